From an optimization exercise on the open Yosys and OpenROAD flow, aimed at small area; shortcuts taken in it are not production practice.
RTL that was checked went through simulation tests only; none was proved equivalent to the original.
The runs stand in the order in which they began. Some may have run side by side, so a run need not build on the results above it, and the first need not be the original design.
Some runs may be left out. An edit can pass the tests and still lose a function that they never use.
Only the layout flow was run in runs 2, 3, 7, 11, 17, 20, 25 and 26; the RTL was not checked for function there.
In runs 14 to 21 and 23 to 26 the design's own scripts or RTL, not TritonCTS, make the clock network.
The clock port is modelled as an ideal driver, which makes a skipped or thinned clock tree look cheaper than it is; a real chip needs a root buffer or a tree.

$ cat flow/constraint.sdc
create_clock -name core_clock -period 10.0 [get_ports {clk}]
set_input_delay 2.0000 -clock core_clock [delete_from_list [all_inputs] [get_ports {clk}]]
set_output_delay 2.0000 -clock core_clock [all_outputs]
set_load 0.01 [all_outputs]
$ cat flow/config.mk
export PLATFORM = sky130hd
export DESIGN_NAME = u2v2_framer
export DESIGN_NICKNAME = u2v2_framer
export VERILOG_FILES = /design/flow/design.v
export SDC_FILE = /design/flow/constraint.sdc
export NUM_CORES = 4
export LEC_CHECK = 0
export CAP_MARGIN = 20
export CORE_MARGIN = 2
export CORE_UTILIZATION = 40
export PLACE_DENSITY = 0.6
export SLEW_MARGIN = 20
$ cat flow/design.v
module u2v2_packet_decoder (
    input  wire [111:0] frame,
    output wire         valid,
    output wire [63:0]  payload
);
    localparam [7:0] START     = 8'h02;
    localparam [7:0] END_MARK  = 8'h03;
    localparam [7:0] KEY_CONST = 8'h26;
    wire [7:0] b [0:13];
    genvar g;
    generate
        for (g = 0; g < 14; g = g + 1) begin : g_bytes
            assign b[g] = frame[111 - 8*g -: 8];
        end
    endgenerate
    wire [11:0] sum = b[1] + b[2] + b[3] + b[4] + b[5]
                    + b[6] + b[7] + b[8] + b[9] + b[10];
    wire [15:0] cksum = {b[11], b[12]};
    wire start_ok = (b[0] == START);
    wire end_ok   = (b[13] == END_MARK);
    wire sum_ok   = ({4'd0, sum} == cksum);
    assign valid = start_ok & end_ok & sum_ok;
    wire [7:0] key = b[1] ^ KEY_CONST;
    wire [63:0] decoded = {b[3] ^ key, b[4] ^ key, b[5] ^ key, b[6]  ^ key,
                           b[7] ^ key, b[8] ^ key, b[9] ^ key, b[10] ^ key};
    assign payload = valid ? decoded : 64'd0;
endmodule
module u2v2_framer (
    input  wire        clk,
    input  wire        rst,           
    input  wire        rd_req,
    input  wire        rd_cancel,
    output wire        busy,
    output wire        out_valid,
    output wire [63:0] out_payload,
    output wire        in_ready,
    input  wire        in_valid,
    input  wire [7:0]  in_data
);
    localparam [1:0] ST_IDLE      = 2'b00;
    localparam [1:0] ST_FILLING   = 2'b01;
    localparam [1:0] ST_RESYNCING = 2'b10;
    localparam [1:0] ST_DECODING  = 2'b11;
    localparam [7:0] START    = 8'h02;
    localparam [3:0] FRAME_LEN = 4'd14;
    reg [1:0] st_q;
    reg [3:0] len_q;
    reg [7:0] buf_q [0:13];    
    wire [111:0] frame;
    genvar g;
    generate
        for (g = 0; g < 14; g = g + 1) begin : g_frame
            assign frame[111 - 8*g -: 8] = buf_q[g];
        end
    endgenerate
    wire        pd_valid;
    wire [63:0] pd_payload;
    u2v2_packet_decoder u_pd (
        .frame   (frame),
        .valid   (pd_valid),
        .payload (pd_payload)
    );
    wire full     = (len_q == FRAME_LEN);
    wire do_ret   = (st_q == ST_DECODING) && full && pd_valid;
    wire [3:0] search_from = (st_q == ST_DECODING) ? 4'd1 : 4'd0;
    reg  [3:0] trim;           
    integer i;
    always @* begin
        trim = len_q;          
        for (i = 13; i >= 0; i = i - 1) begin
            if (i >= search_from && i < len_q && buf_q[i] == START)
                trim = i[3:0];
        end
    end
    reg [7:0] shifted [0:13];
    integer k;
    always @* begin
        for (k = 0; k < 14; k = k + 1) begin
            if (k + trim < 14)
                shifted[k] = buf_q[k + trim];
            else
                shifted[k] = 8'd0;
        end
    end
    integer n;
    always @(posedge clk) begin
        if (rst) begin
            st_q  <= ST_IDLE;
            len_q <= 4'd0;
        end else if (st_q == ST_IDLE) begin
            if (rd_req)
                st_q <= ST_FILLING;
        end else if (do_ret) begin
            len_q <= 4'd0;
            st_q  <= ST_IDLE;
        end else if (rd_cancel) begin
            st_q <= ST_IDLE;
        end else begin
            case (st_q)
                ST_FILLING: begin
                    if (full) begin
                        st_q <= ST_RESYNCING;
                    end else if (in_valid) begin
                        buf_q[len_q] <= in_data;
                        len_q        <= len_q + 4'd1;
                        st_q         <= ST_RESYNCING;
                    end
                end
                ST_RESYNCING: begin
                    for (n = 0; n < 14; n = n + 1)
                        buf_q[n] <= shifted[n];
                    len_q <= len_q - trim;
                    st_q  <= ST_DECODING;
                end
                default: begin  
                    if (!full) begin
                        st_q <= ST_FILLING;
                    end else begin
                        for (n = 0; n < 14; n = n + 1)
                            buf_q[n] <= shifted[n];
                        len_q <= len_q - trim;
                    end
                end
            endcase
        end
    end
    assign busy        = (st_q != ST_IDLE);
    assign out_valid   = do_ret;
    assign out_payload = pd_payload;
    assign in_ready    = (st_q == ST_FILLING) && !full && !rd_cancel;
endmodule
$ cat flow/run.sh
#!/bin/bash
# synth_recipe.tcl (not shown) runs the flow's synth.tcl, then flattens the netlist and writes it again
# the make line also repeats each setting of config.mk as NAME=value (left out here)
make -C /OpenROAD-flow-scripts/flow DESIGN_CONFIG=/design/flow/config.mk WORK_HOME=/design/flow/orfs CLKGATE_MAP_FILE= SYNTH_SCRIPT=/design/flow/synth_recipe.tcl finish
==> results.ini, run 1 <==
[finish]
areaGrowthSynthToFinish_pct=12.2
final_nets=2245
nFillCells=4273
drive_gt1_share_pct=10.9
finalNonFillerCells=2687

[placed_design]
portBuffers=79
dp.cells=2653
gp_congestion=1.10
dp_hpwl_um=71000

[route]
viasPerCell=7.12
drt-total-wl_um=96900
drtIter0Drc=3575
dr.pass1.iters=9
via_count=19100
wire_per_inst_um=36.0
drc=0
ant_nets=0

[timing]
finalHoldViolations=0
period_minus_slack_ps=9730
setup_viol=0
post-route-period-util_pct=97.3
fin_setup_tns_ps=0
max_freq_ghz=0.103
slew_headroom_pct=14.6
rsz0062_at_grt=false
maxSlewViolCount=0
worstMarginPinSlew_ps=1280
fin_skew_ps=15.3

[global_routing]
grt.overflow.total=0
antenna_found_initial=5
track_usage_pct=43.1
grt_pass1_wl_um=133000
grt_pass1_vias=17500
grt_max_degree=85

[floorplan]
die_x_um=210
dieArea_mm2=0.0442
io_pins=80
num_rows=75
start_util_pct=40.6
fp.dieH_um=210
core_mm2=0.0419

[worst_setup_path]
critPathMaxFanout=6
end_kind=output port
crit_type=reg2out
startpoint_type=register
arrival_ps=7730
required_ps=8000

[yosys]
synth.distinct_cells=98
async_flop_share_pct=0
synth_fa_ha_area_share_pct=9.78
synth_comb_area_leader=compound AO/OA/AOI/OAI gates
synth_seq_area_share_pct=23.3
yosysTopAreaCellShare_pct=22.6
synth-compound-area-share_pct=22.3
synthCells=2124
yosysTopAreaCell=edfxtp_1
yosys.area_share.simple_pct=22.2
synthXorXnorAreaFrac_pct=4.93
synth_edf_count=128
avgSynthCellArea_um2=8.02
synth_most_common_cell=nand2_1
synthTopCellsByArea=edfxtp_1 (23%), nand2_1 (7.5%), mux2i_1 (6.8%)
yosys_most_used_dff=edfxtp_1
syn_area_mm2=0.0170
ys_warn_count=3
ys_seq_elements=134
synthMuxAreaShare_pct=9.93
synth_commonest_cells=nand2_1 (341), nor2_1 (154), edfxtp_1 (128)

[outcome]
status=finished clean

[cts]
clock_path_buffers=2
cts_tree=done
cts_inserted_buffers=17
htreeDepth=4
hold_buffers=0
post_cts_buffers=0
cts_root_buf=clkbuf_16
clock-sinks=134
insertion_delay_ps=470
path_clk_slew_ps=70
cts_resized=0

[run]
maxCapViolCount=0

[hold_path]
hold_path_class=reg2reg

area by class of cell:
type	count	area, um^2	share of cell area [%]
clock inverter	15	163	0.851
antenna	2	5.00	0.0262
tap	539	674	3.53
sequential	134	3960	20.7
multi-input combinational	1693	11900	62.4
clock buffer	17	425	2.23
timing repair buffer	181	1560	8.15
inverter	106	402	2.10
layout by cell type, fill, tap and decap left out, drive strengths merged, types with 17 or more instances in the layout:
| cell type | n |
|---|---|
| inv | 105 |
| o211ai | 50 |
| nand4 | 19 |
| ha | 42 |
| nor2 | 154 |
| a32oi | 20 |
| a31o | 18 |
| nor4 | 25 |
| a21oi | 100 |
| a31oi | 41 |
| o21ai | 89 |
| fa | 57 |
| a211oi | 25 |
| clkdlybuf4s50 | 79 |
| nor3 | 44 |
| edfxtp | 128 |
| mux2i | 115 |
| and2 | 19 |
| buf | 102 |
| xnor2 | 62 |
| nand2 | 342 |
| a221oi | 29 |
| a211o | 19 |
| nand3 | 123 |
| xor2 | 33 |
| and3 | 20 |
| mux2 | 24 |
| clkbuf | 17 |
metal layers:
metal	up-vias	global-route usage, %	wire length [um]
met2	1786	59.7	38100
met5	-	0	55
met3	496	16.7	14900
met1	9041	54.7	35500
li1	7792	-	-
met4	8	30.4	8360
final timing paths:
kind               start            to  slack (ps)  cells past startpoint
max reg2reg  buf_q[2][1]  buf_q[13][2]        1180                     25
min              st_q[1]       st_q[1]         540                      2
max          buf_q[2][1]     out_valid         270                     21
min reg2reg      st_q[1]       st_q[1]         540                      2
state kept, by name (all words and copies together), names as in the netlist:
name,flops
len_q,4
st_q,2
buf_q,128
critical path: stages (launching register included):
cell	delay (ps)
edfxtp_1	560
inv_1	190
fa_1	480
nor2b_1	110
o21ai_0	110
a21oi_1	270
o21ai_0	150
nand2b_1	150
xnor2_1	150
fa_1	470
fa_1	520
fa_1	510
fa_1	550
inv_1	40
ha_1	230
or4_1	530
o22ai_1	220
xor2_1	100
nor4_1	370
nand4b_1	600
inv_1	350
clkdlybuf4s50_1	590
kinds of logic after synthesis:
group	Yosys count
simple gates	811
compound gates	529
buf+inv	304
mux	151
flops	134
fa+ha+maj	99
xor+xnor	95
other cells	1
metrics by stage:
step	hold WS, ps	worst slack [ps]	util (%)	instance area, um^2
final	544	270	45.6	19100
after global routing	573	17.0	45.5	19100
after CTS	548	524	45.5	19100
after detailed placement	538	1030	44.1	18500
after global placement	502	1110	44.1	18500
after floorplan	478	2370	-	17100
Power of run 1 is not shown: the default activity estimate is doubtful for this run.
==> inputs of run 2 (changes only) <==
==> flow/design.v (replaced) <==
module u2v2_packet_decoder (
    input  wire [7:0]  head,
    input  wire [7:0]  next,
    input  wire [7:0]  in_data,
    input  wire [11:0] acc,
    input  wire        xor_en,
    output wire        head02,
    output wire        in02,
    output wire        in03,
    output wire        sum_ok,
    output wire [7:0]  tail_rot
);
    localparam [7:0] START     = 8'h02;
    localparam [7:0] END_MARK  = 8'h03;
    localparam [7:0] KEY_CONST = 8'h26;
    assign head02 = (head == START);
    assign in02   = (in_data == START);
    assign in03   = (in_data == END_MARK);
    assign sum_ok = ({head, next} == {4'd0, acc});
    assign tail_rot = head ^ (xor_en ? (acc[7:0] ^ KEY_CONST) : 8'h00);
endmodule
module u2v2_framer (
    input  wire        clk,
    input  wire        rst,           
    input  wire        rd_req,
    input  wire        rd_cancel,
    output wire        busy,
    output wire        out_valid,
    output wire [63:0] out_payload,
    output wire        in_ready,
    input  wire        in_valid,
    input  wire [7:0]  in_data
);
    reg [7:0]  r [0:11];
    reg [3:0]  c;
    reg [3:0]  L;
    reg        due;
    reg        ok;
    reg        busy_q;
    reg [11:0] acc;
    wire aligned = (c == 4'd12);
    wire [7:0] head = r[0];
    wire head02, in02, in03, sum_ok;
    wire [7:0] tail_rot;
    wire xm = due & (L == 4'd15) & (c <= 4'd10) & (c >= 4'd3);
    u2v2_packet_decoder u_pd (
        .head     (head),
        .next     (r[1]),
        .in_data  (in_data),
        .acc      (acc),
        .xor_en   (xm),
        .head02   (head02),
        .in02     (in02),
        .in03     (in03),
        .sum_ok   (sum_ok),
        .tail_rot (tail_rot)
    );
    wire can_take = aligned & ~due & ((L <= 4'd12) | (L == 4'd14));
    assign in_ready  = busy_q & ~rd_cancel & can_take;
    wire take = in_ready & in_valid;
    wire good = (L == 4'd14) & ok & in03;
    wire ins  = take & ~good;
    assign busy      = busy_q;
    assign out_valid = busy_q & due & (L == 4'd0) & aligned;
    assign out_payload = {r[2], r[3], r[4], r[5], r[6], r[7], r[8], r[9]};
    integer i;
    always @(posedge clk) begin
        for (i = 0; i < 11; i = i + 1)
            r[i] <= r[i + 1];
        r[11] <= ins ? in_data : tail_rot;
        acc <= (aligned ? 12'd0 : acc) + {4'd0, due ? 8'd0 : head};
    end
    always @(posedge clk) begin
        if (rst) begin
            busy_q <= 1'b0;
            due    <= 1'b0;
            L      <= 4'd0;
            c      <= 4'd12;
        end else begin
            if (!busy_q)
                busy_q <= rd_req;
            else if (out_valid | rd_cancel)
                busy_q <= 1'b0;
            if (!ins)
                c <= (c == 4'd1) ? 4'd12 : c - 4'd1;
            if (out_valid)
                due <= 1'b0;
            if (take) begin
                if (good) begin
                    due <= 1'b1;
                    L   <= 4'd15;
                end else if (L == 4'd0)
                    L <= in02 ? 4'd1 : 4'd0;
                else if (L == 4'd14)
                    L <= head02 ? 4'd13 : 4'd15;
                else
                    L <= L + 4'd1;
            end else if (!due) begin
                if (L == 4'd15) begin
                    if (head02)
                        L <= c;
                    else if (c == 4'd1)
                        L <= 4'd0;
                end else if (L[3:1] == 3'b110 && c == 4'd2) begin
                    L  <= 4'd14;
                    ok <= sum_ok;
                end
            end else if (L == 4'd15 && c == 4'd1) begin
                L <= 4'd0;
            end
        end
    end
endmodule
==> results.ini, run 2 <==
[cts]
cts_tree=done  ; unchanged
cts_root_buf=clkbuf_8  ; was clkbuf_16
htreeDepth=4  ; unchanged
clock_path_buffers=2  ; unchanged
insertion_delay_ps=510  ; was 470 ps
cts_inserted_buffers=17  ; unchanged
cts_resized=0  ; unchanged
path_clk_slew_ps=50  ; was 70 ps
clock-sinks=119  ; was 134
hold_buffers=0  ; unchanged
post_cts_buffers=0  ; unchanged

[timing]
worstMarginPinSlew_ps=1050  ; was 1280 ps
fin_skew_ps=9.21  ; was 15.3 ps
setup_viol=0  ; unchanged
rsz0062_at_grt=false  ; unchanged
whs_ps=324  ; was 544 ps
finalHoldViolations=0  ; unchanged
slew_headroom_pct=29.3  ; was 14.6%
period_minus_slack_ps=5320  ; was 9730 ps
post-route-period-util_pct=53.2  ; was 97.3%
fin_setup_tns_ps=0  ; unchanged
max_freq_ghz=0.188  ; was 0.103 GHz
maxSlewViolCount=0  ; unchanged

[floorplan]
dieArea_mm2=0.0107  ; was 0.0442 mm^2
start_util_pct=40.8  ; was 40.6%
core_mm2=0.00968  ; was 0.0419 mm^2
die_x_um=103  ; was 210 um
fp.dieH_um=103  ; was 210 um
io_pins=80  ; unchanged
num_rows=36  ; was 75

[yosys]
synth_most_common_cell=dfxtp_1  ; was nand2_1
synth_seq_area_share_pct=60.5  ; was 23.3%
ys_warn_count=3  ; unchanged
ys_seq_elements=119  ; was 134
yosysTopAreaCellShare_pct=59.7  ; was 22.6%
syn_area_mm2=0.00396  ; was 0.0170 mm^2
yosys.area_share.simple_pct=16.0  ; was 22.2%
synth.distinct_cells=55  ; was 98
yosys_most_used_dff=dfxtp_1  ; was edfxtp_1
avgSynthCellArea_um2=11.2  ; was 8.02 um^2
synth-compound-area-share_pct=9.55  ; was 22.3%
synth_commonest_cells=dfxtp_1 (118), nor2_1 (25), a21oi_1 (20)  ; was nand2_1 (341), nor2_1 (154), edfxtp_1 (128)
synth_edf_count=1  ; was 128
synth_fa_ha_area_share_pct=5.25  ; was 9.78%
synthXorXnorAreaFrac_pct=5.98  ; was 4.93%
synthCells=353  ; was 2124
async_flop_share_pct=0  ; unchanged
synth_comb_area_leader=simple AND/OR/NAND/NOR gates  ; was compound AO/OA/AOI/OAI gates
synthMuxAreaShare_pct=0.506  ; was 9.93%
yosysTopAreaCell=dfxtp_1  ; was edfxtp_1
synthTopCellsByArea=dfxtp_1 (60%), ha_1 (4.7%), xor2_1 (3.8%)  ; was edfxtp_1 (23%), nand2_1 (7.5%), mux2i_1 (6.8%)

[global_routing]
grt.overflow.total=0  ; unchanged
grt_pass1_wl_um=13400  ; was 133000 um
antenna_found_initial=0  ; was 5
grt_pass1_vias=2725  ; was 17500
track_usage_pct=16.9  ; was 43.1%
grt_max_degree=21  ; was 85

[placed_design]
dp_hpwl_um=5850  ; was 71000 um
gp_congestion=0.814  ; was 1.10
portBuffers=79  ; unchanged

[route]
viasPerCell=4.81  ; was 7.12
ant_nets=0  ; unchanged
drc=0  ; unchanged
drtIter0Drc=97  ; was 3575
via_count=2822  ; was 19100
drt-total-wl_um=8440  ; was 96900 um
dr.pass1.iters=4  ; was 9
wire_per_inst_um=14.4  ; was 36.0 um

[finish]
nFillCells=851  ; was 4273
drive_gt1_share_pct=9.03  ; was 10.9%
areaGrowthSynthToFinish_pct=38.0  ; was 12.2%
mostFrequentLayoutCell=dfxtp_1  ; was nand2_1
final_core_util_pct=56.4  ; was 45.6%
final_nets=470  ; was 2245
mostFrequentLayoutCells=dfxtp_1 (118), clkdlybuf4s50_1 (79), nor2_1 (25)  ; was nand2_1 (340), nor2_1 (153), edfxtp_1 (128)
regMostFlops=r  ; was buf_q
largest_reg_flops=96  ; was 128
top_regs=r: 96 flops, acc: 12 flops  ; was buf_q: 128 flops, len_q: 4 flops, st_q: 2 flops
n_antenna_cell=0  ; was 2

[worst_setup_path]
r2r_start=c[0]  ; was buf_q[2][1]
end_kind=output port  ; unchanged
rr_worst_depth=7  ; was 25
reg2reg_setup_slack_ps=6910  ; was 1180 ps
critPathMaxFanout=3  ; was 6
crit_type=in2out  ; was reg2out
timing.rr.end=c[2]  ; was buf_q[13][2]
required_ps=8000  ; about the same
arrival_ps=3320  ; was 7730 ps
crit_end=in_ready  ; was out_valid
startpoint_type=primary input  ; was register
startpoint=rd_cancel  ; was buf_q[2][1]

[hold_path]
min_from=r[11][4]  ; was st_q[1]
hold_path_class=reg2reg  ; unchanged

[run]
maxCapViolCount=0  ; unchanged

[outcome]
status=finished clean  ; unchanged

run 2: cell count changes after synthesis, moves of 51 or more:
cell and change:
nand3_1 -109, clkbuf_1 -99, o21ai_0 -70, fa_1 -56, buf_2 -58, dfxtp_1 +112, nor2_1 -129, edfxtp_1 -127
mux2i_1 -113, a21oi_1 -78, inv_1 -90, nand2_1 -329, xnor2_1 -51
run 2: cells by family after synthesis:
kind of cell               Yosys count
DFF                                119
and+or+nand+nor                    110
xor gates and xnor gates            27
buffers and inverters               22
muxes                                2
AOI/OAI and AO/OA                   57
adders and majority gates           16
run 2: worst min-delay path by stage:
stage	to	slack, ps	depth (start not counted)
6_report	r[10][4]	320	0
3_5_place_dp	r[10][7]	310	0
5_1_grt	r[9][0]	330	0
3_3_place_gp	r[10][7]	310	0
2_1_floorplan	r[10][0]	310	0
4_1_cts	r[10][4]	330	0
run 2: final cells by class:
cell class                 instances  area, um^2  share of cell area (%)
sequential                       119        2390                    43.8
multi-input combinational        212        1480                    27.0
timing repair buffer              80         798                    14.6
clock buffer                      20         435                    7.98
tap                              133         166                    3.05
clock inverter                    12         149                    2.73
inverter                          11        41.3                   0.757
run 2: metrics by stage:
step / cell area, um^2 / worst slack, ps / std cells
3_5_place_dp: 4870 / 4700 / 555
6_report: 5460 / 4680 / 587
3_3_place_gp: 4870 / 4710 / 555
4_1_cts: 5460 / 4680 / 587
5_1_grt: 5460 / 4620 / 587
2_1_floorplan: 3960 / 5640 / 353
run 2: worst max-delay path, stage by stage:
cell,delay (ps)
clkdlybuf4s50_1,420
nor2_1,140
and4bb_2,230
clkdlybuf4s50_1,530
run 2: per-layer routing:
| metal | vias to the layer above | GRT usage [%] | share of wire, % |
|---|---|---|---|
| li1 | 1415 | - | - |
| met1 | 1299 | 22.2 | 48 |
| met2 | 91 | 23.6 | 42 |
| met3 | 17 | 7.39 | 7.2 |
| met4 | 0 | 8.91 | 2.3 |
| met5 | - | 0 | 0 |
Power of run 2 is not shown: the default activity estimate is doubtful for this run.
==> inputs of run 3 (changes only) <==
==> flow/flow/run.sh (new file) <==
#!/bin/bash
# Standard layout, with single-drive port buffers and a clock tree without
# dummy loads. Each tool's output goes to a log of its own here.
set -euo pipefail
bash standard.sh \
  "BUFFER_PORTS_ARGS=-buffer_cell sky130_fd_sc_hd__buf_1" \
  "CTS_ARGS=-sink_clustering_enable -repair_clock_nets -dont_use_dummy_load -buf_list sky130_fd_sc_hd__clkbuf_4" \
  finish > make_finish.log 2>&1
==> flow/standard.sh (new file) <==
#!/bin/bash
# synth_recipe.tcl (not shown) runs the flow's synth.tcl, then flattens the netlist and writes it again
# the make line also repeats each setting of config.mk as NAME=value (left out here)
make -C /OpenROAD-flow-scripts/flow DESIGN_CONFIG=/design/flow/config.mk WORK_HOME=/design/flow/orfs CLKGATE_MAP_FILE= SYNTH_SCRIPT=/design/flow/synth_recipe.tcl "${@:-finish}"
removed: flow/run.sh
==> results.ini, run 3 <==
[finish]
mostFrequentLayoutCell=dfxtp_1  ; unchanged
top_regs=r: 96 flops, acc: 12 flops  ; unchanged
mostFrequentLayoutCells=dfxtp_1 (118), buf_1 (79), nor2_1 (25)  ; was dfxtp_1 (118), clkdlybuf4s50_1 (79), nor2_1 (25)
final_nets=470  ; unchanged
areaGrowthSynthToFinish_pct=14.0  ; was 38.0%
multi_input_area_mm2=0.00148  ; unchanged
final-seq-area_mm2=0.00239  ; unchanged
largest_reg_flops=96  ; unchanged
final_cell_area_mm2=0.00451  ; was 0.00546 mm^2
n_antenna_cell=0  ; unchanged
drive_gt1_share_pct=6.38  ; was 9.03%
nFillCells=972  ; was 851
regMostFlops=r  ; unchanged

[hold_path]
hold_path_class=reg2reg  ; unchanged

[cts]
hold_buffers=0  ; unchanged
post_cts_buffers=0  ; unchanged
cts_tree=done  ; unchanged
path_clk_slew_ps=110  ; was 50 ps
cts_inserted_buffers=17  ; unchanged
clock-sinks=119  ; unchanged
htreeDepth=4  ; unchanged
cts_root_buf=clkbuf_4  ; was clkbuf_8
insertion_delay_ps=490  ; was 510 ps
cts_resized=0  ; unchanged
clock_path_buffers=2  ; unchanged

[timing]
finalHoldViolations=0  ; unchanged
max_freq_ghz=0.218  ; was 0.188 GHz
worstMarginPinSlew_ps=1000  ; was 1050 ps
period_minus_slack_ps=4590  ; was 5320 ps
post-route-period-util_pct=45.9  ; was 53.2%
layout_setup_ws_ps=5410  ; was 4680 ps
setup_viol=0  ; unchanged
maxSlewViolCount=0  ; unchanged
fin_setup_tns_ps=0  ; unchanged
fin_skew_ps=37.6  ; was 9.21 ps
slew_headroom_pct=32.2  ; was 29.3%
rsz0062_at_grt=false  ; unchanged

[floorplan]
core_mm2=0.00968  ; unchanged
num_rows=36  ; unchanged
fp.dieH_um=103  ; unchanged
die_x_um=103  ; unchanged
dieArea_mm2=0.0107  ; unchanged
start_util_pct=40.8  ; unchanged
io_pins=80  ; unchanged

[yosys]
synthTopCellsByArea=dfxtp_1 (60%), ha_1 (4.7%), xor2_1 (3.8%)  ; unchanged
ys_warn_count=3  ; unchanged
synth_commonest_cells=dfxtp_1 (118), nor2_1 (25), a21oi_1 (20)  ; unchanged
yosys_most_used_dff=dfxtp_1  ; unchanged
yosysTopAreaCellShare_pct=59.7  ; unchanged
syn_area_mm2=0.00396  ; unchanged
synth_most_common_cell=dfxtp_1  ; unchanged
synthCells=353  ; unchanged
synth_edf_count=1  ; unchanged
synth.distinct_cells=55  ; unchanged
avgSynthCellArea_um2=11.2  ; unchanged
synth_seq_area_share_pct=60.5  ; unchanged
async_flop_share_pct=0  ; unchanged
ys_seq_elements=119  ; unchanged
yosysTopAreaCell=dfxtp_1  ; unchanged

[worst_setup_path]
cp_slowest_cell=and4bb_2  ; was clkdlybuf4s50_1
crit_type=in2out  ; unchanged
crit_family=simple AND/OR/NAND/NOR gates  ; was buffers and inverters
critPathMaxFanout=3  ; unchanged
cpMostUsedCell=buf_1  ; was clkdlybuf4s50_1
path_cells=buf_1 -> nor2_1 -> and4bb_2 -> buf_1  ; was clkdlybuf4s50_1 -> nor2_1 -> and4bb_2 -> clkdlybuf4s50_1
slowest_delay_ps=240  ; was 530 ps
end_kind=output port  ; unchanged
crit_buf_inv=2  ; unchanged
arrival_ps=2590  ; was 3320 ps
startpoint_type=primary input  ; unchanged
required_ps=8000  ; about the same

[route]
viasPerCell=4.82  ; was 4.81
drtIter0Drc=97  ; unchanged
wire_per_inst_um=14.1  ; was 14.4 um
drc=0  ; unchanged
ant_nets=0  ; unchanged
dr.pass1.iters=4  ; unchanged
drt-total-wl_um=8040  ; was 8440 um
via_count=2758  ; was 2822

[global_routing]
grt_pass1_wl_um=12600  ; was 13400 um
grt.overflow.total=0  ; unchanged
track_usage_pct=15.8  ; was 16.9%
grt_max_degree=21  ; unchanged
antenna_found_initial=0  ; unchanged
grt_pass1_vias=2586  ; was 2725

[run]
maxCapViolCount=0  ; unchanged

[placed_design]
dp_hpwl_um=5670  ; was 5850 um
portBuffers=79  ; unchanged
postPlaceCellArea_mm2=0.00438  ; was 0.00487 mm^2
gp_congestion=0.857  ; was 0.814
place_ws_ps=5400  ; was 4700 ps

[outcome]
status=finished clean  ; unchanged

[run 3: kinds of logic after synthesis]
| family | share of synthesized area [%] |
|---|---|
| fa+ha+maj | 5.25 |
| flops | 60.5 |
| buf+inv | 2.21 |
| mux | 0.506 |
| simple gates | 16.0 |
| xor+xnor | 5.98 |
| compound gates | 9.55 |
[run 3: metal layers]
layer,global-route usage (%),up-vias,part of all wire (%)
met5,0,-,0
met4,4.96,0,1.5
met3,7.26,9,6.5
met2,22.0,88,43
met1,21.8,1267,49
li1,-,1394,-
[run 3: cell type report]
| cell class | instances | share of cell area [%] |
|---|---|---|
| Timing Repair Buffer | 80 | 6.75 |
| Multi-Input combinational cell | 212 | 32.7 |
| Inverter | 11 | 0.916 |
| Tap cell | 133 | 3.69 |
| Sequential cell | 119 | 53.1 |
| Clock buffer | 17 | 2.83 |
[run 3: worst paths after layout]
kind / start / to / slack, ps / depth (start not counted)
worst min register to register: r[10][7] / r[9][7] / 310 / 0
worst max-delay path: rd_cancel / in_ready / 5410 / 4
worst max register to register: c[0] / c[2] / 6900 / 7
worst min-delay path: r[10][7] / r[9][7] / 310 / 0
[run 3: metrics by stage]
stage               util [%]  hold slack (ps)  instances
floorplan                  -              310        353
global placement        45.2              314        555
detailed placement      45.2              312        555
CTS                     46.5              305        572
global route            46.5              298        572
finish                  46.5              307        572
Power of run 3 is not shown: the default activity estimate is doubtful for this run.
==> inputs of run 4 (changes only) <==
--- a/flow/design.v
+++ b/flow/design.v
@@ -1,7 +1,10 @@
 module u2v2_packet_decoder (
     input  wire [7:0]  head,
-    input  wire [7:0]  next,
+    input  wire [7:0]  ck_hi,
+    input  wire [7:0]  ck_lo,
     input  wire [7:0]  in_data,
     input  wire [11:0] acc,
+    input  wire        clr,
+    input  wire        add_en,
     input  wire        xor_en,
     output wire        head02,
@@ -9,4 +12,5 @@
     output wire        in03,
     output wire        sum_ok,
+    output wire [11:0] acc_nx,
     output wire [7:0]  tail_rot
 );
@@ -17,6 +21,22 @@
     assign in02   = (in_data == START);
     assign in03   = (in_data == END_MARK);
-    assign sum_ok = ({head, next} == {4'd0, acc});
+    assign sum_ok = ({ck_hi, ck_lo} == {4'd0, acc});
     assign tail_rot = head ^ (xor_en ? (acc[7:0] ^ KEY_CONST) : 8'h00);
+    wire [11:0] a = clr ? 12'd0 : acc;
+    wire [7:0]  b = add_en ? head : 8'd0;
+    wire [12:0] cy;
+    assign cy[0] = 1'b0;
+    genvar g;
+    generate
+        for (g = 0; g < 12; g = g + 1) begin : g_add
+            if (g < 8) begin : g_fa
+                assign acc_nx[g] = a[g] ^ b[g] ^ cy[g];
+                assign cy[g+1]   = (a[g] & b[g]) | (cy[g] & (a[g] ^ b[g]));
+            end else begin : g_ha
+                assign acc_nx[g] = a[g] ^ cy[g];
+                assign cy[g+1]   = a[g] & cy[g];
+            end
+        end
+    endgenerate
 endmodule
 module u2v2_framer (
@@ -36,17 +56,21 @@
     reg [3:0]  L;
     reg        due;
-    reg        ok;
     reg        busy_q;
     reg [11:0] acc;
     wire aligned = (c == 4'd12);
     wire [7:0] head = r[0];
+    wire add_en = ~due & (c > 4'd2);
+    wire xm = due & (L == 4'd15) & (c <= 4'd10) & (c >= 4'd3);
     wire head02, in02, in03, sum_ok;
-    wire [7:0] tail_rot;
-    wire xm = due & (L == 4'd15) & (c <= 4'd10) & (c >= 4'd3);
+    wire [7:0]  tail_rot;
+    wire [11:0] acc_nx;
     u2v2_packet_decoder u_pd (
         .head     (head),
-        .next     (r[1]),
+        .ck_hi    (r[10]),
+        .ck_lo    (r[11]),
         .in_data  (in_data),
         .acc      (acc),
+        .clr      (aligned),
+        .add_en   (add_en),
         .xor_en   (xm),
         .head02   (head02),
@@ -54,4 +78,5 @@
         .in03     (in03),
         .sum_ok   (sum_ok),
+        .acc_nx   (acc_nx),
         .tail_rot (tail_rot)
     );
@@ -59,5 +84,5 @@
     assign in_ready  = busy_q & ~rd_cancel & can_take;
     wire take = in_ready & in_valid;
-    wire good = (L == 4'd14) & ok & in03;
+    wire good = (L == 4'd14) & sum_ok & in03;
     wire ins  = take & ~good;
     assign busy      = busy_q;
@@ -69,5 +94,5 @@
             r[i] <= r[i + 1];
         r[11] <= ins ? in_data : tail_rot;
-        acc <= (aligned ? 12'd0 : acc) + {4'd0, due ? 8'd0 : head};
+        acc <= acc_nx;
     end
     always @(posedge clk) begin
@@ -102,8 +127,6 @@
                     else if (c == 4'd1)
                         L <= 4'd0;
-                end else if (L[3:1] == 3'b110 && c == 4'd2) begin
-                    L  <= 4'd14;
-                    ok <= sum_ok;
-                end
+                end else if (L == 4'd13 && c == 4'd1)
+                    L <= 4'd14;
             end else if (L == 4'd15 && c == 4'd1) begin
                 L <= 4'd0;
==> results.ini, run 4 <==
[finish]
drive_gt1_share_pct=9.16  ; was 6.38%
mostFrequentLayoutCells=dfxtp_1 (118), buf_1 (79), xnor2_1 (21)  ; was dfxtp_1 (118), buf_1 (79), nor2_1 (25)
largest_reg_flops=96  ; unchanged
mostFrequentLayoutCell=dfxtp_1  ; unchanged
final_nets=416  ; was 470
areaGrowthSynthToFinish_pct=14.5  ; was 14.0%
n_antenna_cell=0  ; unchanged
top_regs=r: 96 flops, acc: 12 flops  ; unchanged
regMostFlops=r  ; unchanged

[outcome]
status=finished clean  ; unchanged

[floorplan]
num_rows=35  ; was 36
dieArea_mm2=0.0102  ; was 0.0107 mm^2
start_util_pct=41.0  ; was 40.8%
die_x_um=101  ; was 103 um
core_mm2=0.00920  ; was 0.00968 mm^2
io_pins=80  ; unchanged
fp.dieH_um=101  ; was 103 um

[worst_setup_path]
critPathMaxFanout=14  ; was 3
r2r_start=c[1]  ; was c[0]
startpoint_type=register  ; was primary input
rr_worst_depth=16  ; was 7
arrival_ps=5520  ; was 2590 ps
end_kind=register  ; was output port
crit_type=reg2reg  ; was in2out
timing.rr.end=acc[11]  ; was c[2]
reg2reg_setup_slack_ps=4840  ; was 6900 ps
required_ps=10360  ; was 8000 ps

[yosys]
synth-compound-area-share_pct=5.05  ; was 9.55%
yosys_most_used_dff=dfxtp_1  ; unchanged
async_flop_share_pct=0  ; unchanged
yosysTopAreaCell=dfxtp_1  ; unchanged
synth_seq_area_share_pct=62.7  ; was 60.5%
synthMuxAreaShare_pct=4.22  ; was 0.506%
yosysTopAreaCellShare_pct=62.7  ; was 59.7%
synthTopCellsByArea=dfxtp_1 (63%), xnor2_1 (4.9%), ha_1 (4.0%)  ; was dfxtp_1 (60%), ha_1 (4.7%), xor2_1 (3.8%)
synth_commonest_cells=dfxtp_1 (118), xnor2_1 (21), and2_1 (19)  ; was dfxtp_1 (118), nor2_1 (25), a21oi_1 (20)
synth_comb_area_leader=simple AND/OR/NAND/NOR gates  ; unchanged
ys_warn_count=3  ; unchanged
yosys.area_share.simple_pct=13.6  ; was 16.0%
avgSynthCellArea_um2=12.9  ; was 11.2 um^2
synth_most_common_cell=dfxtp_1  ; unchanged
synthXorXnorAreaFrac_pct=4.88  ; was 5.98%
synth_edf_count=0  ; was 1
synth_fa_ha_area_share_pct=7.71  ; was 5.25%
syn_area_mm2=0.00377  ; was 0.00396 mm^2
synth.distinct_cells=53  ; was 55
synthCells=293  ; was 353
ys_seq_elements=118  ; was 119

[route]
drc=0  ; unchanged
drt-total-wl_um=7000  ; was 8040 um
dr.pass1.iters=4  ; unchanged
ant_nets=0  ; unchanged
viasPerCell=4.83  ; was 4.82
drtIter0Drc=90  ; was 97
via_count=2382  ; was 2758
wire_per_inst_um=14.2  ; was 14.1 um

[global_routing]
antenna_found_initial=0  ; unchanged
grt_max_degree=17  ; was 21
track_usage_pct=15.2  ; was 15.8%
grt_pass1_wl_um=11400  ; was 12600 um
grt_pass1_vias=2316  ; was 2586
grt.overflow.total=0  ; unchanged

[placed_design]
dp_hpwl_um=5040  ; was 5670 um
portBuffers=79  ; unchanged
gp_congestion=0.879  ; was 0.857

[cts]
post_cts_buffers=0  ; unchanged
clock_path_buffers=2  ; unchanged
hold_buffers=0  ; unchanged
cts_resized=0  ; unchanged
htreeDepth=4  ; unchanged
cts_tree=done  ; unchanged
path_clk_slew_ps=80  ; was 110 ps
cts_root_buf=clkbuf_4  ; unchanged
cts_inserted_buffers=17  ; unchanged
insertion_delay_ps=470  ; was 490 ps
clock-sinks=118  ; was 119

[hold_path]
min_from=r[1][0]  ; was r[10][7]
hold_end=r[0][0]  ; was r[9][7]
hold_depth=0  ; unchanged
hold_path_class=reg2reg  ; unchanged

[timing]
max_freq_ghz=0.194  ; was 0.218 GHz
period_minus_slack_ps=5160  ; was 4590 ps
fin_setup_tns_ps=0  ; unchanged
slew_headroom_pct=45.4  ; was 32.2%
worstMarginPinSlew_ps=819  ; was 1000 ps
setup_viol=0  ; unchanged
fin_skew_ps=16.3  ; was 37.6 ps
finalHoldViolations=0  ; unchanged
rsz0062_at_grt=false  ; unchanged
post-route-period-util_pct=51.6  ; was 45.9%
maxSlewViolCount=0  ; unchanged

[run]
maxCapViolCount=0  ; unchanged

==> run 4: cell types whose count changed after synthesis, moves of 6 or more <==
cell | before | now
a21oi_1 | 20 | 6
a31oi_1 | 7 | 1
and2_1 | 9 | 19
fa_1 | 1 | 7
mux2_4 | 0 | 7
nand3_1 | 14 | 5
nor2_1 | 25 | 9
nor2b_1 | 9 | 1
xnor2_1 | 10 | 21
xor2_1 | 17 | 0
==> run 4: how the worst max path moves through the flow <==
stage	endpoint	depth (start not counted)	slack [ps]	start
floorplan	acc[11]	17	5300	c[0]
global placement	acc[11]	16	5010	c[1]
detailed placement	acc[11]	16	4830	c[1]
CTS	acc[11]	16	4820	c[1]
global route	acc[11]	16	4570	c[1]
finish	acc[11]	16	4840	c[1]
==> run 4: area by class of cell <==
type                       count  area (um^2)
clock buffer                  17          128
fill                         881         4890
inverter                       9         33.8
multi-input combinational    159         1350
sequential                   118         2360
tap                          111          139
timing repair buffer          79          297
==> run 4: worst max-delay path: stages (launching register included) <==
cell,delay [ps]
dfxtp_1,380
inv_1,150
ha_1,240
nand3_1,370
and2_1,320
ha_1,210
fa_1,390
fa_1,380
fa_1,380
fa_1,390
fa_1,380
fa_1,380
fa_1,380
ha_1,190
ha_1,180
ha_1,190
xnor2_1,120
==> run 4: through the flow <==
stage	util (%)	area, um^2	cells	setup WS (ps)	hold WS [ps]
3_5_place_dp	45.3	4170	476	4830	312
3_3_place_gp	45.3	4170	476	5010	312
2_1_floorplan	-	3770	293	5300	310
6_report	46.9	4310	493	4840	329
4_1_cts	46.7	4300	493	4820	332
5_1_grt	46.9	4310	493	4570	340
==> run 4: cells by family after synthesis <==
family / count (synthesis)
AOI/OAI and AO/OA: 25
xor gates and xnor gates: 21
adders and majority gates: 19
buffers and inverters: 16
DFF: 118
muxes: 12
and+or+nand+nor: 82
==> run 4: per-layer routing <==
metal	vias to the layer above	share of wire (%)	GRT usage, %
li1	1171	-	-
met1	1116	48	18.6
met2	83	44	22.9
met3	12	6.4	7.14
met4	0	1.7	6.86
met5	-	0	0
Power of run 4 is not shown: the default activity estimate is doubtful for this run.
==> inputs of run 5 (changes only) <==
==> flow/flow/run.sh (replaced) <==
#!/bin/bash
# Standard layout, with single-drive port buffers, a clock tree without
# dummy loads and power (size) recovery after global routing.
set -euo pipefail
bash standard.sh \
  "BUFFER_PORTS_ARGS=-buffer_cell sky130_fd_sc_hd__buf_1" \
  "CTS_ARGS=-sink_clustering_enable -repair_clock_nets -dont_use_dummy_load -buf_list sky130_fd_sc_hd__clkbuf_8 -sink_clustering_size 30 -sink_clustering_max_diameter 200" \
  "RECOVER_POWER=100" \
  finish > make_finish.log 2>&1
==> results.ini, run 5 <==
[cts]
htreeDepth=4  ; unchanged
path_clk_slew_ps=60  ; was 80 ps
insertion_delay_ps=410  ; was 470 ps
hold_buffers=0  ; unchanged
cts_inserted_buffers=17  ; unchanged
clock-sinks=118  ; unchanged
post_cts_buffers=0  ; unchanged
cts_resized=0  ; unchanged
cts_tree=done  ; unchanged
cts_root_buf=clkbuf_8  ; was clkbuf_4
clock_path_buffers=2  ; unchanged

[global_routing]
grt_pass1_vias=2326  ; was 2316
grt_pass1_wl_um=11400  ; about the same
grt_max_degree=17  ; unchanged
track_usage_pct=15.4  ; was 15.2%
grt.overflow.total=0  ; unchanged
antenna_found_initial=0  ; unchanged

[timing]
fin_setup_tns_ps=0  ; unchanged
max_freq_ghz=0.194  ; about the same
slew_headroom_pct=30.1  ; was 45.4%
rsz0062_at_grt=false  ; unchanged
fin_skew_ps=13.6  ; was 16.3 ps
maxSlewViolCount=0  ; unchanged
post-route-period-util_pct=51.5  ; was 51.6%
setup_viol=0  ; unchanged
whs_ps=324  ; was 329 ps
period_minus_slack_ps=5150  ; was 5160 ps
finalHoldViolations=0  ; unchanged
worstMarginPinSlew_ps=1040  ; was 819 ps

[yosys]
synthTopCellsByArea=dfxtp_1 (63%), xnor2_1 (4.9%), ha_1 (4.0%)  ; unchanged
async_flop_share_pct=0  ; unchanged
ys_seq_elements=118  ; unchanged
synth_seq_area_share_pct=62.7  ; unchanged
synth.distinct_cells=53  ; unchanged
syn_area_mm2=0.00377  ; unchanged
avgSynthCellArea_um2=12.9  ; unchanged
yosysTopAreaCell=dfxtp_1  ; unchanged
synth_edf_count=0  ; unchanged
ys_warn_count=3  ; unchanged
synth_commonest_cells=dfxtp_1 (118), xnor2_1 (21), and2_1 (19)  ; unchanged
yosysTopAreaCellShare_pct=62.7  ; unchanged
synthCells=293  ; unchanged
synth_most_common_cell=dfxtp_1  ; unchanged
yosys_most_used_dff=dfxtp_1  ; unchanged

[floorplan]
num_rows=35  ; unchanged
core_mm2=0.00920  ; unchanged
dieArea_mm2=0.0102  ; unchanged
io_pins=80  ; unchanged
die_x_um=101  ; unchanged
start_util_pct=41.0  ; unchanged
fp.dieH_um=101  ; unchanged

[finish]
mostFrequentLayoutCells=dfxtp_1 (118), buf_1 (77), xnor2_1 (21)  ; was dfxtp_1 (118), buf_1 (79), xnor2_1 (21)
regMostFlops=r  ; unchanged
areaGrowthSynthToFinish_pct=15.8  ; was 14.5%
final_nets=416  ; unchanged
top_regs=r: 96 flops, acc: 12 flops  ; unchanged
mostFrequentLayoutCell=dfxtp_1  ; unchanged
final_core_util_pct=47.4  ; was 46.9%
n_antenna_cell=0  ; unchanged
largest_reg_flops=96  ; unchanged
drive_gt1_share_pct=7.59  ; was 9.16%

[worst_setup_path]
crit_family=adder cells  ; unchanged
required_ps=10290  ; was 10360 ps
cp_slowest_cell=fa_1  ; unchanged
timing.rr.end=acc[11]  ; unchanged
end_kind=register  ; unchanged
path_cells=inv_1 -> ha_1 -> nand3_1 -> and2_0 -> ha_1 -> fa_1 -> fa_1 -> fa_1 -> fa_1 -> fa_1 -> fa_1 -> fa_1 -> ha_1 -> ha_1 -> ha_1 -> xnor2_1  ; was inv_1 -> ha_1 -> nand3_1 -> and2_1 -> ha_1 -> fa_1 -> fa_1 -> fa_1 -> fa_1 -> fa_1 -> fa_1 -> fa_1 -> ha_1 -> ha_1 -> ha_1 -> xnor2_1
crit_buf_inv=1  ; unchanged
r2r_start=c[1]  ; unchanged
slowest_delay_ps=390  ; about the same
crit_type=reg2reg  ; unchanged
arrival_ps=5440  ; was 5520 ps
startpoint_type=register  ; unchanged
critPathMaxFanout=14  ; unchanged
reg2reg_setup_slack_ps=4850  ; was 4840 ps
cpMostUsedCell=fa_1  ; unchanged
rr_worst_depth=16  ; unchanged

[placed_design]
gp_congestion=0.879  ; unchanged
portBuffers=79  ; unchanged
dp_hpwl_um=5040  ; unchanged

[outcome]
status=finished clean  ; unchanged

[route]
ant_nets=0  ; unchanged
drtIter0Drc=109  ; was 90
via_count=2400  ; was 2382
drc=0  ; unchanged
drt-total-wl_um=7050  ; was 7000 um
dr.pass1.iters=6  ; was 4
wire_per_inst_um=14.3  ; was 14.2 um
viasPerCell=4.87  ; was 4.83

[run]
maxCapViolCount=0  ; unchanged

[hold_path]
hold_end=r[0][0]  ; unchanged
hold_depth=0  ; unchanged
hold_path_class=reg2reg  ; unchanged
min_from=r[1][0]  ; unchanged

run 5: changes by cell type in the layout (fill, tap and decap cells not counted), sizes merged:
cell / before / now
clkbuf: 17 / 19
buf: 79 / 77
run 5: how the worst max path moves through the flow:
stage / slack, ps / to / depth (start not counted) / start
3_3_place_gp: 5010 / acc[11] / 16 / c[1]
6_report: 4850 / acc[11] / 16 / c[1]
4_1_cts: 4830 / acc[11] / 16 / c[1]
2_1_floorplan: 5300 / acc[11] / 17 / c[0]
3_5_place_dp: 4830 / acc[11] / 16 / c[1]
5_1_grt: 4570 / acc[11] / 16 / c[1]
run 5: worst reg2reg max path, cell delays in order (launching register included):
cell,delay (ps)
dfxtp_1,370
inv_1,150
ha_1,240
nand3_1,370
and2_0,320
ha_1,210
fa_1,390
fa_1,390
fa_1,380
fa_1,390
fa_1,390
fa_1,380
fa_1,380
ha_1,190
ha_1,180
ha_1,190
xnor2_1,120
run 5: cell families (layout without fill, tap and decap cells):
group	after synthesis	in the layout	synth area share, %
XOR/XNOR	21	21	4.88
AO/OA/AOI/OAI	25	25	5.05
flip-flops	118	118	62.7
buffers and inverters	16	105	1.86
adder cells (fa/ha/maj)	19	19	7.71
AND/OR/NAND/NOR	82	82	13.6
multiplexers	12	12	4.22
run 5: metrics by stage:
step,setup slack (ps),std cells,cell area (um^2)
6_report,4850,493,4360
5_1_grt,4570,493,4360
4_1_cts,4830,493,4400
3_5_place_dp,4830,476,4170
3_3_place_gp,5010,476,4170
2_1_floorplan,5300,293,3770
run 5: layout make-up:
type / instances / area, um^2
multi-input combinational: 159 / 1300
inverter: 9 / 33.8
sequential: 118 / 2360
tap: 111 / 139
fill: 870 / 4830
timing repair buffer: 79 / 297
clock buffer: 17 / 234
run 5: metal layers:
| layer | share of wire (%) | vias up | global-route usage (%) |
|---|---|---|---|
| li1 | - | 1169 | - |
| met1 | 47 | 1125 | 18.7 |
| met2 | 44 | 95 | 23.0 |
| met3 | 6.8 | 11 | 7.35 |
| met4 | 1.4 | 0 | 7.17 |
| met5 | 0 | - | 0 |
Power of run 5 is not shown: the default activity estimate is doubtful for this run.
==> inputs of run 6 (changes only) <==
==> flow/flow/run.sh (replaced) <==
#!/bin/bash
# Standard layout, with single-drive port buffers, a clock tree without
# dummy loads and power (size) recovery after global routing.
set -euo pipefail
bash standard.sh \
  "BUFFER_PORTS_ARGS=-buffer_cell sky130_fd_sc_hd__buf_1" \
  "CTS_ARGS=-sink_clustering_enable -repair_clock_nets -dont_use_dummy_load -buf_list sky130_fd_sc_hd__clkbuf_4" \
  "RECOVER_POWER=100" \
  finish > make_finish.log 2>&1
==> results.ini, run 6 <==
[floorplan]
num_rows=35  ; unchanged
dieArea_mm2=0.0102  ; unchanged
die_x_um=101  ; unchanged
core_mm2=0.00920  ; unchanged
start_util_pct=41.0  ; unchanged
fp.dieH_um=101  ; unchanged
io_pins=80  ; unchanged

[route]
drtIter0Drc=97  ; was 109
via_count=2378  ; was 2400
drt-total-wl_um=6970  ; was 7050 um
viasPerCell=4.82  ; was 4.87
drc=0  ; unchanged
ant_nets=0  ; unchanged
wire_per_inst_um=14.1  ; was 14.3 um
dr.pass1.iters=4  ; was 6

[timing]
rsz0062_at_grt=false  ; unchanged
setup_viol=0  ; unchanged
period_minus_slack_ps=5140  ; was 5150 ps
max_freq_ghz=0.194  ; about the same
fin_skew_ps=16.2  ; was 13.6 ps
maxSlewViolCount=0  ; unchanged
slew_headroom_pct=29.6  ; was 30.1%
post-route-period-util_pct=51.4  ; was 51.5%
finalHoldViolations=0  ; unchanged
worstMarginPinSlew_ps=1050  ; was 1040 ps
fin_setup_tns_ps=0  ; unchanged

[cts]
cts_inserted_buffers=17  ; unchanged
cts_tree=done  ; unchanged
clock-sinks=118  ; unchanged
path_clk_slew_ps=80  ; was 60 ps
hold_buffers=0  ; unchanged
cts_resized=0  ; unchanged
clock_path_buffers=2  ; unchanged
insertion_delay_ps=470  ; was 410 ps
cts_root_buf=clkbuf_4  ; was clkbuf_8
htreeDepth=4  ; unchanged
post_cts_buffers=0  ; unchanged

[finish]
n_antenna_cell=0  ; unchanged
nFillCells=891  ; was 870
drive_gt1_share_pct=7.59  ; unchanged
areaGrowthSynthToFinish_pct=13.0  ; was 15.8%
final_nets=416  ; unchanged
top_regs=r: 96 flops, acc: 12 flops  ; unchanged
multi_input_area_mm2=0.00130  ; unchanged
regMostFlops=r  ; unchanged
final-seq-area_mm2=0.00236  ; unchanged
mostFrequentLayoutCell=dfxtp_1  ; unchanged
final_cell_area_mm2=0.00426  ; was 0.00436 mm^2
largest_reg_flops=96  ; unchanged
mostFrequentLayoutCells=dfxtp_1 (118), buf_1 (77), xnor2_1 (21)  ; unchanged

[yosys]
synth_edf_count=0  ; unchanged
yosysTopAreaCellShare_pct=62.7  ; unchanged
synth.distinct_cells=53  ; unchanged
ys_warn_count=3  ; unchanged
yosys_most_used_dff=dfxtp_1  ; unchanged
synthCells=293  ; unchanged
syn_area_mm2=0.00377  ; unchanged
synthTopCellsByArea=dfxtp_1 (63%), xnor2_1 (4.9%), ha_1 (4.0%)  ; unchanged
synth_most_common_cell=dfxtp_1  ; unchanged
synth_commonest_cells=dfxtp_1 (118), xnor2_1 (21), and2_1 (19)  ; unchanged
synth_seq_area_share_pct=62.7  ; unchanged
yosysTopAreaCell=dfxtp_1  ; unchanged
avgSynthCellArea_um2=12.9  ; unchanged
ys_seq_elements=118  ; unchanged
async_flop_share_pct=0  ; unchanged

[global_routing]
track_usage_pct=15.2  ; was 15.4%
grt_pass1_wl_um=11400  ; about the same
grt.overflow.total=0  ; unchanged
antenna_found_initial=0  ; unchanged
grt_max_degree=17  ; unchanged
grt_pass1_vias=2316  ; was 2326

[worst_setup_path]
arrival_ps=5500  ; was 5440 ps
required_ps=10360  ; was 10290 ps
rr_worst_depth=16  ; unchanged
startpoint_type=register  ; unchanged
critPathMaxFanout=14  ; unchanged
end_kind=register  ; unchanged
timing.rr.end=acc[11]  ; unchanged
reg2reg_setup_slack_ps=4860  ; was 4850 ps
startpoint=c[1]  ; unchanged
r2r_start=c[1]  ; unchanged
crit_type=reg2reg  ; unchanged

[hold_path]
hold_path_class=reg2reg  ; unchanged
hold_depth=0  ; unchanged
hold_end=r[0][0]  ; unchanged
min_from=r[1][0]  ; unchanged

[outcome]
status=finished clean  ; unchanged

[placed_design]
postPlaceCellArea_mm2=0.00417  ; unchanged
gp_congestion=0.879  ; unchanged
dp_hpwl_um=5040  ; unchanged
portBuffers=79  ; unchanged

[run]
maxCapViolCount=0  ; unchanged

## run 6: worst max-delay path, cell delays in order (launching register included)
cell     delay [ps]
dfxtp_1         380
inv_1           150
ha_1            230
nand3_1         370
and2_0          310
ha_1            210
fa_1            390
fa_1            390
fa_1            380
fa_1            390
fa_1            390
fa_1            380
fa_1            380
ha_1            190
ha_1            180
ha_1            190
xnor2_1         120
## run 6: worst max-delay path by stage
stage	to	slack, ps	cells after the start
after detailed placement	acc[11]	4830	16
after floorplan	acc[11]	5300	17
after global placement	acc[11]	5010	16
after CTS	acc[11]	4820	16
final	acc[11]	4860	16
after global routing	acc[11]	4570	16
## run 6: stage by stage
| step | utilization, % | setup WS [ps] | hold WS [ps] | instances |
|---|---|---|---|---|
| finish | 46.3 | 4860 | 329 | 493 |
| global route | 46.3 | 4570 | 340 | 493 |
| CTS | 46.7 | 4820 | 332 | 493 |
| detailed placement | 45.3 | 4830 | 312 | 476 |
| global placement | 45.3 | 5010 | 312 | 476 |
| floorplan | - | 5300 | 310 | 293 |
## run 6: kinds of logic after synthesis
group / share of synthesized area, %
and+or+nand+nor: 13.6
adders and majority gates: 7.71
muxes: 4.22
DFF: 62.7
xor gates and xnor gates: 4.88
AOI/OAI and AO/OA: 5.05
buffers and inverters: 1.86
## run 6: area by class of cell
cell class | count | area share, %
tap | 111 | 3.26
inverter | 9 | 0.794
clock buffer | 17 | 3.00
multi-input combinational | 159 | 30.5
sequential | 118 | 55.5
timing repair buffer | 79 | 6.97
## run 6: layer usage
metal / routed length, um / global-route usage (%) / share of wire, %
met1: 3320 / 18.6 / 48
met3: 444 / 7.14 / 6.4
met2: 3090 / 22.9 / 44
met4: 113 / 6.86 / 1.6
met5: 0 / 0 / 0
Power of run 6 is not shown: the default activity estimate is doubtful for this run.
==> inputs of run 7 (changes only) <==
--- a/flow/design.v
+++ b/flow/design.v
@@ -61,5 +61,5 @@
     wire [7:0] head = r[0];
     wire add_en = ~due & (c > 4'd2);
-    wire xm = due & (L == 4'd15) & (c <= 4'd10) & (c >= 4'd3);
+    wire xm = due & L[0];
     wire head02, in02, in03, sum_ok;
     wire [7:0]  tail_rot;
@@ -87,5 +87,5 @@
     wire ins  = take & ~good;
     assign busy      = busy_q;
-    assign out_valid = busy_q & due & (L == 4'd0) & aligned;
+    assign out_valid = busy_q & due & ~L[0] & aligned;
     assign out_payload = {r[2], r[3], r[4], r[5], r[6], r[7], r[8], r[9]};
     integer i;
@@ -129,5 +129,5 @@
                 end else if (L == 4'd13 && c == 4'd1)
                     L <= 4'd14;
-            end else if (L == 4'd15 && c == 4'd1) begin
+            end else if (c == 4'd1) begin
                 L <= 4'd0;
             end
==> results.ini, run 7 <==
[cts]
clock-sinks=118  ; unchanged
insertion_delay_ps=480  ; was 470 ps
hold_buffers=0  ; unchanged
cts_tree=done  ; unchanged
htreeDepth=4  ; unchanged
cts_resized=0  ; unchanged
clock_path_buffers=2  ; unchanged
cts_root_buf=clkbuf_4  ; unchanged
cts_inserted_buffers=17  ; unchanged
post_cts_buffers=0  ; unchanged
path_clk_slew_ps=100  ; was 80 ps

[timing]
whs_ps=311  ; was 329 ps
maxSlewViolCount=15  ; was 0
finalHoldViolations=0  ; unchanged
period_minus_slack_ps=5070  ; was 5140 ps
max_freq_ghz=0.197  ; was 0.194 GHz
fin_skew_ps=41.7  ; was 16.2 ps
setup_viol=0  ; unchanged
rsz0062_at_grt=false  ; unchanged
slew_headroom_pct=-54.1  ; was 29.6%
worstMarginPinSlew_ps=2290  ; was 1050 ps
post-route-period-util_pct=50.7  ; was 51.4%
fin_setup_tns_ps=0  ; unchanged

[finish]
areaGrowthSynthToFinish_pct=12.6  ; was 13.0%
mostFrequentLayoutCells=dfxtp_1 (118), buf_1 (78), and2_1 (17), clkbuf_4 (17), nor2_1 (15)  ; was dfxtp_1 (118), buf_1 (77), xnor2_1 (21)
n_antenna_cell=0  ; unchanged
drive_gt1_share_pct=8.36  ; was 7.59%
top_regs=r: 96 flops, acc: 12 flops  ; unchanged
regMostFlops=r  ; unchanged
final_nets=416  ; unchanged
nFillCells=871  ; was 891
largest_reg_flops=96  ; unchanged
finalNonFillerCells=512  ; was 493
mostFrequentLayoutCell=dfxtp_1  ; unchanged
final_cell_area_mm2=0.00428  ; was 0.00426 mm^2

[placed_design]
gp_congestion=0.833  ; was 0.879
portBuffers=79  ; unchanged
dp.cells=495  ; was 476
postPlaceCellArea_mm2=0.00417  ; about the same
dp_hpwl_um=5200  ; was 5040 um

[global_routing]
grt_pass1_wl_um=11000  ; was 11400 um
antenna_found_initial=0  ; unchanged
track_usage_pct=14.6  ; was 15.2%
grt_pass1_vias=2272  ; was 2316
grt_max_degree=17  ; unchanged
grt.overflow.total=0  ; unchanged

[yosys]
synthCells=295  ; was 293
async_flop_share_pct=0  ; unchanged
ys_seq_elements=118  ; unchanged
yosys_most_used_dff=dfxtp_1  ; unchanged
synthTopCellsByArea=dfxtp_1 (62%), fa_1 (3.7%), ha_1 (3.6%)  ; was dfxtp_1 (63%), xnor2_1 (4.9%), ha_1 (4.0%)
avgSynthCellArea_um2=12.9  ; about the same
synth_commonest_cells=dfxtp_1 (118), and2_1 (19), nor2_1 (15)  ; was dfxtp_1 (118), xnor2_1 (21), and2_1 (19)
yosysTopAreaCellShare_pct=62.1  ; was 62.7%
synth.distinct_cells=47  ; was 53
synth_seq_area_share_pct=62.1  ; was 62.7%
ys_warn_count=3  ; unchanged
synth_edf_count=0  ; unchanged
synth_most_common_cell=dfxtp_1  ; unchanged
syn_area_mm2=0.00380  ; was 0.00377 mm^2
yosysTopAreaCell=dfxtp_1  ; unchanged

[worst_setup_path]
startpoint=c[0]  ; was c[1]
timing.rr.end=acc[11]  ; unchanged
cp_slowest_cell=fa_1  ; unchanged
worst-path-stages=16  ; unchanged
arrival_ps=5400  ; was 5500 ps
crit_family=adder cells  ; unchanged
crit_end=acc[11]  ; unchanged
critPathMaxFanout=12  ; was 14
slowest_delay_ps=400  ; was 390 ps
rr_worst_depth=16  ; unchanged
startpoint_type=register  ; unchanged
crit_type=reg2reg  ; unchanged
end_kind=register  ; unchanged
path_cells=inv_1 -> ha_1 -> nand3_1 -> and2_0 -> ha_1 -> fa_1 -> fa_1 -> fa_1 -> fa_1 -> fa_1 -> fa_1 -> fa_1 -> ha_1 -> ha_1 -> ha_1 -> xnor2_1  ; unchanged
crit_buf_inv=1  ; unchanged
cpMostUsedCell=fa_1  ; unchanged
required_ps=10340  ; was 10360 ps
r2r_start=c[0]  ; was c[1]
reg2reg_setup_slack_ps=4930  ; was 4860 ps

[run]
maxCapViolCount=1  ; was 0

[floorplan]
dieArea_mm2=0.0103  ; was 0.0102 mm^2
start_util_pct=41.1  ; was 41.0%
die_x_um=101  ; about the same
fp.dieH_um=101  ; about the same
io_pins=80  ; unchanged
num_rows=35  ; unchanged
core_mm2=0.00924  ; was 0.00920 mm^2

[route]
viasPerCell=4.68  ; was 4.82
drt-total-wl_um=7130  ; was 6970 um
drtIter0Drc=117  ; was 97
drc=0  ; unchanged
wire_per_inst_um=13.9  ; was 14.1 um
via_count=2395  ; was 2378
ant_nets=0  ; unchanged
dr.pass1.iters=6  ; was 4

[hold_path]
hold_path_class=reg2reg  ; unchanged

[outcome]
status=finished with violations  ; was finished clean
so.violations=capacitance limit, slew limit

==> run 7: cell type report <==
type / instances / area (um^2) / area share (%)
timing repair buffer: 79 / 297 / 6.93
multi-input combinational: 164 / 1320 / 30.7
sequential: 118 / 2360 / 55.2
inverter: 5 / 18.8 / 0.438
tap: 129 / 161 / 3.77
clock buffer: 17 / 128 / 2.98
==> run 7: cell families after synthesis <==
family                   Yosys count  synth area share [%]
buffers and inverters             13                  2.93
multiplexers                      13                  3.88
XOR/XNOR                          21                  4.84
AO/OA/AOI/OAI                     23                  4.64
adder cells (fa/ha/maj)           18                  7.31
AND/OR/NAND/NOR                   89                  14.3
flip-flops                       118                  62.1
==> run 7: worst min path at each step <==
stage	from	to	slack, ps	cells past startpoint
final	r[1][6]	r[0][6]	310	0
after global routing	r[1][6]	r[0][6]	310	0
after CTS	r[1][6]	r[0][6]	310	0
after detailed placement	r[1][2]	r[0][2]	310	0
after global placement	r[1][3]	r[0][3]	310	0
after floorplan	r[1][0]	r[0][0]	310	0
==> run 7: stage by stage <==
| step | worst slack [ps] | utilization (%) |
|---|---|---|
| 2_1_floorplan | 5370 | - |
| 3_3_place_gp | 5160 | 45.1 |
| 3_5_place_dp | 4930 | 45.1 |
| 4_1_cts | 4860 | 46.5 |
| 5_1_grt | 4620 | 46.3 |
| 6_report | 4930 | 46.3 |
==> run 7: per-layer routing <==
| metal | track usage (%) | vias to the layer above | part of all wire (%) |
|---|---|---|---|
| met3 | 5.59 | 11 | 4.2 |
| met1 | 17.6 | 1147 | 46 |
| met5 | 0 | - | 0 |
| li1 | - | 1172 | - |
| met4 | 7.07 | 0 | 1.8 |
| met2 | 23.0 | 65 | 48 |
Power of run 7 is not shown: the default activity estimate is doubtful for this run.
==> inputs of run 8 (changes only) <==
--- a/flow/design.v
+++ b/flow/design.v
@@ -1,9 +1,9 @@
 module u2v2_packet_decoder (
     input  wire [7:0]  head,
-    input  wire [7:0]  ck_hi,
+    input  wire [7:0]  tap,
     input  wire [7:0]  ck_lo,
     input  wire [7:0]  in_data,
     input  wire [11:0] acc,
-    input  wire        clr,
+    input  wire        ld,
     input  wire        add_en,
     input  wire        xor_en,
@@ -21,9 +21,9 @@
     assign in02   = (in_data == START);
     assign in03   = (in_data == END_MARK);
-    assign sum_ok = ({ck_hi, ck_lo} == {4'd0, acc});
-    assign tail_rot = head ^ (xor_en ? (acc[7:0] ^ KEY_CONST) : 8'h00);
-    wire [11:0] a = clr ? 12'd0 : acc;
-    wire [7:0]  b = add_en ? head : 8'd0;
+    assign sum_ok = (&acc) & (tap[7:4] == 4'd0);
+    assign tail_rot = head ^ (xor_en ? (~acc[7:0] ^ KEY_CONST) : 8'h00);
+    wire [7:0]  b = add_en ? tap : 8'd0;
     wire [12:0] cy;
+    wire [11:0] sum;
     assign cy[0] = 1'b0;
     genvar g;
@@ -31,12 +31,13 @@
         for (g = 0; g < 12; g = g + 1) begin : g_add
             if (g < 8) begin : g_fa
-                assign acc_nx[g] = a[g] ^ b[g] ^ cy[g];
-                assign cy[g+1]   = (a[g] & b[g]) | (cy[g] & (a[g] ^ b[g]));
+                assign sum[g]  = acc[g] ^ b[g] ^ cy[g];
+                assign cy[g+1] = (acc[g] & b[g]) | (cy[g] & (acc[g] ^ b[g]));
             end else begin : g_ha
-                assign acc_nx[g] = a[g] ^ cy[g];
-                assign cy[g+1]   = a[g] & cy[g];
+                assign sum[g]  = acc[g] ^ cy[g];
+                assign cy[g+1] = acc[g] & cy[g];
             end
         end
     endgenerate
+    assign acc_nx = ld ? ~{tap[3:0], ck_lo} : sum;
 endmodule
 module u2v2_framer (
@@ -60,5 +61,6 @@
     wire aligned = (c == 4'd12);
     wire [7:0] head = r[0];
-    wire add_en = ~due & (c > 4'd2);
+    wire ld     = due ? (c == 4'd11) : aligned;
+    wire add_en = ~due & ~aligned & (c != 4'd11);
     wire xm = due & L[0];
     wire head02, in02, in03, sum_ok;
@@ -67,9 +69,9 @@
     u2v2_packet_decoder u_pd (
         .head     (head),
-        .ck_hi    (r[10]),
+        .tap      (r[10]),
         .ck_lo    (r[11]),
         .in_data  (in_data),
         .acc      (acc),
-        .clr      (aligned),
+        .ld       (ld),
         .add_en   (add_en),
         .xor_en   (xm),
==> results.ini, run 8 <==
[timing]
slew_headroom_pct=-42.0  ; was -54.1%
maxSlewViolCount=34  ; was 15
fin_skew_ps=28.3  ; was 41.7 ps
whs_ps=327  ; was 311 ps
post-route-period-util_pct=58.9  ; was 50.7%
worstMarginPinSlew_ps=2110  ; was 2290 ps
finalHoldViolations=0  ; unchanged
max_freq_ghz=0.170  ; was 0.197 GHz
period_minus_slack_ps=5890  ; was 5070 ps
rsz0062_at_grt=false  ; unchanged
setup_viol=0  ; unchanged
fin_setup_tns_ps=0  ; unchanged

[cts]
htreeDepth=4  ; unchanged
cts_inserted_buffers=17  ; unchanged
path_clk_slew_ps=90  ; was 100 ps
cts_tree=done  ; unchanged
post_cts_buffers=0  ; unchanged
insertion_delay_ps=480  ; about the same
cts_root_buf=clkbuf_4  ; unchanged
clock_path_buffers=2  ; unchanged
clock-sinks=118  ; unchanged
cts_resized=0  ; unchanged
hold_buffers=0  ; unchanged

[worst_setup_path]
crit_type=in2reg  ; was reg2reg
startpoint=rd_cancel  ; was c[0]
path_cells=buf_1 -> or2_0 -> a2111oi_0 -> a21boi_0 -> o21ai_0  ; was inv_1 -> ha_1 -> nand3_1 -> and2_0 -> ha_1 -> fa_1 -> fa_1 -> fa_1 -> fa_1 -> fa_1 -> fa_1 -> fa_1 -> ha_1 -> ha_1 -> ha_1 -> xnor2_1
cp_slowest_cell=a21boi_0  ; was fa_1
startpoint_type=primary input  ; was register
r2r_start=L[0]  ; was c[0]
critPathMaxFanout=23  ; was 12
crit_buf_inv=1  ; unchanged
arrival_ps=6110  ; was 5400 ps
end_kind=register  ; unchanged
required_ps=10210  ; was 10340 ps
slowest_delay_ps=1700  ; was 400 ps
crit_family=compound AO/OA/AOI/OAI gates  ; was adder cells

[route]
drt-total-wl_um=6860  ; was 7130 um
drtIter0Drc=80  ; was 117
viasPerCell=4.79  ; was 4.68
via_count=2423  ; was 2395
wire_per_inst_um=13.6  ; was 13.9 um
dr.pass1.iters=4  ; was 6
ant_nets=0  ; unchanged
drc=0  ; unchanged

[finish]
mostFrequentLayoutCells=dfxtp_1 (118), buf_1 (78), nand2_1 (29)  ; was dfxtp_1 (118), buf_1 (78), and2_1 (17), clkbuf_4 (17), nor2_1 (15)
top_regs=r: 96 flops, acc: 12 flops  ; unchanged
n_antenna_cell=0  ; unchanged
nFillCells=869  ; was 871
largest_reg_flops=96  ; unchanged
regMostFlops=r  ; unchanged
drive_gt1_share_pct=6.58  ; was 8.36%
areaGrowthSynthToFinish_pct=12.7  ; was 12.6%
final_nets=428  ; was 416
mostFrequentLayoutCell=dfxtp_1  ; unchanged

[global_routing]
grt_max_degree=24  ; was 17
grt_pass1_wl_um=11200  ; was 11000 um
grt.overflow.total=0  ; unchanged
grt.met3_usage_pct=6.06  ; was 5.59%
grtUsageMet1_pct=17.8  ; was 17.6%
grt_use_met2_pct=23.3  ; was 23.0%
grt_pass1_vias=2429  ; was 2272
track_usage_pct=14.8  ; was 14.6%
grt-busiest-layer=met2  ; unchanged
antenna_found_initial=0  ; unchanged

[yosys]
synth_commonest_cells=dfxtp_1 (118), nand2_1 (29), o21ai_0 (20)  ; was dfxtp_1 (118), and2_1 (19), nor2_1 (15)
async_flop_share_pct=0  ; unchanged
synthTopCellsByArea=dfxtp_1 (64%), fa_1 (3.8%), ha_1 (3.7%)  ; was dfxtp_1 (62%), fa_1 (3.7%), ha_1 (3.6%)
synth_seq_area_share_pct=64.0  ; was 62.1%
synth.distinct_cells=58  ; was 47
avgSynthCellArea_um2=11.9  ; was 12.9 um^2
synth_edf_count=0  ; unchanged
yosysTopAreaCell=dfxtp_1  ; unchanged
ys_warn_count=3  ; unchanged
synth_most_common_cell=dfxtp_1  ; unchanged
yosys_most_used_dff=dfxtp_1  ; unchanged
yosysTopAreaCellShare_pct=64.0  ; was 62.1%
syn_area_mm2=0.00369  ; was 0.00380 mm^2
synthCells=309  ; was 295
ys_seq_elements=118  ; unchanged

[outcome]
status=finished with violations  ; unchanged
so.violations=capacitance limit, slew limit  ; unchanged

[placed_design]
gp_congestion=0.886  ; was 0.833
portBuffers=79  ; unchanged
dp_hpwl_um=4910  ; was 5200 um

[floorplan]
dieArea_mm2=0.0100  ; was 0.0103 mm^2
die_x_um=100  ; was 101 um
core_mm2=0.00911  ; was 0.00924 mm^2
io_pins=80  ; unchanged
fp.dieH_um=100  ; was 101 um
num_rows=35  ; unchanged
start_util_pct=40.5  ; was 41.1%

[run]
maxCapViolCount=2  ; was 1

[hold_path]
hold_path_class=reg2reg  ; unchanged
min_from=r[2][6]  ; was r[1][6]

-- run 8: cell type report --
type	instances	area, um^2	area share, %
clock buffer	17	128	3.07
tap	111	139	3.34
sequential	118	2360	56.8
multi-input combinational	167	1180	28.4
timing repair buffer	79	297	7.13
inverter	14	52.6	1.26
-- run 8: worst paths after layout --
| check | end | slack, ps | depth (start not counted) |
|---|---|---|---|
| worst max-delay path | r[11][6] | 4110 | 5 |
| worst min-delay path | r[1][6] | 330 | 0 |
| worst max register to register | r[11][6] | 4880 | 6 |
| worst min register to register | r[1][6] | 330 | 0 |
-- run 8: logic make-up after synthesis --
kind of cell / after synthesis / share of synthesized area [%]
flops: 118 / 64.0
simple gates: 84 / 12.5
compound gates: 50 / 9.32
buf+inv: 24 / 2.85
fa+ha+maj: 18 / 7.53
xor+xnor: 9 / 2.14
mux: 6 / 1.66
-- run 8: through the flow --
stage / std cells / instance area (um^2) / utilization, % / setup WS, ps
floorplan: 309 / 3690 / - / 5400
global placement: 489 / 4070 / 44.7 / 5280
detailed placement: 489 / 4070 / 44.7 / 5200
CTS: 506 / 4200 / 46.1 / 5170
global route: 506 / 4160 / 45.7 / 3510
finish: 506 / 4160 / 45.7 / 4110
-- run 8: routing by layer --
layer | up-vias | wire (um)
met2 | 59 | 3290
met3 | 11 | 309
met1 | 1147 | 3150
li1 | 1206 | -
met5 | - | 0
met4 | 0 | 110
Power of run 8 is not shown: the default activity estimate is doubtful for this run.
==> inputs of run 9 (changes only) <==
==> flow/flow/run.sh (replaced) <==
#!/bin/bash
# Standard layout, with single-drive port buffers, a clock tree without
# dummy loads and power (size) recovery after global routing, followed by
# a slew/capacitance repair (flow/post_grt.tcl).
set -euo pipefail
here=$(pwd)
bash standard.sh \
  "BUFFER_PORTS_ARGS=-buffer_cell sky130_fd_sc_hd__buf_1" \
  "CTS_ARGS=-sink_clustering_enable -repair_clock_nets -dont_use_dummy_load -buf_list sky130_fd_sc_hd__clkbuf_4" \
  "RECOVER_POWER=100" \
  "POST_GLOBAL_ROUTE_TCL=$here/flow/post_grt.tcl" \
  finish > make_finish.log 2>&1
==> flow/flow/post_grt.tcl (new file) <==
# Sourced by ORFS at the end of global routing (POST_GLOBAL_ROUTE_TCL), after
# power recovery has downsized gates: fix the max-slew and max-capacitance
# violations the downsizing can leave, re-legalise, reroute the changed
# nets and rewrite the route guides.
global_route -start_incremental
repair_design_helper
detailed_placement
global_route -end_incremental
estimate_parasitics -global_routing
report_check_types -max_slew -max_capacitance -violators
write_guides $::env(RESULTS_DIR)/route.guide
==> results.ini, run 9 <==
[outcome]
status=finished clean  ; was finished with violations

[route]
wire_per_inst_um=13.5  ; was 13.6 um
ant_nets=0  ; unchanged
viasPerCell=4.79  ; about the same
dr.pass1.iters=4  ; unchanged
drc=0  ; unchanged
via_count=2427  ; was 2423
drt-total-wl_um=6860  ; about the same
drtIter0Drc=67  ; was 80

[finish]
multi_input_area_mm2=0.00119  ; was 0.00118 mm^2
final-seq-area_mm2=0.00236  ; unchanged
areaGrowthSynthToFinish_pct=13.3  ; was 12.7%
top_regs=r: 96 flops, acc: 12 flops  ; unchanged
mostFrequentLayoutCell=dfxtp_1  ; unchanged
n_antenna_cell=0  ; unchanged
regMostFlops=r  ; unchanged
nFillCells=865  ; was 869
largest_reg_flops=96  ; unchanged
drive_gt1_share_pct=7.32  ; was 6.58%
final_nets=429  ; was 428
mostFrequentLayoutCells=dfxtp_1 (118), buf_1 (78), nand2_1 (29)  ; unchanged

[floorplan]
start_util_pct=40.5  ; unchanged
dieArea_mm2=0.0100  ; unchanged
die_x_um=100  ; unchanged
core_mm2=0.00911  ; unchanged
num_rows=35  ; unchanged
fp.dieH_um=100  ; unchanged
io_pins=80  ; unchanged

[yosys]
synthTopCellsByArea=dfxtp_1 (64%), fa_1 (3.8%), ha_1 (3.7%)  ; unchanged
avgSynthCellArea_um2=11.9  ; unchanged
synth.distinct_cells=58  ; unchanged
yosysTopAreaCellShare_pct=64.0  ; unchanged
synth_most_common_cell=dfxtp_1  ; unchanged
synth_commonest_cells=dfxtp_1 (118), nand2_1 (29), o21ai_0 (20)  ; unchanged
yosysTopAreaCell=dfxtp_1  ; unchanged
ys_warn_count=3  ; unchanged
synth_edf_count=0  ; unchanged
async_flop_share_pct=0  ; unchanged
syn_area_mm2=0.00369  ; unchanged
ys_seq_elements=118  ; unchanged
synth_seq_area_share_pct=64.0  ; unchanged
synthCells=309  ; unchanged
yosys_most_used_dff=dfxtp_1  ; unchanged

[timing]
finalHoldViolations=0  ; unchanged
setup_viol=0  ; unchanged
whs_ps=327  ; about the same
post-route-period-util_pct=47.7  ; was 58.9%
fin_skew_ps=28.4  ; was 28.3 ps
worstMarginPinSlew_ps=880  ; was 2110 ps
slew_headroom_pct=41.2  ; was -42.0%
max_freq_ghz=0.209  ; was 0.170 GHz
period_minus_slack_ps=4770  ; was 5890 ps
fin_setup_tns_ps=0  ; unchanged
maxSlewViolCount=0  ; was 34

[worst_setup_path]
startpoint_type=register  ; was primary input
required_ps=10370  ; was 10210 ps
slowest_delay_ps=470  ; was 1700 ps
crit_type=reg2reg  ; was in2reg
reg2reg_setup_slack_ps=5230  ; was 4880 ps
cp_slowest_cell=a21oi_1  ; was a21boi_0
cpMostUsedCell=fa_1
arrival_ps=5150  ; was 6110 ps
end_kind=register  ; unchanged
path_cells=inv_1 -> ha_1 -> mux2_2 -> a21oi_1 -> and2_0 -> ha_1 -> inv_1 -> fa_1 -> fa_1 -> inv_1 -> fa_1 -> fa_1 -> fa_1 -> fa_1 -> inv_1 -> fa_1 -> inv_1 -> ha_1 -> ha_1 -> ha_1 -> xor2_1 -> nand2_1 -> o21ai_0  ; was buf_1 -> or2_0 -> a2111oi_0 -> a21boi_0 -> o21ai_0
r2r_start=c[0]  ; was L[0]
critPathMaxFanout=8  ; was 23
startpoint=c[0]  ; was rd_cancel

[global_routing]
grt.overflow.total=0  ; unchanged
antenna_found_initial=0  ; unchanged
grt_max_degree=24  ; unchanged
grt_pass1_wl_um=11200  ; unchanged
track_usage_pct=14.8  ; unchanged
grt_pass1_vias=2429  ; unchanged

[cts]
hold_buffers=0  ; unchanged
post_cts_buffers=0  ; unchanged
cts_resized=0  ; unchanged
insertion_delay_ps=480  ; about the same
cts_tree=done  ; unchanged
clock_path_buffers=2  ; unchanged
cts_root_buf=clkbuf_4  ; unchanged
clock-sinks=118  ; unchanged
htreeDepth=4  ; unchanged
cts_inserted_buffers=17  ; unchanged
path_clk_slew_ps=90  ; about the same

[placed_design]
gp_congestion=0.886  ; unchanged
dp_hpwl_um=4910  ; unchanged
portBuffers=79  ; unchanged

[hold_path]
min_from=r[2][6]  ; unchanged
hold_path_class=reg2reg  ; unchanged

[run]
maxCapViolCount=0  ; was 2

[run 9: cell types whose count changed in the layout (fill, tap and decap cells not counted), sizes merged]
cell | before | now
buf | 78 | 79
[run 9: worst max-delay path: cells and delay by family, from the launching register on]
| family | cells | cell delay [ps] |
|---|---|---|
| adders and majority gates | 12 | 2700 |
| and+or+nand+nor | 2 | 260 |
| muxes | 1 | 270 |
| xor gates and xnor gates | 1 | 150 |
| AOI/OAI and AO/OA | 2 | 560 |
| buffers and inverters | 5 | 330 |
| DFF | 1 | 440 |
[run 9: routing by layer]
layer	track usage (%)	wire (um)	vias to the layer above
met5	0	0	-
met1	17.8	3160	1156
li1	-	-	1209
met4	6.74	85	0
met2	23.3	3320	55
met3	6.06	291	7
[run 9: final timing paths]
kind / end / depth (start not counted)
hold / removal: r[1][6] / 0
setup / recovery: acc[11] / 23
hold reg to reg: r[1][6] / 0
setup reg to reg: acc[11] / 23
[run 9: through the flow]
step	setup slack, ps	instance area, um^2	util, %	instances
6_report	5230	4180	45.9	507
4_1_cts	5170	4200	46.1	506
3_5_place_dp	5200	4070	44.7	489
3_3_place_gp	5280	4070	44.7	489
2_1_floorplan	5400	3690	-	309
[run 9: logic make-up after synthesis]
logic type      after synthesis  synth area share, %
compound gates               50                 9.32
fa+ha+maj                    18                 7.53
xor+xnor                      9                 2.14
mux                           6                 1.66
buf+inv                      24                 2.85
flops                       118                 64.0
simple gates                 84                 12.5
[run 9: final cells by class]
| cell class | count | area share (%) |
|---|---|---|
| clock buffers | 17 | 3.05 |
| well taps | 111 | 3.32 |
| flip-flops and latches | 118 | 56.5 |
| multi-input cells | 167 | 28.5 |
| inverters | 14 | 1.26 |
| repair buffers | 80 | 7.36 |
Power of run 9 is not shown: the default activity estimate is doubtful for this run.
==> inputs of run 10 (changes only) <==
--- a/flow/design.v
+++ b/flow/design.v
@@ -59,8 +59,10 @@
     reg        busy_q;
     reg [11:0] acc;
-    wire aligned = (c == 4'd12);
+    wire aligned = c[3] & c[2];                
+    wire c_end   = ~c[3] & ~c[2] & ~c[1];      
+    wire c_11    = c[3] & c[1] & c[0];         
     wire [7:0] head = r[0];
-    wire ld     = due ? (c == 4'd11) : aligned;
-    wire add_en = ~due & ~aligned & (c != 4'd11);
+    wire ld     = due ? c_11 : aligned;
+    wire add_en = ~due & ~aligned & ~c_11;
     wire xm = due & L[0];
     wire head02, in02, in03, sum_ok;
@@ -83,9 +85,17 @@
         .tail_rot (tail_rot)
     );
-    wire can_take = aligned & ~due & ((L <= 4'd12) | (L == 4'd14));
+    wire L0  = (L == 4'd0);
+    wire L13 = (L == 4'd13);
+    wire L14 = (L == 4'd14);
+    wire L15 = (L == 4'd15);
+    wire can_take = aligned & ~due & ~L13 & ~L15;    
     assign in_ready  = busy_q & ~rd_cancel & can_take;
     wire take = in_ready & in_valid;
-    wire good = (L == 4'd14) & sum_ok & in03;
+    wire good = L14 & sum_ok & in03;
     wire ins  = take & ~good;
+    wire hit  = ~due & L15 & head02;                
+    wire ld13 = take & L14 & ~good & head02;        
+    wire inc  = take ? ((~L0 | in02) & ~ld13)
+                     : (c_end & (L13 | L15) & ~hit);
     assign busy      = busy_q;
     assign out_valid = busy_q & due & ~L[0] & aligned;
@@ -110,28 +120,12 @@
                 busy_q <= 1'b0;
             if (!ins)
-                c <= (c == 4'd1) ? 4'd12 : c - 4'd1;
-            if (out_valid)
-                due <= 1'b0;
-            if (take) begin
-                if (good) begin
-                    due <= 1'b1;
-                    L   <= 4'd15;
-                end else if (L == 4'd0)
-                    L <= in02 ? 4'd1 : 4'd0;
-                else if (L == 4'd14)
-                    L <= head02 ? 4'd13 : 4'd15;
-                else
-                    L <= L + 4'd1;
-            end else if (!due) begin
-                if (L == 4'd15) begin
-                    if (head02)
-                        L <= c;
-                    else if (c == 4'd1)
-                        L <= 4'd0;
-                end else if (L == 4'd13 && c == 4'd1)
-                    L <= 4'd14;
-            end else if (c == 4'd1) begin
-                L <= 4'd0;
-            end
+                c <= c_end ? 4'd12 : c - 4'd1;
+            due <= (take & good) | (due & ~out_valid);
+            if (hit)
+                L <= c;
+            else if (ld13)
+                L <= 4'd13;
+            else if (inc)
+                L <= L + 4'd1;
         end
     end
==> flow/flow/run.sh (replaced) <==
#!/bin/bash
# Standard layout, with single-drive port buffers, a clock tree without
# dummy loads and power (size) recovery after global routing, followed by
# a slew/capacitance repair (flow/post_grt.tcl); heavily loaded clock
# leaves are upsized after CTS (flow/post_cts.tcl).
set -euo pipefail
here=$(pwd)
bash standard.sh \
  "BUFFER_PORTS_ARGS=-buffer_cell sky130_fd_sc_hd__buf_1" \
  "CTS_ARGS=-sink_clustering_enable -repair_clock_nets -dont_use_dummy_load -buf_list sky130_fd_sc_hd__clkbuf_4" \
  "RECOVER_POWER=100" \
  "POST_CTS_TCL=$here/flow/post_cts.tcl" \
  "POST_GLOBAL_ROUTE_TCL=$here/flow/post_grt.tcl" \
  finish > make_finish.log 2>&1
==> flow/flow/post_cts.tcl (new file) <==
# Sourced by ORFS at the end of CTS (POST_CTS_TCL): the clock tree is built
# from clkbuf_4 only, and a leaf that drives many flip-flops can leave their
# clock pins with too slow a slew; upsize those leaves to clkbuf_8.
estimate_parasitics -placement
set upsized 0
foreach inst [get_cells *] {
  if {![string match "sky130_fd_sc_hd__clkbuf_4" [get_property $inst ref_name]]} { continue }
  set out [get_pins -of_objects $inst -filter "direction==output"]
  set loads [get_pins -of_objects [get_nets -of_objects $out] -filter "direction==input"]
  set worst 0
  foreach p $loads {
    foreach k {slew_max_rise slew_max_fall} {
      set v [get_property $p $k]
      if {$v > $worst} { set worst $v }
    }
  }
  if {[llength $loads] >= 11 || $worst > 0.085} {
    puts "upsizing [get_property $inst name]: fanout [llength $loads], slew $worst"
    replace_cell $inst sky130_fd_sc_hd__clkbuf_8
    incr upsized
  }
}
if {$upsized > 0} {
  detailed_placement
  estimate_parasitics -placement
}
==> results.ini, run 10 <==
[timing]
finalHoldViolations=0  ; unchanged
worstMarginPinSlew_ps=662  ; was 880 ps
fin_skew_ps=26.7  ; was 28.4 ps
setup_viol=0  ; unchanged
max_freq_ghz=0.221  ; was 0.209 GHz
period_minus_slack_ps=4530  ; was 4770 ps
slew_headroom_pct=55.7  ; was 41.2%
post-route-period-util_pct=45.3  ; was 47.7%
fin_setup_tns_ps=0  ; unchanged
maxSlewViolCount=0  ; unchanged

[global_routing]
grt_pass1_wl_um=10900  ; was 11200 um
antenna_found_initial=0  ; unchanged
grt_max_degree=24  ; unchanged
grt.overflow.total=0  ; unchanged
grt_pass1_vias=2222  ; was 2429
track_usage_pct=14.7  ; was 14.8%

[placed_design]
dp_hpwl_um=4820  ; was 4910 um
postPlaceCellArea_mm2=0.00398  ; was 0.00407 mm^2
gp_congestion=0.815  ; was 0.886
portBuffers=79  ; unchanged

[route]
wire_per_inst_um=14.0  ; was 13.5 um
drt-total-wl_um=6880  ; was 6860 um
viasPerCell=4.72  ; was 4.79
dr.pass1.iters=4  ; unchanged
drc=0  ; unchanged
via_count=2317  ; was 2427
drtIter0Drc=72  ; was 67
ant_nets=0  ; unchanged

[worst_setup_path]
path_cells=buf_1 -> nor2_1 -> and3_1 -> buf_1  ; was inv_1 -> ha_1 -> mux2_2 -> a21oi_1 -> and2_0 -> ha_1 -> inv_1 -> fa_1 -> fa_1 -> inv_1 -> fa_1 -> fa_1 -> fa_1 -> fa_1 -> inv_1 -> fa_1 -> inv_1 -> ha_1 -> ha_1 -> ha_1 -> xor2_1 -> nand2_1 -> o21ai_0
crit_type=in2out  ; was reg2reg
critPathMaxFanout=3  ; was 8
end_kind=output port  ; was register
slowest_delay_ps=170  ; was 470 ps
startpoint_type=primary input  ; was register
cp_slowest_cell=and3_1  ; was a21oi_1
rr_worst_depth=22  ; was 23
arrival_ps=2530  ; was 5150 ps
required_ps=8000  ; was 10370 ps
cpMostUsedCell=buf_1  ; was fa_1

[yosys]
synth_edf_count=0  ; unchanged
ys_warn_count=3  ; unchanged
yosys_most_used_dff=dfxtp_1  ; unchanged
synth.distinct_cells=46  ; was 58
synth_seq_area_share_pct=65.8  ; was 64.0%
synthTopCellsByArea=dfxtp_1 (66%), fa_1 (3.9%), ha_1 (3.1%)  ; was dfxtp_1 (64%), fa_1 (3.8%), ha_1 (3.7%)
yosysTopAreaCellShare_pct=65.8  ; was 64.0%
synth_most_common_cell=dfxtp_1  ; unchanged
async_flop_share_pct=0  ; unchanged
avgSynthCellArea_um2=12.2  ; was 11.9 um^2
ys_seq_elements=118  ; unchanged
synth_commonest_cells=dfxtp_1 (118), nor2_1 (23), nand2_1 (17)  ; was dfxtp_1 (118), nand2_1 (29), o21ai_0 (20)
synthCells=293  ; was 309
yosysTopAreaCell=dfxtp_1  ; unchanged
syn_area_mm2=0.00359  ; was 0.00369 mm^2

[finish]
final_nets=414  ; was 429
mostFrequentLayoutCell=dfxtp_1  ; unchanged
n_antenna_cell=0  ; unchanged
nFillCells=842  ; was 865
drive_gt1_share_pct=6.53  ; was 7.32%
areaGrowthSynthToFinish_pct=15.1  ; was 13.3%
regMostFlops=r  ; unchanged
top_regs=r: 96 flops, acc: 12 flops  ; unchanged
mostFrequentLayoutCells=dfxtp_1 (118), buf_1 (78), nor2_1 (23)  ; was dfxtp_1 (118), buf_1 (78), nand2_1 (29)
final_cell_area_mm2=0.00413  ; was 0.00418 mm^2
largest_reg_flops=96  ; unchanged

[cts]
cts_tree=done  ; unchanged
clock-sinks=118  ; unchanged
insertion_delay_ps=390  ; was 480 ps
path_clk_slew_ps=70  ; was 90 ps

[floorplan]
io_pins=80  ; unchanged
start_util_pct=41.1  ; was 40.5%
die_x_um=98.7  ; was 100 um
num_rows=34  ; was 35
core_mm2=0.00872  ; was 0.00911 mm^2
dieArea_mm2=0.00974  ; was 0.0100 mm^2
fp.dieH_um=98.7  ; was 100 um

[run]
maxCapViolCount=0  ; unchanged

[hold_path]
hold_path_class=reg2reg  ; unchanged
hold_depth=0  ; unchanged

[outcome]
status=finished clean  ; unchanged

run 10: changes by cell type after synthesis, moves of 3 or more:
cell / previous run / this run
o21ai_0: 20 / 14
nor3b_1: 3 / 0
nor2_1: 13 / 23
nand4_1: 1 / 8
nand2_1: 29 / 17
o211ai_1: 0 / 4
run 10: kinds of logic after synthesis:
family / share of synthesized area, %
multiplexers: 1.43
XOR/XNOR: 2.44
AND/OR/NAND/NOR: 12.3
AO/OA/AOI/OAI: 8.40
flip-flops: 65.8
adder cells (fa/ha/maj): 7.04
buffers and inverters: 2.58
run 10: final timing paths:
path / slack, ps / start / to
hold reg to reg: 320 / r[1][6] / r[0][6]
setup / recovery: 5470 / rd_cancel / in_ready
hold / removal: 320 / r[1][6] / r[0][6]
setup reg to reg: 5500 / c[1] / acc[11]
run 10: critical path: cells and delay by family:
family	cells	cell delay [ps]
simple gates	2	300
buf+inv	2	230
run 10: final cells by class:
class	instances	area [um^2]	area share [%]
Timing Repair Buffer	81	308	7.45
Tap cell	108	135	3.27
Clock buffer	17	171	4.15
Inverter	14	52.6	1.27
Multi-Input combinational cell	153	1100	26.7
Sequential cell	118	2360	57.2
run 10: stage by stage:
stage	cells	worst slack [ps]	hold WS, ps	utilization (%)
final	491	5470	317	47.4
after global placement	472	5490	312	45.6
after detailed placement	472	5470	312	45.6
after floorplan	293	5680	310	-
run 10: layer usage:
metal	wire length (um)	share of wire [%]	up-vias	track usage, %
li1	-	-	1167	-
met1	3120	45	1075	18.4
met2	3270	48	65	23.2
met3	394	5.7	10	6.03
met4	87	1.3	0	4.74
met5	0	0	-	0
Power of run 10 is not shown: the default activity estimate is doubtful for this run.
==> inputs of run 11 (changes only) <==
--- a/flow/design.v
+++ b/flow/design.v
@@ -59,11 +59,16 @@
     reg        busy_q;
     reg [11:0] acc;
-    wire aligned = c[3] & c[2];                
-    wire c_end   = ~c[3] & ~c[2] & ~c[1];      
-    wire c_11    = c[3] & c[1] & c[0];         
+    localparam [3:0] E1 = 4'd1, E11 = 4'd7, E12 = 4'd15, E13 = 4'd14,
+                     E14 = 4'd12, E15 = 4'd8;
+    wire c_low   = ~c[3] & ~c[2] & ~c[1];
+    wire aligned = (c == E12);
+    wire c_end   = c_low;                      
+    wire c_11    = (c == E11);
+    wire [3:0] c_bwd = {c[0] ^ c[3] ^ c_low, c[3], c[2], c[1]};
+    wire [3:0] L_fwd = {L[2:0], L[3] ^ L[2] ^ ~(L[2] | L[1] | L[0])};
     wire [7:0] head = r[0];
     wire ld     = due ? c_11 : aligned;
     wire add_en = ~due & ~aligned & ~c_11;
-    wire xm = due & L[0];
+    wire xm = due & L[3];
     wire head02, in02, in03, sum_ok;
     wire [7:0]  tail_rot;
@@ -86,7 +91,7 @@
     );
     wire L0  = (L == 4'd0);
-    wire L13 = (L == 4'd13);
-    wire L14 = (L == 4'd14);
-    wire L15 = (L == 4'd15);
+    wire L13 = (L == E13);
+    wire L14 = (L == E14);
+    wire L15 = (L == E15);
     wire can_take = aligned & ~due & ~L13 & ~L15;    
     assign in_ready  = busy_q & ~rd_cancel & can_take;
@@ -99,5 +104,5 @@
                      : (c_end & (L13 | L15) & ~hit);
     assign busy      = busy_q;
-    assign out_valid = busy_q & due & ~L[0] & aligned;
+    assign out_valid = busy_q & due & ~L[3] & aligned;
     assign out_payload = {r[2], r[3], r[4], r[5], r[6], r[7], r[8], r[9]};
     integer i;
@@ -113,5 +118,5 @@
             due    <= 1'b0;
             L      <= 4'd0;
-            c      <= 4'd12;
+            c      <= E12;
         end else begin
             if (!busy_q)
@@ -120,12 +125,12 @@
                 busy_q <= 1'b0;
             if (!ins)
-                c <= c_end ? 4'd12 : c - 4'd1;
+                c <= c_end ? E12 : c_bwd;
             due <= (take & good) | (due & ~out_valid);
             if (hit)
                 L <= c;
             else if (ld13)
-                L <= 4'd13;
+                L <= E13;
             else if (inc)
-                L <= L + 4'd1;
+                L <= L_fwd;
         end
     end
--- a/flow/flow/post_cts.tcl
+++ b/flow/flow/post_cts.tcl
@@ -15,5 +15,7 @@
     }
   }
-  if {[llength $loads] >= 11 || $worst > 0.085} {
+  set ffs 0
+  foreach p $loads { if {[get_property $p lib_pin_name] == "CLK"} { incr ffs } }
+  if {$ffs > 0 && $worst > 0.100} {
     puts "upsizing [get_property $inst name]: fanout [llength $loads], slew $worst"
     replace_cell $inst sky130_fd_sc_hd__clkbuf_8
==> results.ini, run 11 <==
[outcome]
status=finished clean  ; unchanged

[yosys]
yosys_most_used_dff=dfxtp_1  ; unchanged
ys_warn_count=3  ; unchanged
synthTopCellsByArea=dfxtp_1 (67%), fa_1 (4.0%), ha_1 (2.5%)  ; was dfxtp_1 (66%), fa_1 (3.9%), ha_1 (3.1%)
syn_area_mm2=0.00354  ; was 0.00359 mm^2
synthCells=289  ; was 293
avgSynthCellArea_um2=12.2  ; about the same
ys_seq_elements=118  ; unchanged
yosysTopAreaCell=dfxtp_1  ; unchanged
synth.distinct_cells=50  ; was 46
async_flop_share_pct=0  ; unchanged
synth_seq_area_share_pct=66.7  ; was 65.8%
yosysTopAreaCellShare_pct=66.7  ; was 65.8%
synth_most_common_cell=dfxtp_1  ; unchanged
synth_edf_count=0  ; unchanged
synth_commonest_cells=dfxtp_1 (118), nor2_1 (22), nand2_1 (16)  ; was dfxtp_1 (118), nor2_1 (23), nand2_1 (17)

[finish]
areaGrowthSynthToFinish_pct=14.9  ; was 15.1%
final_nets=407  ; was 414
multi_input_area_mm2=0.00108  ; was 0.00110 mm^2
largest_reg_flops=96  ; unchanged
final_cell_area_mm2=0.00407  ; was 0.00413 mm^2
regMostFlops=r  ; unchanged
mostFrequentLayoutCell=dfxtp_1  ; unchanged
nFillCells=831  ; was 842
drive_gt1_share_pct=5.56  ; was 6.53%
final-seq-area_mm2=0.00236  ; unchanged
mostFrequentLayoutCells=dfxtp_1 (118), buf_1 (78), nor2_1 (22)  ; was dfxtp_1 (118), buf_1 (78), nor2_1 (23)
n_antenna_cell=0  ; unchanged
top_regs=r: 96 flops, acc: 12 flops  ; unchanged

[worst_setup_path]
arrival_ps=3290  ; was 2530 ps
end_kind=output port  ; unchanged
critPathMaxFanout=3  ; unchanged
crit_type=in2out  ; unchanged
startpoint_type=primary input  ; unchanged
required_ps=8000  ; about the same

[route]
wire_per_inst_um=14.0  ; about the same
drt-total-wl_um=6780  ; was 6880 um
viasPerCell=4.86  ; was 4.72
dr.pass1.iters=4  ; unchanged
via_count=2362  ; was 2317
ant_nets=0  ; unchanged
drc=0  ; unchanged
drtIter0Drc=92  ; was 72

[global_routing]
grt_pass1_vias=2368  ; was 2222
track_usage_pct=15.4  ; was 14.7%
grt_pass1_wl_um=11300  ; was 10900 um
grt.overflow.total=0  ; unchanged
antenna_found_initial=0  ; unchanged
grt_max_degree=22  ; was 24

[timing]
worstMarginPinSlew_ps=797  ; was 662 ps
post-route-period-util_pct=52.9  ; was 45.3%
maxSlewViolCount=0  ; unchanged
period_minus_slack_ps=5290  ; was 4530 ps
finalHoldViolations=0  ; unchanged
max_freq_ghz=0.189  ; was 0.221 GHz
setup_viol=0  ; unchanged
slew_headroom_pct=45.5  ; was 55.7%
fin_skew_ps=23.6  ; was 26.7 ps
fin_setup_tns_ps=0  ; unchanged

[placed_design]
gp_congestion=0.862  ; was 0.815
dp_hpwl_um=4900  ; was 4820 um
postPlaceCellArea_mm2=0.00393  ; was 0.00398 mm^2
portBuffers=79  ; unchanged

[cts]
insertion_delay_ps=490  ; was 390 ps
cts_tree=done  ; unchanged
path_clk_slew_ps=80  ; was 70 ps
clock-sinks=118  ; unchanged

[hold_path]
hold_path_class=reg2reg  ; unchanged

[floorplan]
start_util_pct=41.0  ; was 41.1%
core_mm2=0.00864  ; was 0.00872 mm^2
fp.dieH_um=98.1  ; was 98.7 um
num_rows=34  ; unchanged
die_x_um=98.1  ; was 98.7 um
io_pins=80  ; unchanged
dieArea_mm2=0.00962  ; was 0.00974 mm^2

[run]
maxCapViolCount=0  ; unchanged

-- run 11: cell count changes after synthesis, moves of 3 or more --
cell / before / now
or3_1: 1 / 4
nand2b_1: 1 / 4
o21ai_0: 14 / 9
xor2_1: 4 / 7
nor3_1: 0 / 5
a211oi_1: 0 / 3
a21oi_1: 12 / 8
o211ai_1: 4 / 0
-- run 11: area by class of cell --
type                    count  share of cell area [%]
clock buffers              17                    3.60
inverters                  12                    1.11
multi-input cells         152                    26.6
flip-flops and latches    118                    58.1
well taps                 108                    3.32
repair buffers             79                    7.29
-- run 11: path summary, 6_finish.rpt --
check | slack [ps] | start | depth (start not counted) | to
worst max-delay path | 4710 | rd_cancel | 4 | in_ready
worst min-delay path | 310 | r[1][2] | 0 | r[0][2]
worst max register to register | 5320 | c[1] | 20 | acc[11]
worst min register to register | 310 | r[1][2] | 0 | r[0][2]
-- run 11: per-layer routing --
layer / wire length (um) / vias up / global-route usage [%]
li1: - / 1165 / -
met1: 2920 / 1096 / 19.0
met2: 3190 / 84 / 23.0
met3: 492 / 17 / 6.44
met4: 180 / 0 / 7.91
met5: 0 / - / 0
-- run 11: worst max-delay path, stage by stage --
cell,delay (ps)
buf_1,80
or2_2,290
a2111oi_0,700
buf_1,220
-- run 11: metrics by stage --
step           utilization (%)  std cells  hold WS (ps)  setup WS (ps)
2_1_floorplan                -        289           310           5250
3_3_place_gp              45.5        469           313           5080
3_5_place_dp              45.5        469           315           5040
6_report                  47.1        486           311           4710
-- run 11: cells by family after synthesis --
family	share of synthesized area [%]
flops	66.7
buf+inv	2.44
compound gates	8.09
fa+ha+maj	6.43
xor+xnor	2.72
simple gates	12.3
mux	1.27
Power of run 11 is not shown: the default activity estimate is doubtful for this run.
==> inputs of run 12 (changes only) <==
--- a/flow/design.v
+++ b/flow/design.v
@@ -59,16 +59,11 @@
     reg        busy_q;
     reg [11:0] acc;
-    localparam [3:0] E1 = 4'd1, E11 = 4'd7, E12 = 4'd15, E13 = 4'd14,
-                     E14 = 4'd12, E15 = 4'd8;
-    wire c_low   = ~c[3] & ~c[2] & ~c[1];
-    wire aligned = (c == E12);
-    wire c_end   = c_low;                      
-    wire c_11    = (c == E11);
-    wire [3:0] c_bwd = {c[0] ^ c[3] ^ c_low, c[3], c[2], c[1]};
-    wire [3:0] L_fwd = {L[2:0], L[3] ^ L[2] ^ ~(L[2] | L[1] | L[0])};
+    wire aligned = c[3] & c[2];                
+    wire c_end   = ~c[3] & ~c[2] & ~c[1];      
+    wire c_11    = c[3] & c[1] & c[0];         
     wire [7:0] head = r[0];
     wire ld     = due ? c_11 : aligned;
     wire add_en = ~due & ~aligned & ~c_11;
-    wire xm = due & L[3];
+    wire xm = due & L[0];
     wire head02, in02, in03, sum_ok;
     wire [7:0]  tail_rot;
@@ -91,7 +86,7 @@
     );
     wire L0  = (L == 4'd0);
-    wire L13 = (L == E13);
-    wire L14 = (L == E14);
-    wire L15 = (L == E15);
+    wire L13 = (L == 4'd13);
+    wire L14 = (L == 4'd14);
+    wire L15 = (L == 4'd15);
     wire can_take = aligned & ~due & ~L13 & ~L15;    
     assign in_ready  = busy_q & ~rd_cancel & can_take;
@@ -104,5 +99,5 @@
                      : (c_end & (L13 | L15) & ~hit);
     assign busy      = busy_q;
-    assign out_valid = busy_q & due & ~L[3] & aligned;
+    assign out_valid = busy_q & due & ~L[0] & aligned;
     assign out_payload = {r[2], r[3], r[4], r[5], r[6], r[7], r[8], r[9]};
     integer i;
@@ -118,5 +113,5 @@
             due    <= 1'b0;
             L      <= 4'd0;
-            c      <= E12;
+            c      <= 4'd12;
         end else begin
             if (!busy_q)
@@ -125,12 +120,12 @@
                 busy_q <= 1'b0;
             if (!ins)
-                c <= c_end ? E12 : c_bwd;
+                c <= c_end ? 4'd12 : c - 4'd1;
             due <= (take & good) | (due & ~out_valid);
             if (hit)
                 L <= c;
             else if (ld13)
-                L <= E13;
+                L <= 4'd13;
             else if (inc)
-                L <= L_fwd;
+                L <= L + 4'd1;
         end
     end
==> results.ini, run 12 <==
[outcome]
status=finished clean  ; unchanged

[floorplan]
start_util_pct=41.1  ; was 41.0%
dieArea_mm2=0.00974  ; was 0.00962 mm^2
io_pins=80  ; unchanged
core_mm2=0.00872  ; was 0.00864 mm^2
die_x_um=98.7  ; was 98.1 um
num_rows=34  ; unchanged
fp.dieH_um=98.7  ; was 98.1 um

[yosys]
syn_area_mm2=0.00359  ; was 0.00354 mm^2
yosysTopAreaCell=dfxtp_1  ; unchanged
async_flop_share_pct=0  ; unchanged
ys_seq_elements=118  ; unchanged
synth_commonest_cells=dfxtp_1 (118), nor2_1 (23), nand2_1 (17)  ; was dfxtp_1 (118), nor2_1 (22), nand2_1 (16)
synth.distinct_cells=46  ; was 50
synth_most_common_cell=dfxtp_1  ; unchanged
yosysTopAreaCellShare_pct=65.8  ; was 66.7%
synthCells=293  ; was 289
yosys_most_used_dff=dfxtp_1  ; unchanged
synth_edf_count=0  ; unchanged
ys_warn_count=3  ; unchanged
avgSynthCellArea_um2=12.2  ; about the same
synth_seq_area_share_pct=65.8  ; was 66.7%
synthTopCellsByArea=dfxtp_1 (66%), fa_1 (3.9%), ha_1 (3.1%)  ; was dfxtp_1 (67%), fa_1 (4.0%), ha_1 (2.5%)

[route]
ant_nets=0  ; unchanged
drt-total-wl_um=6880  ; was 6780 um
wire_per_inst_um=14.0  ; about the same
drc=0  ; unchanged
drtIter0Drc=70  ; was 92
dr.pass1.iters=4  ; unchanged
via_count=2333  ; was 2362
viasPerCell=4.75  ; was 4.86

[finish]
n_antenna_cell=0  ; unchanged
drive_gt1_share_pct=6.53  ; was 5.56%
regMostFlops=r  ; unchanged
mostFrequentLayoutCell=dfxtp_1  ; unchanged
top_regs=r: 96 flops, acc: 12 flops  ; unchanged
final_nets=414  ; was 407
mostFrequentLayoutCells=dfxtp_1 (118), buf_1 (78), nor2_1 (23)  ; was dfxtp_1 (118), buf_1 (78), nor2_1 (22)
final_cell_area_mm2=0.00411  ; was 0.00407 mm^2
areaGrowthSynthToFinish_pct=14.6  ; was 14.9%
largest_reg_flops=96  ; unchanged

[global_routing]
grt.overflow.total=0  ; unchanged
grt_max_degree=24  ; was 22
grt_pass1_vias=2218  ; was 2368
antenna_found_initial=0  ; unchanged
grt_pass1_wl_um=10900  ; was 11300 um
track_usage_pct=14.8  ; was 15.4%

[timing]
worstMarginPinSlew_ps=654  ; was 797 ps
finalHoldViolations=0  ; unchanged
post-route-period-util_pct=45.3  ; was 52.9%
fin_skew_ps=22.9  ; was 23.6 ps
maxSlewViolCount=0  ; unchanged
slew_headroom_pct=56.3  ; was 45.5%
period_minus_slack_ps=4530  ; was 5290 ps
setup_viol=0  ; unchanged
layout_setup_ws_ps=5470  ; was 4710 ps
fin_setup_tns_ps=0  ; unchanged
max_freq_ghz=0.221  ; was 0.189 GHz

[worst_setup_path]
arrival_ps=2530  ; was 3290 ps
critPathMaxFanout=3  ; unchanged
startpoint_type=primary input  ; unchanged
required_ps=8000  ; about the same
end_kind=output port  ; unchanged
reg2reg_setup_slack_ps=5530  ; was 5320 ps
crit_type=in2out  ; unchanged

[placed_design]
gp_congestion=0.815  ; was 0.862
postPlaceCellArea_mm2=0.00398  ; was 0.00393 mm^2
dp_hpwl_um=4820  ; was 4900 um
place_ws_ps=5470  ; was 5040 ps
portBuffers=79  ; unchanged

[cts]
insertion_delay_ps=490  ; about the same
clock-sinks=118  ; unchanged
cts_tree=done  ; unchanged
path_clk_slew_ps=80  ; about the same

[hold_path]
hold_path_class=reg2reg  ; unchanged

[run]
maxCapViolCount=0  ; unchanged

## run 12: logic make-up (layout without fill, tap and decap cells)
kind of cell	Yosys count	after routing	share of synthesized area [%]
AOI/OAI and AO/OA	43	43	8.40
xor gates and xnor gates	10	10	2.44
adders and majority gates	16	16	7.04
buffers and inverters	22	112	2.58
DFF	118	118	65.8
muxes	5	5	1.43
and+or+nand+nor	79	79	12.3
## run 12: cell type report
class,instances,area (um^2)
Fill cell,843,4610
Timing Repair Buffer,81,308
Multi-Input combinational cell,153,1100
Tap cell,108,135
Inverter,14,52.6
Sequential cell,118,2360
Clock buffer,17,153
## run 12: final timing paths
| path | from | cells after the start | end |
|---|---|---|---|
| worst max-delay path | rd_cancel | 4 | in_ready |
| worst min-delay path | r[8][4] | 0 | r[7][4] |
| worst max register to register | c[2] | 22 | acc[11] |
| worst min register to register | r[8][4] | 0 | r[7][4] |
## run 12: routing by layer
metal	global-route usage, %	wire (um)
met5	0	0
met4	5.37	112
met3	6.24	396
met2	23.0	3240
met1	18.5	3140
## run 12: per-stage QoR
step | instances | utilization (%) | hold WS, ps
finish | 491 | 47.2 | 324
detailed placement | 472 | 45.6 | 312
global placement | 472 | 45.6 | 312
floorplan | 293 | - | 310
## run 12: critical path, cell delays in order
cell	delay (ps)
buf_1	80
nor2_1	130
and3_1	170
buf_1	150
Power of run 12 is not shown: the default activity estimate is doubtful for this run.
==> inputs of run 13 (changes only) <==
==> flow/design.v (replaced) <==
module u2v2_packet_decoder (
    input  wire [7:0] head,
    input  wire [7:0] tap,
    input  wire [7:0] in_data,
    input  wire [7:0] acc,
    input  wire       ld,
    input  wire       add_en,
    input  wire       xor_en,
    output wire       head02,
    output wire       in02,
    output wire       in03,
    output wire [7:0] acc_nx,
    output wire       cy,
    output wire [7:0] xor_out
);
    localparam [7:0] START     = 8'h02;
    localparam [7:0] END_MARK  = 8'h03;
    localparam [7:0] KEY_CONST = 8'h26;
    assign head02 = (head == START);
    assign in02   = (in_data == START);
    assign in03   = (in_data == END_MARK);
    assign xor_out = tap ^ (xor_en ? (~acc ^ KEY_CONST) : 8'h00);
    wire [7:0] b = add_en ? tap : 8'd0;
    wire [8:0] c;
    wire [7:0] sum;
    assign c[0] = 1'b0;
    genvar g;
    generate
        for (g = 0; g < 8; g = g + 1) begin : g_add
            assign sum[g]  = acc[g] ^ b[g] ^ c[g];
            assign c[g+1]  = (acc[g] & b[g]) | (c[g] & (acc[g] ^ b[g]));
        end
    endgenerate
    assign cy     = c[8];
    assign acc_nx = ld ? ~tap : sum;
endmodule
module u2v2_framer (
    input  wire        clk,
    input  wire        rst,           
    input  wire        rd_req,
    input  wire        rd_cancel,
    output wire        busy,
    output wire        out_valid,
    output wire [63:0] out_payload,
    output wire        in_ready,
    input  wire        in_valid,
    input  wire [7:0]  in_data
);
    reg [7:0] r [0:11];
    reg [3:0] c;
    reg [3:0] L;
    reg       due;
    reg       full;
    reg       busy_q;
    reg [7:0] acc;
    wire aligned = c[3] & c[2];                 
    wire c_end   = ~c[3] & ~c[2] & ~c[1];       
    wire c_11    = c[3] & c[1] & c[0];          
    wire c_10    = c[3] & c[1] & ~c[0];         
    wire emptying = due & ~full;                
    wire L15      = (L == 4'd15);
    wire ld       = emptying ? c_10 : c_11;
    wire add_en   = ~due;
    wire xm       = emptying & L[3];
    wire head02, in02, in03, cy;
    wire [7:0] acc_nx;
    wire [7:0] xor_out;
    u2v2_packet_decoder u_pd (
        .head     (r[0]),
        .tap      (r[10]),
        .in_data  (in_data),
        .acc      (acc),
        .ld       (ld),
        .add_en   (add_en),
        .xor_en   (xm),
        .head02   (head02),
        .in02     (in02),
        .in03     (in03),
        .acc_nx   (acc_nx),
        .cy       (cy),
        .xor_out  (xor_out)
    );
    wire sum_ok = (&acc) & (&L) & (r[10][7:4] == 4'd0);
    wire can_take = aligned & ~due & (full | ~L15);
    assign in_ready  = busy_q & ~rd_cancel & can_take;
    wire take = in_ready & in_valid;
    wire good = full & sum_ok & in03;
    wire ins  = take & ~good;
    wire hit  = ~due & ~full & L15 & head02;    
    wire inc  = take ? (~full & (L != 4'd0 | in02))
                     : (full ? (~due & cy) : (c_end & L15 & ~hit));
    assign busy      = busy_q;
    assign out_valid = busy_q & emptying & ~L[3] & aligned;
    assign out_payload = {r[2], r[3], r[4], r[5], r[6], r[7], r[8], r[9]};
    integer i;
    always @(posedge clk) begin
        for (i = 0; i < 11; i = i + 1)
            if (i != 9)
                r[i] <= r[i + 1];
        r[9]  <= xor_out;
        r[11] <= ins ? in_data : r[0];
        acc   <= acc_nx;
    end
    always @(posedge clk) begin
        if (rst) begin
            busy_q <= 1'b0;
            due    <= 1'b0;
            full   <= 1'b0;
            L      <= 4'd0;
            c      <= 4'd12;
        end else begin
            if (!busy_q)
                busy_q <= rd_req;
            else if (out_valid | rd_cancel)
                busy_q <= 1'b0;
            if (!ins)
                c <= c_end ? 4'd12 : c - 4'd1;
            if (take) begin
                if (full) begin
                    due  <= good | head02;
                    full <= ~good & head02;
                end else if (L == 4'd12) begin
                    due  <= 1'b1;
                    full <= 1'b1;
                end
            end else if (out_valid | (due & full & c_11)) begin
                due <= 1'b0;
            end
            if (hit)
                L <= c;
            else if (full & ld)
                L <= ~r[9][3:0];
            else if (take & full)
                L <= 4'd15;
            else if (inc)
                L <= L + 4'd1;
        end
    end
endmodule
==> results.ini, run 13 <==
[outcome]
status=finished clean  ; unchanged

[finish]
drive_gt1_share_pct=6.01  ; was 6.53%
nFillCells=821  ; was 843
largest_reg_flops=96  ; unchanged
top_regs=r: 96 flops, acc: 8 flops  ; was r: 96 flops, acc: 12 flops
mostFrequentLayoutCells=dfxtp_1 (115), buf_1 (78), nor2_1 (18)  ; was dfxtp_1 (118), buf_1 (78), nor2_1 (23)
final_nets=392  ; was 414
final_cell_area_mm2=0.00400  ; was 0.00411 mm^2
mostFrequentLayoutCell=dfxtp_1  ; unchanged
n_antenna_cell=0  ; unchanged
regMostFlops=r  ; unchanged
areaGrowthSynthToFinish_pct=13.5  ; was 14.6%

[timing]
period_minus_slack_ps=4660  ; was 4530 ps
finalHoldViolations=0  ; unchanged
post-route-period-util_pct=46.6  ; was 45.3%
maxSlewViolCount=0  ; unchanged
worstMarginPinSlew_ps=976  ; was 654 ps
setup_viol=0  ; unchanged
max_freq_ghz=0.215  ; was 0.221 GHz
layout_setup_ws_ps=5340  ; was 5470 ps
fin_skew_ps=23.9  ; was 22.9 ps
slew_headroom_pct=34.9  ; was 56.3%
fin_setup_tns_ps=0  ; unchanged

[cts]
clock-sinks=115  ; was 118
insertion_delay_ps=470  ; was 490 ps
cts_tree=done  ; unchanged
path_clk_slew_ps=90  ; was 80 ps

[hold_path]
min_from=r[1][3]  ; was r[8][4]
hold_path_class=reg2reg  ; unchanged

[route]
drt-total-wl_um=6450  ; was 6880 um
viasPerCell=4.67  ; was 4.75
drc=0  ; unchanged
drtIter0Drc=79  ; was 70
ant_nets=0  ; unchanged
wire_per_inst_um=13.6  ; was 14.0 um
dr.pass1.iters=4  ; unchanged
via_count=2214  ; was 2333

[global_routing]
grt.overflow.total=0  ; unchanged
antenna_found_initial=0  ; unchanged
track_usage_pct=14.5  ; was 14.8%
grt_pass1_vias=2135  ; was 2218
grt_pass1_wl_um=10500  ; was 10900 um
grt_max_degree=17  ; was 24

[yosys]
synth_seq_area_share_pct=65.4  ; was 65.8%
yosysTopAreaCellShare_pct=65.4  ; was 65.8%
synthTopCellsByArea=dfxtp_1 (65%), fa_1 (4.0%), mux2i_1 (2.3%)  ; was dfxtp_1 (66%), fa_1 (3.9%), ha_1 (3.1%)
avgSynthCellArea_um2=12.5  ; was 12.2 um^2
async_flop_share_pct=0  ; unchanged
ys_seq_elements=115  ; was 118
synthCells=281  ; was 293
synth_most_common_cell=dfxtp_1  ; unchanged
yosys_most_used_dff=dfxtp_1  ; unchanged
synth.distinct_cells=50  ; was 46
ys_warn_count=3  ; unchanged
synth_edf_count=0  ; unchanged
synth_commonest_cells=dfxtp_1 (115), nor2_1 (18), nand2_1 (15)  ; was dfxtp_1 (118), nor2_1 (23), nand2_1 (17)
syn_area_mm2=0.00352  ; was 0.00359 mm^2
yosysTopAreaCell=dfxtp_1  ; unchanged

[placed_design]
postPlaceCellArea_mm2=0.00389  ; was 0.00398 mm^2
gp_congestion=0.781  ; was 0.815
dp_hpwl_um=4660  ; was 4820 um
place_ws_ps=5370  ; was 5470 ps
portBuffers=79  ; unchanged

[worst_setup_path]
end_kind=output port  ; unchanged
worst-path-stages=5  ; was 4
startpoint=rd_cancel  ; unchanged
startpoint_type=primary input  ; unchanged
rr_worst_depth=18  ; was 22
crit_buf_inv=2  ; unchanged
path_cells=buf_1 -> nor2_1 -> nand2_1 -> nor2_1 -> buf_1  ; was buf_1 -> nor2_1 -> and3_1 -> buf_1
timing.rr.end=L[2]  ; was acc[11]
crit_end=in_ready  ; unchanged
critPathMaxFanout=4  ; was 3
r2r_start=due  ; was c[2]
cp_slowest_cell=nor2_1  ; was and3_1
crit_type=in2out  ; unchanged
slowest_delay_ps=230  ; was 170 ps
required_ps=8000  ; about the same
reg2reg_setup_slack_ps=5820  ; was 5530 ps
crit_family=simple AND/OR/NAND/NOR gates  ; unchanged
arrival_ps=2660  ; was 2530 ps

[floorplan]
fp.dieH_um=97.8  ; was 98.7 um
die_x_um=97.8  ; was 98.7 um
num_rows=34  ; unchanged
dieArea_mm2=0.00957  ; was 0.00974 mm^2
io_pins=80  ; unchanged
start_util_pct=40.8  ; was 41.1%
core_mm2=0.00864  ; was 0.00872 mm^2

[run]
maxCapViolCount=0  ; unchanged

==> run 13: cell types whose count changed after synthesis, moves of 3 or more <==
| cell | before | now |
|---|---|---|
| a21oi_1 | 12 | 6 |
| nand4_1 | 8 | 0 |
| nand2b_1 | 1 | 5 |
| mux2i_1 | 4 | 8 |
| ha_1 | 9 | 4 |
| and2_1 | 6 | 1 |
| mux2_1 | 0 | 5 |
| nor2b_1 | 1 | 5 |
| nor2_1 | 23 | 18 |
| dfxtp_1 | 118 | 115 |
| o21ai_0 | 14 | 5 |
| o211ai_1 | 4 | 0 |
| nor3_1 | 0 | 4 |
==> run 13: layout make-up <==
| type | count | area, um^2 | share of cell area [%] |
|---|---|---|---|
| multi-input cells | 141 | 1070 | 26.8 |
| clock buffers | 17 | 140 | 3.51 |
| inverters | 14 | 52.6 | 1.31 |
| repair buffers | 79 | 297 | 7.42 |
| flip-flops and latches | 115 | 2300 | 57.6 |
| well taps | 108 | 135 | 3.38 |
==> run 13: worst min-delay path by stage <==
stage          endpoint  cells after the start
2_1_floorplan   r[0][0]                      0
3_3_place_gp    r[0][7]                      0
3_5_place_dp   r[10][2]                      0
6_report        r[0][3]                      0
==> run 13: metal layers <==
layer  track usage (%)  share of wire [%]
met5                 0                  0
met4              6.41               0.88
met3              6.16                4.0
met2              21.5                 49
met1              18.4                 46
==> run 13: cell families (layout without fill, tap and decap cells) <==
kind of cell    count (synthesis)  count (layout)  synth area share (%)
buf+inv                        25             110                  3.41
flops                         115             115                  65.4
fa+ha+maj                      11              11                  5.40
simple gates                   73              73                  12.0
compound gates                 29              29                  5.93
xor+xnor                       12              12                  2.98
mux                            16              16                  4.94
==> run 13: through the flow <==
| stage | cells | hold WS (ps) | utilization, % |
|---|---|---|---|
| 6_report | 474 | 323 | 46.3 |
| 2_1_floorplan | 281 | 310 | - |
| 3_3_place_gp | 457 | 312 | 45.0 |
| 3_5_place_dp | 457 | 312 | 45.0 |
Power of run 13 is not shown: the default activity estimate is doubtful for this run.
==> inputs of run 14 (changes only) <==
--- a/flow/flow/run.sh
+++ b/flow/flow/run.sh
@@ -2,6 +2,6 @@
 # Standard layout, with single-drive port buffers, a clock tree without
 # dummy loads and power (size) recovery after global routing, followed by
-# a slew/capacitance repair (flow/post_grt.tcl); heavily loaded clock
-# leaves are upsized after CTS (flow/post_cts.tcl).
+# a slew/capacitance repair (flow/post_grt.tcl); the clock tree is rebuilt
+# as balanced clusters after CTS (flow/post_cts.tcl, flow/mtree.tcl).
 set -euo pipefail
 here=$(pwd)
==> flow/flow/mtree.tcl (new file) <==
# Replace the clock tree by a root buffer driving K leaf buffers, each
# driving one balanced cluster of flip-flops (k-means on placement).
proc my_manual_tree {K leafcell rootcell} {
  set block [ord::get_db_block]
  set db [ord::get_db]
  set clk [$block findNet clk]
  # remove existing clock buffers, collect flip-flop clock pins
  set sinks {}
  set todo [list $clk]
  set bufs {}
  while {[llength $todo]} {
    set n [lindex $todo 0]; set todo [lrange $todo 1 end]
    foreach it [$n getITerms] {
      if {[$it isOutputSignal]} { continue }
      set inst [$it getInst]
      set m [[$inst getMaster] getName]
      if {[string match "sky130_fd_sc_hd__clkbuf_*" $m]} {
        lappend bufs $inst
        foreach o [$inst getITerms] { if {[$o isOutputSignal]} { lappend todo [$o getNet] } }
      } else {
        lappend sinks $it
      }
    }
  }
  foreach it $sinks { $it disconnect }
  foreach b $bufs {
    foreach o [$b getITerms] { if {[$o isOutputSignal]} { set on [$o getNet]; $o disconnect; if {[llength [$on getITerms]] == 0} { odb::dbNet_destroy $on } } }
    odb::dbInst_destroy $b
  }
  set pts {}
  foreach it $sinks {
    set bb [[$it getInst] getBBox]
    lappend pts [list $it [expr ([$bb xMin]+[$bb xMax])/2.0] [expr ([$bb yMin]+[$bb yMax])/2.0]]
  }
  set n [llength $pts]
  # balanced k-means: assign greedily by distance with capacity
  set cap [expr int(ceil(double($n)/$K))]
  set cx {}; set cy {}
  set sorted [lsort -real -index 1 $pts]
  for {set k 0} {$k < $K} {incr k} {
    set s [lindex $sorted [expr int(($k+0.5)*$n/$K)]]
    lappend cx [lindex $s 1]; lappend cy [lindex $s 2]
  }
  for {set iter 0} {$iter < 40} {incr iter} {
    # all (point, cluster) pairs sorted by distance, capacity-limited
    set pairs {}
    for {set i 0} {$i < $n} {incr i} {
      set p [lindex $pts $i]
      for {set k 0} {$k < $K} {incr k} {
        lappend pairs [list [expr abs([lindex $p 1]-[lindex $cx $k]) + abs([lindex $p 2]-[lindex $cy $k])] $i $k]
      }
    }
    set pairs [lsort -real -index 0 $pairs]
    set asg [lrepeat $n -1]; set cnt [lrepeat $K 0]
    foreach pr $pairs {
      set i [lindex $pr 1]; set k [lindex $pr 2]
      if {[lindex $asg $i] >= 0 || [lindex $cnt $k] >= $cap} { continue }
      lset asg $i $k; lset cnt $k [expr [lindex $cnt $k]+1]
    }
    set sx [lrepeat $K 0.0]; set sy [lrepeat $K 0.0]
    foreach p $pts a $asg {
      lset sx $a [expr [lindex $sx $a]+[lindex $p 1]]
      lset sy $a [expr [lindex $sy $a]+[lindex $p 2]]
    }
    for {set k 0} {$k < $K} {incr k} {
      if {[lindex $cnt $k]} {
        lset cx $k [expr [lindex $sx $k]/[lindex $cnt $k]]
        lset cy $k [expr [lindex $sy $k]/[lindex $cnt $k]]
      }
    }
  }
  set rm [$db findMaster $rootcell]
  set lm [$db findMaster $leafcell]
  set root [odb::dbInst_create $block $rm clkbuf_root]
  set rnet [odb::dbNet_create $block clknet_root]
  $rnet setSigType CLOCK
  [$root findITerm A] connect $clk
  [$root findITerm X] connect $rnet
  set mx 0; set my 0
  for {set k 0} {$k < $K} {incr k} { set mx [expr $mx + [lindex $cx $k]]; set my [expr $my + [lindex $cy $k]] }
  $root setLocation [expr int($mx/$K)] [expr int($my/$K)]
  $root setPlacementStatus PLACED
  for {set k 0} {$k < $K} {incr k} {
    set b [odb::dbInst_create $block $lm clkbuf_leaf_$k]
    set nn [odb::dbNet_create $block clknet_leaf_$k]
    $nn setSigType CLOCK
    [$b findITerm A] connect $rnet
    [$b findITerm X] connect $nn
    foreach p $pts a $asg { if {$a == $k} { [lindex $p 0] connect $nn } }
    $b setLocation [expr int([lindex $cx $k])] [expr int([lindex $cy $k])]
    $b setPlacementStatus PLACED
  }
  puts "manual clock tree: $K leaves of $leafcell, clusters $cnt"
}
==> flow/flow/post_cts.tcl (replaced) <==
# Sourced by ORFS at the end of CTS (POST_CTS_TCL).  The H-tree CTS builds
# for this small design has unbalanced leaves; rebuild the clock tree as one
# root buffer driving 12 leaf buffers, each driving a balanced cluster of
# about 10 flip-flops (flow/mtree.tcl), then upsize any leaf whose
# flip-flops would see too slow a clock slew.
source [file join [file dirname [info script]] mtree.tcl]
my_manual_tree 12 sky130_fd_sc_hd__clkbuf_4 sky130_fd_sc_hd__clkbuf_4
detailed_placement
estimate_parasitics -placement
foreach inst [get_cells clkbuf_leaf_*] {
  set out [get_pins -of_objects $inst -filter "direction==output"]
  set loads [get_pins -of_objects [get_nets -of_objects $out] -filter "direction==input"]
  set worst 0
  foreach p $loads {
    foreach k {slew_max_rise slew_max_fall} {
      set v [get_property $p $k]
      if {$v > $worst} { set worst $v }
    }
  }
  if {$worst > 0.105} {
    puts "upsizing [get_property $inst name]: fanout [llength $loads], slew $worst"
    replace_cell $inst sky130_fd_sc_hd__clkbuf_8
  }
}
detailed_placement
estimate_parasitics -placement
report_clock_skew
==> results.ini, run 14 <==
[route]
dr.pass1.iters=4  ; unchanged
drc=0  ; unchanged
wire_per_inst_um=13.7  ; was 13.6 um
ant_nets=0  ; unchanged
viasPerCell=4.69  ; was 4.67
drtIter0Drc=60  ; was 79
drt-total-wl_um=6450  ; about the same
via_count=2202  ; was 2214

[yosys]
synth_commonest_cells=dfxtp_1 (115), nor2_1 (18), nand2_1 (15)  ; unchanged
yosys_most_used_dff=dfxtp_1  ; unchanged
synth_most_common_cell=dfxtp_1  ; unchanged
synthCells=281  ; unchanged
synth-compound-area-share_pct=5.93  ; unchanged
synthXorXnorAreaFrac_pct=2.98  ; unchanged
synthTopCellsByArea=dfxtp_1 (65%), fa_1 (4.0%), mux2i_1 (2.3%)  ; unchanged
ys_seq_elements=115  ; unchanged
syn_area_mm2=0.00352  ; unchanged
synthMuxAreaShare_pct=4.94  ; unchanged
synth.distinct_cells=50  ; unchanged
avgSynthCellArea_um2=12.5  ; unchanged
yosys.area_share.simple_pct=12.0  ; unchanged
yosysTopAreaCellShare_pct=65.4  ; unchanged
ys_warn_count=3  ; unchanged
synth_fa_ha_area_share_pct=5.40  ; unchanged
yosysTopAreaCell=dfxtp_1  ; unchanged
synth_comb_area_leader=simple AND/OR/NAND/NOR gates  ; unchanged
synth_edf_count=0  ; unchanged
async_flop_share_pct=0  ; unchanged
synth_seq_area_share_pct=65.4  ; unchanged

[finish]
mostFrequentLayoutCell=dfxtp_1  ; unchanged
drive_gt1_share_pct=4.97  ; was 6.01%
n_antenna_cell=0  ; unchanged
areaGrowthSynthToFinish_pct=13.0  ; was 13.5%
regMostFlops=r  ; unchanged
top_regs=r: 96 flops, acc: 8 flops  ; unchanged
final_nets=389  ; was 392
largest_reg_flops=96  ; unchanged
final_core_util_pct=46.1  ; was 46.3%
mostFrequentLayoutCells=dfxtp_1 (115), buf_1 (78), nor2_1 (18)  ; unchanged

[floorplan]
fp.dieH_um=97.8  ; unchanged
io_pins=80  ; unchanged
core_mm2=0.00864  ; unchanged
start_util_pct=40.8  ; unchanged
dieArea_mm2=0.00957  ; unchanged
die_x_um=97.8  ; unchanged
num_rows=34  ; unchanged

[worst_setup_path]
startpoint_type=primary input  ; unchanged
arrival_ps=2640  ; was 2660 ps
rr_worst_depth=18  ; unchanged
end_kind=output port  ; unchanged
required_ps=8000  ; about the same
crit_type=in2out  ; unchanged
critPathMaxFanout=4  ; unchanged

[global_routing]
antenna_found_initial=0  ; unchanged
grt_pass1_vias=2110  ; was 2135
grt_pass1_wl_um=10300  ; was 10500 um
grt.overflow.total=0  ; unchanged
grt_max_degree=15  ; was 17
track_usage_pct=13.2  ; was 14.5%

[cts]
path_clk_slew_ps=100  ; was 90 ps
clock-sinks=115  ; unchanged
insertion_delay_ps=480  ; was 470 ps

[timing]
fin_setup_tns_ps=0  ; unchanged
finalHoldViolations=0  ; unchanged
layout_setup_ws_ps=5360  ; was 5340 ps
whs_ps=294  ; was 323 ps
period_minus_slack_ps=4640  ; was 4660 ps
worstMarginPinSlew_ps=992  ; was 976 ps
slew_headroom_pct=33.9  ; was 34.9%
maxSlewViolCount=0  ; unchanged
max_freq_ghz=0.215  ; about the same
fin_skew_ps=31.5  ; was 23.9 ps
post-route-period-util_pct=46.4  ; was 46.6%
setup_viol=0  ; unchanged

[placed_design]
gp_congestion=0.781  ; unchanged
dp_hpwl_um=4660  ; unchanged
place_ws_ps=5370  ; unchanged
portBuffers=79  ; unchanged

[run]
maxCapViolCount=0  ; unchanged

[hold_path]
hold_depth=0  ; unchanged
hold_path_class=reg2reg  ; unchanged

[outcome]
status=finished clean  ; unchanged

## run 14: area by class of cell
type	instances	area, um^2
sequential	115	2300
inverter	14	52.6
fill	818	4660
tap	108	135
multi-input combinational	141	1070
timing repair buffer	79	297
buffer	13	123
## run 14: final timing paths
| kind | endpoint | start | slack, ps |
|---|---|---|---|
| setup / recovery | in_ready | rd_cancel | 5360 |
| hold / removal | r[10][2] | r[11][2] | 290 |
| setup reg to reg | L[2] | due | 5840 |
| hold reg to reg | r[10][2] | r[11][2] | 290 |
## run 14: layer usage
metal | routed length, um | global-route usage (%) | vias to the layer above
li1 | - | - | 1100
met1 | 2910 | 17.9 | 1044
met2 | 3190 | 21.7 | 45
met3 | 242 | 2.65 | 13
met4 | 109 | 3.63 | 0
met5 | 0 | 0 | -
## run 14: worst max-delay path: stages
cell and delay (ps):
buf_1 80, nor2_1 220, nand2_1 80, nor2_1 100, buf_1 160
## run 14: cells by family (layout without fill, tap and decap cells)
group | Yosys count | in the layout
mux | 16 | 16
simple gates | 73 | 73
flops | 115 | 115
xor+xnor | 12 | 12
buf+inv | 25 | 106
fa+ha+maj | 11 | 11
compound gates | 29 | 29
## run 14: through the flow
step | instance area [um^2] | cells
finish | 3980 | 470
detailed placement | 3890 | 457
global placement | 3890 | 457
floorplan | 3520 | 281
Power of run 14 is not shown: the default activity estimate is doubtful for this run.
==> inputs of run 15 (changes only) <==
--- a/flow/config.mk
+++ b/flow/config.mk
@@ -8,5 +8,5 @@
 export CAP_MARGIN = 20
 export CORE_MARGIN = 2
-export CORE_UTILIZATION = 40
-export PLACE_DENSITY = 0.6
+export CORE_UTILIZATION = 55
+export PLACE_DENSITY = 0.9
 export SLEW_MARGIN = 20
==> results.ini, run 15 <==
[yosys]
yosysTopAreaCellShare_pct=65.4  ; unchanged
avgSynthCellArea_um2=12.5  ; unchanged
ys_seq_elements=115  ; unchanged
synth_most_common_cell=dfxtp_1  ; unchanged
syn_area_mm2=0.00352  ; unchanged
synthCells=281  ; unchanged
synth_edf_count=0  ; unchanged
ys_warn_count=3  ; unchanged
synth_commonest_cells=dfxtp_1 (115), nor2_1 (18), nand2_1 (15)  ; unchanged
synth.distinct_cells=50  ; unchanged
yosys_most_used_dff=dfxtp_1  ; unchanged
synthTopCellsByArea=dfxtp_1 (65%), fa_1 (4.0%), mux2i_1 (2.3%)  ; unchanged
async_flop_share_pct=0  ; unchanged
synth_seq_area_share_pct=65.4  ; unchanged
yosysTopAreaCell=dfxtp_1  ; unchanged

[route]
dr.pass1.iters=4  ; unchanged
ant_nets=0  ; unchanged
drtIter0Drc=96  ; was 60
via_count=2280  ; was 2202
wire_per_inst_um=14.4  ; was 13.7 um
viasPerCell=5.19  ; was 4.69
drc=0  ; unchanged
drt-total-wl_um=6310  ; was 6450 um

[floorplan]
start_util_pct=56.1  ; was 40.8%
dieArea_mm2=0.00706  ; was 0.00957 mm^2
core_mm2=0.00628  ; was 0.00864 mm^2
fp.dieH_um=84.0  ; was 97.8 um
num_rows=29  ; was 34
io_pins=80  ; unchanged
die_x_um=84.0  ; was 97.8 um

[finish]
mostFrequentLayoutCell=dfxtp_1  ; unchanged
regMostFlops=r  ; unchanged
areaGrowthSynthToFinish_pct=11.5  ; was 13.0%
top_regs=r: 96 flops, acc: 8 flops  ; unchanged
drive_gt1_share_pct=5.25  ; was 4.97%
largest_reg_flops=96  ; unchanged
final_nets=389  ; unchanged
mostFrequentLayoutCells=dfxtp_1 (115), buf_1 (78), nor2_1 (18)  ; unchanged
n_antenna_cell=0  ; unchanged
finalNonFillerCells=439  ; was 470

[worst_setup_path]
startpoint_type=primary input  ; unchanged
crit_buf_inv=2  ; unchanged
critPathMaxFanout=4  ; unchanged
slowest_delay_ps=240  ; was 220 ps
arrival_ps=2660  ; was 2640 ps
path_cells=buf_1 -> nor2_1 -> nand2_1 -> nor2_1 -> buf_1  ; unchanged
crit_family=simple AND/OR/NAND/NOR gates  ; unchanged
required_ps=8000  ; about the same
crit_type=in2out  ; unchanged
end_kind=output port  ; unchanged
cp_slowest_cell=nor2_1  ; unchanged

[timing]
fin_setup_tns_ps=0  ; unchanged
max_freq_ghz=0.214  ; was 0.215 GHz
slew_headroom_pct=34.4  ; was 33.9%
fin_skew_ps=34.9  ; was 31.5 ps
post-route-period-util_pct=46.6  ; was 46.4%
finalHoldViolations=0  ; unchanged
worstMarginPinSlew_ps=984  ; was 992 ps
setup_viol=0  ; unchanged
period_minus_slack_ps=4660  ; was 4640 ps
maxSlewViolCount=0  ; unchanged

[cts]
clock-sinks=115  ; unchanged
insertion_delay_ps=470  ; was 480 ps
path_clk_slew_ps=90  ; was 100 ps

[placed_design]
portBuffers=79  ; unchanged
dp.cells=426  ; was 457
dp_hpwl_um=4610  ; was 4660 um
gp_congestion=0.906  ; was 0.781

[outcome]
status=finished clean  ; unchanged

[hold_path]
hold_path_class=reg2reg  ; unchanged

[global_routing]
antenna_found_initial=0  ; unchanged
grt_pass1_wl_um=10400  ; was 10300 um
grt.overflow.total=0  ; unchanged
grt_pass1_vias=2249  ; was 2110
track_usage_pct=18.2  ; was 13.2%
grt_max_degree=15  ; unchanged

[run]
maxCapViolCount=0  ; unchanged

## run 15: per-layer routing
| layer | wire length [um] | GRT usage, % | share of wire, % | vias up |
|---|---|---|---|---|
| met1 | 2660 | 23.5 | 42 | 1095 |
| met2 | 3140 | 31.8 | 50 | 75 |
| li1 | - | - | - | 1098 |
| met3 | 394 | 3.46 | 6.2 | 12 |
| met5 | 0 | 0 | 0 | - |
| met4 | 122 | 3.81 | 1.9 | 0 |
## run 15: kinds of logic (layout without fill, tap and decap cells)
logic type	count (synthesis)	count (layout)	synth area share (%)
xor gates and xnor gates	12	12	2.98
buffers and inverters	25	106	3.41
and+or+nand+nor	73	73	12.0
DFF	115	115	65.4
AOI/OAI and AO/OA	29	29	5.93
muxes	16	16	4.94
adders and majority gates	11	11	5.40
## run 15: area by class of cell
cell class / instances / area, um^2
Fill cell: 507 / 2350
Sequential cell: 115 / 2300
Multi-Input combinational cell: 141 / 1070
Timing Repair Buffer: 79 / 297
Buffer: 13 / 110
Tap cell: 77 / 96.3
Inverter: 14 / 52.6
## run 15: final timing paths
path / startpoint / endpoint / slack [ps] / cells past startpoint
setup / recovery: rd_cancel / in_ready / 5340 / 5
hold / removal: r[1][6] / r[0][6] / 310 / 0
setup reg to reg: due / L[2] / 5830 / 18
hold reg to reg: r[1][6] / r[0][6] / 310 / 0
## run 15: through the flow
stage / instance area, um^2 / utilization (%) / hold WS [ps] / setup WS, ps
2_1_floorplan: 3520 / - / 310 / 5570
3_3_place_gp: 3850 / 61.3 / 312 / 5400
3_5_place_dp: 3850 / 61.3 / 313 / 5330
6_report: 3930 / 62.6 / 307 / 5340
Power of run 15 is not shown: the default activity estimate is doubtful for this run.
==> inputs of run 16 (changes only) <==
--- a/flow/config.mk
+++ b/flow/config.mk
@@ -8,5 +8,5 @@
 export CAP_MARGIN = 20
 export CORE_MARGIN = 2
-export CORE_UTILIZATION = 55
-export PLACE_DENSITY = 0.9
+export CORE_UTILIZATION = 65
+export PLACE_DENSITY = 0.75
 export SLEW_MARGIN = 20
==> results.ini, run 16 <==
[yosys]
synth_edf_count=0  ; unchanged
ys_seq_elements=115  ; unchanged
avgSynthCellArea_um2=12.5  ; unchanged
yosys_most_used_dff=dfxtp_1  ; unchanged
ys_warn_count=3  ; unchanged
synth_most_common_cell=dfxtp_1  ; unchanged
syn_area_mm2=0.00352  ; unchanged
synthCells=281  ; unchanged
yosysTopAreaCellShare_pct=65.4  ; unchanged
yosysTopAreaCell=dfxtp_1  ; unchanged
synth.distinct_cells=50  ; unchanged
async_flop_share_pct=0  ; unchanged
synthTopCellsByArea=dfxtp_1 (65%), fa_1 (4.0%), mux2i_1 (2.3%)  ; unchanged
synth_commonest_cells=dfxtp_1 (115), nor2_1 (18), nand2_1 (15)  ; unchanged
synth_seq_area_share_pct=65.4  ; unchanged

[timing]
worstMarginPinSlew_ps=1020  ; was 984 ps
fin_skew_ps=27.5  ; was 34.9 ps
setup_viol=0  ; unchanged
slew_headroom_pct=32.2  ; was 34.4%
post-route-period-util_pct=46.6  ; about the same
period_minus_slack_ps=4660  ; about the same
max_freq_ghz=0.215  ; was 0.214 GHz
fin_setup_tns_ps=0  ; unchanged
finalHoldViolations=0  ; unchanged
maxSlewViolCount=0  ; unchanged

[finish]
nFillCells=370  ; was 507
final_nets=389  ; unchanged
largest_reg_flops=96  ; unchanged
mostFrequentLayoutCell=dfxtp_1  ; unchanged
n_antenna_cell=0  ; unchanged
finalNonFillerCells=432  ; was 439
drive_gt1_share_pct=5.52  ; was 5.25%
areaGrowthSynthToFinish_pct=11.3  ; was 11.5%
top_regs=r: 96 flops, acc: 8 flops  ; unchanged
mostFrequentLayoutCells=dfxtp_1 (115), buf_1 (78), nor2_1 (18)  ; unchanged
regMostFlops=r  ; unchanged

[run]
maxCapViolCount=0  ; unchanged

[route]
dr.pass1.iters=4  ; unchanged
drtIter0Drc=59  ; was 96
via_count=2220  ; was 2280
drc=0  ; unchanged
drt-total-wl_um=6210  ; was 6310 um
ant_nets=0  ; unchanged
wire_per_inst_um=14.4  ; about the same
viasPerCell=5.14  ; was 5.19

[global_routing]
grt.overflow.total=0  ; unchanged
grt_max_degree=15  ; unchanged
antenna_found_initial=0  ; unchanged
grt_pass1_wl_um=10200  ; was 10400 um
grt_pass1_vias=2168  ; was 2249
track_usage_pct=21.4  ; was 18.2%

[hold_path]
hold_depth=0  ; unchanged
hold_path_class=reg2reg  ; unchanged

[placed_design]
dp_hpwl_um=4500  ; was 4610 um
portBuffers=79  ; unchanged
dp.cells=419  ; was 426
gp_congestion=0.895  ; was 0.906

[worst_setup_path]
critPathMaxFanout=4  ; unchanged
rr_worst_depth=18  ; unchanged
crit_family=simple AND/OR/NAND/NOR gates  ; unchanged
worst-path-stages=5  ; unchanged
cp_slowest_cell=nor2_1  ; unchanged
arrival_ps=2660  ; about the same
crit_type=in2out  ; unchanged
end_kind=output port  ; unchanged
slowest_delay_ps=240  ; about the same
path_cells=buf_1 -> nor2_1 -> nand2_1 -> nor2_1 -> buf_1  ; unchanged
required_ps=8000  ; about the same
reg2reg_setup_slack_ps=5850  ; was 5830 ps
startpoint_type=primary input  ; unchanged
crit_buf_inv=2  ; unchanged

[floorplan]
fp.dieH_um=77.6  ; was 84.0 um
core_mm2=0.00517  ; was 0.00628 mm^2
dieArea_mm2=0.00602  ; was 0.00706 mm^2
io_pins=80  ; unchanged
start_util_pct=68.1  ; was 56.1%
num_rows=26  ; was 29
die_x_um=77.6  ; was 84.0 um

[cts]
clock-sinks=115  ; unchanged
path_clk_slew_ps=90  ; about the same
insertion_delay_ps=460  ; was 470 ps

[outcome]
status=finished clean  ; unchanged

-- run 16: cell counts after synthesis --
No cell type changed its count.
-- run 16: cell families after synthesis --
logic type | count (synthesis) | synth area share, %
and+or+nand+nor | 73 | 12.0
buffers and inverters | 25 | 3.41
xor gates and xnor gates | 12 | 2.98
DFF | 115 | 65.4
muxes | 16 | 4.94
AOI/OAI and AO/OA | 29 | 5.93
adders and majority gates | 11 | 5.40
-- run 16: area by class of cell --
cell class	count	area, um^2	share of cell area [%]
buffer	13	104	2.65
sequential	115	2300	58.7
timing repair buffer	79	297	7.56
multi-input combinational	141	1080	27.5
tap	70	87.6	2.23
inverter	14	52.6	1.34
-- run 16: metrics by stage --
stage / instance area (um^2) / worst slack, ps / utilization (%) / hold WS [ps]
2_1_floorplan: 3520 / 5570 / - / 310
3_3_place_gp: 3840 / 5410 / 74.2 / 310
3_5_place_dp: 3840 / 5350 / 74.2 / 312
6_report: 3920 / 5340 / 75.8 / 302
-- run 16: path summary, 6_finish.rpt --
| kind | end | from |
|---|---|---|
| max | in_ready | rd_cancel |
| min reg2reg | r[10][1] | r[11][1] |
| max reg2reg | L[2] | due |
| min | r[10][1] | r[11][1] |
-- run 16: worst register-to-register path, cell delays in order (launching register included) --
cell and delay, ps:
dfxtp_1 460, nor2b_1 170, ha_1 150, inv_1 50
fa_1 370, fa_1 360, inv_1 70, fa_1 180
fa_1 180, inv_1 50, fa_1 380, fa_1 400
fa_1 370, nor2_1 90, a31oi_1 50, a21oi_1 200
a21bo_1 250, mux2i_1 210, nor2_1 50
-- run 16: layer usage --
| layer | wire, um | part of all wire (%) | up-vias | track usage [%] |
|---|---|---|---|---|
| met3 | 372 | 6.0 | 13 | 3.49 |
| met2 | 3080 | 50 | 65 | 36.7 |
| met5 | 0 | 0 | - | 0 |
| li1 | - | - | 1102 | - |
| met4 | 115 | 1.9 | 0 | 5.71 |
| met1 | 2640 | 42 | 1040 | 28.3 |
Power of run 16 is not shown: the default activity estimate is doubtful for this run.
==> inputs of run 17 (changes only) <==
--- a/flow/design.v
+++ b/flow/design.v
@@ -58,9 +58,10 @@
     wire c_11    = c[3] & c[1] & c[0];          
     wire c_10    = c[3] & c[1] & ~c[0];         
-    wire emptying = due & ~full;                
+    wire emptying = due;                        
+    wire L13      = (L == 4'd13);
     wire L15      = (L == 4'd15);
-    wire ld       = emptying ? c_10 : c_11;
+    wire ld       = due ? c_10 : c_11;
     wire add_en   = ~due;
-    wire xm       = emptying & L[3];
+    wire xm       = due & L[3];
     wire head02, in02, in03, cy;
     wire [7:0] acc_nx;
@@ -82,14 +83,16 @@
     );
     wire sum_ok = (&acc) & (&L) & (r[10][7:4] == 4'd0);
-    wire can_take = aligned & ~due & (full | ~L15);
+    wire can_take = aligned & ~due & (full | ~(L13 | L15));
     assign in_ready  = busy_q & ~rd_cancel & can_take;
     wire take = in_ready & in_valid;
     wire good = full & sum_ok & in03;
     wire ins  = take & ~good;
-    wire hit  = ~due & ~full & L15 & head02;    
+    wire filling = ~due & ~full;
+    wire hit  = filling & L15 & head02;         
+    wire start = filling & L13 & c_11;          
     wire inc  = take ? (~full & (L != 4'd0 | in02))
-                     : (full ? (~due & cy) : (c_end & L15 & ~hit));
+                     : (full ? cy : (c_end & L15 & ~hit));
     assign busy      = busy_q;
-    assign out_valid = busy_q & emptying & ~L[3] & aligned;
+    assign out_valid = busy_q & due & ~L[3] & aligned;
     assign out_payload = {r[2], r[3], r[4], r[5], r[6], r[7], r[8], r[9]};
     integer i;
@@ -116,21 +119,18 @@
             if (!ins)
                 c <= c_end ? 4'd12 : c - 4'd1;
-            if (take) begin
-                if (full) begin
-                    due  <= good | head02;
-                    full <= ~good & head02;
-                end else if (L == 4'd12) begin
-                    due  <= 1'b1;
-                    full <= 1'b1;
-                end
-            end else if (out_valid | (due & full & c_11)) begin
+            if (take & full)
+                full <= 1'b0;
+            else if (start)
+                full <= 1'b1;
+            if (take & full)
+                due <= good;
+            else if (out_valid)
                 due <= 1'b0;
-            end
             if (hit)
                 L <= c;
-            else if (full & ld)
+            else if ((full | start) & c_11)
                 L <= ~r[9][3:0];
             else if (take & full)
-                L <= 4'd15;
+                L <= (~good & head02) ? 4'd13 : 4'd15;
             else if (inc)
                 L <= L + 4'd1;
==> results.ini, run 17 <==
[outcome]
status=finished clean  ; unchanged

[worst_setup_path]
slowest_delay_ps=250  ; was 240 ps
worst-path-stages=3  ; was 5
cpMostUsedCell=buf_1
crit_type=in2out  ; unchanged
arrival_ps=2540  ; was 2660 ps
required_ps=8000  ; about the same
crit_buf_inv=2  ; unchanged
crit_family=buffers and inverters  ; was simple AND/OR/NAND/NOR gates
startpoint=rd_cancel  ; unchanged
cp_slowest_cell=nor4_1  ; was nor2_1
end_kind=output port  ; unchanged
path_cells=buf_1 -> nor4_1 -> buf_1  ; was buf_1 -> nor2_1 -> nand2_1 -> nor2_1 -> buf_1
r2r_start=due  ; unchanged
rr_worst_depth=18  ; unchanged
startpoint_type=primary input  ; unchanged
critPathMaxFanout=4  ; unchanged

[hold_path]
hold_depth=0  ; unchanged
hold_path_class=reg2reg  ; unchanged
min_from=r[11][4]  ; was r[11][1]

[floorplan]
io_pins=80  ; unchanged
core_mm2=0.00541  ; was 0.00517 mm^2
fp.dieH_um=78.2  ; was 77.6 um
start_util_pct=66.2  ; was 68.1%
dieArea_mm2=0.00611  ; was 0.00602 mm^2
die_x_um=78.2  ; was 77.6 um
num_rows=27  ; was 26

[cts]
clock-sinks=115  ; unchanged
insertion_delay_ps=480  ; was 460 ps
path_clk_slew_ps=90  ; about the same

[yosys]
synth_seq_area_share_pct=64.4  ; was 65.4%
synth.distinct_cells=51  ; was 50
ys_seq_elements=115  ; unchanged
synthCells=287  ; was 281
syn_area_mm2=0.00358  ; was 0.00352 mm^2
synth_commonest_cells=dfxtp_1 (115), inv_1 (15), nand3_1 (14)  ; was dfxtp_1 (115), nor2_1 (18), nand2_1 (15)
ys_warn_count=3  ; unchanged
async_flop_share_pct=0  ; unchanged
yosys_most_used_dff=dfxtp_1  ; unchanged
synthTopCellsByArea=dfxtp_1 (64%), fa_1 (3.9%), mux2_4 (3.4%)  ; was dfxtp_1 (65%), fa_1 (4.0%), mux2i_1 (2.3%)
yosysTopAreaCell=dfxtp_1  ; unchanged
yosysTopAreaCellShare_pct=64.4  ; was 65.4%
avgSynthCellArea_um2=12.5  ; about the same
synth_most_common_cell=dfxtp_1  ; unchanged
synth_edf_count=0  ; unchanged

[finish]
mostFrequentLayoutCells=dfxtp_1 (115), buf_1 (78), inv_1 (15)  ; was dfxtp_1 (115), buf_1 (78), nor2_1 (18)
final-seq-area_mm2=0.00230  ; unchanged
largest_reg_flops=96  ; unchanged
final_nets=396  ; was 389
top_regs=r: 96 flops, acc: 8 flops  ; unchanged
drive_gt1_share_pct=5.98  ; was 5.52%
regMostFlops=r  ; unchanged
n_antenna_cell=0  ; unchanged
mostFrequentLayoutCell=dfxtp_1  ; unchanged
areaGrowthSynthToFinish_pct=11.0  ; was 11.3%
nFillCells=422  ; was 370
multi_input_area_mm2=0.00111  ; was 0.00108 mm^2

[timing]
slew_headroom_pct=51.6  ; was 32.2%
max_freq_ghz=0.220  ; was 0.215 GHz
post-route-period-util_pct=45.4  ; was 46.6%
period_minus_slack_ps=4540  ; was 4660 ps
fin_setup_tns_ps=0  ; unchanged
fin_skew_ps=28.3  ; was 27.5 ps
worstMarginPinSlew_ps=715  ; was 1020 ps
maxSlewViolCount=0  ; unchanged
setup_viol=0  ; unchanged
finalHoldViolations=0  ; unchanged

[global_routing]
antenna_found_initial=0  ; unchanged
grt_max_degree=21  ; was 15
grt_pass1_vias=2269  ; was 2168
track_usage_pct=21.9  ; was 21.4%
grt_pass1_wl_um=10500  ; was 10200 um
grt.overflow.total=0  ; unchanged

[run]
maxCapViolCount=0  ; unchanged

[placed_design]
gp_congestion=0.856  ; was 0.895
dp_hpwl_um=4730  ; was 4500 um
portBuffers=79  ; unchanged

[route]
drtIter0Drc=92  ; was 59
drt-total-wl_um=6660  ; was 6210 um
drc=0  ; unchanged
wire_per_inst_um=15.1  ; was 14.4 um
ant_nets=0  ; unchanged
viasPerCell=5.20  ; was 5.14
via_count=2287  ; was 2220
dr.pass1.iters=4  ; unchanged

[run 17: metrics by stage]
step                cells  cell area (um^2)  utilization (%)  setup WS, ps  hold slack [ps]
finish                440              3970             73.4          5460              315
detailed placement    427              3900             72.2          5470              312
global placement      427              3900             72.2          5470              311
floorplan             287              3580                -          5570              310
[run 17: layout make-up]
type                    instances  share of cell area, %
flip-flops and latches        115                   58.0
multi-input cells             146                   28.1
well taps                      72                   2.27
plain buffers                  13                   2.77
repair buffers                 79                   7.47
inverters                      15                   1.42
[run 17: kinds of logic (layout without fill, tap and decap cells)]
group / Yosys count / in the layout / share of synthesized area [%]
flops: 115 / 115 / 64.4
simple gates: 76 / 76 / 12.6
compound gates: 32 / 32 / 6.02
buf+inv: 26 / 107 / 3.36
mux: 14 / 14 / 5.07
fa+ha+maj: 12 / 12 / 5.67
xor+xnor: 12 / 12 / 2.94
[run 17: path summary, 6_finish.rpt]
| kind | end | slack (ps) |
|---|---|---|
| worst max-delay path | in_ready | 5460 |
| worst min-delay path | r[10][4] | 320 |
| worst max register to register | L[2] | 5660 |
| worst min register to register | r[10][4] | 320 |
[run 17: routing by layer]
layer,wire (um),part of all wire [%],up-vias,global-route usage (%)
met1,2930,44,1067,27.8
met3,389,5.8,14,4.48
li1,-,-,1129,-
met5,0,0,-,0
met2,3190,48,77,37.8
met4,150,2.3,0,7.02
[run 17: worst register-to-register path, delay by kind of cell, from the launching register on]
| family | cells | cell delay, ps |
|---|---|---|
| AO/OA/AOI/OAI | 2 | 310 |
| adder cells (fa/ha/maj) | 8 | 1990 |
| buffers and inverters | 5 | 330 |
| flip-flops | 1 | 750 |
| multiplexers | 1 | 370 |
| AND/OR/NAND/NOR | 2 | 470 |
Power of run 17 is not shown: the default activity estimate is doubtful for this run.
==> inputs of run 18 (changes only) <==
==> flow/design.v: back to that of run 13 <==
--- a/flow/flow/post_cts.tcl
+++ b/flow/flow/post_cts.tcl
@@ -5,5 +5,5 @@
 # flip-flops would see too slow a clock slew.
 source [file join [file dirname [info script]] mtree.tcl]
-my_manual_tree 12 sky130_fd_sc_hd__clkbuf_4 sky130_fd_sc_hd__clkbuf_4
+my_manual_tree 10 sky130_fd_sc_hd__clkbuf_4 sky130_fd_sc_hd__clkbuf_4
 detailed_placement
 estimate_parasitics -placement
==> results.ini, run 18 <==
[timing]
finalHoldViolations=0  ; unchanged
post-route-period-util_pct=46.7  ; was 45.4%
fin_skew_ps=33.5  ; was 28.3 ps
maxSlewViolCount=0  ; unchanged
worstMarginPinSlew_ps=1010  ; was 715 ps
period_minus_slack_ps=4670  ; was 4540 ps
fin_setup_tns_ps=0  ; unchanged
max_freq_ghz=0.214  ; was 0.220 GHz
slew_headroom_pct=32.7  ; was 51.6%
setup_viol=0  ; unchanged
layout_setup_ws_ps=5330  ; was 5460 ps

[yosys]
yosys_most_used_dff=dfxtp_1  ; unchanged
synth_seq_area_share_pct=65.4  ; was 64.4%
synth.distinct_cells=50  ; was 51
synthMuxAreaShare_pct=4.94  ; was 5.07%
yosysTopAreaCellShare_pct=65.4  ; was 64.4%
synth_comb_area_leader=simple AND/OR/NAND/NOR gates  ; unchanged
synthCells=281  ; was 287
async_flop_share_pct=0  ; unchanged
avgSynthCellArea_um2=12.5  ; about the same
ys_seq_elements=115  ; unchanged
syn_area_mm2=0.00352  ; was 0.00358 mm^2
synthTopCellsByArea=dfxtp_1 (65%), fa_1 (4.0%), mux2i_1 (2.3%)  ; was dfxtp_1 (64%), fa_1 (3.9%), mux2_4 (3.4%)
synthXorXnorAreaFrac_pct=2.98  ; was 2.94%
yosysTopAreaCell=dfxtp_1  ; unchanged
synth-compound-area-share_pct=5.93  ; was 6.02%
synth_edf_count=0  ; unchanged
yosys.area_share.simple_pct=12.0  ; was 12.6%
ys_warn_count=3  ; unchanged
synth_fa_ha_area_share_pct=5.40  ; was 5.67%
synth_commonest_cells=dfxtp_1 (115), nor2_1 (18), nand2_1 (15)  ; was dfxtp_1 (115), inv_1 (15), nand3_1 (14)
synth_most_common_cell=dfxtp_1  ; unchanged

[placed_design]
dp_hpwl_um=4500  ; was 4730 um
gp_congestion=0.895  ; was 0.856
postPlaceCellArea_mm2=0.00384  ; was 0.00390 mm^2
portBuffers=79  ; unchanged
place_ws_ps=5350  ; was 5470 ps

[floorplan]
fp.dieH_um=77.6  ; was 78.2 um
io_pins=80  ; unchanged
start_util_pct=68.1  ; was 66.2%
num_rows=26  ; was 27
die_x_um=77.6  ; was 78.2 um
core_mm2=0.00517  ; was 0.00541 mm^2
dieArea_mm2=0.00602  ; was 0.00611 mm^2

[route]
drt-total-wl_um=6230  ; was 6660 um
viasPerCell=5.17  ; was 5.20
via_count=2225  ; was 2287
drtIter0Drc=69  ; was 92
ant_nets=0  ; unchanged
dr.pass1.iters=4  ; unchanged
drc=0  ; unchanged
wire_per_inst_um=14.5  ; was 15.1 um

[hold_path]
hold_path_class=reg2reg  ; unchanged
hold_depth=0  ; unchanged

[finish]
mostFrequentLayoutCells=dfxtp_1 (115), buf_1 (78), nor2_1 (18)  ; was dfxtp_1 (115), buf_1 (78), inv_1 (15)
drive_gt1_share_pct=5.00  ; was 5.98%
n_antenna_cell=0  ; unchanged
nFillCells=361  ; was 422
final-seq-area_mm2=0.00230  ; unchanged
top_regs=r: 96 flops, acc: 8 flops  ; unchanged
largest_reg_flops=96  ; unchanged
regMostFlops=r  ; unchanged
final_nets=387  ; was 396
final_core_util_pct=76.2  ; was 73.4%
final_cell_area_mm2=0.00394  ; was 0.00397 mm^2
multi_input_area_mm2=0.00108  ; was 0.00111 mm^2
areaGrowthSynthToFinish_pct=12.0  ; was 11.0%
mostFrequentLayoutCell=dfxtp_1  ; unchanged

[worst_setup_path]
startpoint_type=primary input  ; unchanged
critPathMaxFanout=4  ; unchanged
arrival_ps=2670  ; was 2540 ps
rr_worst_depth=18  ; unchanged
required_ps=8000  ; about the same
crit_type=in2out  ; unchanged
end_kind=output port  ; unchanged

[global_routing]
antenna_found_initial=0  ; unchanged
grt.overflow.total=0  ; unchanged
grt_pass1_wl_um=10200  ; was 10500 um
track_usage_pct=21.4  ; was 21.9%
grt_pass1_vias=2151  ; was 2269
grt_max_degree=15  ; was 21

[cts]
insertion_delay_ps=490  ; was 480 ps
path_clk_slew_ps=100  ; was 90 ps
clock-sinks=115  ; unchanged

[outcome]
status=finished clean  ; unchanged

[run]
maxCapViolCount=0  ; unchanged

==> run 18: changes by cell type in the layout (fill, tap and decap cells not counted), moves of 3 or more <==
cell      change
nor2_1        +6
clkbuf_4      -7
or4_1         -3
clkbuf_8      +5
o21ai_0       -6
nand2_1       +3
mux2i_1       +3
mux2_1        -3
xnor2_1       +3
xor2_1        -3
nand3_1       -9
==> run 18: logic make-up (layout without fill, tap and decap cells) <==
family / Yosys count / count (layout)
buffers and inverters: 25 / 104
multiplexers: 16 / 16
flip-flops: 115 / 115
XOR/XNOR: 12 / 12
AND/OR/NAND/NOR: 73 / 73
AO/OA/AOI/OAI: 29 / 29
adder cells (fa/ha/maj): 11 / 11
==> run 18: final timing paths <==
check,from,end,slack (ps)
setup / recovery,rd_cancel,in_ready,5330
hold / removal,r[11][4],r[10][4],300
setup reg to reg,due,L[2],5830
hold reg to reg,r[11][4],r[10][4],300
==> run 18: worst max-delay path: stages <==
cell	delay, ps
buf_1	80
nor2_1	250
nand2_1	90
nor2_1	100
buf_1	150
==> run 18: final cells by class <==
type | count | area share (%)
plain buffers | 11 | 3.20
inverters | 14 | 1.33
multi-input cells | 141 | 27.3
flip-flops and latches | 115 | 58.4
well taps | 70 | 2.22
repair buffers | 79 | 7.52
==> run 18: per-layer routing <==
metal / global-route usage (%) / share of wire (%) / vias to the layer above
li1: - / - / 1094
met1: 27.9 / 43 / 1053
met2: 37.2 / 50 / 67
met3: 3.60 / 5.5 / 11
met4: 5.18 / 1.6 / 0
met5: 0 / 0 / -
==> run 18: per-stage QoR <==
stage	instances	hold slack (ps)
final	430	301
after global placement	419	310
after floorplan	281	310
after detailed placement	419	312
Power of run 18 is not shown: the default activity estimate is doubtful for this run.
==> inputs of run 19 (changes only) <==
--- a/flow/flow/post_cts.tcl
+++ b/flow/flow/post_cts.tcl
@@ -5,5 +5,5 @@
 # flip-flops would see too slow a clock slew.
 source [file join [file dirname [info script]] mtree.tcl]
-my_manual_tree 10 sky130_fd_sc_hd__clkbuf_4 sky130_fd_sc_hd__clkbuf_4
+my_manual_tree 12 sky130_fd_sc_hd__clkbuf_4 sky130_fd_sc_hd__clkbuf_4
 detailed_placement
 estimate_parasitics -placement
--- a/flow/config.mk
+++ b/flow/config.mk
@@ -8,5 +8,5 @@
 export CAP_MARGIN = 20
 export CORE_MARGIN = 2
-export CORE_UTILIZATION = 65
-export PLACE_DENSITY = 0.75
+export CORE_UTILIZATION = 80
+export PLACE_DENSITY = 0.85
 export SLEW_MARGIN = 20
==> results.ini, run 19 <==
[global_routing]
antenna_found_initial=0  ; unchanged
grt_pass1_vias=2497  ; was 2151
grt_pass1_wl_um=12000  ; was 10200 um
grt.overflow.total=0  ; unchanged
grt_max_degree=15  ; unchanged
track_usage_pct=31.7  ; was 21.4%

[timing]
max_freq_ghz=0.215  ; was 0.214 GHz
maxSlewViolCount=0  ; unchanged
worstMarginPinSlew_ps=1040  ; was 1010 ps
fin_setup_tns_ps=0  ; unchanged
fin_skew_ps=11.3  ; was 33.5 ps
setup_viol=0  ; unchanged
finalHoldViolations=0  ; unchanged
slew_headroom_pct=30.5  ; was 32.7%
post-route-period-util_pct=46.5  ; was 46.7%
period_minus_slack_ps=4650  ; was 4670 ps

[finish]
final_nets=389  ; was 387
drive_gt1_share_pct=4.97  ; was 5.00%
mostFrequentLayoutCell=dfxtp_1  ; unchanged
top_regs=r: 96 flops, acc: 8 flops  ; unchanged
areaGrowthSynthToFinish_pct=10.3  ; was 12.0%
nFillCells=179  ; was 361
largest_reg_flops=96  ; unchanged
mostFrequentLayoutCells=dfxtp_1 (115), buf_1 (78), nor2_1 (18)  ; unchanged
regMostFlops=r  ; unchanged
n_antenna_cell=0  ; unchanged

[hold_path]
hold_path_class=reg2reg  ; unchanged
hold_depth=0  ; unchanged

[worst_setup_path]
path_cells=buf_1 -> nor2_1 -> nand2_1 -> nor2_1 -> buf_1  ; unchanged
required_ps=8000  ; about the same
rr_worst_depth=18  ; unchanged
crit_family=simple AND/OR/NAND/NOR gates  ; unchanged
arrival_ps=2650  ; was 2670 ps
critPathMaxFanout=4  ; unchanged
slowest_delay_ps=230  ; was 250 ps
cp_slowest_cell=nor2_1  ; unchanged
worst-path-stages=5  ; unchanged
crit_type=in2out  ; unchanged
end_kind=output port  ; unchanged
startpoint_type=primary input  ; unchanged
crit_buf_inv=2  ; unchanged

[route]
via_count=2410  ; was 2225
wire_per_inst_um=18.7  ; was 14.5 um
drt-total-wl_um=7750  ; was 6230 um
drc=0  ; unchanged
viasPerCell=5.82  ; was 5.17
ant_nets=0  ; unchanged
drtIter0Drc=173  ; was 69
dr.pass1.iters=4  ; unchanged

[floorplan]
dieArea_mm2=0.00495  ; was 0.00602 mm^2
fp.dieH_um=70.4  ; was 77.6 um
core_mm2=0.00429  ; was 0.00517 mm^2
die_x_um=70.4  ; was 77.6 um
start_util_pct=82.0  ; was 68.1%
num_rows=24  ; was 26
io_pins=80  ; unchanged

[run]
maxCapViolCount=0  ; unchanged

[yosys]
synthTopCellsByArea=dfxtp_1 (65%), fa_1 (4.0%), mux2i_1 (2.3%)  ; unchanged
synth_most_common_cell=dfxtp_1  ; unchanged
avgSynthCellArea_um2=12.5  ; unchanged
synth_seq_area_share_pct=65.4  ; unchanged
synth_edf_count=0  ; unchanged
ys_warn_count=3  ; unchanged
yosys_most_used_dff=dfxtp_1  ; unchanged
synth_commonest_cells=dfxtp_1 (115), nor2_1 (18), nand2_1 (15)  ; unchanged
synth.distinct_cells=50  ; unchanged
syn_area_mm2=0.00352  ; unchanged
ys_seq_elements=115  ; unchanged
synthCells=281  ; unchanged
async_flop_share_pct=0  ; unchanged
yosysTopAreaCellShare_pct=65.4  ; unchanged
yosysTopAreaCell=dfxtp_1  ; unchanged

[placed_design]
gp_congestion=0.949  ; was 0.895
dp_hpwl_um=5280  ; was 4500 um
portBuffers=79  ; unchanged

[cts]
path_clk_slew_ps=100  ; about the same
clock-sinks=115  ; unchanged
insertion_delay_ps=460  ; was 490 ps

[outcome]
status=finished clean  ; unchanged

==> run 19: metrics by stage <==
step	cell area [um^2]	setup slack, ps	hold slack [ps]	instances	utilization, %
after detailed placement	3820	5310	312	401	88.9
after global placement	3820	5410	310	401	88.9
after floorplan	3520	5570	310	281	-
final	3880	5350	336	414	90.5
==> run 19: routing by layer <==
layer,track usage [%],part of all wire (%),vias to the layer above
met3,5.77,6.1,26
li1,-,-,1101
met2,59.0,55,107
met5,0,0,-
met4,13.0,3.0,0
met1,35.0,36,1176
==> run 19: logic make-up after synthesis <==
family,after synthesis,share of synthesized area [%]
multiplexers,16,4.94
AND/OR/NAND/NOR,73,12.0
adder cells (fa/ha/maj),11,5.40
AO/OA/AOI/OAI,29,5.93
buffers and inverters,25,3.41
flip-flops,115,65.4
XOR/XNOR,12,2.98
==> run 19: worst paths after layout <==
| kind | slack, ps | from | end |
|---|---|---|---|
| setup / recovery | 5350 | rd_cancel | in_ready |
| hold / removal | 340 | r[11][3] | r[10][3] |
| setup reg to reg | 5640 | due | L[2] |
| hold reg to reg | 340 | r[11][3] | r[10][3] |
==> run 19: layout make-up <==
cell class	count	area, um^2	area share [%]
flip-flops and latches	115	2300	59.3
multi-input cells	141	1070	27.6
repair buffers	79	297	7.63
plain buffers	13	97.6	2.51
well taps	52	65.1	1.67
inverters	14	52.6	1.35
==> run 19: worst register-to-register path: stages (launching register included) <==
cell	delay (ps)
dfxtp_1	480
nor2b_1	180
ha_1	160
inv_1	50
fa_1	400
fa_1	410
inv_1	80
fa_1	180
fa_1	160
inv_1	50
fa_1	380
fa_1	400
fa_1	380
nor2_1	130
a31oi_1	50
a21oi_1	200
a21bo_1	250
mux2i_1	230
nor2_1	60
Power of run 19 is not shown: the default activity estimate is doubtful for this run.
==> inputs of run 20 (changes only) <==
--- a/flow/design.v
+++ b/flow/design.v
@@ -20,9 +20,9 @@
     assign in02   = (in_data == START);
     assign in03   = (in_data == END_MARK);
-    assign xor_out = tap ^ (xor_en ? (~acc ^ KEY_CONST) : 8'h00);
-    wire [7:0] b = add_en ? tap : 8'd0;
+    assign xor_out = tap ^ (xor_en ? (acc ^ KEY_CONST) : 8'h00);
+    wire [7:0] b = ~(add_en ? tap : 8'd0);
     wire [8:0] c;
     wire [7:0] sum;
-    assign c[0] = 1'b0;
+    assign c[0] = 1'b1;
     genvar g;
     generate
@@ -33,5 +33,5 @@
     endgenerate
     assign cy     = c[8];
-    assign acc_nx = ld ? ~tap : sum;
+    assign acc_nx = ld ? tap : sum;
 endmodule
 module u2v2_framer (
@@ -81,5 +81,5 @@
         .xor_out  (xor_out)
     );
-    wire sum_ok = (&acc) & (&L) & (r[10][7:4] == 4'd0);
+    wire sum_ok = ~(|acc) & ~(|L) & (r[10][7:4] == 4'd0);
     wire can_take = aligned & ~due & (full | ~L15);
     assign in_ready  = busy_q & ~rd_cancel & can_take;
@@ -130,5 +130,5 @@
                 L <= c;
             else if (full & ld)
-                L <= ~r[9][3:0];
+                L <= r[9][3:0] + 4'd6;
             else if (take & full)
                 L <= 4'd15;
--- a/flow/flow/mtree.tcl
+++ b/flow/flow/mtree.tcl
@@ -9,6 +9,8 @@
   set todo [list $clk]
   set bufs {}
+  set tnets {}
   while {[llength $todo]} {
     set n [lindex $todo 0]; set todo [lrange $todo 1 end]
+    if {$n ne $clk} { lappend tnets $n }
     foreach it [$n getITerms] {
       if {[$it isOutputSignal]} { continue }
@@ -17,5 +19,7 @@
       if {[string match "sky130_fd_sc_hd__clkbuf_*" $m]} {
         lappend bufs $inst
-        foreach o [$inst getITerms] { if {[$o isOutputSignal]} { lappend todo [$o getNet] } }
+        foreach o [$inst getITerms] {
+          if {[$o isOutputSignal] && [$o getNet] ne "NULL"} { lappend todo [$o getNet] }
+        }
       } else {
         lappend sinks $it
@@ -25,7 +29,7 @@
   foreach it $sinks { $it disconnect }
   foreach b $bufs {
-    foreach o [$b getITerms] { if {[$o isOutputSignal]} { set on [$o getNet]; $o disconnect; if {[llength [$on getITerms]] == 0} { odb::dbNet_destroy $on } } }
     odb::dbInst_destroy $b
   }
+  foreach n $tnets { odb::dbNet_destroy $n }
   set pts {}
   foreach it $sinks {
==> results.ini, run 20 <==
[worst_setup_path]
timing.rr.end=L[0]  ; was L[2]
crit_family=simple AND/OR/NAND/NOR gates  ; unchanged
arrival_ps=2560  ; was 2650 ps
cp_slowest_cell=and3_1  ; was nor2_1
r2r_start=due  ; unchanged
reg2reg_setup_slack_ps=5590  ; was 5640 ps
crit_buf_inv=2  ; unchanged
path_cells=buf_1 -> nor2_1 -> and3_1 -> buf_1  ; was buf_1 -> nor2_1 -> nand2_1 -> nor2_1 -> buf_1
cpMostUsedCell=buf_1
critPathMaxFanout=3  ; was 4
crit_type=in2out  ; unchanged
required_ps=8000  ; about the same
rr_worst_depth=15  ; was 18
startpoint_type=primary input  ; unchanged
end_kind=output port  ; unchanged
slowest_delay_ps=170  ; was 230 ps

[yosys]
synthTopCellsByArea=dfxtp_1 (65%), fa_1 (4.0%), mux2_2 (3.5%)  ; was dfxtp_1 (65%), fa_1 (4.0%), mux2i_1 (2.3%)
synthCells=287  ; was 281
synth_seq_area_share_pct=65.3  ; was 65.4%
yosysTopAreaCell=dfxtp_1  ; unchanged
synth_most_common_cell=dfxtp_1  ; unchanged
avgSynthCellArea_um2=12.3  ; was 12.5 um^2
ys_seq_elements=115  ; unchanged
synth.distinct_cells=51  ; was 50
yosys_most_used_dff=dfxtp_1  ; unchanged
synth_commonest_cells=dfxtp_1 (115), inv_1 (20), nand2_1 (17)  ; was dfxtp_1 (115), nor2_1 (18), nand2_1 (15)
syn_area_mm2=0.00353  ; was 0.00352 mm^2
yosysTopAreaCellShare_pct=65.3  ; was 65.4%
synth_edf_count=0  ; unchanged
async_flop_share_pct=0  ; unchanged
ys_warn_count=3  ; unchanged

[placed_design]
portBuffers=79  ; unchanged
place_ws_ps=5490  ; was 5310 ps
gp_congestion=0.940  ; was 0.949
dp_hpwl_um=5440  ; was 5280 um

[route]
viasPerCell=6.41  ; was 5.82
ant_nets=0  ; unchanged
drtIter0Drc=275  ; was 173
drc=0  ; unchanged
drt-total-wl_um=9160  ; was 7750 um
wire_per_inst_um=21.6  ; was 18.7 um
dr.pass1.iters=5  ; was 4
via_count=2718  ; was 2410

[timing]
setup_viol=0  ; unchanged
max_freq_ghz=0.219  ; was 0.215 GHz
fin_skew_ps=14.6  ; was 11.3 ps
slew_headroom_pct=36.4  ; was 30.5%
worstMarginPinSlew_ps=947  ; was 1040 ps
post-route-period-util_pct=45.6  ; was 46.5%
whs_ps=334  ; was 336 ps
fin_setup_tns_ps=0  ; unchanged
layout_setup_ws_ps=5440  ; was 5350 ps
period_minus_slack_ps=4560  ; was 4650 ps
maxSlewViolCount=0  ; unchanged
finalHoldViolations=0  ; unchanged

[floorplan]
fp.dieH_um=70.4  ; about the same
die_x_um=70.4  ; about the same
io_pins=80  ; unchanged
start_util_pct=82.1  ; was 82.0%
core_mm2=0.00429  ; unchanged
dieArea_mm2=0.00496  ; was 0.00495 mm^2
num_rows=24  ; unchanged

[finish]
n_antenna_cell=0  ; unchanged
multi_input_area_mm2=0.00111  ; was 0.00107 mm^2
final_nets=399  ; was 389
mostFrequentLayoutCells=dfxtp_1 (115), buf_1 (78), inv_1 (20)  ; was dfxtp_1 (115), buf_1 (78), nor2_1 (18)
top_regs=r: 96 flops, acc: 8 flops  ; unchanged
nFillCells=159  ; was 179
final-seq-area_mm2=0.00230  ; unchanged
largest_reg_flops=96  ; unchanged
regMostFlops=r  ; unchanged
mostFrequentLayoutCell=dfxtp_1  ; unchanged
areaGrowthSynthToFinish_pct=11.9  ; was 10.3%
drive_gt1_share_pct=7.26  ; was 4.97%

[run]
maxCapViolCount=0  ; unchanged

[global_routing]
grt_max_degree=15  ; unchanged
antenna_found_initial=0  ; unchanged
grt.overflow.total=0  ; unchanged
grt_pass1_wl_um=14200  ; was 12000 um
grt_pass1_vias=2752  ; was 2497
track_usage_pct=37.8  ; was 31.7%

[hold_path]
hold_depth=0  ; unchanged
hold_path_class=reg2reg  ; unchanged
hold_end=r[0][5]  ; was r[10][3]
min_from=r[1][5]  ; was r[11][3]

[cts]
insertion_delay_ps=480  ; was 460 ps
clock-sinks=115  ; unchanged
path_clk_slew_ps=90  ; was 100 ps

[outcome]
status=finished clean  ; unchanged

[run 20: cell types whose count changed in the layout (fill, tap and decap cells not counted), sizes merged, moves of 3 or more]
cell | before | now
a21oi | 6 | 9
nor4 | 1 | 4
nor2 | 18 | 11
inv | 14 | 20
and3 | 4 | 7
mux2i | 8 | 1
mux2 | 8 | 11
nand2b | 5 | 0
[run 20: area by class of cell]
class,count,area share (%)
plain buffers,13,2.47
inverters,20,1.90
multi-input cells,145,28.1
flip-flops and latches,115,58.3
well taps,52,1.65
repair buffers,79,7.51
[run 20: routing by layer]
metal	share of wire [%]	vias to the layer above	wire length (um)	GRT usage, %
li1	-	1155	-	-
met1	34	1239	3100	43.7
met2	50	254	4620	66.6
met3	9.2	70	845	6.78
met4	6.5	0	592	19.4
met5	0	-	0	0
[run 20: how the worst max path moves through the flow]
stage | from | to | slack, ps | cells past startpoint
2_1_floorplan | rd_cancel | in_ready | 5710 | 2
3_3_place_gp | rd_cancel | in_ready | 5480 | 4
3_5_place_dp | rd_cancel | in_ready | 5490 | 4
6_report | rd_cancel | in_ready | 5440 | 4
[run 20: logic make-up (layout without fill, tap and decap cells)]
logic type,Yosys count,after routing,synth area share (%)
AO/OA/AOI/OAI,35,35,7.09
XOR/XNOR,12,12,2.98
adder cells (fa/ha/maj),12,12,5.75
buffers and inverters,27,112,3.30
flip-flops,115,115,65.3
multiplexers,12,12,3.80
AND/OR/NAND/NOR,74,74,11.8
[run 20: metrics by stage]
step / utilization (%) / instance area (um^2) / instances
floorplan: - / 3530 / 287
global placement: 89.6 / 3850 / 411
detailed placement: 89.6 / 3850 / 411
finish: 91.9 / 3950 / 424
Power of run 20 is not shown: the default activity estimate is doubtful for this run.
==> inputs of run 21 (changes only) <==
--- a/flow/design.v
+++ b/flow/design.v
@@ -20,9 +20,9 @@
     assign in02   = (in_data == START);
     assign in03   = (in_data == END_MARK);
-    assign xor_out = tap ^ (xor_en ? (acc ^ KEY_CONST) : 8'h00);
-    wire [7:0] b = ~(add_en ? tap : 8'd0);
+    assign xor_out = tap ^ (xor_en ? (~acc ^ KEY_CONST) : 8'h00);
+    wire [7:0] b = add_en ? tap : 8'd0;
     wire [8:0] c;
     wire [7:0] sum;
-    assign c[0] = 1'b1;
+    assign c[0] = 1'b0;
     genvar g;
     generate
@@ -33,5 +33,5 @@
     endgenerate
     assign cy     = c[8];
-    assign acc_nx = ld ? tap : sum;
+    assign acc_nx = ld ? ~tap : sum;
 endmodule
 module u2v2_framer (
@@ -81,5 +81,5 @@
         .xor_out  (xor_out)
     );
-    wire sum_ok = ~(|acc) & ~(|L) & (r[10][7:4] == 4'd0);
+    wire sum_ok = (&acc) & (&L) & (r[10][7:4] == 4'd0);
     wire can_take = aligned & ~due & (full | ~L15);
     assign in_ready  = busy_q & ~rd_cancel & can_take;
@@ -130,5 +130,5 @@
                 L <= c;
             else if (full & ld)
-                L <= r[9][3:0] + 4'd6;
+                L <= ~r[9][3:0];
             else if (take & full)
                 L <= 4'd15;
==> results.ini, run 21 <==
[finish]
mostFrequentLayoutCell=dfxtp_1  ; unchanged
mostFrequentLayoutCells=dfxtp_1 (115), buf_1 (78), nor2_1 (18)  ; was dfxtp_1 (115), buf_1 (78), inv_1 (20)
final_nets=388  ; was 399
drive_gt1_share_pct=4.97  ; was 7.26%
n_antenna_cell=0  ; unchanged
top_regs=r: 96 flops, acc: 8 flops  ; unchanged
areaGrowthSynthToFinish_pct=10.3  ; was 11.9%
largest_reg_flops=96  ; unchanged
regMostFlops=r  ; unchanged

[worst_setup_path]
critPathMaxFanout=4  ; was 3
crit_buf_inv=2  ; unchanged
path_cells=buf_1 -> nor2_1 -> nand2_1 -> nor2_1 -> buf_1  ; was buf_1 -> nor2_1 -> and3_1 -> buf_1
cp_slowest_cell=nor2_1  ; was and3_1
rr_worst_depth=18  ; was 15
arrival_ps=2650  ; was 2560 ps
end_kind=output port  ; unchanged
timing.rr.end=L[2]  ; was L[0]
crit_family=simple AND/OR/NAND/NOR gates  ; unchanged
reg2reg_setup_slack_ps=5640  ; was 5590 ps
r2r_start=due  ; unchanged
startpoint_type=primary input  ; unchanged
required_ps=8000  ; about the same
startpoint=rd_cancel  ; unchanged
slowest_delay_ps=230  ; was 170 ps
crit_type=in2out  ; unchanged

[route]
drc=0  ; unchanged
viasPerCell=5.82  ; was 6.41
drt-total-wl_um=7750  ; was 9160 um
wire_per_inst_um=18.7  ; was 21.6 um
drtIter0Drc=173  ; was 275
dr.pass1.iters=4  ; was 5
via_count=2410  ; was 2718
ant_nets=0  ; unchanged

[hold_path]
hold_depth=0  ; unchanged
hold_end=r[10][3]  ; was r[0][5]
hold_path_class=reg2reg  ; unchanged
min_from=r[11][3]  ; was r[1][5]

[yosys]
synth_comb_area_leader=simple AND/OR/NAND/NOR gates  ; unchanged
async_flop_share_pct=0  ; unchanged
synthCells=281  ; was 287
synth_most_common_cell=dfxtp_1  ; unchanged
yosysTopAreaCellShare_pct=65.4  ; was 65.3%
synth.distinct_cells=50  ; was 51
synthTopCellsByArea=dfxtp_1 (65%), fa_1 (4.0%), mux2i_1 (2.3%)  ; was dfxtp_1 (65%), fa_1 (4.0%), mux2_2 (3.5%)
yosys_most_used_dff=dfxtp_1  ; unchanged
synth_seq_area_share_pct=65.4  ; was 65.3%
ys_warn_count=3  ; unchanged
synth-compound-area-share_pct=5.93  ; was 7.09%
syn_area_mm2=0.00352  ; was 0.00353 mm^2
synth_fa_ha_area_share_pct=5.40  ; was 5.75%
avgSynthCellArea_um2=12.5  ; was 12.3 um^2
ys_seq_elements=115  ; unchanged
yosysTopAreaCell=dfxtp_1  ; unchanged
synth_edf_count=0  ; unchanged
synthXorXnorAreaFrac_pct=2.98  ; about the same
yosys.area_share.simple_pct=12.0  ; was 11.8%
synthMuxAreaShare_pct=4.94  ; was 3.80%
synth_commonest_cells=dfxtp_1 (115), nor2_1 (18), nand2_1 (15)  ; was dfxtp_1 (115), inv_1 (20), nand2_1 (17)

[global_routing]
grt_pass1_vias=2497  ; was 2752
antenna_found_initial=0  ; unchanged
grt_max_degree=15  ; unchanged
grt_pass1_wl_um=12000  ; was 14200 um
grt.overflow.total=0  ; unchanged
track_usage_pct=31.7  ; was 37.8%

[timing]
max_freq_ghz=0.215  ; was 0.219 GHz
maxSlewViolCount=0  ; unchanged
post-route-period-util_pct=46.5  ; was 45.6%
whs_ps=336  ; was 334 ps
fin_skew_ps=11.3  ; was 14.6 ps
period_minus_slack_ps=4650  ; was 4560 ps
finalHoldViolations=0  ; unchanged
slew_headroom_pct=30.5  ; was 36.4%
fin_setup_tns_ps=0  ; unchanged
worstMarginPinSlew_ps=1040  ; was 947 ps
setup_viol=0  ; unchanged

[floorplan]
dieArea_mm2=0.00495  ; was 0.00496 mm^2
fp.dieH_um=70.4  ; about the same
die_x_um=70.4  ; about the same
io_pins=80  ; unchanged
start_util_pct=82.0  ; was 82.1%
core_mm2=0.00429  ; unchanged
num_rows=24  ; unchanged

[cts]
clock-sinks=115  ; unchanged
path_clk_slew_ps=100  ; was 90 ps
insertion_delay_ps=460  ; was 480 ps

[placed_design]
dp_hpwl_um=5280  ; was 5440 um
gp_congestion=0.949  ; was 0.940
portBuffers=79  ; unchanged

[run]
maxCapViolCount=0  ; unchanged

[outcome]
status=finished clean  ; unchanged

## run 21: per-layer routing
metal	routed length, um	up-vias	share of wire (%)	GRT usage (%)
met5	0	-	0	0
met4	232	0	3.0	13.0
met3	470	26	6.1	5.77
met2	4250	107	55	59.0
met1	2800	1176	36	35.0
li1	-	1101	-	-
## run 21: worst max-delay path by stage
stage	to	cells past startpoint
2_1_floorplan	in_ready	3
3_3_place_gp	in_ready	5
6_report	in_ready	5
3_5_place_dp	in_ready	5
## run 21: cells by family after synthesis
logic type               after synthesis
AO/OA/AOI/OAI                         29
XOR/XNOR                              12
adder cells (fa/ha/maj)               11
buffers and inverters                 25
flip-flops                           115
multiplexers                          16
AND/OR/NAND/NOR                       73
## run 21: area by class of cell
type                            count  area [um^2]
Timing Repair Buffer               79          297
Inverter                           14         52.6
Multi-Input combinational cell    141         1070
Tap cell                           52         65.1
Fill cell                         179          409
Buffer                             13         97.6
Sequential cell                   115         2300
## run 21: metrics by stage
stage          setup WS (ps)  utilization, %  area (um^2)  instances
2_1_floorplan           5570               -         3520        281
3_3_place_gp            5410            88.9         3820        401
3_5_place_dp            5310            88.9         3820        401
6_report                5350            90.5         3880        414
Power of run 21 is not shown: the default activity estimate is doubtful for this run.
==> inputs of run 22 (changes only) <==
--- a/flow/config.mk
+++ b/flow/config.mk
@@ -8,5 +8,5 @@
 export CAP_MARGIN = 20
 export CORE_MARGIN = 2
-export CORE_UTILIZATION = 80
-export PLACE_DENSITY = 0.85
+export CORE_UTILIZATION = 88
+export PLACE_DENSITY = 0.92
 export SLEW_MARGIN = 20
==> results.ini, run 22 <==
[yosys]
ys_seq_elements=115  ; unchanged
synth_commonest_cells=dfxtp_1 (115), nor2_1 (18), nand2_1 (15)  ; unchanged
synthCells=281  ; unchanged
synth_edf_count=0  ; unchanged
ys_warn_count=3  ; unchanged
avgSynthCellArea_um2=12.5  ; unchanged
yosysTopAreaCellShare_pct=65.4  ; unchanged
yosys_most_used_dff=dfxtp_1  ; unchanged
syn_area_mm2=0.00352  ; unchanged
yosysTopAreaCell=dfxtp_1  ; unchanged
async_flop_share_pct=0  ; unchanged
synthTopCellsByArea=dfxtp_1 (65%), fa_1 (4.0%), mux2i_1 (2.3%)  ; unchanged
synth_seq_area_share_pct=65.4  ; unchanged
synth_most_common_cell=dfxtp_1  ; unchanged
synth.distinct_cells=50  ; unchanged

[placed_design]
portBuffers=79  ; unchanged

[floorplan]
fp.dieH_um=67.3  ; was 70.4 um
die_x_um=67.3  ; was 70.4 um
start_util_pct=94.1  ; was 82.0%
num_rows=22  ; was 24
io_pins=80  ; unchanged

[outcome]
error_line=[ERROR GPL-0301] Utilization 104.547 % exceeds 100%.
haltStage=3_3_place_gp
status=aborted with a tool error  ; was finished clean

run 22: cell counts after synthesis:
Identical to the previous run, type by type.
run 22: logic make-up after synthesis:
logic type | count (synthesis) | share of synthesized area (%)
buffers and inverters | 25 | 3.41
AO/OA/AOI/OAI | 29 | 5.93
AND/OR/NAND/NOR | 73 | 12.0
multiplexers | 16 | 4.94
flip-flops | 115 | 65.4
XOR/XNOR | 12 | 2.98
adder cells (fa/ha/maj) | 11 | 5.40
==> inputs of run 23 (changes only) <==
==> flow/design.v (replaced) <==
module u2v2_packet_decoder (
    input  wire [3:0] head_lo,
    input  wire [3:0] head_hi,
    input  wire [3:0] tap,
    input  wire [7:0] in_data,
    input  wire [3:0] acc,
    input  wire       cin,
    input  wire       ld,
    input  wire       add_en,
    input  wire       xor_en,
    input  wire       lo_ph,
    output wire       head02,
    output wire       in02,
    output wire       in03,
    output wire [3:0] acc_nx,
    output wire       cy,
    output wire [3:0] xor_out
);
    localparam [7:0] START     = 8'h02;
    localparam [7:0] END_MARK  = 8'h03;
    localparam [7:0] KEY_CONST = 8'h26;
    assign head02 = ({head_hi, head_lo} == START);
    assign in02   = (in_data == START);
    assign in03   = (in_data == END_MARK);
    wire [3:0] kc = lo_ph ? KEY_CONST[3:0] : KEY_CONST[7:4];
    assign xor_out = tap ^ (xor_en ? (~acc ^ kc) : 4'h0);
    wire [3:0] b = add_en ? tap : 4'd0;
    wire [4:0] c;
    wire [3:0] sum;
    assign c[0] = cin;
    genvar g;
    generate
        for (g = 0; g < 4; g = g + 1) begin : g_add
            assign sum[g]  = acc[g] ^ b[g] ^ c[g];
            assign c[g+1]  = (acc[g] & b[g]) | (c[g] & (acc[g] ^ b[g]));
        end
    endgenerate
    assign cy     = c[4];
    assign acc_nx = ld ? ~tap : sum;
endmodule
module u2v2_framer (
    input  wire        clk,
    input  wire        rst,           
    input  wire        rd_req,
    input  wire        rd_cancel,
    output wire        busy,
    output wire        out_valid,
    output wire [63:0] out_payload,
    output wire        in_ready,
    input  wire        in_valid,
    input  wire [7:0]  in_data
);
    reg [3:0] n [0:23];
    reg [4:0] c;
    reg [3:0] L;
    reg       due;
    reg       full;
    reg       busy_q;
    reg [3:0] X, Y;
    reg       k;
    wire aligned = c[4] & c[3];                 
    wire c_1     = (c == 5'd1);
    wire c_2     = (c == 5'd2);
    wire lo_ph   = ~c[0];                       
    wire emptying = due & ~full;                
    wire L15      = (L == 4'd15);
    wire ld       = emptying ? (c == 5'd20 | c == 5'd19)
                             : (c == 5'd22 | c == 5'd21);
    wire add_en   = ~due & (c <= 5'd20);
    wire xm       = emptying & L[3];
    wire head02, in02, in03, cy;
    wire [3:0] acc_nx;
    wire [3:0] xor_out;
    u2v2_packet_decoder u_pd (
        .head_lo  (n[0]),
        .head_hi  (n[1]),
        .tap      (n[20]),
        .in_data  (in_data),
        .acc      (X),
        .cin      (k),
        .ld       (ld),
        .add_en   (add_en),
        .xor_en   (xm),
        .lo_ph    (lo_ph),
        .head02   (head02),
        .in02     (in02),
        .in03     (in03),
        .acc_nx   (acc_nx),
        .cy       (cy),
        .xor_out  (xor_out)
    );
    wire sum_ok = (&X) & (&Y) & (&L) & (n[21] == 4'd0);
    wire can_take = aligned & ~due & (full | ~L15);
    assign in_ready  = busy_q & ~rd_cancel & can_take;
    wire take = in_ready & in_valid;
    wire good = full & sum_ok & in03;
    wire ins  = take & ~good;
    wire scan = ~due & ~full & L15;
    wire hit  = scan & lo_ph & head02;           
    wire ld_L = full & aligned & ~take;
    wire inc  = take ? (~full & (L != 4'd0 | in02))
                     : (full ? (~due & ~lo_ph & cy)
                             : ((scan & c_2 & ~hit) | (emptying & L15 & c_1)));
    assign busy      = busy_q;
    assign out_valid = busy_q & emptying & ~L[3] & aligned;
    assign out_payload = {n[5],  n[4],  n[7],  n[6],  n[9],  n[8],
                          n[11], n[10], n[13], n[12], n[15], n[14],
                          n[17], n[16], n[19], n[18]};
    integer i;
    always @(posedge clk) begin
        for (i = 1; i < 23; i = i + 1)
            if (i != 19)
                n[i] <= n[i + 1];
        n[19] <= xor_out;
        n[23] <= ins ? in_data[3:0] : n[0];
        n[0]  <= ins ? in_data[7:4] : n[1];
        X <= Y;
        Y <= acc_nx;
        k <= lo_ph & cy;
    end
    always @(posedge clk) begin
        if (rst) begin
            busy_q <= 1'b0;
            due    <= 1'b0;
            full   <= 1'b0;
            L      <= 4'd0;
            c      <= 5'd24;
        end else begin
            if (!busy_q)
                busy_q <= rd_req;
            else if (out_valid | rd_cancel)
                busy_q <= 1'b0;
            if (ins)
                c <= 5'd1;
            else
                c <= c_1 ? 5'd24 : c - 5'd1;
            if (take) begin
                if (full) begin
                    due  <= good | head02;
                    full <= ~good & head02;
                end else if (L == 4'd12) begin
                    due  <= 1'b1;
                    full <= 1'b1;
                end
            end else if (out_valid | (due & ld_L)) begin
                due <= 1'b0;
            end
            if (hit)
                L <= c[4:1];
            else if (ld_L)
                L <= ~n[20];
            else if (take & full)
                L <= 4'd15;
            else if (inc)
                L <= L + 4'd1;
        end
    end
endmodule
--- a/flow/config.mk
+++ b/flow/config.mk
@@ -8,5 +8,5 @@
 export CAP_MARGIN = 20
 export CORE_MARGIN = 2
-export CORE_UTILIZATION = 88
-export PLACE_DENSITY = 0.92
+export CORE_UTILIZATION = 65
+export PLACE_DENSITY = 0.75
 export SLEW_MARGIN = 20
==> results.ini, run 23 <==
[global_routing]
track_usage_pct=21.6
grt.overflow.total=0
grt_pass1_wl_um=10200
grt_pass1_vias=2180
grt_max_degree=16
antenna_found_initial=0

[worst_setup_path]
path_cells=buf_1 -> nor4_1 -> buf_1
reg2reg_setup_slack_ps=5820
required_ps=8000
startpoint_type=primary input
startpoint=rd_cancel
end_kind=output port
cpMostUsedCell=buf_1
worst-path-stages=3
cp_slowest_cell=nor4_1
crit_end=in_ready
r2r_start=c[0]
slowest_delay_ps=290
crit_buf_inv=2
crit_family=simple AND/OR/NAND/NOR gates
arrival_ps=2570
crit_type=in2out
rr_worst_depth=13
critPathMaxFanout=3
timing.rr.end=L[3]

[yosys]
syn_area_mm2=0.00343  ; was 0.00352 mm^2
synth_edf_count=0  ; unchanged
yosysTopAreaCellShare_pct=68.2  ; was 65.4%
synthCells=267  ; was 281
ys_warn_count=3  ; unchanged
async_flop_share_pct=0  ; unchanged
synth_commonest_cells=dfxtp_1 (117), nor2_1 (25), inv_1 (11), nand2_1 (11)  ; was dfxtp_1 (115), nor2_1 (18), nand2_1 (15)
avgSynthCellArea_um2=12.9  ; was 12.5 um^2
yosysTopAreaCell=dfxtp_1  ; unchanged
ys_seq_elements=117  ; was 115
yosys_most_used_dff=dfxtp_1  ; unchanged
synth_most_common_cell=dfxtp_1  ; unchanged
synthTopCellsByArea=dfxtp_1 (68%), nor2_1 (2.7%), fa_1 (2.3%)  ; was dfxtp_1 (65%), fa_1 (4.0%), mux2i_1 (2.3%)
synth_seq_area_share_pct=68.2  ; was 65.4%
synth.distinct_cells=51  ; was 50

[placed_design]
portBuffers=79  ; unchanged
dp_hpwl_um=4320
gp_congestion=0.826

[finish]
regMostFlops=n
areaGrowthSynthToFinish_pct=11.8
n_antenna_cell=0
largest_reg_flops=96
top_regs=n: 96 flops, c: 5 flops
final_nets=377
final_core_util_pct=75.1
drive_gt1_share_pct=6.53
mostFrequentLayoutCells=dfxtp_1 (117), buf_1 (78), nor2_1 (26)
nFillCells=378
mostFrequentLayoutCell=dfxtp_1

[floorplan]
dieArea_mm2=0.00588
io_pins=80  ; unchanged
fp.dieH_um=76.7  ; was 67.3 um
core_mm2=0.00511
num_rows=26  ; was 22
die_x_um=76.7  ; was 67.3 um
start_util_pct=67.2  ; was 94.1%

[timing]
max_freq_ghz=0.219
maxSlewViolCount=0
fin_skew_ps=27.6
setup_viol=0
finalHoldViolations=0
fin_setup_tns_ps=0
slew_headroom_pct=43.7
whs_ps=317
period_minus_slack_ps=4570
worstMarginPinSlew_ps=841
post-route-period-util_pct=45.7

[route]
drtIter0Drc=126
drc=0
via_count=2181
drt-total-wl_um=6200
viasPerCell=5.17
wire_per_inst_um=14.7
ant_nets=0
dr.pass1.iters=4

[cts]
clock-sinks=117
path_clk_slew_ps=90
insertion_delay_ps=460

[run]
maxCapViolCount=0

[hold_path]
hold_path_class=reg2reg

[outcome]
status=finished clean  ; was aborted with a tool error

## run 23: area by class of cell
| class | count | area [um^2] | share of cell area (%) |
|---|---|---|---|
| Buffer | 13 | 110 | 2.87 |
| Inverter | 11 | 41.3 | 1.08 |
| Multi-Input combinational cell | 132 | 960 | 25.0 |
| Sequential cell | 117 | 2340 | 61.0 |
| Tap cell | 70 | 87.6 | 2.28 |
| Timing Repair Buffer | 79 | 297 | 7.73 |
## run 23: how the worst min path moves through the flow
stage                         from  cells past startpoint  endpoint
after detailed placement   n[2][3]                      0   n[1][3]
final                     n[22][0]                      0  n[21][0]
after global placement     n[2][3]                      0   n[1][3]
after floorplan            n[2][0]                      0   n[1][0]
## run 23: stage by stage
stage | instance area (um^2) | worst slack, ps | instances
2_1_floorplan | 3430 | 5570 | 267
3_3_place_gp | 3760 | 5480 | 409
3_5_place_dp | 3760 | 5420 | 409
6_report | 3840 | 5430 | 422
## run 23: worst register-to-register path, cell delays in order, from the launching register on
cell and delay (ps):
dfxtp_1 450, o21ai_0 220, nand2b_1 70, a21oi_1 290, nand2_1 120, fa_1 400
fa_1 390, fa_1 400, fa_1 440, o31ai_1 210, mux2_2 180, a2bb2oi_1 470
nor2_1 70, a2111oi_0 360
## run 23: cell families after synthesis
logic type / Yosys count / share of synthesized area, %
multiplexers: 16 / 4.99
flip-flops: 117 / 68.2
buffers and inverters: 18 / 2.92
adder cells (fa/ha/maj): 10 / 4.52
AO/OA/AOI/OAI: 29 / 6.23
XOR/XNOR: 9 / 2.30
AND/OR/NAND/NOR: 68 / 10.8
## run 23: per-layer routing
metal | track usage [%] | part of all wire (%) | vias up
li1 | - | - | 1074
met1 | 28.2 | 41 | 1018
met2 | 36.8 | 50 | 87
met3 | 4.47 | 8.4 | 2
met4 | 5.27 | 0.44 | 0
met5 | 0 | 0 | -
Power of run 23 is not shown: the default activity estimate is doubtful for this run.
==> inputs of run 24 (changes only) <==
--- a/flow/config.mk
+++ b/flow/config.mk
@@ -8,5 +8,5 @@
 export CAP_MARGIN = 20
 export CORE_MARGIN = 2
-export CORE_UTILIZATION = 65
-export PLACE_DENSITY = 0.75
+export CORE_UTILIZATION = 80
+export PLACE_DENSITY = 0.85
 export SLEW_MARGIN = 20
==> results.ini, run 24 <==
[outcome]
status=finished clean  ; unchanged

[timing]
max_freq_ghz=0.197  ; was 0.219 GHz
period_minus_slack_ps=5070  ; was 4570 ps
fin_setup_tns_ps=0  ; unchanged
setup_viol=0  ; unchanged
post-route-period-util_pct=50.7  ; was 45.7%
finalHoldViolations=0  ; unchanged
whs_ps=327  ; was 317 ps
worstMarginPinSlew_ps=1120  ; was 841 ps
slew_headroom_pct=25.1  ; was 43.7%
layout_setup_ws_ps=4930  ; was 5430 ps
maxSlewViolCount=0  ; unchanged
fin_skew_ps=16.7  ; was 27.6 ps

[finish]
mostFrequentLayoutCell=dfxtp_1  ; unchanged
areaGrowthSynthToFinish_pct=10.8  ; was 11.8%
nFillCells=125  ; was 378
largest_reg_flops=96  ; unchanged
regMostFlops=n  ; unchanged
final_nets=377  ; unchanged
drive_gt1_share_pct=5.68  ; was 6.53%
mostFrequentLayoutCells=dfxtp_1 (117), buf_1 (78), nor2_1 (26)  ; unchanged
finalNonFillerCells=403  ; was 422
top_regs=n: 96 flops, c: 5 flops  ; unchanged

[yosys]
yosysTopAreaCell=dfxtp_1  ; unchanged
synth_commonest_cells=dfxtp_1 (117), nor2_1 (25), inv_1 (11), nand2_1 (11)  ; unchanged
synth_most_common_cell=dfxtp_1  ; unchanged
synthCells=267  ; unchanged
synth.distinct_cells=51  ; unchanged
async_flop_share_pct=0  ; unchanged
avgSynthCellArea_um2=12.9  ; unchanged
synth_edf_count=0  ; unchanged
yosysTopAreaCellShare_pct=68.2  ; unchanged
ys_seq_elements=117  ; unchanged
syn_area_mm2=0.00343  ; unchanged
ys_warn_count=3  ; unchanged
synth_seq_area_share_pct=68.2  ; unchanged
synthTopCellsByArea=dfxtp_1 (68%), nor2_1 (2.7%), fa_1 (2.3%)  ; unchanged
yosys_most_used_dff=dfxtp_1  ; unchanged

[global_routing]
grt.overflow.total=0  ; unchanged
antenna_found_initial=1  ; was 0
grt_max_degree=16  ; unchanged
grt_use_met2_pct=72.8  ; was 36.8%
grt_pass1_wl_um=15600  ; was 10200 um
grt-busiest-layer=met2  ; unchanged
grt_pass1_vias=2772  ; was 2180
grt.met3_usage_pct=12.6  ; was 4.47%
grtUsageMet1_pct=48.2  ; was 28.2%
track_usage_pct=43.2  ; was 21.6%

[worst_setup_path]
slowest_delay_ps=730  ; was 290 ps
end_kind=register  ; was output port
required_ps=10300  ; was 8000 ps
cp_slowest_cell=a2111oi_0  ; was nor4_1
cpMostUsedCell=fa_1  ; was buf_1
crit_type=reg2reg  ; was in2out
reg2reg_setup_slack_ps=4930  ; was 5820 ps
arrival_ps=5370  ; was 2570 ps
path_cells=o21ai_0 -> nand2b_1 -> a21oi_1 -> nand2_1 -> fa_1 -> fa_1 -> fa_1 -> fa_1 -> o31ai_1 -> mux2_1 -> a2bb2oi_1 -> nor2_1 -> a2111oi_0  ; was buf_1 -> nor4_1 -> buf_1
critPathMaxFanout=10  ; was 3
startpoint_type=register  ; was primary input

[run]
maxCapViolCount=0  ; unchanged

[placed_design]
dp_hpwl_um=6050  ; was 4320 um
portBuffers=79  ; unchanged
gp_congestion=0.872  ; was 0.826
place_ws_ps=5480  ; was 5420 ps
dp.cells=389  ; was 409

[floorplan]
core_mm2=0.00406  ; was 0.00511 mm^2
start_util_pct=84.6  ; was 67.2%
die_x_um=69.5  ; was 76.7 um
fp.dieH_um=69.5  ; was 76.7 um
num_rows=23  ; was 26
dieArea_mm2=0.00483  ; was 0.00588 mm^2
io_pins=80  ; unchanged

[route]
dr.pass1.iters=7  ; was 4
via_count=2699  ; was 2181
drtIter0Drc=333  ; was 126
drt-total-wl_um=10200  ; was 6200 um
drc=0  ; unchanged
ant_nets=0  ; unchanged
wire_per_inst_um=25.4  ; was 14.7 um
viasPerCell=6.70  ; was 5.17

[hold_path]
hold_path_class=reg2reg  ; unchanged

[cts]
path_clk_slew_ps=100  ; was 90 ps
insertion_delay_ps=480  ; was 460 ps
clock-sinks=117  ; unchanged

run 24: cell counts after synthesis:
No cell type changed its count.
run 24: logic make-up after synthesis:
kind of cell / count (synthesis) / synth area share (%)
AND/OR/NAND/NOR: 68 / 10.8
flip-flops: 117 / 68.2
adder cells (fa/ha/maj): 10 / 4.52
multiplexers: 16 / 4.99
buffers and inverters: 18 / 2.92
AO/OA/AOI/OAI: 29 / 6.23
XOR/XNOR: 9 / 2.30
run 24: cell type report:
cell class	instances	area [um^2]	share of cell area, %
Multi-Input combinational cell	132	960	25.2
Inverter	11	41.3	1.09
Antenna cell	1	2.50	0.0658
Sequential cell	117	2340	61.6
Timing Repair Buffer	79	297	7.80
Buffer	13	97.6	2.57
Tap cell	50	62.6	1.65
run 24: worst max-delay path, delay by kind of cell (launching register included):
family / cells / cell delay, ps
compound gates: 5 / 2220
fa+ha+maj: 4 / 1640
flops: 1 / 470
mux: 1 / 180
simple gates: 3 / 370
run 24: per-stage QoR:
step	utilization [%]	instance area, um^2
global placement	92.0	3730
finish	93.7	3800
floorplan	-	3430
detailed placement	92.0	3730
run 24: per-layer routing:
metal  wire length (um)  share of wire [%]
met1               3310                 32
met2               5000                 49
met3               1170                 11
met4                745                7.3
met5                  0                  0
run 24: final timing paths:
kind | from | to | cells after the start
hold reg to reg | n[3][2] | n[2][2] | 0
setup / recovery | c[0] | L[3] | 13
hold / removal | n[3][2] | n[2][2] | 0
setup reg to reg | c[0] | L[3] | 13
Power of run 24 is not shown: the default activity estimate is doubtful for this run.
==> inputs of run 25 (changes only) <==
--- a/flow/design.v
+++ b/flow/design.v
@@ -67,5 +67,6 @@
     wire ld       = emptying ? (c == 5'd20 | c == 5'd19)
                              : (c == 5'd22 | c == 5'd21);
-    wire add_en   = ~due & (c <= 5'd20);
+    wire c_gt20   = c[4] & (c[3] | (c[2] & (c[1] | c[0])));    
+    wire add_en   = ~due & ~c_gt20;
     wire xm       = emptying & L[3];
     wire head02, in02, in03, cy;
==> results.ini, run 25 <==
[worst_setup_path]
startpoint_type=primary input  ; was register
end_kind=output port  ; was register
rr_worst_depth=16  ; was 13
timing.rr.end=L[1]  ; was L[3]
critPathMaxFanout=3  ; was 10
arrival_ps=2580  ; was 5370 ps
reg2reg_setup_slack_ps=5470  ; was 4930 ps
crit_type=in2out  ; was reg2reg
r2r_start=c[0]  ; unchanged
required_ps=8000  ; was 10300 ps

[yosys]
avgSynthCellArea_um2=13.2  ; was 12.9 um^2
synth.distinct_cells=59  ; was 51
yosysTopAreaCell=dfxtp_1  ; unchanged
synth_seq_area_share_pct=66.0  ; was 68.2%
synth_edf_count=0  ; unchanged
ys_warn_count=3  ; unchanged
synthTopCellsByArea=dfxtp_1 (66%), mux2_4 (3.0%), ha_1 (2.5%)  ; was dfxtp_1 (68%), nor2_1 (2.7%), fa_1 (2.3%)
ys_seq_elements=117  ; unchanged
yosysTopAreaCellShare_pct=66.0  ; was 68.2%
synth_commonest_cells=dfxtp_1 (117), nor2_1 (19), inv_1 (11)  ; was dfxtp_1 (117), nor2_1 (25), inv_1 (11), nand2_1 (11)
yosys_most_used_dff=dfxtp_1  ; unchanged
syn_area_mm2=0.00355  ; was 0.00343 mm^2
synth_most_common_cell=dfxtp_1  ; unchanged
async_flop_share_pct=0  ; unchanged
synthCells=269  ; was 267

[finish]
finalNonFillerCells=405  ; was 403
final_cell_area_mm2=0.00390  ; was 0.00380 mm^2
final_nets=379  ; was 377
areaGrowthSynthToFinish_pct=9.94  ; was 10.8%
regMostFlops=n  ; unchanged
mostFrequentLayoutCells=dfxtp_1 (117), buf_1 (78), nor2_1 (19)  ; was dfxtp_1 (117), buf_1 (78), nor2_1 (26)
mostFrequentLayoutCell=dfxtp_1  ; unchanged
n_antenna_cell=0  ; was 1
nFillCells=173  ; was 125
drive_gt1_share_pct=7.65  ; was 5.68%
top_regs=n: 96 flops, c: 5 flops  ; unchanged
largest_reg_flops=96  ; unchanged

[run]
maxCapViolCount=0  ; unchanged

[route]
drtIter0Drc=200  ; was 333
dr.pass1.iters=4  ; was 7
via_count=2457  ; was 2699
drt-total-wl_um=8470  ; was 10200 um
ant_nets=0  ; unchanged
drc=0  ; unchanged
viasPerCell=6.07  ; was 6.70
wire_per_inst_um=20.9  ; was 25.4 um

[timing]
fin_setup_tns_ps=0  ; unchanged
period_minus_slack_ps=4580  ; was 5070 ps
worstMarginPinSlew_ps=822  ; was 1120 ps
fin_skew_ps=31.9  ; was 16.7 ps
finalHoldViolations=0  ; unchanged
max_freq_ghz=0.219  ; was 0.197 GHz
slew_headroom_pct=45.2  ; was 25.1%
setup_viol=0  ; unchanged
post-route-period-util_pct=45.8  ; was 50.7%
maxSlewViolCount=0  ; unchanged

[floorplan]
core_mm2=0.00432  ; was 0.00406 mm^2
die_x_um=70.6  ; was 69.5 um
start_util_pct=82.1  ; was 84.6%
fp.dieH_um=70.6  ; was 69.5 um
num_rows=24  ; was 23
dieArea_mm2=0.00499  ; was 0.00483 mm^2
io_pins=80  ; unchanged

[global_routing]
grt_pass1_wl_um=13400  ; was 15600 um
grt.overflow.total=0  ; unchanged
antenna_found_initial=0  ; was 1
grt_pass1_vias=2555  ; was 2772
track_usage_pct=35.0  ; was 43.2%
grt_max_degree=16  ; unchanged

[cts]
path_clk_slew_ps=90  ; was 100 ps
insertion_delay_ps=450  ; was 480 ps
clock-sinks=117  ; unchanged

[hold_path]
hold_end=n[2][1]  ; was n[2][2]
hold_path_class=reg2reg  ; unchanged
min_from=n[3][1]  ; was n[3][2]
hold_depth=0  ; unchanged

[placed_design]
dp_hpwl_um=5910  ; was 6050 um
postPlaceCellArea_mm2=0.00383  ; was 0.00373 mm^2
dp.cells=392  ; was 389
gp_congestion=0.864  ; was 0.872
portBuffers=79  ; unchanged

[outcome]
status=finished clean  ; unchanged

## run 25: kinds of logic (layout without fill, tap and decap cells)
| logic type | after synthesis | after routing | share of synthesized area, % |
|---|---|---|---|
| AO/OA/AOI/OAI | 31 | 31 | 7.08 |
| XOR/XNOR | 9 | 9 | 2.22 |
| adder cells (fa/ha/maj) | 11 | 11 | 4.72 |
| buffers and inverters | 19 | 103 | 3.31 |
| flip-flops | 117 | 117 | 66.0 |
| multiplexers | 14 | 14 | 4.97 |
| AND/OR/NAND/NOR | 68 | 68 | 11.7 |
## run 25: worst max path at each step
stage,start,to,cells past startpoint
floorplan,rd_cancel,in_ready,1
global placement,rd_cancel,in_ready,3
detailed placement,rd_cancel,in_ready,3
finish,rd_cancel,in_ready,3
## run 25: stage by stage
stage	hold slack, ps	utilization, %	setup WS, ps
floorplan	310	-	5530
global placement	310	88.7	5480
detailed placement	312	88.7	5440
finish	319	90.2	5420
## run 25: routing by layer
layer,wire (um),vias to the layer above,global-route usage [%]
met5,0,-,0
met4,374,0,15.7
met3,620,39,5.56
met2,4350,145,62.9
met1,3120,1174,41.6
li1,-,1099,-
## run 25: layout make-up
type | instances | area, um^2 | area share [%]
Inverter | 11 | 41.3 | 1.06
Sequential cell | 117 | 2340 | 60.0
Multi-Input combinational cell | 133 | 1050 | 27.0
Timing Repair Buffer | 79 | 297 | 7.60
Tap cell | 52 | 65.1 | 1.67
Buffer | 13 | 104 | 2.66
## run 25: worst max-delay path, cell delays in order
cell and delay, ps:
buf_1 100, nor4b_1 290, buf_1 190
Power of run 25 is not shown: the default activity estimate is doubtful for this run.
==> inputs of run 26 (changes only) <==
==> flow/design.v (replaced) <==
module u2v2_packet_decoder (
    input  wire [7:0] head,
    input  wire [1:0] tap,
    input  wire [7:0] in_data,
    input  wire [1:0] acc,
    input  wire       cin,
    input  wire       ld,
    input  wire       add_en,
    input  wire       xor_en,
    input  wire [1:0] part,
    output wire       head02,
    output wire       in02,
    output wire       in03,
    output wire [1:0] acc_nx,
    output wire       cy,
    output wire [1:0] xor_out
);
    localparam [7:0] START     = 8'h02;
    localparam [7:0] END_MARK  = 8'h03;
    localparam [7:0] KEY_CONST = 8'h26;
    assign head02 = (head == START);
    assign in02   = (in_data == START);
    assign in03   = (in_data == END_MARK);
    reg [1:0] kc;
    always @* begin
        case (part)
            2'b00:   kc = KEY_CONST[1:0];
            2'b11:   kc = KEY_CONST[3:2];
            2'b10:   kc = KEY_CONST[5:4];
            default: kc = KEY_CONST[7:6];
        endcase
    end
    assign xor_out = tap ^ (xor_en ? (~acc ^ kc) : 2'b00);
    wire [1:0] b = add_en ? tap : 2'd0;
    wire       c1 = (acc[0] & b[0]) | (cin & (acc[0] ^ b[0]));
    wire [1:0] sum;
    assign sum[0] = acc[0] ^ b[0] ^ cin;
    assign sum[1] = acc[1] ^ b[1] ^ c1;
    assign cy     = (acc[1] & b[1]) | (c1 & (acc[1] ^ b[1]));
    assign acc_nx = ld ? ~tap : sum;
endmodule
module u2v2_framer (
    input  wire        clk,
    input  wire        rst,           
    input  wire        rd_req,
    input  wire        rd_cancel,
    output wire        busy,
    output wire        out_valid,
    output wire [63:0] out_payload,
    output wire        in_ready,
    input  wire        in_valid,
    input  wire [7:0]  in_data
);
    reg [1:0] n [0:47];
    reg [5:0] c;
    reg [3:0] L;
    reg       due;
    reg       full;
    reg       busy_q;
    reg [1:0] A [0:3];
    reg       k;
    wire aligned = c[5] & c[4];                 
    wire c_1     = (c == 6'd1);
    wire c_4     = (c == 6'd4);
    wire c_47    = (c == 6'd47);
    wire j0      = (c[1:0] == 2'b00);           
    wire j3      = (c[1:0] == 2'b01);           
    wire emptying = due & ~full;                
    wire L15      = (L == 4'd15);
    wire c_37_40  = (c[5:3] == 3'b100 & c[2:0] >= 3'd5) | (c == 6'd40);
    wire c_41_44  = (c[5:3] == 3'b101 & c[2:0] != 3'd0 & ~(c[2] & (c[1] | c[0])));
    wire c_gt40   = c[5] & (c[4] | (c[3] & (c[2] | c[1] | c[0])));
    wire ld       = emptying ? c_37_40 : c_41_44;
    wire add_en   = ~due & ~c_gt40;
    wire xm       = emptying & L[3];
    wire head02, in02, in03, cy;
    wire [1:0] acc_nx;
    wire [1:0] xor_out;
    u2v2_packet_decoder u_pd (
        .head     ({n[3], n[2], n[1], n[0]}),
        .tap      (n[40]),
        .in_data  (in_data),
        .acc      (A[0]),
        .cin      (k),
        .ld       (ld),
        .add_en   (add_en),
        .xor_en   (xm),
        .part     (c[1:0]),
        .head02   (head02),
        .in02     (in02),
        .in03     (in03),
        .acc_nx   (acc_nx),
        .cy       (cy),
        .xor_out  (xor_out)
    );
    wire sum_ok = (&A[0]) & (&A[1]) & (&A[2]) & (&A[3]) & (&L) &
                  (n[42] == 2'd0) & (n[43] == 2'd0);
    wire can_take = aligned & ~due & (full | ~L15);
    assign in_ready  = busy_q & ~rd_cancel & can_take;
    wire take = in_ready & in_valid;
    wire good = full & sum_ok & in03;
    wire ins  = take & ~good;
    wire scan  = ~due & ~full & L15;
    wire hit   = scan & j0 & head02;             
    wire ld_lo = full & aligned & ~take;         
    wire ld_hi = full & ~due & c_47;             
    wire inc   = take ? (~full & (L != 4'd0 | in02))
                      : (full ? (~due & j3 & cy)
                              : ((scan & c_4 & ~hit) | (emptying & L15 & c_1)));
    assign busy      = busy_q;
    assign out_valid = busy_q & emptying & ~L[3] & aligned;
    genvar g;
    generate
        for (g = 0; g < 8; g = g + 1) begin : g_out
            assign out_payload[63 - 8*g -: 8] =
                {n[8 + 4*g + 3], n[8 + 4*g + 2], n[8 + 4*g + 1], n[8 + 4*g]};
        end
    endgenerate
    integer i;
    always @(posedge clk) begin
        for (i = 3; i < 47; i = i + 1)
            if (i != 39)
                n[i] <= n[i + 1];
        n[39] <= xor_out;
        n[47] <= ins ? in_data[1:0] : n[0];
        n[0]  <= ins ? in_data[3:2] : n[1];
        n[1]  <= ins ? in_data[5:4] : n[2];
        n[2]  <= ins ? in_data[7:6] : n[3];
        for (i = 0; i < 3; i = i + 1)
            A[i] <= A[i + 1];
        A[3] <= acc_nx;
        k <= ~j3 & cy;
    end
    always @(posedge clk) begin
        if (rst) begin
            busy_q <= 1'b0;
            due    <= 1'b0;
            full   <= 1'b0;
            L      <= 4'd0;
            c      <= 6'd48;
        end else begin
            if (!busy_q)
                busy_q <= rd_req;
            else if (out_valid | rd_cancel)
                busy_q <= 1'b0;
            if (ins)
                c <= 6'd3;
            else
                c <= c_1 ? 6'd48 : c - 6'd1;
            if (take) begin
                if (full) begin
                    due  <= good | head02;
                    full <= ~good & head02;
                end else if (L == 4'd12) begin
                    due  <= 1'b1;
                    full <= 1'b1;
                end
            end else if (out_valid | (due & ld_lo)) begin
                due <= 1'b0;
            end
            if (hit)
                L <= c[5:2];
            else if (ld_lo)
                L[1:0] <= ~n[40];
            else if (ld_hi)
                L[3:2] <= ~n[40];
            else if (take & full)
                L <= 4'd15;
            else if (inc)
                L <= L + 4'd1;
        end
    end
endmodule
==> results.ini, run 26 <==
[outcome]
status=finished clean  ; unchanged

[yosys]
syn_area_mm2=0.00356  ; was 0.00355 mm^2
synthMuxAreaShare_pct=3.62  ; was 4.97%
async_flop_share_pct=0  ; unchanged
synthXorXnorAreaFrac_pct=2.21  ; was 2.22%
yosys_most_used_dff=dfxtp_1  ; unchanged
yosys.area_share.simple_pct=13.9  ; was 11.7%
synth_edf_count=0  ; unchanged
ys_seq_elements=118  ; was 117
synth_seq_area_share_pct=66.3  ; was 66.0%
avgSynthCellArea_um2=12.8  ; was 13.2 um^2
synth.distinct_cells=58  ; was 59
synthTopCellsByArea=dfxtp_1 (66%), ha_1 (3.2%), mux2_4 (2.1%)  ; was dfxtp_1 (66%), mux2_4 (3.0%), ha_1 (2.5%)
yosysTopAreaCellShare_pct=66.3  ; was 66.0%
synth_comb_area_leader=simple AND/OR/NAND/NOR gates  ; unchanged
synth_fa_ha_area_share_pct=4.28  ; was 4.72%
synth-compound-area-share_pct=7.09  ; was 7.08%
ys_warn_count=6  ; was 3
synth_most_common_cell=dfxtp_1  ; unchanged
synthCells=278  ; was 269
yosysTopAreaCell=dfxtp_1  ; unchanged
synth_commonest_cells=dfxtp_1 (118), nor2_1 (15), inv_1 (13)  ; was dfxtp_1 (117), nor2_1 (19), inv_1 (11)

[finish]
top_regs=n: 96 flops, A: 8 flops, c: 6 flops  ; was n: 96 flops, c: 5 flops
final_nets=389  ; was 379
final_cell_area_mm2=0.00395  ; was 0.00390 mm^2
mostFrequentLayoutCell=dfxtp_1  ; unchanged
drive_gt1_share_pct=6.89  ; was 7.65%
nFillCells=164  ; was 173
n_antenna_cell=0  ; unchanged
areaGrowthSynthToFinish_pct=10.9  ; was 9.94%
largest_reg_flops=96  ; unchanged
final-seq-area_mm2=0.00236  ; was 0.00234 mm^2
regMostFlops=n  ; unchanged
multi_input_area_mm2=0.00107  ; was 0.00105 mm^2
mostFrequentLayoutCells=dfxtp_1 (118), buf_1 (78), nor2_1 (15)  ; was dfxtp_1 (117), buf_1 (78), nor2_1 (19)

[worst_setup_path]
arrival_ps=2610  ; was 2580 ps
startpoint_type=primary input  ; unchanged
crit_type=in2out  ; unchanged
end_kind=output port  ; unchanged
critPathMaxFanout=3  ; unchanged
required_ps=8000  ; about the same

[global_routing]
antenna_found_initial=1  ; was 0
grt_pass1_vias=2816  ; was 2555
track_usage_pct=41.8  ; was 35.0%
grt_pass1_wl_um=15500  ; was 13400 um
grt.overflow.total=0  ; unchanged
grt_max_degree=15  ; was 16

[hold_path]
hold_path_class=reg2reg  ; unchanged

[route]
wire_per_inst_um=25.2  ; was 20.9 um
drc=0  ; unchanged
drt-total-wl_um=10400  ; was 8470 um
dr.pass1.iters=5  ; was 4
drtIter0Drc=329  ; was 200
viasPerCell=6.56  ; was 6.07
via_count=2722  ; was 2457
ant_nets=0  ; unchanged

[timing]
max_freq_ghz=0.217  ; was 0.219 GHz
fin_skew_ps=32.9  ; was 31.9 ps
setup_viol=0  ; unchanged
post-route-period-util_pct=46.1  ; was 45.8%
finalHoldViolations=0  ; unchanged
maxSlewViolCount=0  ; unchanged
period_minus_slack_ps=4610  ; was 4580 ps
fin_setup_tns_ps=0  ; unchanged
slew_headroom_pct=37.1  ; was 45.2%
worstMarginPinSlew_ps=942  ; was 822 ps

[floorplan]
io_pins=80  ; unchanged
start_util_pct=82.4  ; was 82.1%
core_mm2=0.00432  ; unchanged
die_x_um=70.8  ; was 70.6 um
dieArea_mm2=0.00501  ; was 0.00499 mm^2
num_rows=24  ; unchanged
fp.dieH_um=70.8  ; was 70.6 um

[cts]
path_clk_slew_ps=100  ; was 90 ps
clock-sinks=118  ; was 117
insertion_delay_ps=480  ; was 450 ps

[placed_design]
postPlaceCellArea_mm2=0.00388  ; was 0.00383 mm^2
dp_hpwl_um=6070  ; was 5910 um
gp_congestion=1.04  ; was 0.864
portBuffers=79  ; unchanged

[run]
maxCapViolCount=0  ; unchanged

-- run 26: cell count changes in the layout (fill, tap and decap cells not counted), sizes merged, moves of 3 or more --
cell and change:
mux2i -4, xor2 -5, o21bai +3, xnor2 +5
nor2 -5
-- run 26: layout make-up --
type                       instances  area share (%)
buffer                            13            2.79
inverter                          13            1.23
multi-input combinational        140            27.1
sequential                       118            59.8
tap                               52            1.65
timing repair buffer              79            7.50
-- run 26: metal layers --
| metal | GRT usage, % | up-vias | routed length (um) | share of wire (%) |
|---|---|---|---|---|
| li1 | - | 1132 | - | - |
| met1 | 46.2 | 1232 | 3430 | 33 |
| met2 | 72.2 | 267 | 5120 | 49 |
| met3 | 11.1 | 89 | 1050 | 10 |
| met4 | 24.9 | 2 | 827 | 7.9 |
| met5 | 0 | - | 16 | 0.15 |
-- run 26: final timing paths --
path,from,to,slack [ps],depth (start not counted)
setup / recovery,rd_cancel,in_ready,5390,3
hold / removal,n[45][1],n[44][1],330,0
setup reg to reg,c[2],L[1],6130,12
hold reg to reg,n[45][1],n[44][1],330,0
-- run 26: worst max-delay path, cell delays in order --
cell	delay (ps)
buf_1	100
nor4_1	300
buf_1	210
-- run 26: cell families after synthesis --
logic type | after synthesis
AO/OA/AOI/OAI | 37
XOR/XNOR | 9
adder cells (fa/ha/maj) | 11
AND/OR/NAND/NOR | 73
multiplexers | 10
flip-flops | 118
buffers and inverters | 20
-- run 26: through the flow --
step | instances | util [%] | setup WS (ps) | hold slack (ps)
detailed placement | 402 | 89.7 | 5480 | 313
global placement | 402 | 89.7 | 5500 | 311
finish | 415 | 91.4 | 5390 | 327
floorplan | 278 | - | 5570 | 310
Power of run 26 is not shown: the default activity estimate is doubtful for this run.

what the ideal ports hide:
In the flow no input, the clock included, has a driving cell. The finished layouts below were timed again as built, in two steps.
Step 1: set_driving_cell puts a clkbuf_16 on clk and a buf_2 on each other input, an assumption about the parent block.
Step 2 moves the port delays by t, midway between the first and last clock arrival at a register: inputs arrive t later, outputs are due t later. That takes back most of the time a late clock gives input paths.
Slacks: ideal ports / drivers / drivers and shift; pairs: ideal ports / drivers.
run	t (ns)	slack for setup (ns)	worst register clock-pin slew, ns	worst slew at a driven data input, ns
run 1	0.518	0.270 / 0.220 / 0.737	0.08 / 0.08	0.04
run 2	0.536	4.682 / 4.654 / 4.654	0.06 / 0.06	0.04
run 3	0.497	5.406 / 5.386 / 5.386	0.12 / 0.12	0.04
run 4	0.498	4.840 / 4.840 / 4.840	0.09 / 0.09	0.03
run 5	0.437	4.854 / 4.854 / 4.854	0.06 / 0.06	0.03
run 6	0.496	4.857 / 4.857 / 4.857	0.09 / 0.09	0.03
run 7	0.494	4.931 / 4.931 / 4.931	0.11 / 0.11	0.05
run 8	0.491	4.105 / 4.115 / 3.624	0.11 / 0.11	0.04
run 9	0.489	5.226 / 5.226 / 5.226	0.11 / 0.11	0.04
run 10	0.410	5.471 / 5.449 / 5.449	0.09 / 0.09	0.04
run 11	0.510	4.714 / 4.694 / 4.694	0.09 / 0.09	0.03
run 12	0.514	5.471 / 5.449 / 5.449	0.09 / 0.09	0.04
run 13	0.490	5.344 / 5.324 / 5.322	0.09 / 0.09	0.04
run 14	0.496	5.357 / 5.337 / 5.300	0.10 / 0.10	0.04
run 15	0.484	5.337 / 5.316 / 5.298	0.10 / 0.10	0.04
run 16	0.471	5.340 / 5.321 / 5.229	0.10 / 0.10	0.03
run 17	0.495	5.459 / 5.438 / 5.438	0.10 / 0.10	0.04
run 18	0.500	5.328 / 5.309 / 5.230	0.10 / 0.10	0.03
run 19	0.476	5.351 / 5.332 / 5.228	0.10 / 0.10	0.04
run 20	0.502	5.436 / 5.406 / 5.406	0.11 / 0.11	0.05
run 21	0.476	5.351 / 5.332 / 5.228	0.10 / 0.10	0.04
run 23	0.474	5.432 / 5.412 / 5.339	0.10 / 0.10	0.04
run 24	0.502	4.928 / 4.928 / 4.749	0.11 / 0.11	0.04
run 25	0.459	5.424 / 5.401 / 5.401	0.10 / 0.10	0.04
run 26	0.491	5.387 / 5.356 / 5.322	0.11 / 0.11	0.07
The setup slack of run 8, which loses most, moves by +0.010 ns with the drivers and by -0.481 ns with both steps.
